Context: an optimization exercise on an open-source flow, tuned for small area. The choices shown serve that exercise and are no tape-out recipe.
Only simulation tests tie the RTL to the original design; equivalence was not proved.
Order is by start time. A run may have started before the one above it ended, and the first run may already hold edits.
Not every run is shown, and edits may drop behaviour that the tests do not exercise.
No driver is modelled on the clock port, so clocking that relies on it looks cheaper here than on a real chip.
Power is estimated from default activity; no workload was simulated.

$ cat design/flow/config.mk
export PLATFORM = sky130hd
export DESIGN_NAME = bms_frame_codec
export DESIGN_NICKNAME = bms_frame_codec
export VERILOG_FILES = /design/flow/design.v
export SDC_FILE = /design/flow/constraint.sdc
export NUM_CORES = 4
export LEC_CHECK = 0
export CAP_MARGIN = 20
export CORE_MARGIN = 2
export CORE_UTILIZATION = 40
export SLEW_MARGIN = 20
$ cat design/flow/run.sh
#!/bin/bash
# synth_recipe.tcl (not shown) runs the flow's synth.tcl, then flattens the netlist and writes it again
# the make line also repeats each setting of config.mk as NAME=value (left out here)
make -C /OpenROAD-flow-scripts/flow DESIGN_CONFIG=/design/flow/config.mk WORK_HOME=/design/flow/orfs CLKGATE_MAP_FILE= SYNTH_SCRIPT=/design/flow/synth_recipe.tcl finish
$ cat design/flow/design.v
module bms_crc8_step (
    input  wire [7:0] crc_in,
    input  wire [7:0] data_in,
    output reg  [7:0] crc_out
);
    integer i;
    reg [7:0] a;
    always @(*) begin
        a = crc_in ^ data_in;
        for (i = 0; i < 8; i = i + 1) begin
            if (a[7])
                a = {a[6:0], 1'b0} ^ 8'h07;
            else
                a = {a[6:0], 1'b0};
        end
        crc_out = a;
    end
endmodule
module bms_frame_codec (
    input  wire        clk,
    input  wire        rst,
    input  wire        op_valid,
    output wire        op_ready,
    input  wire [7:0]  op_code,
    input  wire [31:0] op_arg,
    input  wire        hin_valid,
    output wire        hin_ready,
    input  wire [7:0]  hin_data,
    output wire        res_valid,
    input  wire        res_ready,
    output wire [3:0]  res_code,
    output wire [31:0] res_data,
    output wire        hout_valid,
    input  wire        hout_ready,
    output wire [7:0]  hout_data,
    output wire        tx_valid,
    input  wire        tx_ready,
    output wire [7:0]  tx_data,
    input  wire        rx_valid,
    output wire        rx_ready,
    input  wire        rx_tmo,
    input  wire [7:0]  rx_data
);
    localparam [7:0] OP_CRC_CLR  = 8'h00;
    localparam [7:0] OP_CRC_UPD  = 8'h01;
    localparam [7:0] OP_FRAME_TX = 8'h03;
    localparam [7:0] OP_FRAME_RX = 8'h04;
    localparam [3:0] RC_OK        = 4'd0;
    localparam [3:0] RC_NO_PACKET = 4'd2;
    localparam [3:0] RC_BAD_INPUT = 4'd3;
    localparam [3:0] RC_BAD_OP    = 4'd9;
    localparam [7:0] NP_TIMEOUT = 8'd0;
    localparam [7:0] NP_SHORT   = 8'd1;
    localparam [7:0] NP_FRAMING = 8'd2;
    localparam [7:0] NP_CRC     = 8'd3;
    localparam [2:0] S_IDLE = 3'd0;
    localparam [2:0] S_TX   = 3'd1;
    localparam [2:0] S_RX   = 3'd2;
    localparam [2:0] S_RES  = 3'd3;
    localparam [2:0] S_POUT = 3'd4;
    localparam [2:0] TX_PRE   = 3'd0;
    localparam [2:0] TX_SYNC  = 3'd1;
    localparam [2:0] TX_HDR   = 3'd2;
    localparam [2:0] TX_PAY   = 3'd3;
    localparam [2:0] TX_CRC   = 3'd4;
    localparam [2:0] TX_DRAIN = 3'd5;
    localparam [2:0] RX_SEEK_PREAMBLE = 3'd0;
    localparam [2:0] RX_SEEK_SYNC     = 3'd1;
    localparam [2:0] RX_READ_HEADER   = 3'd2;
    localparam [2:0] RX_READ_PAYLOAD  = 3'd3;
    localparam [2:0] RX_READ_CRC      = 3'd4;
    reg [2:0]  state;
    reg        res_vld;
    reg [3:0]  res_code_r;
    reg [31:0] res_data_r;
    reg [7:0]  crc_acc;
    wire [7:0] crc_acc_next;
    reg [2:0]  tx_ph;
    reg [7:0]  tx_cnt;
    reg [7:0]  tx_f, tx_a, tx_c, tx_l;
    reg [7:0]  tx_crc;
    reg        tx_vld;
    reg [7:0]  tx_byte;
    reg [7:0]  tx_next;
    wire [7:0] tx_crc_next;
    reg [2:0]  rx_st;
    reg [1:0]  rx_hcnt;
    reg [7:0]  rx_hdr [0:3];
    reg [7:0]  rx_pcnt;
    reg [7:0]  rx_crc;
    reg [7:0]  rx_pay [0:254];
    wire [7:0] rx_crc_next;
    reg [7:0]  pout_len;
    reg [7:0]  pout_ptr;
    bms_crc8_step u_crc_acc (.crc_in(crc_acc), .data_in(op_arg[7:0]), .crc_out(crc_acc_next));
    bms_crc8_step u_crc_tx  (.crc_in(tx_crc),  .data_in(tx_next),     .crc_out(tx_crc_next));
    bms_crc8_step u_crc_rx  (.crc_in(rx_crc),  .data_in(rx_data),     .crc_out(rx_crc_next));
    wire tx_slot = !tx_vld || tx_ready;
    assign op_ready   = (state == S_IDLE);
    assign res_valid  = res_vld;
    assign res_code   = res_code_r;
    assign res_data   = res_data_r;
    assign tx_valid   = tx_vld;
    assign tx_data    = tx_byte;
    assign hin_ready  = (state == S_TX) && (tx_ph == TX_PAY) && tx_slot;
    assign rx_ready   = (state == S_RX);
    assign hout_valid = (state == S_POUT);
    assign hout_data  = rx_pay[pout_ptr];
    wire op_take  = op_valid && op_ready;
    wire hin_take = hin_valid && hin_ready;
    wire rx_take  = rx_valid && rx_ready;
    always @(*) begin
        case (tx_cnt[1:0])
            2'd0:    tx_next = tx_f;
            2'd1:    tx_next = tx_a;
            2'd2:    tx_next = tx_c;
            default: tx_next = tx_l;
        endcase
        if (tx_ph == TX_PAY)
            tx_next = hin_data;
    end
    always @(posedge clk) begin
        if (rx_take && !rx_tmo && rx_st == RX_READ_PAYLOAD)
            rx_pay[rx_pcnt] <= rx_data;
    end
    always @(posedge clk) begin
        if (rst) begin
            state      <= S_IDLE;
            res_vld    <= 1'b0;
            res_code_r <= 4'd0;
            res_data_r <= 32'd0;
            crc_acc    <= 8'h00;
            tx_ph      <= TX_PRE;
            tx_cnt     <= 8'd0;
            tx_f       <= 8'd0;
            tx_a       <= 8'd0;
            tx_c       <= 8'd0;
            tx_l       <= 8'd0;
            tx_crc     <= 8'h00;
            tx_vld     <= 1'b0;
            tx_byte    <= 8'h00;
            rx_st      <= RX_SEEK_PREAMBLE;
            rx_hcnt    <= 2'd0;
            rx_pcnt    <= 8'd0;
            rx_crc     <= 8'h00;
            pout_len   <= 8'd0;
            pout_ptr   <= 8'd0;
        end else begin
            case (state)
            S_IDLE: begin
                if (op_take) begin
                    case (op_code)
                    OP_CRC_CLR: begin
                        crc_acc    <= 8'h00;
                        res_vld    <= 1'b1;
                        res_code_r <= RC_OK;
                        res_data_r <= 32'd0;
                        state      <= S_RES;
                    end
                    OP_CRC_UPD: begin
                        crc_acc    <= crc_acc_next;
                        res_vld    <= 1'b1;
                        res_code_r <= RC_OK;
                        res_data_r <= {24'd0, crc_acc_next};
                        state      <= S_RES;
                    end
                    OP_FRAME_TX: begin
                        if (op_arg[6:0] != 7'd0) begin
                            res_vld    <= 1'b1;
                            res_code_r <= RC_BAD_INPUT;
                            res_data_r <= {24'd0, op_arg[7:0]};
                            state      <= S_RES;
                        end else begin
                            tx_f   <= op_arg[7:0];
                            tx_a   <= op_arg[15:8];
                            tx_c   <= op_arg[23:16];
                            tx_l   <= op_arg[31:24];
                            tx_ph  <= TX_PRE;
                            tx_cnt <= 8'd0;
                            tx_crc <= 8'h00;
                            state  <= S_TX;
                        end
                    end
                    OP_FRAME_RX: begin
                        rx_st <= RX_SEEK_PREAMBLE;
                        state <= S_RX;
                    end
                    default: begin
                        res_vld    <= 1'b1;
                        res_code_r <= RC_BAD_OP;
                        res_data_r <= {24'd0, op_code};
                        state      <= S_RES;
                    end
                    endcase
                end
            end
            S_TX: begin
                if (tx_vld && tx_ready)
                    tx_vld <= 1'b0;
                case (tx_ph)
                TX_PRE: if (tx_slot) begin
                    tx_byte <= 8'h55;
                    tx_vld  <= 1'b1;
                    if (tx_cnt == 8'd3) begin
                        tx_cnt <= 8'd0;
                        tx_ph  <= TX_SYNC;
                    end else begin
                        tx_cnt <= tx_cnt + 8'd1;
                    end
                end
                TX_SYNC: if (tx_slot) begin
                    tx_byte <= 8'hF0;
                    tx_vld  <= 1'b1;
                    tx_cnt  <= 8'd0;
                    tx_ph   <= TX_HDR;
                end
                TX_HDR: if (tx_slot) begin
                    tx_byte <= tx_next;
                    tx_vld  <= 1'b1;
                    tx_crc  <= tx_crc_next;
                    if (tx_cnt == 8'd3) begin
                        tx_cnt <= 8'd0;
                        tx_ph  <= (tx_l != 8'd0) ? TX_PAY : TX_CRC;
                    end else begin
                        tx_cnt <= tx_cnt + 8'd1;
                    end
                end
                TX_PAY: if (hin_take) begin
                    tx_byte <= tx_next;
                    tx_vld  <= 1'b1;
                    tx_crc  <= tx_crc_next;
                    if (tx_cnt == tx_l - 8'd1) begin
                        tx_cnt <= 8'd0;
                        tx_ph  <= TX_CRC;
                    end else begin
                        tx_cnt <= tx_cnt + 8'd1;
                    end
                end
                TX_CRC: if (tx_slot) begin
                    tx_byte <= tx_crc;
                    tx_vld  <= 1'b1;
                    tx_ph   <= TX_DRAIN;
                end
                default: if (tx_vld && tx_ready) begin
                    res_vld    <= 1'b1;
                    res_code_r <= RC_OK;
                    res_data_r <= {23'd0, {1'b0, tx_l} + 9'd10};
                    tx_ph      <= TX_PRE;
                    state      <= S_RES;
                end
                endcase
            end
            S_RX: begin
                if (rx_take) begin
                    if (rx_tmo) begin
                        res_vld    <= 1'b1;
                        res_code_r <= RC_NO_PACKET;
                        res_data_r <= {24'd0, (rx_st == RX_SEEK_PREAMBLE) ? NP_TIMEOUT : NP_SHORT};
                        rx_st      <= RX_SEEK_PREAMBLE;
                        state      <= S_RES;
                    end else begin
                        case (rx_st)
                        RX_SEEK_PREAMBLE: begin
                            if (rx_data == 8'h55)
                                rx_st <= RX_SEEK_SYNC;
                        end
                        RX_SEEK_SYNC: begin
                            if (rx_data == 8'hF0) begin
                                rx_hcnt <= 2'd0;
                                rx_pcnt <= 8'd0;
                                rx_crc  <= 8'h00;
                                rx_st   <= RX_READ_HEADER;
                            end else if (rx_data != 8'h55) begin
                                res_vld    <= 1'b1;
                                res_code_r <= RC_NO_PACKET;
                                res_data_r <= {24'd0, NP_FRAMING};
                                rx_st      <= RX_SEEK_PREAMBLE;
                                state      <= S_RES;
                            end
                        end
                        RX_READ_HEADER: begin
                            rx_hdr[rx_hcnt] <= rx_data;
                            rx_hcnt <= rx_hcnt + 2'd1;
                            rx_crc  <= rx_crc_next;
                            if (rx_hcnt == 2'd3)
                                rx_st <= (rx_data != 8'd0) ? RX_READ_PAYLOAD : RX_READ_CRC;
                        end
                        RX_READ_PAYLOAD: begin
                            rx_pcnt <= rx_pcnt + 8'd1;
                            rx_crc  <= rx_crc_next;
                            if (rx_pcnt + 8'd1 == rx_hdr[3])
                                rx_st <= RX_READ_CRC;
                        end
                        default: begin  
                            rx_st   <= RX_SEEK_PREAMBLE;
                            res_vld <= 1'b1;
                            state   <= S_RES;
                            if (rx_data == rx_crc) begin
                                res_code_r <= RC_OK;
                                res_data_r <= {rx_hdr[3], rx_hdr[2], rx_hdr[1], rx_hdr[0][7], 7'd0};
                                pout_len   <= rx_hdr[3];
                                pout_ptr   <= 8'd0;
                            end else begin
                                res_code_r <= RC_NO_PACKET;
                                res_data_r <= {24'd0, NP_CRC};
                                pout_len   <= 8'd0;
                            end
                        end
                        endcase
                    end
                end
            end
            S_RES: begin
                if (res_ready) begin
                    res_vld <= 1'b0;
                    if (res_code_r == RC_OK && pout_len != 8'd0)
                        state <= S_POUT;
                    else
                        state <= S_IDLE;
                end
            end
            S_POUT: begin
                if (hout_ready) begin
                    if (pout_ptr == pout_len - 8'd1) begin
                        pout_len <= 8'd0;
                        state    <= S_IDLE;
                    end
                    pout_ptr <= pout_ptr + 8'd1;
                end
            end
            default: state <= S_IDLE;
            endcase
        end
    end
endmodule
$ cat design/flow/constraint.sdc
create_clock -name core_clock -period 10.0 [get_ports {clk}]
set_input_delay 2.0000 -clock core_clock [delete_from_list [all_inputs] [get_ports {clk}]]
set_output_delay 2.0000 -clock core_clock [all_outputs]
set_load 0.01 [all_outputs]
==> results of run 1 <==
-- Yosys cell counts (all sizes together) (7+ instances only) --
cell and count:
a2111oi 11, xnor3 7, inv 42, nor4 18, nand2 311, o221ai 59, o211ai 13, a21oi 183
or3 8, dfxtp 152, edfxtp 2065, o21ai 72, o31ai 14, nand3 85, or4 7, nand2b 22
a211oi 32, a221oi 18, ha 21, and2 35, o32ai 7, a222oi 9, nor2 422, nor3 58
nor4b 9, a21o 7, mux2i 219, a211o 10, a31oi 22, nand4 18, buf 137, xnor2 67
xor2 31, o22ai 53, nand3b 7, mux4 429, clkbuf 165, a22o 7, a311oi 8, mux2 9
nor2b 24, a22oi 35, and3 26
-- report_power, final --
part	internal, mW	leakage, nW	switching [mW]
Combinational	0.883	7.10	1.08
Sequential	10.2	19.8	0.0633
Clock	4.76	3.56	3.65
Total	15.8	30.4	4.79
-- worst min-delay path, cell delays in order, from the launching register on --
cell and delay (ns):
dfxtp_1 0.31, nand2_1 0.05, a21oi_1 0.05
-- metal layers --
metal / share of wire [%] / vias to the layer above / wire, um / global-route usage, %
met3: 8.2 / 402 / 20100 / 4.18
met5: 0.015 / - / 36 / 0
li1: - / 20456 / - / -
met4: 3.2 / 6 / 7920 / 7.17
met1: 41 / 25689 / 102000 / 30.1
met2: 47 / 2199 / 116000 / 34.0
-- flip-flops by register name (all words and copies together), names as in the netlist, 8 cells and up, named ones only --
name,flops
tx_a,8
pout_len,8
tx_crc,8
tx_l,8
res_data_r,32
tx_cnt,8
rx_pcnt,8
tx_c,8
tx_f,8
tx_byte,8
crc_acc,8
rx_hdr,25
pout_ptr,8
rx_pay,2040
rx_crc,8
-- logic make-up (layout without fill, tap and decap cells) --
kind of cell,count (synthesis),count (layout)
DFF,2217,2217
other,1,5
xor gates and xnor gates,105,105
adders and majority gates,21,21
buffers and inverters,344,680
and+or+nand+nor,1072,1072
AOI/OAI and AO/OA,612,612
muxes,657,657
-- cell usage in the layout (no fill, tap or decap), types with 56 or more instances in the layout --
master	n
dfxtp_1	147
o21ai_0	71
buf_4	92
nand2_1	302
clkdlybuf4s50_1	112
edfxtp_1	2065
nand3_1	84
a21oi_1	183
nor3_1	56
xnor2_1	67
clkbuf_16	224
mux2i_1	219
mux4_2	429
clkinv_1	57
nor2_1	420
o221ai_1	59
-- cell type report --
| type | count | area, um2 | share of cell area (%) |
|---|---|---|---|
| Multi-Input combinational cell | 2468 | 22200 | 22.1 |
| Antenna cell | 4 | 10.0 | 0.00993 |
| Inverter | 42 | 164 | 0.163 |
| Timing Repair Buffer | 227 | 2220 | 2.20 |
| Sequential cell | 2217 | 65100 | 64.6 |
| Tap cell | 2975 | 3720 | 3.69 |
| Clock buffer | 265 | 5780 | 5.73 |
| Clock inverter | 146 | 1580 | 1.56 |
-- per-stage QoR --
step / worst slack [ns] / hold slack (ns) / instance area, um2 / instances
6_report: 1.98 / 0.455 / 101000 / 8344
5_1_grt: 1.77 / 0.474 / 101000 / 8344
4_1_cts: 2.03 / 0.454 / 101000 / 8340
3_5_place_dp: 2.99 / 0.445 / 93400 / 7929
3_3_place_gp: 2.98 / 0.442 / 93400 / 7929
2_1_floorplan: 5.50 / 0.430 / 89000 / 5029
-- worst paths after layout --
kind / start / to / slack (ns) / depth (start not counted)
max: flop / hout_data[7] / 1.98 / 9
max reg2reg: state[1] / rx_pay[73][1] / 5.42 / 6
min reg2reg: res_data_r[9] / res_data_r[9] / 0.45 / 2
min: res_data_r[9] / res_data_r[9] / 0.45 / 2
==> reports/results.tsv, run 1 <==
metric	value	unit
io_buffers	121	
place_congestion	0.880	
synth_top_area_share	69.7	%
finish.utilization	45.5	%
syn_avg_cell_area	17.7	um2
routed-via-count	48752	
rsz0062_at_grt	false	
cts.sinks	2217	
h-tree-depth	4	
drt-initial-drc-count	5789	
area_growth	13.3	%
timing.final.max_slew_violations	0	
rows	173	
start_util	40.1	%
ir_drop	158	uV
synth_fa_ha_area_share	0.295	%
crit_buf_inv	3	
die-area	0.226	mm2
cts_buffers	222	
synth-edff-count	2065	
postSynthCellCount	5029	
slew_headroom	21.4	%
drive_gt1_share	17.0	%
die_w	476	um
p_leak	30.4	nW
synth_comb_area_leader	multiplexers	
hold_path_class	flop to flop	
arrival	6.02	ns
antenna_found_initial	9	
min_period_over_period	80.2	%
synthDistinctLibCells	87	
yosys_warnings	2	
drc	0	
overflow	0	
synth.area.mux_share	13.4	%
vias_per_cell	5.84	
fillCellCount	18927	
grt_pass1_vias	48174	
synth_top_area_cell	edfxtp_1	
status	finished clean	
cp_cell_sequence	buf_4 > buf_4 > mux4_2 > nand2_1 > a31oi_1 > a22o_1 > nor4_1 > o31ai_1 > clkdlybuf4s50_1	
yosysSeqAreaShare	73.1	%
dp_hpwl	153000	um
grt_pass1_wl	352000	um
cts_hold_buf	0	
min_period	8.02	ns
start_kind	flop	
ys_seq_elements	2217	
drt_wl_total	246000	um
cts_tree	done	
clock_latency	0.88	ns
worst_pin_slew	1.17	ns
synth-xor-area-share	1.14	%
synth_area_leaders	edfxtp_1 (70%), mux4_2 (11%), dfxtp_1 (3.4%)	
ys.flop_type	edfxtp_1	
clk_path_buf_depth	3	
num_io_pins	123	
crit_type	flop to primary output	
crit_family	buffers and inverters	
crit_top_cell	buf_4	
nNetsFinal	5264	
clk_pin_slew	0.06	ns
p_total	20.6	mW
grt_max_degree	214	
p_per_area	204	mW/mm2
antenna_left	0	
wl_per_cell	29.5	um
hold_viol	0	
synth_compound_area_share	4.63	%
worstPathRequired	8.00	ns
post_cts_buffers	0	
cts-root-buf	clkbuf_16	
cp_slowest_cell	dfxtp_4	
fin_setup_tns	0	ns
synthSimpleGateAreaFrac	5.42	%
end_kind	primary output	
postCtsResizedCells	0	
synthArstFlopShare	0	%
drv_cap	0	
skew	0.0771	ns
worstPathMaxFanout	42	
netlist_area	0.0890	mm2
drt-pass1-iter-count	6	
core-area	0.222	mm2
finalSetupViolCount	0	
fmax	125	MHz
dieHeight	476	um
cpPeakStageDelay	0.85	ns
grt_use_total	21.6	%
==> run 2: changes to the inputs <==
==> design/flow/design.v (replaced) <==
module bms_crc8_step (
    input  wire [7:0] crc_in,
    input  wire [7:0] data_in,
    output reg  [7:0] crc_out
);
    integer i;
    reg [7:0] a;
    always @(*) begin
        a = crc_in ^ data_in;
        for (i = 0; i < 8; i = i + 1) begin
            if (a[7])
                a = {a[6:0], 1'b0} ^ 8'h07;
            else
                a = {a[6:0], 1'b0};
        end
        crc_out = a;
    end
endmodule
module bms_frame_codec (
    input  wire        clk,
    input  wire        rst,
    input  wire        op_valid,
    output wire        op_ready,
    input  wire [7:0]  op_code,
    input  wire [31:0] op_arg,
    input  wire        hin_valid,
    output wire        hin_ready,
    input  wire [7:0]  hin_data,
    output wire        res_valid,
    input  wire        res_ready,
    output wire [3:0]  res_code,
    output wire [31:0] res_data,
    output wire        hout_valid,
    input  wire        hout_ready,
    output wire [7:0]  hout_data,
    output wire        tx_valid,
    input  wire        tx_ready,
    output wire [7:0]  tx_data,
    input  wire        rx_valid,
    output wire        rx_ready,
    input  wire        rx_tmo,
    input  wire [7:0]  rx_data
);
    localparam integer TB = 0;               
    localparam integer NTAP = 1 << TB;
    localparam integer LB = 8 - TB;          
    localparam [2:0] S_IDLE = 3'd0;
    localparam [2:0] S_TX   = 3'd1;
    localparam [2:0] S_RX   = 3'd2;
    localparam [2:0] S_RES  = 3'd3;         
    localparam [2:0] S_RESP = 3'd4;         
    localparam [2:0] S_POUT = 3'd5;
    localparam [2:0] P_HDR  = 3'd0;         
    localparam [2:0] P_PAY  = 3'd1;
    localparam [2:0] P_CRC  = 3'd2;
    localparam [2:0] P_PRE  = 3'd3;         
    localparam [2:0] P_SYNC = 3'd4;         
    localparam [2:0] P_RHDR = 3'd5;         
    localparam [1:0] X_OK = 2'd0, X_NP = 2'd1, X_BI = 2'd2, X_BO = 2'd3;
    reg [2:0]  st;
    reg [2:0]  ph_s;
    reg [1:0]  xc;
    reg [31:0] h;         
    reg [7:0]  cnt;
    reg [7:0]  crc_acc;
    reg [7:0]  crc_w;
    reg [7:0]  ph;
    reg        hv;
    reg [2047:0] ring;
    wire [7:0] len = h[31:24];
    wire [7:0] cnt_inc = cnt + 8'd1;
    wire          aligned = (ph[LB-1:0] == cnt[LB-1:0]);
    wire [TB-1:0] tap_sel;
    generate if (TB > 0) begin : g_sel
        assign tap_sel = ph[7:LB] - cnt[7:LB];
    end else begin : g_nosel
        assign tap_sel = 1'b0;
    end endgenerate
    reg [7:0] ring_rd;
    integer k;
    always @(*) begin
        ring_rd = ring[7:0];
        for (k = 0; k < NTAP; k = k + 1)
            if (tap_sel == k) ring_rd = ring[(k << LB) * 8 +: 8];
    end
    wire in_tx = (st == S_TX);
    wire in_rx = (st == S_RX);
    reg [7:0] tx_b;
    always @(*) begin
        case (ph_s)
        P_PAY:   tx_b = hin_data;
        P_CRC:   tx_b = crc_w;
        default: tx_b = cnt[3] ? h[7:0] : (cnt[2:0] == 3'd7) ? 8'hF0 : 8'h55;
        endcase
    end
    assign op_ready   = (st == S_IDLE);
    assign tx_valid   = in_tx && (ph_s != P_PAY || hin_valid);
    assign tx_data    = tx_b;
    assign hin_ready  = in_tx && (ph_s == P_PAY) && tx_ready;
    assign rx_ready   = in_rx && (ph_s != P_PAY || aligned);
    assign res_valid  = (st == S_RES) || (st == S_RESP);
    assign res_code   = {xc[1] & xc[0], 1'b0, xc[1] ^ xc[0], xc[1]};
    assign res_data   = h;
    assign hout_valid = hv;
    assign hout_data  = h[7:0];
    wire op_take = op_valid && (st == S_IDLE);
    wire tx_take = tx_valid && tx_ready;
    wire rx_take = rx_valid && rx_ready;
    wire wr      = rx_take && !rx_tmo && in_rx && (ph_s == P_PAY);
    wire [7:0] crc_acc_next, crc_tx_next, crc_rx_next;
    bms_crc8_step u_crc_acc (.crc_in(crc_acc), .data_in(op_arg[7:0]), .crc_out(crc_acc_next));
    bms_crc8_step u_crc_tx  (.crc_in(crc_w),   .data_in(tx_b),        .crc_out(crc_tx_next));
    bms_crc8_step u_crc_rx  (.crc_in(crc_w),   .data_in(rx_data),     .crc_out(crc_rx_next));
    integer p;
    always @(posedge clk) begin
        ring <= {ring[2039:0], ring[2047:2040]};
        for (p = 0; p < NTAP; p = p + 1)
            if (wr && aligned && tap_sel == p)
                ring[((p << LB) + 1) * 8 +: 8] <= rx_data;
    end
    always @(posedge clk) begin
        if (rst)
            ph <= 8'd0;
        else
            ph <= ph + 8'd1;
    end
    always @(posedge clk) begin
        if (rst) begin
            st      <= S_IDLE;
            crc_acc <= 8'h00;
            hv      <= 1'b0;
        end else begin
            case (st)
            S_IDLE: if (op_take) begin
                cnt   <= 8'd3;
                crc_w <= 8'h00;
                xc    <= X_OK;
                st    <= S_RES;
                case (op_code)
                8'h00: begin
                    crc_acc <= 8'h00;
                    h       <= 32'd0;
                end
                8'h01: begin
                    crc_acc <= crc_acc_next;
                    h       <= {24'd0, crc_acc_next};
                end
                8'h03: begin
                    h <= op_arg;
                    if (op_arg[6:0] != 7'd0) begin
                        xc <= X_BI;
                        h  <= {24'd0, op_arg[7:0]};
                    end else begin
                        ph_s <= P_HDR;
                        st   <= S_TX;
                    end
                end
                8'h04: begin
                    ph_s <= P_PRE;
                    st   <= S_RX;
                end
                default: begin
                    xc <= X_BO;
                    h  <= {24'd0, op_code};
                end
                endcase
            end
            S_TX: if (tx_take) begin
                case (ph_s)
                P_HDR: begin
                    cnt <= cnt_inc;
                    if (cnt[3]) begin
                        crc_w <= crc_tx_next;
                        h     <= {h[7:0], h[31:8]};
                    end
                    if (cnt[3] && cnt[1:0] == 2'd3) begin
                        cnt  <= 8'd0;
                        ph_s <= (h[7:0] != 8'd0) ? P_PAY : P_CRC;
                    end
                end
                P_PAY: begin
                    crc_w <= crc_tx_next;
                    cnt   <= cnt_inc;
                    if (cnt_inc == len)
                        ph_s <= P_CRC;
                end
                default: begin
                    h  <= {23'd0, {1'b0, len} + 9'd10};
                    st <= S_RES;
                end
                endcase
            end
            S_RX: if (rx_take) begin
                if (rx_tmo) begin
                    xc <= X_NP;
                    h  <= {31'd0, ph_s != P_PRE};
                    st <= S_RES;
                end else begin
                    case (ph_s)
                    P_PRE: if (rx_data == 8'h55) ph_s <= P_SYNC;
                    P_SYNC: begin
                        if (rx_data == 8'hF0) begin
                            cnt   <= 8'd0;
                            crc_w <= 8'h00;
                            ph_s  <= P_RHDR;
                        end else if (rx_data != 8'h55) begin
                            xc <= X_NP;
                            h  <= 32'd2;
                            st <= S_RES;
                        end
                    end
                    P_RHDR: begin
                        h     <= {rx_data, h[31:16], h[15], 7'd0};
                        crc_w <= crc_rx_next;
                        cnt   <= cnt_inc;
                        if (cnt[1:0] == 2'd3) begin
                            cnt  <= 8'd0;
                            ph_s <= (rx_data != 8'd0) ? P_PAY : P_CRC;
                        end
                    end
                    P_PAY: begin
                        crc_w <= crc_rx_next;
                        cnt   <= cnt_inc;
                        if (cnt_inc == len)
                            ph_s <= P_CRC;
                    end
                    default: begin
                        cnt <= 8'd0;
                        if (rx_data == crc_w) begin
                            st <= S_RESP;
                        end else begin
                            xc <= X_NP;
                            h  <= 32'd3;
                            st <= S_RES;
                        end
                    end
                    endcase
                end
            end
            S_RES: if (res_ready) st <= S_IDLE;
            S_RESP: if (res_ready) st <= S_POUT;
            default: begin  
                if ((!hv || hout_ready) && cnt == len) begin
                    hv <= 1'b0;
                    st <= S_IDLE;
                end else if ((!hv || hout_ready) && aligned) begin
                    h[7:0] <= ring_rd;
                    hv     <= 1'b1;
                    cnt    <= cnt_inc;
                end else if (hout_ready) begin
                    hv <= 1'b0;
                end
            end
            endcase
        end
    end
endmodule
==> reports/results.tsv, run 2 <==
metric	value	unit	change
status	finished clean		
postCtsResizedCells	0		unchanged
p_per_area	301	mW/mm2	+47%
worstPathRequired	8.00	ns	about the same
arrival	3.44	ns	-2.58 ns
drt-initial-drc-count	1378		-76%
finish.utilization	48.4	%	+2.9 points
cts_buffers	186		-16%
cpPeakStageDelay	0.57	ns	-0.28 ns
cp_slowest_cell	clkdlybuf4s50_1		
min_period	5.44	ns	-2.58 ns
drt-pass1-iter-count	5		-1
final_cell_mix	dfxtp_1 (2068), clkbuf_16 (193), clkdlybuf4s50_1 (121)		
antenna_found_initial	2		-7
clk_pin_slew	0.06	ns	about the same
vias_per_cell	4.00		-31%
synth_top_area_share	88.3	%	+19 points
ys_seq_elements	2121		-4.3%
skew	0.0257	ns	-0.0515 ns
cts.sinks	2121		-4.3%
drive_gt1_share	10.9	%	-6.1 points
synth_area_leaders	dfxtp_1 (88%), edfxtp_1 (3.4%), xnor2_1 (1.4%)		
overflow	0		unchanged
area_growth	19.9	%	
cp_cell_sequence	clkdlybuf4s50_1 > o22a_1 > nor2_1 > a21oi_1 > clkdlybuf4s50_1		
io_buffers	121		unchanged
drc	0		unchanged
synth.most_common_cell	dfxtp_1		
regMostFlops	ring		
fin_setup_tns	0	ns	unchanged
grt_use_met2	13.4	%	-21 points
antenna_left	0		unchanged
routed-via-count	18569		-62%
crit_buf_inv	2		-1
netlist_area	0.0469	mm2	-47%
cp.depth	5		-4
num_io_pins	123		unchanged
placed_cells	4297		-46%
rows	125		-28%
crit_type	primary input to primary output		
place_congestion	0.852		-3.2%
dp_hpwl	31700	um	-79%
wl_per_cell	13.0	um	-56%
diodes	0		-4
cts-root-buf	clkbuf_16		
start_util	40.3	%	+0.20 points
clock_power_share	42.3	%	+1.5 points
drv_cap	0		unchanged
start_kind	primary input		
rsz0062_at_grt	false		
largestRegisters	ring (2048), h (32)		
synthDistinctLibCells	81		-6.9%
stdcell_count	4637		-44%
min_period_over_period	54.4	%	-26 points
dp_slack	4.56	ns	+1.57 ns
synth_commonest_cells	dfxtp_1 (2068), xnor2_1 (73), nand2_1 (56)		
hold_path_class	flop to flop		
post_cts_buffers	0		unchanged
largest_reg_flops	2048		+0.39%
p_int	13.3	mW	-16%
worst_pin_slew	1.00	ns	-0.173 ns
slew_headroom	31.5	%	+10 points
synthArstFlopShare	0	%	unchanged
swShare	21.3	%	-1.9 points
syn_avg_cell_area	17.4	um2	-1.6%
worstPathMaxFanout	2		-95%
ir_drop	152	uV	-4.0%
layout_setup_ws	4.56	ns	+2.58 ns
grt_busiest_layer	met1		
cts_tree	done		
use_met3	3.27	%	-0.92 points
h-tree-depth	4		unchanged
fillCellCount	9646		-49%
yosysSeqAreaShare	91.7	%	+19 points
seq_power_share	51.7	%	+2.1 points
hold_viol	0		unchanged
nNetsFinal	3035		-42%
grt_max_degree	27		-87%
yosys_warnings	2		unchanged
die-area	0.120	mm2	-47%
crit_top_cell	clkdlybuf4s50_1		
grt_pass1_wl	99900	um	-72%
grt_util_met1	15.4	%	-15 points
timing.final.max_slew_violations	0		unchanged
grt_use_total	10.3	%	-11 points
dieHeight	346	um	-27%
postSynthCellCount	2692		-46%
crit_family	buffers and inverters		
ys.flop_type	dfxtp_1		
cts_hold_buf	0		unchanged
die_w	346	um	-27%
synth-edff-count	53		-97%
p_switching	3.61	mW	-25%
synth_top_area_cell	dfxtp_1		
end_kind	primary output		
holdWs	0.301	ns	-0.153 ns
clock_latency	0.75	ns	-0.13 ns
clk_path_buf_depth	3		unchanged
finalSetupViolCount	0		unchanged
holdPathStages	0		-2
p_leak	22.1	nW	-28%
reg2reg_depth	6		unchanged
grt_pass1_vias	18475		-62%
final_common_cell	dfxtp_1		
pwr-share-comb	6.0	%	-3.5 points
drt_wl_total	60400	um	-75%
core-area	0.116	mm2	-48%
fmax	184	MHz	+47%
## run 2: kinds of logic after synthesis
kind of cell / share of synthesized area [%]
xor+xnor: 2.11
flops: 91.7
buf+inv: 0.643
mux: 0.350
fa+ha+maj: 0.240
simple gates: 2.44
other cells: 0.00800
compound gates: 2.49
## run 2: per-layer routing
layer | wire length (um) | share of wire [%] | vias up
li1 | - | - | 9258
met1 | 32200 | 53 | 8663
met2 | 22500 | 37 | 501
met3 | 3890 | 6.4 | 143
met4 | 1740 | 2.9 | 4
met5 | 38 | 0.063 | -
## run 2: stage by stage
stage,cell area (um2),total power [mW]
5_1_grt,56200,17.6
6_report,56200,16.9
2_1_floorplan,46900,9.56
3_5_place_dp,49800,9.93
3_3_place_gp,49800,9.94
4_1_cts,56200,17.1
## run 2: path summary, 6_finish.rpt
kind                             startpoint    endpoint  slack [ns]
worst max register to register      ph_s[1]    crc_w[2]        6.48
worst max-delay path            hin_data[1]  tx_data[1]        4.56
worst min-delay path             ring[1232]  ring[1240]        0.30
worst min register to register   ring[1232]  ring[1240]        0.30
## run 2: layout make-up
type	count	area, um2	area share [%]
multi-input cells	515	3590	6.38
flip-flops and latches	2121	43000	76.5
inverters	7	31.3	0.0556
clock buffers	288	5730	10.2
repair buffers	130	1280	2.27
clock inverters	52	697	1.24
well taps	1524	1910	3.39
## run 2: power groups by stage
| stage | Clock (mW) | Combinational (mW) | Sequential, mW |
|---|---|---|---|
| after global routing | 7.75 | 1.09 | 8.76 |
| after global placement | 0 | 1.00 | 8.94 |
| after detailed placement | 0 | 0.991 | 8.94 |
| final | 7.16 | 1.01 | 8.76 |
| after CTS | 7.39 | 1.00 | 8.75 |
| after floorplan | 0 | 0.697 | 8.86 |
==> run 3: changes to the inputs <==
==> design/flow/design.v (replaced) <==
module bms_crc8_step (
    input  wire [7:0] crc_in,
    input  wire [7:0] data_in,
    output reg  [7:0] crc_out
);
    integer i;
    reg [7:0] a;
    always @(*) begin
        a = crc_in ^ data_in;
        for (i = 0; i < 8; i = i + 1) begin
            if (a[7])
                a = {a[6:0], 1'b0} ^ 8'h07;
            else
                a = {a[6:0], 1'b0};
        end
        crc_out = a;
    end
endmodule
module bms_frame_codec (
    input  wire        clk,
    input  wire        rst,
    input  wire        op_valid,
    output wire        op_ready,
    input  wire [7:0]  op_code,
    input  wire [31:0] op_arg,
    input  wire        hin_valid,
    output wire        hin_ready,
    input  wire [7:0]  hin_data,
    output wire        res_valid,
    input  wire        res_ready,
    output wire [3:0]  res_code,
    output wire [31:0] res_data,
    output wire        hout_valid,
    input  wire        hout_ready,
    output wire [7:0]  hout_data,
    output wire        tx_valid,
    input  wire        tx_ready,
    output wire [7:0]  tx_data,
    input  wire        rx_valid,
    output wire        rx_ready,
    input  wire        rx_tmo,
    input  wire [7:0]  rx_data
);
    localparam [3:0] S_IDLE    = 4'd0;
    localparam [3:0] S_TX_HDR  = 4'd1;      
    localparam [3:0] S_TX_PAY  = 4'd2;      
    localparam [3:0] S_RX_PRE  = 4'd3;      
    localparam [3:0] S_RX_SYNC = 4'd4;      
    localparam [3:0] S_RX_HDR  = 4'd5;      
    localparam [3:0] S_RX_PAY  = 4'd6;      
    localparam [3:0] S_RES     = 4'd7;      
    localparam [3:0] S_RESP    = 4'd8;      
    localparam [3:0] S_POUT    = 4'd9;      
    localparam [1:0] X_OK = 2'd0, X_NP = 2'd1, X_BI = 2'd2, X_BO = 2'd3;
    reg [3:0]  st;
    reg [1:0]  xc;
    reg [31:0] h;         
    reg [7:0]  cnt;
    reg [7:0]  crc_acc;
    reg [7:0]  crc_w;
    reg [7:0]  ph;        
    reg        hv;
    reg [2039:0] ring;    
    wire [7:0] len = h[31:24];
    wire       at_len = (cnt == len);
    wire       aligned = (ph == cnt);
    wire in_rx = (st == S_RX_PRE) || (st == S_RX_SYNC) || (st == S_RX_HDR) || (st == S_RX_PAY);
    reg [7:0] tx_b;
    always @(*) begin
        if (st == S_TX_PAY)
            tx_b = at_len ? crc_w : hin_data;
        else
            tx_b = cnt[3] ? h[7:0] : (cnt[2:0] == 3'd7) ? 8'hF0 : 8'h55;
    end
    assign op_ready   = (st == S_IDLE);
    assign tx_valid   = (st == S_TX_HDR) || ((st == S_TX_PAY) && (at_len || hin_valid));
    assign tx_data    = tx_b;
    assign hin_ready  = (st == S_TX_PAY) && !at_len && tx_ready;
    assign rx_ready   = in_rx && (st != S_RX_PAY || at_len || aligned);
    assign res_valid  = (st == S_RES) || (st == S_RESP);
    assign res_code   = {xc[1] & xc[0], 1'b0, xc[1] ^ xc[0], xc[1]};
    assign res_data   = h;
    assign hout_valid = hv;
    assign hout_data  = h[7:0];
    wire tx_take = tx_valid && tx_ready;
    wire rx_take = rx_valid && rx_ready;
    wire wr      = rx_take && !rx_tmo && (st == S_RX_PAY) && !at_len;
    wire [7:0] crc_acc_next, crc_w_next;
    bms_crc8_step u_crc_acc (.crc_in(crc_acc), .data_in(op_arg[7:0]), .crc_out(crc_acc_next));
    bms_crc8_step u_crc_w   (.crc_in(crc_w),   .data_in(in_rx ? rx_data : tx_b), .crc_out(crc_w_next));
    always @(posedge clk) begin
        ring <= {ring[2031:0], ring[2039:2032]};
        if (wr)
            ring[15:8] <= rx_data;
    end
    always @(posedge clk) begin
        if (rst || ph == 8'd254)
            ph <= 8'd0;
        else
            ph <= ph + 8'd1;
    end
    always @(posedge clk) begin
        if (rst) begin
            st      <= S_IDLE;
            crc_acc <= 8'h00;
            hv      <= 1'b0;
        end else begin
            case (st)
            S_IDLE: if (op_valid) begin
                cnt   <= 8'd3;
                crc_w <= 8'h00;
                xc    <= X_OK;
                st    <= S_RES;
                case (op_code)
                8'h00: begin
                    crc_acc <= 8'h00;
                    h       <= 32'd0;
                end
                8'h01: begin
                    crc_acc <= crc_acc_next;
                    h       <= {24'd0, crc_acc_next};
                end
                8'h03: begin
                    h <= op_arg;
                    if (op_arg[6:0] != 7'd0) begin
                        xc <= X_BI;
                        h  <= {24'd0, op_arg[7:0]};
                    end else begin
                        st <= S_TX_HDR;
                    end
                end
                8'h04: st <= S_RX_PRE;
                default: begin
                    xc <= X_BO;
                    h  <= {24'd0, op_code};
                end
                endcase
            end
            S_TX_HDR: if (tx_ready) begin
                cnt <= cnt + 8'd1;
                if (cnt[3]) begin
                    crc_w <= crc_w_next;
                    h     <= {h[7:0], h[31:8]};
                end
                if (cnt[3] && cnt[1:0] == 2'd3) begin
                    cnt <= 8'd0;
                    st  <= S_TX_PAY;
                end
            end
            S_TX_PAY: if (tx_take) begin
                if (at_len) begin
                    h  <= {23'd0, {1'b0, len} + 9'd10};
                    st <= S_RES;
                end else begin
                    crc_w <= crc_w_next;
                    cnt   <= cnt + 8'd1;
                end
            end
            S_RX_PRE, S_RX_SYNC, S_RX_HDR, S_RX_PAY: if (rx_take) begin
                if (rx_tmo) begin
                    xc <= X_NP;
                    h  <= {31'd0, st != S_RX_PRE};
                    st <= S_RES;
                end else begin
                    case (st)
                    S_RX_PRE: if (rx_data == 8'h55) st <= S_RX_SYNC;
                    S_RX_SYNC: begin
                        cnt <= 8'd0;
                        if (rx_data == 8'hF0) begin
                            st <= S_RX_HDR;
                        end else if (rx_data != 8'h55) begin
                            xc <= X_NP;
                            h  <= 32'd2;
                            st <= S_RES;
                        end
                    end
                    S_RX_HDR: begin
                        h     <= {rx_data, h[31:16], h[15], 7'd0};
                        crc_w <= crc_w_next;
                        cnt   <= cnt + 8'd1;
                        if (cnt[1:0] == 2'd3) begin
                            cnt <= 8'd0;
                            st  <= S_RX_PAY;
                        end
                    end
                    default: begin  
                        if (at_len) begin
                            cnt <= 8'd0;
                            if (rx_data == crc_w) begin
                                st <= S_RESP;
                            end else begin
                                xc <= X_NP;
                                h  <= 32'd3;
                                st <= S_RES;
                            end
                        end else begin
                            crc_w <= crc_w_next;
                            cnt   <= cnt + 8'd1;
                        end
                    end
                    endcase
                end
            end
            S_RES: if (res_ready) st <= S_IDLE;
            S_RESP: if (res_ready) st <= S_POUT;
            default: begin  
                if ((!hv || hout_ready) && at_len) begin
                    hv <= 1'b0;
                    st <= S_IDLE;
                end else if ((!hv || hout_ready) && aligned) begin
                    h[7:0] <= ring[7:0];
                    hv     <= 1'b1;
                    cnt    <= cnt + 8'd1;
                end else if (hout_ready) begin
                    hv <= 1'b0;
                end
            end
            endcase
        end
    end
endmodule
==> design/flow/flow/run.sh (new file) <==
#!/bin/bash
# Standard ORFS layout (standard.sh), with two changes:
#  - clock tree: clkbuf_16 buffers, clusters of at most 24 sinks within 60 um,
#    and no dummy loads;
#  - port buffers: buf_1 cells.
set -euo pipefail
bash standard.sh \
  "CTS_ARGS=-sink_clustering_enable -repair_clock_nets -dont_use_dummy_load -sink_clustering_size 24 -sink_clustering_max_diameter 60 -buf_list sky130_fd_sc_hd__clkbuf_16" \
  "BUFFER_PORTS_ARGS=-buffer_cell sky130_fd_sc_hd__buf_1" \
  finish > flow_make.log 2>&1
==> design/flow/standard.sh (new file) <==
#!/bin/bash
# synth_recipe.tcl (not shown) runs the flow's synth.tcl, then flattens the netlist and writes it again
# the make line also repeats each setting of config.mk as NAME=value (left out here)
make -C /OpenROAD-flow-scripts/flow DESIGN_CONFIG=/design/flow/config.mk WORK_HOME=/design/flow/orfs CLKGATE_MAP_FILE= SYNTH_SCRIPT=/design/flow/synth_recipe.tcl "${@:-finish}"
--- a/design/flow/config.mk
+++ b/design/flow/config.mk
@@ -7,5 +7,5 @@
 export LEC_CHECK = 0
 export CAP_MARGIN = 20
 export CORE_MARGIN = 2
-export CORE_UTILIZATION = 40
+export CORE_UTILIZATION = 65
 export SLEW_MARGIN = 20
removed: design/flow/run.sh
==> reports/results.tsv, run 3 <==
metric	value	unit	change
timing.final.max_slew_violations	0		unchanged
reg2reg_depth	8		+2
min_period	5.30	ns	-0.144 ns
cpPeakStageDelay	0.91	ns	+0.34 ns
dp_slack	5.35	ns	+0.791 ns
cts_buffers	104		-44%
cts.sinks	2111		-0.47%
finalSetupViolCount	0		unchanged
drt-initial-drc-count	1190		-14%
hold_path.startpoint	ring[1103]		
wl_per_cell	21.5	um	+65%
start_kind	flop		
hold_path_class	flop to flop		
worst_pin_slew	1.03	ns	+0.0241 ns
slew_headroom	31.1	%	-0.40 points
min_period_over_period	53.0	%	-1.4 points
largest_reg_flops	2040		-0.39%
clock_power_share	30.4	%	-12 points
pwr-share-comb	7.6	%	+1.6 points
whs_endpoint	ring[1111]		
ir_drop	246	uV	+62%
seq_power_share	62.0	%	+10 points
holdPathStages	0		unchanged
synthArstFlopShare	0	%	unchanged
placed_cells	3692		-14%
clock_latency	0.66	ns	-0.09 ns
status	finished clean		
grt_use_total	22.9	%	+13 points
place_congestion	0.868		+1.8%
drc	0		unchanged
grt_pass1_vias	20422		+11%
cts_tree	done		
p_int	10.8	mW	-19%
dieHeight	271	um	-22%
grt_max_degree	28		+3.7%
r2r_slack	6.18	ns	-0.30 ns
fmax	189	MHz	+2.7%
drt-pass1-iter-count	7		+2
drv_cap	0		unchanged
start_util	66.0	%	+26 points
arrival	3.30	ns	-0.14 ns
h-tree-depth	3		-1
vias_per_cell	4.86		+21%
skew	0.0862	ns	+0.0605 ns
p_per_area	280	mW/mm2	-6.9%
die_w	271	um	-22%
final_common_cell	dfxtp_1		
cts_hold_buf	0		unchanged
cts-root-buf	clkbuf_16		
synth_area_leaders	dfxtp_1 (89%), edfxtp_1 (3.2%), xnor2_1 (0.91%)		
r2r-end	crc_w[5]		
overflow	0		unchanged
ys_seq_elements	2111		-0.47%
grt_pass1_wl	128000	um	+28%
synth-edff-count	50		-5.7%
netlist_area	0.0464	mm2	-1.1%
yosysSeqAreaShare	92.2	%	+0.50 points
die-area	0.0735	mm2	-39%
antenna_left	0		unchanged
area_growth	8.76	%	
worstPathRequired	8.00	ns	about the same
num_io_pins	123		unchanged
layout_setup_ws	4.70	ns	+0.144 ns
synth_commonest_cells	dfxtp_1 (2061), nor2_1 (66), edfxtp_1 (50)		
syn_avg_cell_area	17.3	um2	-0.48%
rsz0062_at_grt	false		
rr_startpoint	cnt[3]		
clk_path_buf_depth	3		unchanged
drive_gt1_share	5.08	%	-5.8 points
cp_slowest_cell	edfxtp_1		
synthDistinctLibCells	71		-12%
synth_top_area_share	89.0	%	+0.66 points
post_cts_buffers	0		unchanged
finish.utilization	71.8	%	+23 points
drt_wl_total	81500	um	+35%
dp_hpwl	40300	um	+27%
p_leak	19.8	nW	-10%
io_buffers	121		unchanged
cp_cell_sequence	xnor2_1 > nand4_1 > or2_1 > o31ai_1 > nor2_1 > buf_1		
regMostFlops	ring		
nNetsFinal	2930		-3.5%
yosys_warnings	2		unchanged
largestRegisters	ring (2040), h (32)		
p_switching	3.29	mW	-9.0%
routed-via-count	18463		-0.57%
ys.flop_type	dfxtp_1		
antenna_found_initial	3		+1
end_kind	primary output		
final_cell_mix	dfxtp_1 (2061), buf_1 (121), clkbuf_16 (104)		
crit_type	flop to primary output		
hold_viol	0		unchanged
core-area	0.0703	mm2	-40%
rows	97		-22%
swShare	23.3	%	+1.9 points
postCtsResizedCells	0		unchanged
worstPathMaxFanout	22		+20
stdcell_count	3797		-18%
synth.most_common_cell	dfxtp_1		
postSynthCellCount	2676		-0.59%
synth_top_area_cell	dfxtp_1		
clk_pin_slew	0.10	ns	+0.04 ns
fin_setup_tns	0	ns	unchanged
[run 3: cell types whose count changed after synthesis, sizes merged, moves of 7 or more]
cell | before | now
a222oi | 1 | 13
a22o | 15 | 23
a22oi | 18 | 7
buf | 28 | 21
clkbuf | 21 | 33
dfxtp | 2068 | 2061
inv | 6 | 19
nand2 | 57 | 49
nor2 | 47 | 66
nor4 | 14 | 5
o21ai | 35 | 43
xnor2 | 74 | 49
[run 3: worst max-delay path by stage]
stage,startpoint,to,slack [ns],depth (start not counted)
6_report,cnt[3],tx_data[5],4.70,6
3_5_place_dp,cnt[3],tx_data[5],5.35,6
5_1_grt,cnt[3],tx_data[5],4.58,6
3_3_place_gp,hin_data[5],tx_data[5],5.36,6
4_1_cts,cnt[3],tx_data[5],4.71,6
2_1_floorplan,hin_data[7],tx_data[7],5.61,4
[run 3: critical path, delay by kind of cell (launching register included)]
family | cells | cell delay [ns]
xor+xnor | 1 | 0.19
flops | 1 | 0.91
buf+inv | 1 | 0.15
compound gates | 1 | 0.43
simple gates | 3 | 1.03
[run 3: kinds of logic (layout without fill, tap and decap cells)]
group | after synthesis | after routing | synth area share, %
AOI/OAI and AO/OA | 186 | 186 | 2.82
adders and majority gates | 7 | 7 | 0.189
other | 1 | 2 | 0.00809
xor gates and xnor gates | 77 | 77 | 1.49
buffers and inverters | 73 | 253 | 0.720
muxes | 16 | 16 | 0.378
and+or+nand+nor | 205 | 205 | 2.18
DFF | 2111 | 2111 | 92.2
[run 3: metrics by stage]
step / hold slack (ns) / cell area, um2 / total power [mW]
floorplan: 0.310 / 46400 / 9.63
global placement: 0.309 / 47800 / 10.0
detailed placement: 0.312 / 47800 / 10.0
CTS: 0.285 / 50400 / 14.2
global route: 0.295 / 50400 / 14.6
finish: 0.289 / 50400 / 14.1
[run 3: metal layers]
| layer | share of wire, % | global-route usage (%) | vias up |
|---|---|---|---|
| li1 | - | - | 8871 |
| met1 | 45 | 31.8 | 9054 |
| met2 | 49 | 38.2 | 431 |
| met3 | 4.1 | 3.53 | 107 |
| met4 | 1.7 | 5.23 | 0 |
| met5 | 0 | 0 | - |
[run 3: final cells by class]
class,count,area (um2)
tap,940,1180
clock buffer,104,2600
sequential,2111,42800
fill,3949,19800
antenna,1,2.50
inverter,19,71.3
timing repair buffer,130,522
multi-input combinational,492,3300
[run 3: power groups by stage]
| stage | registers, mW | clock network, mW | logic (mW) |
|---|---|---|---|
| after floorplan | 8.86 | 0 | 0.777 |
| after global placement | 8.95 | 0 | 1.06 |
| after detailed placement | 8.96 | 0 | 1.05 |
| after CTS | 8.76 | 4.39 | 1.06 |
| after global routing | 8.78 | 4.65 | 1.16 |
| final | 8.77 | 4.30 | 1.07 |
==> run 4: changes to the inputs <==
==> design/flow/flow/run.sh (replaced) <==
#!/bin/bash
# Standard ORFS layout (standard.sh), with two changes:
#  - clock tree: clkbuf_8 buffers, clusters of at most 12 sinks within 40 um,
#    and no dummy loads;
#  - port buffers: buf_1 cells.
set -euo pipefail
bash standard.sh \
  "CTS_ARGS=-sink_clustering_enable -repair_clock_nets -dont_use_dummy_load -sink_clustering_size 12 -sink_clustering_max_diameter 40 -buf_list sky130_fd_sc_hd__clkbuf_8" \
  "BUFFER_PORTS_ARGS=-buffer_cell sky130_fd_sc_hd__buf_1" \
  finish > flow_make.log 2>&1
==> reports/results.tsv, run 4 <==
metric	value	unit	change
largestRegisters	ring (2040), h (32)		
synth_top_area_share	89.0	%	unchanged
clk_pin_slew	0.08	ns	-0.02 ns
hold_viol	0		unchanged
place_congestion	0.868		unchanged
postCtsResizedCells	0		unchanged
drt-initial-drc-count	962		-19%
drive_gt1_share	8.32	%	+3.2 points
ys.flop_type	dfxtp_1		
final_cell_mix	dfxtp_1 (2061), clkbuf_8 (205), buf_1 (121)		
crit_buf_inv	1		unchanged
grt_pass1_wl	122000	um	-4.8%
seq_power_share	62.0	%	about the same
die-area	0.0735	mm2	unchanged
rows	97		unchanged
fin_setup_tns	0	ns	unchanged
postSynthCellCount	2676		unchanged
synthArstFlopShare	0	%	unchanged
min_period_over_period	54.5	%	+1.6 points
holdPathStages	0		unchanged
dp_slack	5.35	ns	unchanged
finish.utilization	72.1	%	+0.31 points
start_util	66.0	%	unchanged
cts_tree	done		
antenna_found_initial	2		-1
crit_type	flop to primary output		
num_io_pins	123		unchanged
drc	0		unchanged
min_period	5.45	ns	+0.157 ns
reg2reg_depth	7		-1
routed-via-count	18649		+1.0%
stdcell_count	3898		+2.7%
overflow	0		unchanged
cp.depth	6		unchanged
finalSetupViolCount	0		unchanged
cpPeakStageDelay	0.90	ns	about the same
end_kind	primary output		
swShare	23.5	%	+0.24 points
worstPathMaxFanout	22		unchanged
dp_hpwl	40300	um	unchanged
p_per_area	279	mW/mm2	-0.48%
placed_cells	3692		unchanged
synth_area_leaders	dfxtp_1 (89%), edfxtp_1 (3.2%), xnor2_1 (0.91%)		
cp-startpoint	cnt[3]		
clk_path_buf_depth	3		unchanged
yosys_warnings	2		unchanged
cts_buffers	205		+97%
drv_cap	0		unchanged
core-area	0.0703	mm2	unchanged
synth_top_area_cell	dfxtp_1		
largest_reg_flops	2040		unchanged
synthDistinctLibCells	71		unchanged
p_leak	20.0	nW	+0.97%
grt_use_total	21.6	%	-1.3 points
area_growth	9.23	%	
synth_commonest_cells	dfxtp_1 (2061), nor2_1 (66), edfxtp_1 (50)		
grt_max_degree	28		unchanged
io_buffers	121		unchanged
layout_setup_ws	4.55	ns	-0.157 ns
die_w	271	um	unchanged
syn_avg_cell_area	17.3	um2	unchanged
ir_drop	190	uV	-23%
hold_path_class	flop to flop		
ys_seq_elements	2111		unchanged
post_cts_buffers	0		unchanged
cp_slowest_cell	edfxtp_1		
cts.sinks	2111		unchanged
p_switching	3.32	mW	+0.99%
status	finished clean		
yosysSeqAreaShare	92.2	%	unchanged
cp_cell_sequence	xnor2_1 > nand4_1 > or2_1 > o31ai_1 > nor2_1 > buf_1		
final_common_cell	dfxtp_1		
vias_per_cell	4.78		-1.6%
skew	0.102	ns	+0.0155 ns
arrival	3.45	ns	+0.15 ns
h-tree-depth	4		+1
crit_family	simple AND/OR/NAND/NOR gates		
netlist_area	0.0464	mm2	unchanged
worst_pin_slew	1.03	ns	+0.00279 ns
nNetsFinal	3031		+3.4%
timing.final.max_slew_violations	0		unchanged
drt-pass1-iter-count	5		-2
rsz0062_at_grt	false		
rr_startpoint	cnt[3]		
grt_pass1_vias	20753		+1.6%
slew_headroom	30.9	%	-0.19 points
clock_latency	0.85	ns	+0.19 ns
wl_per_cell	19.5	um	-9.4%
pwr-share-comb	7.5	%	about the same
fmax	183	MHz	-2.9%
regMostFlops	ring		
antenna_left	0		unchanged
p_int	10.8	mW	-0.36%
cts_hold_buf	0		unchanged
start_kind	flop		
clock_power_share	30.5	%	about the same
p_total	14.1	mW	about the same
cts-root-buf	clkbuf_8		
synth.most_common_cell	dfxtp_1		
drt_wl_total	75900	um	-7.0%
synth-edff-count	50		unchanged
hold_path.startpoint	ring[1639]		
dieHeight	271	um	unchanged
worstPathRequired	8.00	ns	about the same
run 4: changes by cell type in the layout (fill, tap and decap cells not counted):
cell       previous run  this run
clkbuf_16           104         0
clkbuf_8              0       205
run 4: power groups by stage:
stage | logic [mW] | clock network, mW | registers [mW]
floorplan | 0.777 | 0 | 8.86
global placement | 1.06 | 0 | 8.95
detailed placement | 1.05 | 0 | 8.96
CTS | 1.06 | 4.44 | 8.76
global route | 1.16 | 4.74 | 8.78
finish | 1.06 | 4.30 | 8.77
run 4: metrics by stage:
| step | hold WS, ns | instance area [um2] |
|---|---|---|
| floorplan | 0.310 | 46400 |
| global placement | 0.309 | 47800 |
| detailed placement | 0.312 | 47800 |
| CTS | 0.251 | 50600 |
| global route | 0.255 | 50700 |
| finish | 0.256 | 50700 |
run 4: worst paths after layout:
check                           slack (ns)         end
worst max register to register        6.17        h[0]
worst min register to register        0.26  ring[1647]
worst max-delay path                  4.55  tx_data[5]
worst min-delay path                  0.26  ring[1647]
run 4: cell families (layout without fill, tap and decap cells):
| kind of cell | count (synthesis) | in the layout | synth area share (%) |
|---|---|---|---|
| and+or+nand+nor | 205 | 205 | 2.18 |
| buffers and inverters | 73 | 354 | 0.720 |
| xor gates and xnor gates | 77 | 77 | 1.49 |
| AOI/OAI and AO/OA | 186 | 186 | 2.82 |
| DFF | 2111 | 2111 | 92.2 |
| other | 1 | 2 | 0.00809 |
| muxes | 16 | 16 | 0.378 |
| adders and majority gates | 7 | 7 | 0.189 |
run 4: layer usage:
metal  GRT usage [%]  part of all wire [%]  vias to the layer above
met5               0                     0                        -
met4            7.52                   2.1                        0
met3            4.84                   4.8                      140
met2            34.5                    47                      494
met1            29.4                    46                     8946
li1                -                     -                     9069
run 4: final cells by class:
class	count	area, um2
inverters	19	71.3
flip-flops and latches	2111	42800
multi-input cells	492	3300
repair buffers	130	522
diodes	1	2.50
clock buffers	205	2820
well taps	940	1180
fillers	3852	19600
==> run 5: changes to the inputs <==
==> design/flow/flow/run.sh (replaced) <==
#!/bin/bash
# Standard ORFS layout (standard.sh), with two changes:
#  - clock tree: clkbuf_16 buffers, clusters of at most 28 sinks within 60 um,
#    and no dummy loads;
#  - port buffers: buf_1 cells.
set -euo pipefail
bash standard.sh \
  "CTS_ARGS=-sink_clustering_enable -repair_clock_nets -dont_use_dummy_load -sink_clustering_size 28 -sink_clustering_max_diameter 60 -buf_list sky130_fd_sc_hd__clkbuf_16" \
  "BUFFER_PORTS_ARGS=-buffer_cell sky130_fd_sc_hd__buf_1" \
  finish > flow_make.log 2>&1
--- a/design/flow/config.mk
+++ b/design/flow/config.mk
@@ -7,5 +7,6 @@
 export LEC_CHECK = 0
 export CAP_MARGIN = 20
 export CORE_MARGIN = 2
-export CORE_UTILIZATION = 65
+export CORE_UTILIZATION = 50
+export PLACE_DENSITY = 0.9
 export SLEW_MARGIN = 20
==> reports/results.tsv, run 5 <==
metric	value	unit	change
area_growth	8.98	%	
drc	0		unchanged
clock_latency	0.65	ns	-0.20 ns
min_period	5.16	ns	-0.291 ns
num_io_pins	123		unchanged
synth-edff-count	50		unchanged
netlist_area	0.0464	mm2	unchanged
synth_top_area_share	89.0	%	unchanged
cts_buffers	93		-55%
p_leak	19.6	nW	-1.6%
postSynthCellCount	2676		unchanged
synthArstFlopShare	0	%	unchanged
drt-pass1-iter-count	9		+4
fillCellCount	6781		+76%
drt_wl_total	66700	um	-12%
worst_pin_slew	1.16	ns	+0.135 ns
final-seq-area	0.0428	mm2	unchanged
hold_viol	0		unchanged
synth.most_common_cell	dfxtp_1		
rsz0062_at_grt	false		
stdcell_count	4089		+4.9%
clk_path_buf_depth	3		unchanged
diodes	0		-1
die-area	0.0952	mm2	+30%
cp_cell_sequence	xnor2_1 > nand4_1 > or2_1 > nand2_1 > o21ai_0 > a21oi_1 > buf_1		
holdPathStages	0		unchanged
largest_reg_flops	2040		unchanged
dieHeight	309	um	+14%
fmax	194	MHz	+5.6%
die_w	309	um	+14%
ys_seq_elements	2111		unchanged
synth_area_leaders	dfxtp_1 (89%), edfxtp_1 (3.2%), xnor2_1 (0.91%)		
cp_slowest_cell	edfxtp_1		
clk_pin_slew	0.09	ns	about the same
synthDistinctLibCells	71		unchanged
post_cts_buffers	0		unchanged
drive_gt1_share	4.71	%	-3.6 points
drt-initial-drc-count	1772		+84%
antenna_found_initial	3		+1
antenna_left	0		unchanged
end_kind	primary output		
largestRegisters	ring (2040), h (32)		
final_cell_mix	dfxtp_1 (2061), buf_1 (121), clkbuf_16 (93)		
yosysSeqAreaShare	92.2	%	unchanged
grt_pass1_vias	18619		-10%
synth_top_area_cell	dfxtp_1		
placed_cells	3996		+8.2%
vias_per_cell	4.45		-6.9%
postCtsResizedCells	0		unchanged
p_per_area	273	mW/mm2	-2.2%
fin_setup_tns	0	ns	unchanged
synth_commonest_cells	dfxtp_1 (2061), nor2_1 (66), edfxtp_1 (50)		
reg2reg_depth	7		unchanged
grt_max_degree	29		+3.6%
syn_avg_cell_area	17.3	um2	unchanged
nNetsFinal	2920		-3.7%
final_common_cell	dfxtp_1		
place_congestion	0.927		+6.9%
core-area	0.0918	mm2	+31%
yosys_warnings	2		unchanged
min_period_over_period	51.6	%	-2.9 points
h-tree-depth	3		-1
drv_cap	0		unchanged
regMostFlops	ring		
overflow	0		unchanged
status	finished clean		
ys.flop_type	dfxtp_1		
cts-root-buf	clkbuf_16		
arrival	3.16	ns	-0.29 ns
cts_tree	done		
slew_headroom	22.4	%	-8.5 points
hold_path_class	flop to flop		
rows	111		+14%
skew	0.0579	ns	-0.0438 ns
grt_pass1_wl	105000	um	-14%
crit_type	flop to primary output		
start_kind	flop		
timing.final.max_slew_violations	0		unchanged
worstPathMaxFanout	22		unchanged
worstPathRequired	8.00	ns	about the same
cpPeakStageDelay	0.87	ns	-0.03 ns
wl_per_cell	16.3	um	-16%
multiInputGateArea	0.00329	mm2	-0.19%
start_util	50.5	%	-15 points
routed-via-count	18212		-2.3%
finalSetupViolCount	0		unchanged
dp_hpwl	36400	um	-9.7%
grt_use_total	14.1	%	-7.5 points
io_buffers	121		unchanged
cts.sinks	2111		unchanged
cts_hold_buf	0		unchanged
ir_drop	143	uV	-24%
## run 5: path summary, 6_finish.rpt
path                   from         end  slack (ns)
setup / recovery     cnt[3]  tx_data[7]        4.84
hold / removal    ring[857]   ring[865]        0.28
setup reg to reg      st[1]    crc_w[0]        6.35
hold reg to reg   ring[857]   ring[865]        0.28
## run 5: kinds of logic after synthesis
group           synth area share [%]
compound gates                  2.82
mux                            0.378
buf+inv                        0.720
fa+ha+maj                      0.189
simple gates                    2.18
xor+xnor                        1.49
other cells                  0.00809
flops                           92.2
## run 5: per-stage QoR
| stage | power [mW] | area, um2 | util [%] | hold WS (ns) | setup slack [ns] |
|---|---|---|---|---|---|
| finish | 13.8 | 50500 | 55.0 | 0.279 | 4.84 |
| global route | 14.3 | 50500 | 55.0 | 0.282 | 4.60 |
| CTS | 13.9 | 50500 | 55.0 | 0.270 | 4.86 |
| detailed placement | 9.96 | 48200 | 52.5 | 0.312 | 5.32 |
| global placement | 9.95 | 48200 | 52.5 | 0.310 | 5.35 |
| floorplan | 9.63 | 46400 | - | 0.310 | 5.61 |
## run 5: worst max-delay path, delay by kind of cell (launching register included)
| family | cells | cell delay [ns] |
|---|---|---|
| compound gates | 2 | 0.30 |
| buf+inv | 1 | 0.16 |
| xor+xnor | 1 | 0.19 |
| flops | 1 | 0.87 |
| simple gates | 3 | 1.03 |
## run 5: area by class of cell
class	count	share of cell area, %
repair buffers	131	1.05
flip-flops and latches	2111	84.6
clock buffers	93	4.61
inverters	19	0.141
well taps	1243	3.08
multi-input cells	492	6.51
## run 5: per-layer routing
layer | up-vias | global-route usage, % | part of all wire, %
met3 | 167 | 2.71 | 5.9
met5 | - | 0 | 0
li1 | 8847 | - | -
met4 | 0 | 5.75 | 3.3
met1 | 8606 | 19.8 | 47
met2 | 592 | 21.6 | 44
## run 5: power breakdown
part           internal [mW]  leakage [nW]  switching [mW]
clock network           1.67          1.15            2.31
registers               8.58          17.1           0.182
logic                  0.418          1.42           0.630
==> run 6: changes to the inputs <==
==> design/flow/flow/run.sh (replaced) <==
#!/bin/bash
# Standard ORFS layout (standard.sh), with two changes:
#  - clock tree: clkbuf_16 buffers, clusters of at most 32 sinks within 60 um,
#    and no dummy loads;
#  - port buffers: buf_1 cells.
set -euo pipefail
bash standard.sh \
  "CTS_ARGS=-sink_clustering_enable -repair_clock_nets -dont_use_dummy_load -sink_clustering_size 32 -sink_clustering_max_diameter 60 -buf_list sky130_fd_sc_hd__clkbuf_16" \
  "BUFFER_PORTS_ARGS=-buffer_cell sky130_fd_sc_hd__buf_1" \
  finish > flow_make.log 2>&1
==> reports/results.tsv, run 6 <==
metric	value	unit	change
status	finished clean		
area_growth	8.71	%	
topRoutingLayerUsed	met4		
final_common_cell	dfxtp_1		
p_switching	3.09	mW	-0.89%
cpPeakStageDelay	0.89	ns	+0.02 ns
postSynthCellCount	2676		unchanged
drv_cap	0		unchanged
rows	111		unchanged
slew_headroom	20.4	%	-1.9 points
synthDistinctLibCells	71		unchanged
worstPathMaxFanout	22		unchanged
wl_met3	3730	um	-4.6%
whs_endpoint	ring[1002]		
drt-pass1-iter-count	10		+1
start_util	50.5	%	unchanged
min_period_over_period	51.9	%	+0.27 points
clock_latency	0.65	ns	about the same
yosys_warnings	2		unchanged
die_w	309	um	unchanged
overflow	0		unchanged
synth_area_leaders	dfxtp_1 (89%), edfxtp_1 (3.2%), xnor2_1 (0.91%)		
reg2reg_depth	7		unchanged
cts_tree	done		
r2r-end	crc_w[0]		
synthArstFlopShare	0	%	unchanged
synth_top_area_share	89.0	%	unchanged
min_period	5.19	ns	+0.0274 ns
place_congestion	0.927		unchanged
drt-initial-drc-count	1751		-1.2%
arrival	3.19	ns	+0.03 ns
timing.final.max_slew_violations	0		unchanged
hold_path.startpoint	ring[994]		
ys.flop_type	dfxtp_1		
p_leak	19.6	nW	-0.31%
vias_per_cell	4.42		-0.77%
met1_length	31400	um	about the same
synth.most_common_cell	dfxtp_1		
start_kind	flop		
synth-edff-count	50		unchanged
r2r_slack	6.34	ns	about the same
worstPathRequired	8.00	ns	about the same
p_int	10.6	mW	-0.78%
antenna_found_initial	1		-2
cp-startpoint	cnt[3]		
fin_setup_tns	0	ns	unchanged
rr_startpoint	st[1]		
cts_buffers	88		-5.4%
grt_pass1_vias	18397		-1.2%
regMostFlops	ring		
finish.utilization	54.9	%	-0.14 points
final-seq-area	0.0428	mm2	unchanged
yosysSeqAreaShare	92.2	%	unchanged
holdPathStages	0		unchanged
final_cell_mix	dfxtp_1 (2061), buf_1 (121), clkbuf_16 (88)		
dp_hpwl	36400	um	unchanged
grt_pass1_wl	104000	um	-1.5%
post_cts_buffers	0		unchanged
cp_cell_sequence	xnor2_1 > nand4_1 > or2_1 > nand2_1 > o21ai_0 > a21oi_1 > buf_1		
wl_met2	28800	um	-1.1%
clk_pin_slew	0.10	ns	about the same
pwr-share-comb	7.6	%	about the same
cts.sinks	2111		unchanged
stdcell_count	4084		-0.12%
seq_power_share	64.1	%	+0.5 points
hold_path_class	flop to flop		
clock_power_share	28.3	%	-0.5 points
grt_max_degree	33		+14%
finalSetupViolCount	0		unchanged
synth_commonest_cells	dfxtp_1 (2061), nor2_1 (66), edfxtp_1 (50)		
h-tree-depth	3		unchanged
io_buffers	121		unchanged
antenna_left	0		unchanged
dieHeight	309	um	unchanged
cts-root-buf	clkbuf_16		
skew	0.0666	ns	+0.00871 ns
fmax	193	MHz	-0.53%
fillCellCount	6828		+0.69%
die-area	0.0952	mm2	unchanged
syn_avg_cell_area	17.3	um2	unchanged
routed-via-count	18050		-0.89%
placed_cells	3996		unchanged
drc	0		unchanged
rsz0062_at_grt	false		
synth_top_area_cell	dfxtp_1		
multiInputGateArea	0.00329	mm2	unchanged
clk_path_buf_depth	3		unchanged
nNetsFinal	2915		-0.17%
drt_wl_total	65900	um	-1.2%
cts_hold_buf	0		unchanged
cp_slowest_cell	edfxtp_1		
end_kind	primary output		
grt_use_total	13.8	%	-0.24 points
num_io_pins	123		unchanged
worst_pin_slew	1.19	ns	+0.0290 ns
netlist_area	0.0464	mm2	unchanged
diodes	0		unchanged
ys_seq_elements	2111		unchanged
largestRegisters	ring (2040), h (32)		
core-area	0.0918	mm2	unchanged
drive_gt1_share	4.54	%	-0.17 points
p_total	13.7	mW	-0.81%
p_per_area	271	mW/mm2	-0.56%
wl_per_cell	16.1	um	-1.1%
largest_reg_flops	2040		unchanged
postCtsResizedCells	0		unchanged
crit_type	flop to primary output		
ir_drop	155	uV	+8.4%
swShare	22.6	%	about the same
hold_viol	0		unchanged
[run 6: cell counts after synthesis]
Identical to the previous run, type by type.
[run 6: power groups by stage]
stage                     clock (mW)  combinational (mW)  sequential, mW
after floorplan                    0               0.777            8.86
after global placement             0                1.01            8.94
after detailed placement           0                1.02            8.95
after CTS                       3.97                1.03            8.75
after global routing            4.24                1.12            8.77
final                           3.86                1.04            8.77
[run 6: kinds of logic (layout without fill, tap and decap cells)]
kind of cell / Yosys count / after routing / synth area share [%]
AND/OR/NAND/NOR: 205 / 205 / 2.18
other: 1 / 1 / 0.00809
buffers and inverters: 73 / 238 / 0.720
flip-flops: 2111 / 2111 / 92.2
XOR/XNOR: 77 / 77 / 1.49
adder cells (fa/ha/maj): 7 / 7 / 0.189
AO/OA/AOI/OAI: 186 / 186 / 2.82
multiplexers: 16 / 16 / 0.378
[run 6: metal layers]
layer / vias to the layer above / global-route usage, %
met4: 0 / 5.56
met1: 8545 / 19.5
met2: 529 / 21.2
met3: 140 / 2.66
li1: 8836 / -
met5: - / 0
[run 6: cell type report]
type	count	area share, %
flip-flops and latches	2111	84.8
inverters	19	0.141
clock buffers	88	4.37
well taps	1243	3.09
repair buffers	131	1.05
multi-input cells	492	6.53
[run 6: worst max-delay path: cells and delay by family (launching register included)]
kind | cells | cell delay [ns]
xor+xnor | 1 | 0.19
compound gates | 2 | 0.30
flops | 1 | 0.89
simple gates | 3 | 1.05
buf+inv | 1 | 0.16
[run 6: worst max-delay path by stage]
stage / end / slack, ns / depth (start not counted)
floorplan: tx_data[7] / 5.61 / 4
global placement: tx_data[7] / 5.35 / 6
detailed placement: tx_data[7] / 5.32 / 6
CTS: tx_data[7] / 4.87 / 7
global route: tx_data[7] / 4.59 / 7
finish: tx_data[7] / 4.81 / 7
[run 6: per-stage QoR]
stage / instance area (um2) / hold WS [ns] / setup WS [ns]
after detailed placement: 48200 / 0.312 / 5.32
after global placement: 48200 / 0.310 / 5.35
after global routing: 50400 / 0.242 / 4.59
after floorplan: 46400 / 0.310 / 5.61
after CTS: 50400 / 0.245 / 4.87
final: 50400 / 0.250 / 4.81
==> run 7: changes to the inputs <==
--- a/design/flow/design.v
+++ b/design/flow/design.v
@@ -85,9 +85,10 @@
     wire tx_take = tx_valid && tx_ready;
     wire rx_take = rx_valid && rx_ready;
     wire wr      = rx_take && !rx_tmo && (st == S_RX_PAY) && !at_len;
-    wire [7:0] crc_acc_next, crc_w_next;
-    bms_crc8_step u_crc_acc (.crc_in(crc_acc), .data_in(op_arg[7:0]), .crc_out(crc_acc_next));
-    bms_crc8_step u_crc_w   (.crc_in(crc_w),   .data_in(in_rx ? rx_data : tx_b), .crc_out(crc_w_next));
+    wire [7:0] crc_x = (st == S_IDLE) ? (crc_acc ^ op_arg[7:0]) : (crc_w ^ (in_rx ? rx_data : tx_b));
+    wire [7:0] crc_next;
+    bms_crc8_step u_crc (.crc_in(crc_x), .data_in(8'h00), .crc_out(crc_next));
+    wire [7:0] crc_acc_next = crc_next, crc_w_next = crc_next;
     always @(posedge clk) begin
         ring <= {ring[2031:0], ring[2039:2032]};
         if (wr)
@@ -186,7 +187,7 @@
                     default: begin  
                         if (at_len) begin
                             cnt <= 8'd0;
-                            if (rx_data == crc_w) begin
+                            if (crc_w_next == 8'h00) begin
                                 st <= S_RESP;
                             end else begin
                                 xc <= X_NP;
==> design/flow/flow/run.sh (replaced) <==
#!/bin/bash
# Standard ORFS layout (standard.sh), with these changes:
#  - port buffers: buf_1 cells;
#  - clock tree: clkbuf_16 buffers, no dummy loads, and the sink clustering
#    picked from a few candidates: after placement each candidate tree is
#    built on the placed design, and the one adding the least area whose
#    worst flip-flop clock-pin slew (placement parasitics) is at most
#    SLEW_CAP ns is used for the real clock tree.
set -euo pipefail
BUF="BUFFER_PORTS_ARGS=-buffer_cell sky130_fd_sc_hd__buf_1"
BASE="-sink_clustering_enable -repair_clock_nets -dont_use_dummy_load -buf_list sky130_fd_sc_hd__clkbuf_16"
SLEW_CAP=0.118
RES=orfs/results/$FLOW_PLATFORM/bms_frame_codec/base

bash standard.sh "$BUF" place > flow_place.log 2>&1

CANDS=("-sink_clustering_size 34 -sink_clustering_max_diameter 80"
       "-sink_clustering_size 32 -sink_clustering_max_diameter 80"
       "-sink_clustering_size 32 -sink_clustering_max_diameter 60"
       "-sink_clustering_size 30 -sink_clustering_max_diameter 80"
       "-sink_clustering_size 28 -sink_clustering_max_diameter 100"
       "-sink_clustering_size 24 -sink_clustering_max_diameter 60")
pids=()
for i in "${!CANDS[@]}"; do
  TRIAL_DB=$RES/3_place.odb TRIAL_SDC=$RES/3_place.sdc TRIAL_CTS_ARGS="$BASE ${CANDS[$i]}" \
    openroad -no_init -threads 1 -exit flow/cts_trial.tcl > flow_cts_trial_$i.log 2>&1 &
  pids+=($!)
  if (( ${#pids[@]} >= NUM_CORES )); then wait "${pids[0]}" || true; pids=("${pids[@]:1}"); fi
done
wait || true

best=""; best_area=""
for i in "${!CANDS[@]}"; do
  r=$(grep -h "^TRIAL_RESULT" flow_cts_trial_$i.log | tail -1 || true)
  [[ -z "$r" ]] && continue
  area=$(echo "$r" | awk '{print $2}'); slew=$(echo "$r" | awk '{print $3}')
  echo "candidate $i: ${CANDS[$i]} area $area slew $slew" >> flow_cts_pick.log
  if awk -v s="$slew" -v c="$SLEW_CAP" 'BEGIN{exit !(s <= c)}'; then
    if [[ -z "$best" ]] || awk -v a="$area" -v b="$best_area" 'BEGIN{exit !(a < b)}'; then
      best=$i; best_area=$area
    fi
  fi
done
[[ -z "$best" ]] && best=$(( ${#CANDS[@]} - 1 ))
echo "picked $best: ${CANDS[$best]}" >> flow_cts_pick.log

bash standard.sh "$BUF" "CTS_ARGS=$BASE ${CANDS[$best]}" finish > flow_make.log 2>&1
==> design/flow/flow/cts_trial.tcl (new file) <==
# Trial clock tree on the placed design. Prints the cell area the tree adds
# and the worst flip-flop clock-pin slew under placement parasitics.
set P $::env(FLOW_HOME)/platforms/$::env(FLOW_PLATFORM)
read_liberty $P/lib/sky130_fd_sc_hd__tt_025C_1v80.lib
read_db $::env(TRIAL_DB)
read_sdc $::env(TRIAL_SDC)
source $P/setRC.tcl
proc cell_area {} {
  set a 0
  foreach inst [[ord::get_db_block] getInsts] {
    set m [$inst getMaster]
    set a [expr {$a + [$m getWidth] * [$m getHeight] / 1e6}]
  }
  return $a
}
set a0 [cell_area]
clock_tree_synthesis {*}$::env(TRIAL_CTS_ARGS)
set a1 [cell_area]
detailed_placement
estimate_parasitics -placement
set worst 0
foreach pin [get_pins -hierarchical */CLK] {
  foreach e {rise fall} {
    foreach a {max min} {
      set s [get_property $pin slew_${a}_$e]
      if {$s > $worst} { set worst $s }
    }
  }
}
puts "TRIAL_RESULT [format %.1f [expr {$a1 - $a0}]] [format %.4f $worst]"
==> reports/results.tsv, run 7 <==
metric	value	unit	change
synthDistinctLibCells	85		+20%
largest_reg_flops	2040		unchanged
stdcell_count	4113		+0.71%
grt_pass1_vias	18549		+0.83%
die_w	309	um	+0.25%
cp_slowest_cell	nor4_1		
postSynthCellCount	2707		+1.2%
ys_seq_elements	2111		unchanged
hold_path.startpoint	ring[1693]		
grt_pass1_wl	109000	um	+5.8%
status	finished clean		
dp_hpwl	42400	um	+16%
drv_cap	0		unchanged
synth_top_area_cell	dfxtp_1		
dieHeight	309	um	+0.25%
synthArstFlopShare	0	%	unchanged
min_period_over_period	54.8	%	+2.8 points
yosysSeqAreaShare	91.8	%	-0.46 points
io_buffers	121		unchanged
clk_pin_slew	0.11	ns	about the same
synth-edff-count	50		unchanged
whs_endpoint	ring[1701]		
nNetsFinal	2944		+0.99%
wl_per_cell	17.4	um	+8.1%
min_period	5.48	ns	+0.284 ns
cp_cell_sequence	xor2_1 > nor4_1 > nand2_1 > buf_4 > a21oi_1 > o21ai_0 > a21oi_1 > buf_1		
slew_headroom	27.4	%	+7.0 points
hold_viol	0		unchanged
reg2reg_depth	14		+7
drive_gt1_share	4.64	%	+0.095 points
routed-via-count	18495		+2.5%
num_io_pins	123		unchanged
clock_latency	0.66	ns	about the same
cp.depth	8		+1
vias_per_cell	4.50		+1.7%
yosys_warnings	2		unchanged
antenna_left	0		unchanged
synth_commonest_cells	dfxtp_1 (2061), nand2_1 (62), nor2_1 (62)		
core-area	0.0921	mm2	+0.30%
rsz0062_at_grt	false		
cpPeakStageDelay	0.92	ns	+0.03 ns
holdPathStages	0		unchanged
synth_area_leaders	dfxtp_1 (89%), edfxtp_1 (3.2%), xor2_1 (0.60%)		
crit_type	flop to primary output		
antenna_found_initial	9		+8
netlist_area	0.0466	mm2	+0.50%
overflow	0		unchanged
start_kind	flop		
r2r-end	h[24]		
crit_buf_inv	2		+1
cts_tree	done		
cts_hold_buf	0		unchanged
skew	0.0722	ns	+0.00558 ns
fin_setup_tns	0	ns	unchanged
largestRegisters	ring (2040), h (32)		
cts.sinks	2111		unchanged
grt_use_total	14.9	%	+1.1 points
fmax	183	MHz	-5.2%
syn_avg_cell_area	17.2	um2	-0.65%
area_growth	8.26	%	
arrival	3.48	ns	+0.29 ns
crit_top_cell	a21oi_1		
p_leak	19.6	nW	+0.23%
end_kind	primary output		
timing.final.max_slew_violations	0		unchanged
post_cts_buffers	0		unchanged
rows	111		unchanged
ys.flop_type	dfxtp_1		
drt-initial-drc-count	1766		+0.86%
p_per_area	278	mW/mm2	+2.4%
place_congestion	0.945		+1.9%
r2r_slack	4.80	ns	-1.54 ns
cts_buffers	79		-10%
grt_max_degree	33		unchanged
p_total	14.0	mW	+2.5%
hold_path_class	flop to flop		
drt-pass1-iter-count	6		-4
regMostFlops	ring		
final_common_cell	dfxtp_1		
worst_pin_slew	1.08	ns	-0.114 ns
synth_top_area_share	88.5	%	-0.44 points
finalSetupViolCount	0		unchanged
synth.most_common_cell	dfxtp_1		
rr_startpoint	cnt[0]		
worstPathMaxFanout	24		+9.1%
placed_cells	4033		+0.93%
ir_drop	136	uV	-12%
postCtsResizedCells	0		unchanged
worstPathRequired	8.00	ns	about the same
crit_family	simple AND/OR/NAND/NOR gates		
final_cell_mix	dfxtp_1 (2061), buf_1 (121), clkbuf_16 (79)		
drt_wl_total	71700	um	+8.9%
drc	0		unchanged
die-area	0.0957	mm2	+0.50%
start_util	50.6	%	+0.10 points
run 7: through the flow:
| step | utilization, % | instance area (um2) | setup slack (ns) | hold slack (ns) |
|---|---|---|---|---|
| floorplan | - | 46600 | 5.03 | 0.310 |
| global placement | 52.6 | 48500 | 4.19 | 0.311 |
| detailed placement | 52.6 | 48500 | 4.04 | 0.312 |
| CTS | 54.8 | 50400 | 4.59 | 0.267 |
| global route | 54.8 | 50500 | 4.46 | 0.264 |
| finish | 54.8 | 50500 | 4.52 | 0.260 |
run 7: worst max path at each step:
stage,startpoint,endpoint,slack (ns)
finish,cnt[0],rx_ready,4.52
global route,cnt[0],rx_ready,4.46
CTS,cnt[0],tx_data[7],4.59
detailed placement,rx_data[6],h[8],4.04
global placement,rx_data[6],h[16],4.19
floorplan,rx_data[7],h[10],5.03
run 7: per-layer routing:
layer  up-vias  global-route usage, %  part of all wire (%)
met4         2                   4.75                   2.9
met3       147                   3.54                   6.9
met5         -                      0                0.0028
met2       608                   21.8                    41
li1       9010                      -                     -
met1      8728                   21.9                    49
run 7: worst register-to-register path: stages (launching register included):
cell	delay (ns)
edfxtp_1	0.51
xor2_1	0.20
nor4_1	0.92
nand2_1	0.12
buf_4	0.27
mux2i_1	0.17
a211oi_1	0.45
mux2i_1	0.34
xor2_2	0.18
inv_1	0.09
ha_1	0.15
o311ai_0	0.12
mux2_2	0.35
o31ai_1	0.40
nand2_2	0.49
run 7: area by class of cell:
cell class / count / area, um2
flip-flops and latches: 2111 / 42800
fillers: 6904 / 41600
multi-input cells: 521 / 3510
clock buffers: 79 / 1980
well taps: 1243 / 1560
repair buffers: 135 / 559
inverters: 23 / 86.3
diodes: 1 / 2.50
run 7: power by group:
part / internal [mW] / switching (mW)
clock network: 1.43 / 2.26
registers: 8.61 / 0.199
logic: 0.524 / 0.984
total: 10.6 / 3.45
run 7: logic make-up (layout without fill, tap and decap cells):
group           after synthesis  in the layout  share of synthesized area (%)
other cells                   1              2                        0.00805
compound gates              211            211                           3.31
fa+ha+maj                     8              8                          0.215
flops                      2111           2111                           91.8
buf+inv                      75            237                          0.776
xor+xnor                     54             54                           1.05
mux                          17             17                          0.403
simple gates                230            230                           2.48
==> run 8: changes to the inputs <==
--- a/design/flow/flow/run.sh
+++ b/design/flow/flow/run.sh
@@ -5,7 +5,9 @@
 #    picked from a few candidates: after placement each candidate tree is
 #    built on the placed design, and the one adding the least area whose
 #    worst flip-flop clock-pin slew (placement parasitics) is at most
-#    SLEW_CAP ns is used for the real clock tree.
+#    SLEW_CAP ns is used for the real clock tree;
+#  - after global routing, cells on paths with positive slack are downsized
+#    (RECOVER_POWER=100).
 set -euo pipefail
 BUF="BUFFER_PORTS_ARGS=-buffer_cell sky130_fd_sc_hd__buf_1"
 BASE="-sink_clustering_enable -repair_clock_nets -dont_use_dummy_load -buf_list sky130_fd_sc_hd__clkbuf_16"
@@ -44,4 +46,4 @@
 [[ -z "$best" ]] && best=$(( ${#CANDS[@]} - 1 ))
 echo "picked $best: ${CANDS[$best]}" >> flow_cts_pick.log
 
-bash standard.sh "$BUF" "CTS_ARGS=$BASE ${CANDS[$best]}" finish > flow_make.log 2>&1
+bash standard.sh "$BUF" "CTS_ARGS=$BASE ${CANDS[$best]}" RECOVER_POWER=100 finish > flow_make.log 2>&1
==> reports/results.tsv, run 8 <==
metric	value	unit	change
status	failed layout checks		
violations	max-capacitance violations, max-slew violations		
drt-initial-drc-count	1825		+3.3%
overflow	0		unchanged
cts_buffers	79		unchanged
syn_avg_cell_area	17.2	um2	unchanged
stdcell_count	4114		+0.024%
grt_pass1_vias	18549		unchanged
core-area	0.0921	mm2	unchanged
final_common_cell	dfxtp_1		
timing.final.max_slew_violations	9		+9
synth_top_area_share	88.5	%	unchanged
min_period	6.25	ns	+0.771 ns
grt_busiest_layer	met1		
holdWs	0.263	ns	+0.00320 ns
post_cts_buffers	0		unchanged
rows	111		unchanged
postCtsResizedCells	0		unchanged
area_growth	8.07	%	
netlist_area	0.0466	mm2	unchanged
clock_latency	0.67	ns	about the same
grt_use_met2	21.8	%	unchanged
postSynthCellCount	2707		unchanged
hold_viol	0		unchanged
min_period_over_period	62.5	%	+7.7 points
worstPathMaxFanout	24		unchanged
synth_top_area_cell	dfxtp_1		
yosys_warnings	2		unchanged
grt_util_met1	21.9	%	unchanged
finalSetupViolCount	0		unchanged
cpPeakStageDelay	0.92	ns	about the same
cp_slowest_cell	nor4_1		
regMostFlops	ring		
rsz0062_at_grt	false		
cp_cell_sequence	xor2_1 > nor4_1 > nand2_1 > clkbuf_1 > a2bb2o_1 > and3_1 > o31ai_1 > xor2_1 > inv_1 > ha_1 > o311ai_0 > mux2_1 > o31ai_1 > nand2_1		
synthDistinctLibCells	85		unchanged
ir_drop	136	uV	-0.12%
drt-pass1-iter-count	7		+1
start_util	50.6	%	unchanged
grt_use_total	14.9	%	unchanged
drc	0		unchanged
crit_buf_inv	2		unchanged
p_per_area	277	mW/mm2	-0.14%
die_w	309	um	unchanged
skew	0.0754	ns	+0.00318 ns
synth_commonest_cells	dfxtp_1 (2061), nand2_1 (62), nor2_1 (62)		
hold_path_class	flop to flop		
arrival	6.32	ns	+2.84 ns
dieHeight	309	um	unchanged
end_kind	flop		
p_total	14.0	mW	-0.32%
drt_wl_total	71600	um	-0.14%
slew_headroom	-96.1	%	-120 points
place_congestion	0.945		unchanged
antenna_found_initial	9		unchanged
fmax	160	MHz	-12%
num_io_pins	123		unchanged
grt_pass1_wl	109000	um	unchanged
finish.utilization	54.7	%	-0.099 points
start_kind	flop		
grt_max_degree	33		unchanged
dp_hpwl	42400	um	unchanged
clk_pin_slew	0.11	ns	about the same
use_met3	3.54	%	unchanged
p_leak	19.6	nW	-0.14%
synth-edff-count	50		unchanged
synth_area_leaders	dfxtp_1 (89%), edfxtp_1 (3.2%), xor2_1 (0.60%)		
yosysSeqAreaShare	91.8	%	unchanged
nNetsFinal	2944		unchanged
cts_tree	done		
largestRegisters	ring (2040), h (32)		
largest_reg_flops	2040		unchanged
antenna_left	0		unchanged
routed-via-count	18459		-0.19%
ys.flop_type	dfxtp_1		
synthArstFlopShare	0	%	unchanged
cts.sinks	2111		unchanged
synth.most_common_cell	dfxtp_1		
worstPathRequired	10.07	ns	+2.07 ns
worst_pin_slew	2.92	ns	+1.84 ns
crit_family	simple AND/OR/NAND/NOR gates		
crit_type	flop to flop		
ys_seq_elements	2111		unchanged
wl_per_cell	17.4	um	-0.16%
placed_cells	4033		unchanged
vias_per_cell	4.49		-0.22%
final_cell_mix	dfxtp_1 (2061), buf_1 (116), clkbuf_16 (79)		
fin_setup_tns	0	ns	unchanged
cts_hold_buf	0		unchanged
io_buffers	121		unchanged
drive_gt1_share	3.80	%	-0.84 points
drv_cap	1		+1
die-area	0.0957	mm2	unchanged
## run 8: through the flow
stage	cell area, um2	setup slack, ns
floorplan	46600	5.03
global placement	48500	4.19
detailed placement	48500	4.04
CTS	50400	4.59
global route	50400	3.49
finish	50400	3.75
## run 8: cells by family after synthesis
group	share of synthesized area (%)
fa+ha+maj	0.215
buf+inv	0.776
flops	91.8
mux	0.403
other cells	0.00805
simple gates	2.48
xor+xnor	1.05
compound gates	3.31
## run 8: power by group
group	internal (mW)	switching (mW)	total, mW
Sequential	8.61	0.197	8.81
Clock	1.43	2.27	3.70
Combinational	0.498	0.961	1.46
Total	10.5	3.43	14.0
## run 8: cell type report
class,instances,area (um2)
Sequential cell,2111,42800
Inverter,23,86.3
Multi-Input combinational cell,521,3440
Tap cell,1243,1560
Clock buffer,79,1980
Antenna cell,2,5.00
Fill cell,6923,41700
Timing Repair Buffer,135,541
## run 8: worst reg2reg max path, delay by kind of cell (launching register included)
family | cells | cell delay, ns
simple gates | 4 | 1.99
compound gates | 4 | 1.48
buf+inv | 2 | 0.65
flops | 1 | 0.51
xor+xnor | 2 | 0.50
mux | 1 | 0.40
fa+ha+maj | 1 | 0.16
## run 8: path summary, 6_finish.rpt
path,startpoint,endpoint,slack [ns],depth (start not counted)
worst max register to register,cnt[0],h[24],3.75,14
worst min register to register,ring[1693],ring[1701],0.26,0
worst min-delay path,ring[1693],ring[1701],0.26,0
worst max-delay path,cnt[0],h[24],3.75,14
## run 8: per-layer routing
metal / vias up / wire (um)
li1: 9009 / -
met1: 8737 / 35100
met2: 575 / 29500
met3: 138 / 4940
met4: 0 / 2070
met5: - / 0
==> run 9: changes to the inputs <==
--- a/design/flow/design.v
+++ b/design/flow/design.v
@@ -51,6 +51,7 @@
     localparam [3:0] S_RES     = 4'd7;      
     localparam [3:0] S_RESP    = 4'd8;      
     localparam [3:0] S_POUT    = 4'd9;      
+    localparam [3:0] S_POUTF   = 4'd10;     
     localparam [1:0] X_OK = 2'd0, X_NP = 2'd1, X_BI = 2'd2, X_BO = 2'd3;
     reg [3:0]  st;
     reg [1:0]  xc;
@@ -59,7 +60,6 @@
     reg [7:0]  crc_acc;
     reg [7:0]  crc_w;
     reg [7:0]  ph;        
-    reg        hv;
     reg [2039:0] ring;    
     wire [7:0] len = h[31:24];
     wire       at_len = (cnt == len);
@@ -80,15 +80,14 @@
     assign res_valid  = (st == S_RES) || (st == S_RESP);
     assign res_code   = {xc[1] & xc[0], 1'b0, xc[1] ^ xc[0], xc[1]};
     assign res_data   = h;
-    assign hout_valid = hv;
+    assign hout_valid = (st == S_POUTF);
     assign hout_data  = h[7:0];
     wire tx_take = tx_valid && tx_ready;
     wire rx_take = rx_valid && rx_ready;
     wire wr      = rx_take && !rx_tmo && (st == S_RX_PAY) && !at_len;
-    wire [7:0] crc_x = (st == S_IDLE) ? (crc_acc ^ op_arg[7:0]) : (crc_w ^ (in_rx ? rx_data : tx_b));
-    wire [7:0] crc_next;
-    bms_crc8_step u_crc (.crc_in(crc_x), .data_in(8'h00), .crc_out(crc_next));
-    wire [7:0] crc_acc_next = crc_next, crc_w_next = crc_next;
+    wire [7:0] crc_acc_next, crc_w_next;
+    bms_crc8_step u_crc_acc (.crc_in(crc_acc), .data_in(op_arg[7:0]), .crc_out(crc_acc_next));
+    bms_crc8_step u_crc_w   (.crc_in(crc_w),   .data_in(in_rx ? rx_data : tx_b), .crc_out(crc_w_next));
     always @(posedge clk) begin
         ring <= {ring[2031:0], ring[2039:2032]};
         if (wr)
@@ -104,7 +103,6 @@
         if (rst) begin
             st      <= S_IDLE;
             crc_acc <= 8'h00;
-            hv      <= 1'b0;
         end else begin
             case (st)
             S_IDLE: if (op_valid) begin
@@ -187,7 +185,7 @@
                     default: begin  
                         if (at_len) begin
                             cnt <= 8'd0;
-                            if (crc_w_next == 8'h00) begin
+                            if (rx_data == crc_w) begin
                                 st <= S_RESP;
                             end else begin
                                 xc <= X_NP;
@@ -205,15 +203,16 @@
             S_RES: if (res_ready) st <= S_IDLE;
             S_RESP: if (res_ready) st <= S_POUT;
             default: begin  
-                if ((!hv || hout_ready) && at_len) begin
-                    hv <= 1'b0;
-                    st <= S_IDLE;
-                end else if ((!hv || hout_ready) && aligned) begin
-                    h[7:0] <= ring[7:0];
-                    hv     <= 1'b1;
-                    cnt    <= cnt + 8'd1;
-                end else if (hout_ready) begin
-                    hv <= 1'b0;
+                if (st == S_POUT || hout_ready) begin
+                    if (at_len) begin
+                        st <= S_IDLE;
+                    end else if (aligned) begin
+                        h[7:0] <= ring[7:0];
+                        st     <= S_POUTF;
+                        cnt    <= cnt + 8'd1;
+                    end else begin
+                        st <= S_POUT;
+                    end
                 end
             end
             endcase
--- a/design/flow/flow/run.sh
+++ b/design/flow/flow/run.sh
@@ -5,9 +5,7 @@
 #    picked from a few candidates: after placement each candidate tree is
 #    built on the placed design, and the one adding the least area whose
 #    worst flip-flop clock-pin slew (placement parasitics) is at most
-#    SLEW_CAP ns is used for the real clock tree;
-#  - after global routing, cells on paths with positive slack are downsized
-#    (RECOVER_POWER=100).
+#    SLEW_CAP ns is used for the real clock tree.
 set -euo pipefail
 BUF="BUFFER_PORTS_ARGS=-buffer_cell sky130_fd_sc_hd__buf_1"
 BASE="-sink_clustering_enable -repair_clock_nets -dont_use_dummy_load -buf_list sky130_fd_sc_hd__clkbuf_16"
@@ -46,4 +44,4 @@
 [[ -z "$best" ]] && best=$(( ${#CANDS[@]} - 1 ))
 echo "picked $best: ${CANDS[$best]}" >> flow_cts_pick.log
 
-bash standard.sh "$BUF" "CTS_ARGS=$BASE ${CANDS[$best]}" RECOVER_POWER=100 finish > flow_make.log 2>&1
+bash standard.sh "$BUF" "CTS_ARGS=$BASE ${CANDS[$best]}" finish > flow_make.log 2>&1
==> reports/results.tsv, run 9 <==
metric	value	unit	change
grt_use_total	13.6	%	-1.3 points
cts_tree	done		
post_cts_buffers	0		unchanged
drt_wl_total	64000	um	-11%
p_leak	19.5	nW	-0.61%
synth_top_area_cell	dfxtp_1		
synth_compound_area_share	2.57	%	-0.75 points
crit_type	flop to primary output		
ys.flop_type	dfxtp_1		
synth_commonest_cells	dfxtp_1 (2060), nor2_1 (68), nand2_1 (56)		
synth_comb_area_leader	compound AO/OA/AOI/OAI gates		
largest_reg_flops	2040		unchanged
io_buffers	121		unchanged
fmax	180	MHz	+12%
hold_path_class	flop to flop		
drt-initial-drc-count	1775		-2.7%
r2r_slack	5.55	ns	+1.80 ns
drv_cap	0		-1
antenna_found_initial	1		-8
status	finished clean		
ys_seq_elements	2110		-0.047%
nNetsFinal	2909		-1.2%
syn_avg_cell_area	17.3	um2	+0.46%
place_congestion	0.926		-2.0%
synthSimpleGateAreaFrac	2.35	%	-0.13 points
rows	111		unchanged
synth_fa_ha_area_share	0.189	%	-0.026 points
postCtsResizedCells	0		unchanged
stdcell_count	4022		-2.2%
start_kind	flop		
synth-xor-area-share	1.61	%	+0.56 points
overflow	0		unchanged
start_util	50.5	%	-0.12 points
reg2reg_depth	8		-6
synth.most_common_cell	dfxtp_1		
fin_setup_tns	0	ns	unchanged
dieHeight	308	um	-0.34%
cts_buffers	78		-1.3%
finalSetupViolCount	0		unchanged
netlist_area	0.0463	mm2	-0.70%
grt_pass1_wl	103000	um	-6.2%
hold_viol	0		unchanged
fillCellCount	6899		-0.35%
arrival	3.57	ns	-2.75 ns
dp_slack	5.22	ns	+1.18 ns
final-seq-area	0.0427	mm2	about the same
cp_cell_sequence	xnor2_1 > nand4_1 > nor2_1 > nand2_1 > nand3_1 > and2_1 > buf_1		
layout_setup_ws	4.43	ns	+0.679 ns
ir_drop	128	uV	-5.6%
synth_area_leaders	dfxtp_1 (89%), edfxtp_1 (3.2%), xor2_1 (0.81%)		
clk_pin_slew	0.11	ns	about the same
worstPathMaxFanout	19		-21%
synth.area.mux_share	0.216	%	-0.19 points
core-area	0.0917	mm2	-0.45%
routed-via-count	17814		-3.5%
rsz0062_at_grt	false		
yosysSeqAreaShare	92.4	%	+0.60 points
grt_max_degree	33		unchanged
final_common_cell	dfxtp_1		
slew_headroom	35.8	%	+130 points
drive_gt1_share	3.84	%	+0.046 points
cts.sinks	2110		-0.047%
timing.final.max_slew_violations	0		-9
multiInputGateArea	0.00321	mm2	-6.5%
antenna_left	0		unchanged
regMostFlops	ring		
cpPeakStageDelay	0.87	ns	-0.05 ns
postSynthCellCount	2676		-1.1%
worstPathRequired	8.00	ns	-2.07 ns
area_growth	8.02	%	about the same
end_kind	primary output		
min_period	5.57	ns	-0.679 ns
die-area	0.0950	mm2	-0.69%
cts_hold_buf	0		unchanged
grt_pass1_vias	18317		-1.3%
clock_latency	0.64	ns	-0.03 ns
synthArstFlopShare	0	%	unchanged
worst_pin_slew	0.961	ns	-1.95 ns
drt-pass1-iter-count	8		+1
num_io_pins	123		unchanged
r2r-end	crc_w[5]		
synthDistinctLibCells	69		-19%
die_w	308	um	-0.34%
cp-startpoint	cnt[3]		
min_period_over_period	55.7	%	-6.8 points
p_per_area	270	mW/mm2	-2.6%
synth-edff-count	50		unchanged
wl_per_cell	15.9	um	-8.6%
drc	0		unchanged
final_cell_mix	dfxtp_1 (2060), buf_1 (121), clkbuf_16 (78)		
rr_startpoint	cnt[3]		
synth_top_area_share	89.1	%	+0.58 points
yosys_warnings	2		unchanged
largestRegisters	ring (2040), h (32)		
vias_per_cell	4.43		-1.3%
hold_path.startpoint	ring[2009]		
placed_cells	3943		-2.2%
skew	0.0610	ns	-0.0144 ns
cp_slowest_cell	nor2_1		
crit_end	tx_data[5]		
dp_hpwl	35200	um	-17%
[run 9: changes by cell type after synthesis, moves of 6 or more]
| cell | change |
|---|---|
| nand2_1 | -6 |
| nor3b_1 | -6 |
| a22o_1 | -6 |
| nor2_1 | +6 |
| xnor2_1 | +20 |
| a21oi_1 | -7 |
| xor2_1 | +11 |
[run 9: logic make-up (layout without fill, tap and decap cells)]
| group | count (synthesis) | in the layout |
|---|---|---|
| compound gates | 171 | 171 |
| xor+xnor | 84 | 84 |
| buf+inv | 70 | 229 |
| fa+ha+maj | 7 | 7 |
| mux | 9 | 9 |
| other cells | 1 | 2 |
| simple gates | 224 | 224 |
| flops | 2110 | 2110 |
[run 9: layer usage]
layer / up-vias / track usage (%) / wire length (um)
met5: - / 0 / 0
met4: 0 / 5.88 / 2300
met3: 141 / 2.71 / 3760
met2: 504 / 20.5 / 27200
met1: 8363 / 19.2 / 30700
li1: 8806 / - / -
[run 9: worst min path at each step]
stage / end / slack (ns) / depth (start not counted)
final: ring[2017] / 0.27 / 0
after global placement: ring[461] / 0.31 / 0
after CTS: ring[2017] / 0.28 / 0
after global routing: ring[2017] / 0.29 / 0
after floorplan: ring[0] / 0.31 / 0
after detailed placement: ring[1015] / 0.31 / 0
[run 9: cell type report]
| class | count | area share (%) |
|---|---|---|
| inverters | 22 | 0.165 |
| multi-input cells | 496 | 6.43 |
| diodes | 1 | 0.00501 |
| flip-flops and latches | 2110 | 85.5 |
| clock buffers | 78 | 3.90 |
| well taps | 1186 | 2.97 |
| repair buffers | 129 | 1.03 |
[run 9: power by group]
| part | switching [mW] | leakage (nW) | internal, mW |
|---|---|---|---|
| registers | 0.166 | 17.1 | 8.59 |
| clock network | 2.25 | 0.961 | 1.42 |
| logic | 0.674 | 1.45 | 0.414 |
| total | 3.09 | 19.5 | 10.4 |
[run 9: through the flow]
stage | hold slack [ns] | utilization [%] | total power [mW] | area (um2)
floorplan | 0.310 | - | 9.67 | 46300
global placement | 0.311 | 52.4 | 9.98 | 48000
detailed placement | 0.312 | 52.4 | 10.0 | 48000
CTS | 0.278 | 54.5 | 13.6 | 50000
global route | 0.286 | 54.5 | 14.0 | 50000
finish | 0.275 | 54.5 | 13.5 | 50000
[run 9: critical path, delay by kind of cell, from the launching register on]
family	cells	cell delay, ns
buffers and inverters	1	0.15
AND/OR/NAND/NOR	5	1.74
XOR/XNOR	1	0.21
flip-flops	1	0.85
==> run 10: changes to the inputs <==
--- a/design/flow/flow/run.sh
+++ b/design/flow/flow/run.sh
@@ -5,14 +5,17 @@
 #    picked from a few candidates: after placement each candidate tree is
 #    built on the placed design, and the one adding the least area whose
 #    worst flip-flop clock-pin slew (placement parasitics) is at most
-#    SLEW_CAP ns is used for the real clock tree.
+#    SLEW_CAP ns is used for the real clock tree;
+#  - the buffers synthesis inserted are removed at floorplan
+#    (REMOVE_ABC_BUFFERS=1); repair_design adds back the ones needed.
 set -euo pipefail
 BUF="BUFFER_PORTS_ARGS=-buffer_cell sky130_fd_sc_hd__buf_1"
+RAB="REMOVE_ABC_BUFFERS=1"
 BASE="-sink_clustering_enable -repair_clock_nets -dont_use_dummy_load -buf_list sky130_fd_sc_hd__clkbuf_16"
 SLEW_CAP=0.118
 RES=orfs/results/$FLOW_PLATFORM/bms_frame_codec/base
 
-bash standard.sh "$BUF" place > flow_place.log 2>&1
+bash standard.sh "$BUF" "$RAB" place > flow_place.log 2>&1
 
 CANDS=("-sink_clustering_size 34 -sink_clustering_max_diameter 80"
        "-sink_clustering_size 32 -sink_clustering_max_diameter 80"
@@ -44,4 +47,4 @@
 [[ -z "$best" ]] && best=$(( ${#CANDS[@]} - 1 ))
 echo "picked $best: ${CANDS[$best]}" >> flow_cts_pick.log
 
-bash standard.sh "$BUF" "CTS_ARGS=$BASE ${CANDS[$best]}" finish > flow_make.log 2>&1
+bash standard.sh "$BUF" "$RAB" "CTS_ARGS=$BASE ${CANDS[$best]}" finish > flow_make.log 2>&1
==> reports/results.tsv, run 10 <==
metric	value	unit	change
antenna_left	0		unchanged
skew	0.0596	ns	-0.00139 ns
yosysSeqAreaShare	92.4	%	unchanged
slew_headroom	39.4	%	+3.6 points
synth_top_area_cell	dfxtp_1		
synth_top_area_share	89.1	%	unchanged
hold_viol	0		unchanged
crit_end	tx_data[2]		
syn_avg_cell_area	17.3	um2	unchanged
cts_hold_buf	0		unchanged
cts_tree	done		
rows	111		unchanged
worstPathRequired	8.00	ns	about the same
routed-via-count	17864		+0.28%
fmax	192	MHz	+7.1%
clock_latency	0.64	ns	about the same
synth-edff-count	50		unchanged
grt_max_degree	33		unchanged
grt_pass1_vias	18119		-1.1%
post_cts_buffers	0		unchanged
worstPathMaxFanout	19		unchanged
crit_type	flop to primary output		
worst_pin_slew	0.908	ns	-0.0527 ns
grt_pass1_wl	101000	um	-1.9%
r2r_slack	5.98	ns	+0.43 ns
fin_setup_tns	0	ns	unchanged
largest_reg_flops	2040		unchanged
clk_pin_slew	0.11	ns	about the same
drive_gt1_share	3.98	%	+0.14 points
min_period_over_period	52.0	%	-3.7 points
io_buffers	121		unchanged
place_congestion	0.883		-4.6%
final_common_cell	dfxtp_1		
ir_drop	143	uV	+12%
wl_met2	26700	um	-1.8%
start_kind	flop		
rsz0062_at_grt	false		
timing.final.max_slew_violations	0		unchanged
end_kind	primary output		
cp-startpoint	cnt[3]		
wl_per_cell	15.6	um	-1.6%
core-area	0.0917	mm2	unchanged
area_growth	8.08	%	about the same
synth.most_common_cell	dfxtp_1		
grt_use_total	13.3	%	-0.32 points
drv_cap	0		unchanged
start_util	50.5	%	unchanged
hold_path.startpoint	ring[1018]		
yosys_warnings	2		unchanged
synthDistinctLibCells	69		unchanged
final_cell_mix	dfxtp_1 (2060), buf_1 (121), clkbuf_16 (78)		
die_w	308	um	unchanged
dieHeight	308	um	unchanged
die-area	0.0950	mm2	unchanged
largestRegisters	ring (2040), h (32)		
postCtsResizedCells	0		unchanged
final_area	0.0500	mm2	about the same
rr_startpoint	cnt[3]		
netlist_area	0.0463	mm2	unchanged
arrival	3.20	ns	-0.37 ns
drc	0		unchanged
met1_length	31000	um	+1.0%
vias_per_cell	4.44		+0.21%
postSynthCellCount	2676		unchanged
finalSetupViolCount	0		unchanged
status	finished clean		
antenna_found_initial	0		-1
p_leak	19.5	nW	+0.10%
hold_path_class	flop to flop		
ys_seq_elements	2110		unchanged
cts.sinks	2110		unchanged
num_io_pins	123		unchanged
cts_buffers	78		unchanged
regMostFlops	ring		
dp_hpwl	34500	um	-2.0%
overflow	0		unchanged
drt-pass1-iter-count	7		-1
drt-initial-drc-count	1750		-1.4%
synthArstFlopShare	0	%	unchanged
placed_area	0.0481	mm2	about the same
synth_commonest_cells	dfxtp_1 (2060), nor2_1 (68), nand2_1 (56)		
ys.flop_type	dfxtp_1		
r2r-end	crc_w[2]		
diodes	0		-1
p_per_area	270	mW/mm2	-0.14%
reg2reg_depth	9		+1
wl_met3	3420	um	-8.8%
drt_wl_total	63000	um	-1.6%
synth_area_leaders	dfxtp_1 (89%), edfxtp_1 (3.2%), xor2_1 (0.81%)		
min_period	5.20	ns	-0.367 ns
finish.utilization	54.6	%	about the same
nNetsFinal	2913		+0.14%
topRoutingLayerUsed	met4		
## run 10: cell counts after synthesis
No cell type changed its count.
## run 10: critical path: stages, from the launching register on
cell and delay (ns):
edfxtp_1 0.87, xnor2_1 0.21, nand4_1 0.53, or4_4 0.71, nand2_1 0.09, nor2_1 0.05, buf_1 0.13
## run 10: area by class of cell
| type | count | area [um2] |
|---|---|---|
| clock buffers | 78 | 1950 |
| fillers | 6908 | 41600 |
| inverters | 22 | 82.6 |
| multi-input cells | 496 | 3210 |
| flip-flops and latches | 2110 | 42700 |
| well taps | 1186 | 1480 |
| repair buffers | 133 | 544 |
## run 10: kinds of logic (layout without fill, tap and decap cells)
family	Yosys count	after routing	share of synthesized area, %
compound gates	171	171	2.57
other cells	1	1	0.00810
buf+inv	70	233	0.706
flops	2110	2110	92.4
simple gates	224	224	2.35
fa+ha+maj	7	7	0.189
xor+xnor	84	84	1.61
mux	9	9	0.216
## run 10: metrics by stage
step | power [mW] | std cells | hold WS [ns] | worst slack, ns
6_report | 13.5 | 4025 | 0.257 | 4.80
4_1_cts | 13.6 | 4025 | 0.260 | 4.87
5_1_grt | 14.0 | 4025 | 0.257 | 4.67
3_5_place_dp | 9.99 | 3947 | 0.312 | 5.21
3_3_place_gp | 9.96 | 3947 | 0.310 | 5.21
2_1_floorplan | 9.62 | 2628 | 0.310 | 5.51
## run 10: where the power goes
| part | switching (mW) | internal [mW] | total, mW |
|---|---|---|---|
| logic | 0.680 | 0.417 | 1.10 |
| registers | 0.150 | 8.59 | 8.74 |
| clock network | 2.24 | 1.42 | 3.66 |
## run 10: layer usage
layer  global-route usage, %  up-vias
met2                    19.8      489
li1                        -     8823
met5                       0        -
met4                    5.34        0
met3                    2.60      131
met1                    19.1     8421
## run 10: worst min path at each step
stage | end | slack [ns] | depth (start not counted)
detailed placement | ring[1650] | 0.31 | 0
finish | ring[1026] | 0.26 | 0
global route | ring[1026] | 0.26 | 0
global placement | ring[1653] | 0.31 | 0
CTS | ring[1026] | 0.26 | 0
floorplan | ring[0] | 0.31 | 0
==> run 11: changes to the inputs <==
--- a/design/flow/flow/run.sh
+++ b/design/flow/flow/run.sh
@@ -5,21 +5,20 @@
 #    picked from a few candidates: after placement each candidate tree is
 #    built on the placed design, and the one adding the least area whose
 #    worst flip-flop clock-pin slew (placement parasitics) is at most
-#    SLEW_CAP ns is used for the real clock tree;
-#  - the buffers synthesis inserted are removed at floorplan
-#    (REMOVE_ABC_BUFFERS=1); repair_design adds back the ones needed.
+#    SLEW_CAP ns is used for the real clock tree.
 set -euo pipefail
 BUF="BUFFER_PORTS_ARGS=-buffer_cell sky130_fd_sc_hd__buf_1"
-RAB="REMOVE_ABC_BUFFERS=1"
 BASE="-sink_clustering_enable -repair_clock_nets -dont_use_dummy_load -buf_list sky130_fd_sc_hd__clkbuf_16"
-SLEW_CAP=0.118
+SLEW_CAP=0.120
 RES=orfs/results/$FLOW_PLATFORM/bms_frame_codec/base
 
-bash standard.sh "$BUF" "$RAB" place > flow_place.log 2>&1
+bash standard.sh "$BUF" place > flow_place.log 2>&1
 
-CANDS=("-sink_clustering_size 34 -sink_clustering_max_diameter 80"
+CANDS=("-sink_clustering_size 36 -sink_clustering_max_diameter 100"
+       "-sink_clustering_size 34 -sink_clustering_max_diameter 80"
+       "-sink_clustering_size 33 -sink_clustering_max_diameter 90"
+       "-sink_clustering_size 32 -sink_clustering_max_diameter 100"
        "-sink_clustering_size 32 -sink_clustering_max_diameter 80"
-       "-sink_clustering_size 32 -sink_clustering_max_diameter 60"
        "-sink_clustering_size 30 -sink_clustering_max_diameter 80"
        "-sink_clustering_size 28 -sink_clustering_max_diameter 100"
        "-sink_clustering_size 24 -sink_clustering_max_diameter 60")
@@ -47,4 +46,4 @@
 [[ -z "$best" ]] && best=$(( ${#CANDS[@]} - 1 ))
 echo "picked $best: ${CANDS[$best]}" >> flow_cts_pick.log
 
-bash standard.sh "$BUF" "$RAB" "CTS_ARGS=$BASE ${CANDS[$best]}" finish > flow_make.log 2>&1
+bash standard.sh "$BUF" "CTS_ARGS=$BASE ${CANDS[$best]}" finish > flow_make.log 2>&1
==> reports/results.tsv, run 11 <==
metric	value	unit	change
p_per_area	269	mW/mm2	-0.35%
crit_buf_inv	1		unchanged
postCtsResizedCells	0		unchanged
final_common_cell	dfxtp_1		
largest_reg_flops	2040		unchanged
drt_wl_total	62700	um	-0.44%
netlist_area	0.0463	mm2	unchanged
synth_commonest_cells	dfxtp_1 (2060), nor2_1 (68), nand2_1 (56)		
regMostFlops	ring		
end_kind	primary output		
hold_viol	0		unchanged
min_period_over_period	55.4	%	+3.4 points
routed-via-count	17785		-0.44%
worstPathMaxFanout	19		unchanged
rsz0062_at_grt	false		
io_buffers	121		unchanged
synthDistinctLibCells	69		unchanged
antenna_found_initial	1		+1
fmax	181	MHz	-6.1%
grt_max_degree	35		+6.1%
overflow	0		unchanged
fin_setup_tns	0	ns	unchanged
drt-pass1-iter-count	6		-1
clk_pin_slew	0.11	ns	about the same
synth_top_area_share	89.1	%	unchanged
clock_latency	0.63	ns	about the same
die_w	308	um	unchanged
drive_gt1_share	3.74	%	-0.24 points
ys.flop_type	dfxtp_1		
synth_area_leaders	dfxtp_1 (89%), edfxtp_1 (3.2%), xor2_1 (0.81%)		
place_congestion	0.926		+4.9%
nNetsFinal	2906		-0.24%
cts_tree	done		
worst_pin_slew	0.953	ns	+0.0446 ns
arrival	3.54	ns	+0.34 ns
num_io_pins	123		unchanged
cts_buffers	75		-3.8%
hold_path_class	flop to flop		
timing.final.max_slew_violations	0		unchanged
largestRegisters	ring (2040), h (32)		
start_util	50.5	%	unchanged
drc	0		unchanged
ys_seq_elements	2110		unchanged
yosys_warnings	2		unchanged
grt_pass1_wl	100000	um	-0.77%
worstPathRequired	8.00	ns	about the same
drt-initial-drc-count	1568		-10%
antenna_left	0		unchanged
holdWs	0.285	ns	+0.0282 ns
cts_hold_buf	0		unchanged
syn_avg_cell_area	17.3	um2	unchanged
synth.most_common_cell	dfxtp_1		
final_cell_mix	dfxtp_1 (2060), buf_1 (121), clkbuf_16 (75)		
crit_type	flop to primary output		
postSynthCellCount	2676		unchanged
dieHeight	308	um	unchanged
cp_slowest_cell	nor2_1		
dp_hpwl	35200	um	+2.0%
status	finished clean		
min_period	5.54	ns	+0.338 ns
crit_family	simple AND/OR/NAND/NOR gates		
cpPeakStageDelay	0.88	ns	about the same
yosysSeqAreaShare	92.4	%	unchanged
cp_cell_sequence	xnor2_1 > nand4_1 > nor2_1 > nand2_1 > nand3_1 > and2_1 > buf_1		
p_leak	19.4	nW	-0.29%
rows	111		unchanged
core-area	0.0917	mm2	unchanged
skew	0.0574	ns	-0.00225 ns
synth_top_area_cell	dfxtp_1		
post_cts_buffers	0		unchanged
grt_pass1_vias	18072		-0.26%
die-area	0.0950	mm2	unchanged
synthArstFlopShare	0	%	unchanged
area_growth	7.86	%	
cts.sinks	2110		unchanged
vias_per_cell	4.43		-0.29%
start_kind	flop		
drv_cap	0		unchanged
finalSetupViolCount	0		unchanged
synth-edff-count	50		unchanged
slew_headroom	36.4	%	-3.1 points
wl_per_cell	15.6	um	-0.30%
ir_drop	141	uV	-1.5%
grt_use_total	13.2	%	-0.055 points
==> run 11: cell counts after synthesis <==
Identical to the previous run, type by type.
==> run 11: path summary, 6_finish.rpt <==
kind | depth (start not counted) | endpoint | slack [ns] | from
min reg2reg | 0 | ring[2017] | 0.29 | ring[2009]
min | 0 | ring[2017] | 0.29 | ring[2009]
max | 7 | tx_data[5] | 4.46 | cnt[3]
max reg2reg | 8 | crc_w[7] | 5.56 | cnt[3]
==> run 11: stage by stage <==
step / cell area, um2 / power (mW) / util [%] / worst slack, ns / cells
floorplan: 46300 / 9.67 / - / 5.52 / 2676
global placement: 48000 / 9.98 / 52.4 / 5.22 / 3943
detailed placement: 48000 / 10.0 / 52.4 / 5.22 / 3943
CTS: 49900 / 13.5 / 54.5 / 4.58 / 4018
global route: 49900 / 13.9 / 54.5 / 4.37 / 4018
finish: 49900 / 13.4 / 54.5 / 4.46 / 4019
==> run 11: layout make-up <==
class / count / area [um2]
Sequential cell: 2110 / 42700
Fill cell: 6876 / 41700
Multi-Input combinational cell: 496 / 3210
Clock buffer: 75 / 1880
Tap cell: 1186 / 1480
Timing Repair Buffer: 129 / 514
Inverter: 22 / 82.6
Antenna cell: 1 / 2.50
==> run 11: report_power, final <==
group	leakage, nW	internal, mW	total [mW]	switching [mW]
Sequential	17.1	8.59	8.75	0.164
Combinational	1.45	0.414	1.08	0.669
Clock	0.924	1.37	3.59	2.22
==> run 11: kinds of logic (layout without fill, tap and decap cells) <==
logic type | after synthesis | after routing | share of synthesized area (%)
flip-flops | 2110 | 2110 | 92.4
AND/OR/NAND/NOR | 224 | 224 | 2.35
AO/OA/AOI/OAI | 171 | 171 | 2.57
XOR/XNOR | 84 | 84 | 1.61
buffers and inverters | 70 | 226 | 0.706
multiplexers | 9 | 9 | 0.216
adder cells (fa/ha/maj) | 7 | 7 | 0.189
other | 1 | 2 | 0.00810
==> run 11: routing by layer <==
metal / GRT usage, % / vias up / wire [um]
met2: 19.9 / 523 / 26100
met1: 18.8 / 8310 / 30700
met4: 5.55 / 0 / 2310
met5: 0 / - / 0
li1: - / 8810 / -
met3: 2.70 / 142 / 3590
==> run 12: changes to the inputs <==
--- a/design/flow/design.v
+++ b/design/flow/design.v
@@ -58,7 +58,7 @@
     reg [31:0] h;         
     reg [7:0]  cnt;
     reg [7:0]  crc_acc;
-    reg [7:0]  crc_w;
+    reg [7:0]  crc_w;     
     reg [7:0]  ph;        
     reg [2039:0] ring;    
     wire [7:0] len = h[31:24];
@@ -81,7 +81,7 @@
     assign res_code   = {xc[1] & xc[0], 1'b0, xc[1] ^ xc[0], xc[1]};
     assign res_data   = h;
     assign hout_valid = (st == S_POUTF);
-    assign hout_data  = h[7:0];
+    assign hout_data  = crc_w;
     wire tx_take = tx_valid && tx_ready;
     wire rx_take = rx_valid && rx_ready;
     wire wr      = rx_take && !rx_tmo && (st == S_RX_PAY) && !at_len;
@@ -207,7 +207,7 @@
                     if (at_len) begin
                         st <= S_IDLE;
                     end else if (aligned) begin
-                        h[7:0] <= ring[7:0];
+                        crc_w  <= ring[7:0];
                         st     <= S_POUTF;
                         cnt    <= cnt + 8'd1;
                     end else begin
==> reports/results.tsv, run 12 <==
metric	value	unit	change
status	finished clean		
worstPathMaxFanout	19		unchanged
core-area	0.0917	mm2	unchanged
fin_setup_tns	0	ns	unchanged
synth_area_leaders	dfxtp_1 (89%), edfxtp_1 (3.2%), xnor2_1 (1.1%)		
dp_hpwl	39200	um	+11%
yosys_warnings	2		unchanged
slew_headroom	25.5	%	-11 points
postCtsResizedCells	0		unchanged
hold_viol	0		unchanged
reg2reg_depth	7		-1
ir_drop	150	uV	+6.5%
p_leak	19.4	nW	-0.37%
ys_seq_elements	2110		unchanged
synth_top_area_cell	dfxtp_1		
r2r_slack	5.81	ns	+0.25 ns
rows	111		unchanged
largestRegisters	ring (2040), h (32)		
cts_hold_buf	0		unchanged
wl_per_cell	17.5	um	+12%
drive_gt1_share	3.79	%	+0.050 points
grt_max_degree	35		unchanged
cp-startpoint	cnt[3]		
io_buffers	121		unchanged
grt_pass1_vias	18853		+4.3%
syn_avg_cell_area	17.4	um2	+0.61%
drc	0		unchanged
die-area	0.0949	mm2	-0.15%
drt-pass1-iter-count	8		+2
crit_end	tx_data[7]		
finalSetupViolCount	0		unchanged
finish.utilization	54.4	%	about the same
grt_pass1_wl	110000	um	+10%
end_kind	primary output		
synth-edff-count	50		unchanged
synthDistinctLibCells	73		+5.8%
timing.final.max_slew_violations	0		unchanged
final_area	0.0499	mm2	about the same
p_total	13.7	mW	+2.1%
final_common_cell	dfxtp_1		
vias_per_cell	4.50		+1.8%
yosysSeqAreaShare	92.5	%	+0.14 points
placed_area	0.0481	mm2	about the same
synthArstFlopShare	0	%	unchanged
cts_tree	done		
die_w	308	um	about the same
fmax	180	MHz	-0.18%
final_cell_mix	dfxtp_1 (2060), buf_1 (121), clkbuf_16 (72)		
arrival	3.55	ns	about the same
cts.sinks	2110		unchanged
rr_startpoint	cnt[3]		
area_growth	7.92	%	about the same
skew	0.0493	ns	-0.00806 ns
post_cts_buffers	0		unchanged
drt-initial-drc-count	1811		+15%
routed-via-count	18056		+1.5%
hold_path_class	flop to flop		
dp_slack	4.86	ns	-0.362 ns
drv_cap	0		unchanged
worstPathRequired	8.00	ns	about the same
p_switching	3.25	mW	+6.4%
nNetsFinal	2895		-0.38%
swShare	23.7	%	+0.96 points
crit_type	flop to primary output		
antenna_found_initial	1		unchanged
fillCellCount	6662		-3.1%
ys.flop_type	dfxtp_1		
drt_wl_total	70300	um	+12%
dieHeight	308	um	about the same
antenna_left	0		unchanged
num_io_pins	123		unchanged
regMostFlops	ring		
start_kind	flop		
layout_setup_ws	4.45	ns	-0.00974 ns
start_util	50.4	%	-0.074 points
clock_latency	0.65	ns	+0.02 ns
min_period	5.55	ns	+0.00974 ns
worst_pin_slew	1.11	ns	+0.158 ns
postSynthCellCount	2656		-0.75%
p_per_area	275	mW/mm2	+2.2%
synth_top_area_share	89.2	%	+0.13 points
grt_use_total	14.9	%	+1.7 points
synth.most_common_cell	dfxtp_1		
pwr-share-comb	9.9	%	+1.8 points
largest_reg_flops	2040		unchanged
p_int	10.5	mW	+0.83%
cts_buffers	72		-4.0%
r2r-end	crc_w[0]		
synth_commonest_cells	dfxtp_1 (2060), nor2_1 (65), xnor2_1 (56)		
min_period_over_period	55.5	%	+0.097 points
seq_power_share	64.2	%	-1.0 points
clock_power_share	26.0	%	-0.7 points
overflow	0		unchanged
clk_pin_slew	0.12	ns	about the same
rsz0062_at_grt	false		
place_congestion	0.930		+0.35%
netlist_area	0.0462	mm2	-0.15%
-- run 12: changes by cell type in the layout (fill, tap and decap cells not counted), moves of 4 or more --
cell	delta
a221oi_1	+5
a222oi_1	-5
a22oi_1	+7
mux2i_1	+4
nand3_1	-4
nor2_1	-4
nor2b_1	-4
nor3_1	-5
o21ai_1	+5
xnor2_1	+16
xor2_1	-20
-- run 12: how the worst min path moves through the flow --
stage                           from         end  slack [ns]  cells after the start
after floorplan           ring[2032]     ring[0]        0.31                      0
after global placement     ring[882]   ring[890]        0.31                      0
after detailed placement  ring[1030]  ring[1038]        0.31                      0
after CTS                 ring[1461]  ring[1469]        0.29                      0
after global routing      ring[1461]  ring[1469]        0.31                      0
final                     ring[1461]  ring[1469]        0.29                      0
-- run 12: power groups by stage --
stage | logic [mW] | clock network [mW] | registers, mW
floorplan | 0.942 | 0 | 8.91
global placement | 1.27 | 0 | 8.96
detailed placement | 1.31 | 0 | 8.97
CTS | 1.32 | 3.63 | 8.78
global route | 1.44 | 3.88 | 8.81
finish | 1.35 | 3.56 | 8.79
-- run 12: final cells by class --
| class | instances | area (um2) | area share [%] |
|---|---|---|---|
| multi-input cells | 489 | 3250 | 6.51 |
| clock buffers | 72 | 1800 | 3.61 |
| flip-flops and latches | 2110 | 42700 | 85.7 |
| diodes | 1 | 2.50 | 0.00502 |
| well taps | 1186 | 1480 | 2.98 |
| inverters | 21 | 78.8 | 0.158 |
| repair buffers | 129 | 514 | 1.03 |
-- run 12: critical path, cell delays in order, from the launching register on --
cell      delay (ns)
edfxtp_1        0.86
xnor2_1         0.21
nand4_1         0.47
nor2_2          0.75
or3_1           0.21
o21ai_0         0.07
a21boi_0        0.18
buf_1           0.17
-- run 12: cells by family (layout without fill, tap and decap cells) --
| kind of cell | after synthesis | after routing | share of synthesized area [%] |
|---|---|---|---|
| compound gates | 184 | 184 | 2.74 |
| other cells | 1 | 2 | 0.00811 |
| mux | 13 | 13 | 0.303 |
| simple gates | 201 | 201 | 2.09 |
| fa+ha+maj | 7 | 7 | 0.190 |
| buf+inv | 57 | 222 | 0.512 |
| xor+xnor | 83 | 83 | 1.67 |
| flops | 2110 | 2110 | 92.5 |
-- run 12: metrics by stage --
stage / std cells / hold slack, ns
floorplan: 2656 / 0.310
global placement: 3935 / 0.311
detailed placement: 3935 / 0.312
CTS: 4007 / 0.295
global route: 4008 / 0.311
finish: 4008 / 0.294
-- run 12: layer usage --
metal  part of all wire [%]  global-route usage [%]  vias to the layer above
li1                       -                       -                     8778
met1                     44                    19.4                     8548
met2                     48                    25.3                      582
met3                    5.5                    2.59                      148
met4                    3.0                    5.06                        0
met5                      0                       0                        -
==> run 13: changes to the inputs <==
==> design/flow/flow/run.sh (replaced) <==
#!/bin/bash
# Standard ORFS layout (standard.sh), with these changes:
#  - port buffers: buf_1 cells;
#  - clock tree: clkbuf_16 buffers, no dummy loads, and the sink clustering
#    picked from a few candidates: after placement each candidate tree is
#    built on the placed design, and the one adding the least area whose
#    worst flip-flop clock-pin slew (placement parasitics) is at most
#    SLEW_CAP ns is used for the real clock tree. Each candidate is also
#    tried with its non-leaf clock buffers (those that drive clock buffers)
#    resized to clkbuf_8 or clkbuf_4 (flow/post_cts.tcl).
set -euo pipefail
BUF="BUFFER_PORTS_ARGS=-buffer_cell sky130_fd_sc_hd__buf_1"
BASE="-sink_clustering_enable -repair_clock_nets -dont_use_dummy_load -buf_list sky130_fd_sc_hd__clkbuf_16"
SLEW_CAP=0.120
RES=orfs/results/$FLOW_PLATFORM/bms_frame_codec/base

bash standard.sh "$BUF" place > flow_place.log 2>&1

CANDS=("-sink_clustering_size 36 -sink_clustering_max_diameter 100"
       "-sink_clustering_size 34 -sink_clustering_max_diameter 80"
       "-sink_clustering_size 33 -sink_clustering_max_diameter 90"
       "-sink_clustering_size 32 -sink_clustering_max_diameter 100"
       "-sink_clustering_size 32 -sink_clustering_max_diameter 80"
       "-sink_clustering_size 30 -sink_clustering_max_diameter 80"
       "-sink_clustering_size 28 -sink_clustering_max_diameter 100"
       "-sink_clustering_size 24 -sink_clustering_max_diameter 60")
NLBUFS=(sky130_fd_sc_hd__clkbuf_16 sky130_fd_sc_hd__clkbuf_8 sky130_fd_sc_hd__clkbuf_4)
pids=()
for i in "${!CANDS[@]}"; do
  for j in "${!NLBUFS[@]}"; do
    TRIAL_DB=$RES/3_place.odb TRIAL_SDC=$RES/3_place.sdc TRIAL_CTS_ARGS="$BASE ${CANDS[$i]}" \
      TRIAL_NLBUF=${NLBUFS[$j]} \
      openroad -no_init -threads 1 -exit flow/cts_trial.tcl > flow_cts_trial_${i}_$j.log 2>&1 &
    pids+=($!)
    if (( ${#pids[@]} >= NUM_CORES )); then wait "${pids[0]}" || true; pids=("${pids[@]:1}"); fi
  done
done
wait || true

best=""; best_nl=""; best_area=""
for i in "${!CANDS[@]}"; do
  for j in "${!NLBUFS[@]}"; do
    r=$(grep -h "^TRIAL_RESULT" flow_cts_trial_${i}_$j.log | tail -1 || true)
    [[ -z "$r" ]] && continue
    area=$(echo "$r" | awk '{print $2}'); slew=$(echo "$r" | awk '{print $3}')
    echo "candidate $i/$j: ${CANDS[$i]} ${NLBUFS[$j]} area $area slew $slew" >> flow_cts_pick.log
    if awk -v s="$slew" -v c="$SLEW_CAP" 'BEGIN{exit !(s <= c)}'; then
      if [[ -z "$best" ]] || awk -v a="$area" -v b="$best_area" 'BEGIN{exit !(a < b)}'; then
        best=$i; best_nl=$j; best_area=$area
      fi
    fi
  done
done
if [[ -z "$best" ]]; then best=$(( ${#CANDS[@]} - 1 )); best_nl=0; fi
echo "picked $best/$best_nl: ${CANDS[$best]} ${NLBUFS[$best_nl]}" >> flow_cts_pick.log

NLBUF=${NLBUFS[$best_nl]} bash standard.sh "$BUF" "CTS_ARGS=$BASE ${CANDS[$best]}" \
  "POST_CTS_TCL=$PWD/flow/post_cts.tcl" finish > flow_make.log 2>&1
--- a/design/flow/flow/cts_trial.tcl
+++ b/design/flow/flow/cts_trial.tcl
@@ -15,6 +15,8 @@
 }
 set a0 [cell_area]
 clock_tree_synthesis {*}$::env(TRIAL_CTS_ARGS)
+set ::env(NLBUF) $::env(TRIAL_NLBUF)
+source [file dirname [info script]]/post_cts.tcl
 set a1 [cell_area]
 detailed_placement
 estimate_parasitics -placement
==> design/flow/flow/post_cts.tcl (new file) <==
# Resize the clock tree's non-leaf buffers (the ones that drive other clock
# buffers, not flip-flops) to $::env(NLBUF).
if {[info exists ::env(NLBUF)] && $::env(NLBUF) ne ""} {
  foreach i [get_cells clkbuf_*] {
    if {![string match clkbuf_leaf_* [get_full_name $i]]} {
      replace_cell $i $::env(NLBUF)
    }
  }
}
==> reports/results.tsv, run 13 <==
metric	value	unit	change
status	finished clean		
final_area	0.0499	mm2	unchanged
final-seq-area	0.0427	mm2	unchanged
area_growth	7.92	%	unchanged
yosysSeqAreaShare	92.5	%	unchanged
drt-pass1-iter-count	8		unchanged
min_period_over_period	55.5	%	unchanged
synthSimpleGateAreaFrac	2.09	%	unchanged
start_kind	flop		
clk_pin_slew	0.12	ns	about the same
cts.sinks	2110		unchanged
worstPathRequired	8.00	ns	about the same
p_per_area	275	mW/mm2	unchanged
fin_setup_tns	0	ns	unchanged
rows	111		unchanged
r2r_slack	5.81	ns	about the same
fillCellCount	6662		unchanged
antenna_found_initial	1		unchanged
drt-initial-drc-count	1811		unchanged
cp_slowest_cell	edfxtp_1		
hold_path.startpoint	ring[1461]		
dieHeight	308	um	unchanged
placed_area	0.0481	mm2	unchanged
routed-via-count	18056		unchanged
whs_endpoint	ring[1469]		
skew	0.0493	ns	unchanged
yosys_warnings	2		unchanged
finish.utilization	54.4	%	unchanged
drt_wl_total	70300	um	unchanged
ys_seq_elements	2110		unchanged
antenna_left	0		unchanged
synth.most_common_cell	dfxtp_1		
nNetsFinal	2895		unchanged
p_leak	19.4	nW	unchanged
grt_use_total	14.9	%	unchanged
timing.final.max_slew_violations	0		unchanged
cpPeakStageDelay	0.86	ns	about the same
end_kind	primary output		
min_period	5.55	ns	unchanged
reg2reg_depth	7		unchanged
crit_type	flop to primary output		
multiInputGateArea	0.00325	mm2	unchanged
final_cell_mix	dfxtp_1 (2060), buf_1 (121), clkbuf_16 (72)		
drv_cap	0		unchanged
num_io_pins	123		unchanged
regMostFlops	ring		
synth_top_area_cell	dfxtp_1		
ys.flop_type	dfxtp_1		
worstPathMaxFanout	19		unchanged
wl_per_cell	17.5	um	unchanged
r2r-end	crc_w[0]		
hold_viol	0		unchanged
synthArstFlopShare	0	%	unchanged
dp_hpwl	39200	um	unchanged
synth-xor-area-share	1.67	%	unchanged
hold_path_class	flop to flop		
fmax	180	MHz	unchanged
synth-edff-count	50		unchanged
die_w	308	um	unchanged
core-area	0.0917	mm2	unchanged
p_total	13.7	mW	unchanged
worst_pin_slew	1.11	ns	unchanged
cp_cell_sequence	xnor2_1 > nand4_1 > nor2_2 > or3_1 > o21ai_0 > a21boi_0 > buf_1		
rr_startpoint	cnt[3]		
cts_tree	done		
io_buffers	121		unchanged
clock_latency	0.65	ns	about the same
final_common_cell	dfxtp_1		
holdPathStages	0		unchanged
drive_gt1_share	3.79	%	unchanged
arrival	3.55	ns	about the same
synth.area.mux_share	0.303	%	unchanged
grt_max_degree	35		unchanged
synth_commonest_cells	dfxtp_1 (2060), nor2_1 (65), xnor2_1 (56)		
largestRegisters	ring (2040), h (32)		
netlist_area	0.0462	mm2	unchanged
ir_drop	150	uV	unchanged
vias_per_cell	4.50		unchanged
synth_comb_area_leader	compound AO/OA/AOI/OAI gates		
rsz0062_at_grt	false		
drc	0		unchanged
synth_top_area_share	89.2	%	unchanged
grt_pass1_vias	18853		unchanged
holdWs	0.294	ns	unchanged
overflow	0		unchanged
finalSetupViolCount	0		unchanged
grt_pass1_wl	110000	um	unchanged
slew_headroom	25.5	%	unchanged
postSynthCellCount	2656		unchanged
largest_reg_flops	2040		unchanged
syn_avg_cell_area	17.4	um2	unchanged
die-area	0.0949	mm2	unchanged
start_util	50.4	%	unchanged
place_congestion	0.930		unchanged
synth_compound_area_share	2.74	%	unchanged
synth_fa_ha_area_share	0.190	%	unchanged
synthDistinctLibCells	73		unchanged
synth_area_leaders	dfxtp_1 (89%), edfxtp_1 (3.2%), xnor2_1 (1.1%)		
[run 13: cell counts in the layout (fill, tap and decap cells not counted)]
No cell type changed its count.
[run 13: critical path: cells and delay by family, from the launching register on]
kind                   cells  cell delay (ns)
AND/OR/NAND/NOR            3             1.43
flip-flops                 1             0.86
AO/OA/AOI/OAI              2             0.25
XOR/XNOR                   1             0.21
buffers and inverters      1             0.17
[run 13: metal layers]
metal  GRT usage [%]  vias up  wire length (um)
met5               0        -                 0
met4            5.06        0              2080
met3            2.59      148              3840
met2            25.3      582             33800
met1            19.4     8548             30600
li1                -     8778                 -
[run 13: logic make-up (layout without fill, tap and decap cells)]
| family | after synthesis | in the layout |
|---|---|---|
| AOI/OAI and AO/OA | 184 | 184 |
| xor gates and xnor gates | 83 | 83 |
| adders and majority gates | 7 | 7 |
| buffers and inverters | 57 | 222 |
| DFF | 2110 | 2110 |
| muxes | 13 | 13 |
| other | 1 | 2 |
| and+or+nand+nor | 201 | 201 |
[run 13: how the worst max path moves through the flow]
stage / startpoint / to
floorplan: hin_data[7] / tx_data[7]
global placement: cnt[3] / tx_data[7]
detailed placement: cnt[3] / tx_data[7]
global route: cnt[3] / tx_data[7]
finish: cnt[3] / tx_data[7]
[run 13: power breakdown]
part | switching (mW) | total, mW | internal (mW) | leakage [nW]
combinational | 0.824 | 1.35 | 0.527 | 1.42
sequential | 0.184 | 8.79 | 8.61 | 17.1
clock | 2.24 | 3.56 | 1.32 | 0.887
[run 13: per-stage QoR]
step | setup slack, ns | cells
floorplan | 5.44 | 2656
detailed placement | 4.86 | 3935
global route | 4.18 | 4008
finish | 4.45 | 4008
global placement | 4.99 | 3935
[run 13: area by class of cell]
class / count / area share (%)
antenna: 1 / 0.00502
tap: 1186 / 2.98
timing repair buffer: 129 / 1.03
sequential: 2110 / 85.7
inverter: 21 / 0.158
multi-input combinational: 489 / 6.51
clock buffer: 72 / 3.61
==> run 14: changes to the inputs <==
==> design/flow/flow/run.sh (replaced) <==
#!/bin/bash
# Standard ORFS layout (standard.sh), with these changes:
#  - port buffers: buf_1 cells;
#  - clock tree: clkbuf_16 buffers, no dummy loads, and the sink clustering
#    picked from a few candidates: after placement each candidate tree is
#    built on the placed design, and the one adding the least area whose
#    worst flip-flop clock-pin slew (placement parasitics) is at most
#    SLEW_CAP ns is used for the real clock tree.
set -euo pipefail
BUF="BUFFER_PORTS_ARGS=-buffer_cell sky130_fd_sc_hd__buf_1"
BASE="-sink_clustering_enable -repair_clock_nets -dont_use_dummy_load -buf_list sky130_fd_sc_hd__clkbuf_16"
SLEW_CAP=0.120
RES=orfs/results/$FLOW_PLATFORM/bms_frame_codec/base

bash standard.sh "$BUF" place > flow_place.log 2>&1

CANDS=("-sink_clustering_size 36 -sink_clustering_max_diameter 100"
       "-sink_clustering_size 34 -sink_clustering_max_diameter 80"
       "-sink_clustering_size 33 -sink_clustering_max_diameter 90"
       "-sink_clustering_size 32 -sink_clustering_max_diameter 100"
       "-sink_clustering_size 32 -sink_clustering_max_diameter 80"
       "-sink_clustering_size 30 -sink_clustering_max_diameter 80"
       "-sink_clustering_size 28 -sink_clustering_max_diameter 100"
       "-sink_clustering_size 24 -sink_clustering_max_diameter 60")
pids=()
for i in "${!CANDS[@]}"; do
  TRIAL_DB=$RES/3_place.odb TRIAL_SDC=$RES/3_place.sdc TRIAL_CTS_ARGS="$BASE ${CANDS[$i]}" \
    openroad -no_init -threads 1 -exit flow/cts_trial.tcl > flow_cts_trial_$i.log 2>&1 &
  pids+=($!)
  if (( ${#pids[@]} >= NUM_CORES )); then wait "${pids[0]}" || true; pids=("${pids[@]:1}"); fi
done
wait || true

best=""; best_area=""
for i in "${!CANDS[@]}"; do
  r=$(grep -h "^TRIAL_RESULT" flow_cts_trial_$i.log | tail -1 || true)
  [[ -z "$r" ]] && continue
  area=$(echo "$r" | awk '{print $2}'); slew=$(echo "$r" | awk '{print $3}')
  echo "candidate $i: ${CANDS[$i]} area $area slew $slew" >> flow_cts_pick.log
  if awk -v s="$slew" -v c="$SLEW_CAP" 'BEGIN{exit !(s <= c)}'; then
    if [[ -z "$best" ]] || awk -v a="$area" -v b="$best_area" 'BEGIN{exit !(a < b)}'; then
      best=$i; best_area=$area
    fi
  fi
done
[[ -z "$best" ]] && best=$(( ${#CANDS[@]} - 1 ))
echo "picked $best: ${CANDS[$best]}" >> flow_cts_pick.log

bash standard.sh "$BUF" "CTS_ARGS=$BASE ${CANDS[$best]}" finish > flow_make.log 2>&1
--- a/design/flow/flow/cts_trial.tcl
+++ b/design/flow/flow/cts_trial.tcl
@@ -15,8 +15,6 @@
 }
 set a0 [cell_area]
 clock_tree_synthesis {*}$::env(TRIAL_CTS_ARGS)
-set ::env(NLBUF) $::env(TRIAL_NLBUF)
-source [file dirname [info script]]/post_cts.tcl
 set a1 [cell_area]
 detailed_placement
 estimate_parasitics -placement
--- a/design/flow/config.mk
+++ b/design/flow/config.mk
@@ -10,3 +10,4 @@
 export CORE_UTILIZATION = 50
 export PLACE_DENSITY = 0.9
 export SLEW_MARGIN = 20
+export SYNTH_HIERARCHICAL = 1
removed: design/flow/flow/post_cts.tcl
==> reports/results.tsv, run 14 <==
metric	value	unit	change
placed_cells	3893		-1.1%
dieHeight	308	um	-0.16%
crit_type	flop to primary output		
arrival	2.84	ns	-0.71 ns
timing.final.max_slew_violations	0		unchanged
min_period_over_period	48.4	%	-7.1 points
end_kind	primary output		
synth.most_common_cell	dfxtp_1		
p_per_area	271	mW/mm2	-1.5%
cts.sinks	2110		unchanged
holdWs	0.292	ns	-0.00201 ns
cpPeakStageDelay	0.94	ns	+0.08 ns
synth_top_area_share	89.5	%	+0.28 points
area_growth	8.07	%	
largestRegisters	ring (2040), h (32)		
synth_compound_area_share	2.25	%	-0.49 points
hold_path_class	flop to flop		
drive_gt1_share	4.03	%	+0.23 points
grt_use_total	13.6	%	-1.3 points
dp_hpwl	35100	um	-10%
postSynthCellCount	2614		-1.6%
skew	0.0609	ns	+0.0116 ns
nNetsFinal	2856		-1.3%
worstPathMaxFanout	25		+6
regMostFlops	ring		
finish.utilization	54.4	%	about the same
status	finished clean		
rows	111		unchanged
drt-initial-drc-count	1348		-26%
synth_commonest_cells	dfxtp_1 (2060), xnor2_1 (55), edfxtp_1 (50)		
cts_buffers	74		
syn_avg_cell_area	17.6	um2	+1.3%
hold_viol	0		unchanged
drc	0		unchanged
ys.flop_type	dfxtp_1		
ir_drop	143	uV	-5.0%
antenna_found_initial	1		unchanged
crit_buf_inv	2		+1
netlist_area	0.0461	mm2	-0.32%
synthArstFlopShare	0	%	unchanged
grt_pass1_wl	102000	um	-7.6%
io_buffers	121		unchanged
start_kind	flop		
reg2reg_depth	12		+5
final_area	0.0498	mm2	-0.18%
synth_comb_area_leader	compound AO/OA/AOI/OAI gates		
finalSetupViolCount	0		unchanged
overflow	0		unchanged
synthSimpleGateAreaFrac	1.99	%	-0.097 points
synth-xor-area-share	1.56	%	-0.11 points
cts_hold_buf	0		
synth.area.mux_share	0.608	%	+0.31 points
worst_pin_slew	0.986	ns	-0.125 ns
postCtsResizedCells	0		
final_common_cell	dfxtp_1		
num_io_pins	123		unchanged
cp_slowest_cell	dfxtp_1		
largest_reg_flops	2040		unchanged
worstPathRequired	8.00	ns	about the same
grt_max_degree	34		-2.9%
grt_pass1_vias	17972		-4.7%
wl_per_cell	16.2	um	-7.9%
synthDistinctLibCells	67		-8.2%
drt-pass1-iter-count	6		-2
cp.depth	6		-1
antenna_left	0		unchanged
post_cts_buffers	0		
synth_area_leaders	dfxtp_1 (90%), edfxtp_1 (3.3%), xnor2_1 (1.0%)		
core-area	0.0915	mm2	-0.15%
yosys_warnings	8		+6
cp_cell_sequence	nand2b_1 > nor3_2 > buf_4 > a211oi_1 > a21oi_1 > buf_1		
synth_fa_ha_area_share	0.212	%	+0.022 points
vias_per_cell	4.40		-2.2%
p_leak	19.3	nW	-0.30%
rsz0062_at_grt	false		
diodes	0		-1
placed_area	0.0479	mm2	-0.28%
clk_pin_slew	0.11	ns	about the same
drt_wl_total	64100	um	-8.8%
die_w	308	um	-0.16%
ys_seq_elements	2110		unchanged
min_period	4.84	ns	-0.707 ns
place_congestion	0.907		-2.4%
synth_top_area_cell	dfxtp_1		
holdPathStages	0		unchanged
clock_latency	0.65	ns	about the same
fin_setup_tns	0	ns	unchanged
stdcell_count	3968		-1.0%
yosysSeqAreaShare	92.8	%	+0.29 points
crit_family	flip-flops		
die-area	0.0946	mm2	-0.31%
start_util	50.3	%	-0.083 points
final_cell_mix	dfxtp_1 (2060), buf_1 (121), clkbuf_16 (74)		
synth-edff-count	50		unchanged
drv_cap	0		unchanged
fmax	207	MHz	+15%
slew_headroom	34.2	%	+8.8 points
routed-via-count	17478		-3.2%
cts_tree	done		
run 14: area by class of cell:
| class | instances | area [um2] |
|---|---|---|
| flip-flops and latches | 2110 | 42700 |
| fillers | 6804 | 41700 |
| multi-input cells | 438 | 3070 |
| clock buffers | 74 | 1850 |
| well taps | 1186 | 1480 |
| repair buffers | 132 | 534 |
| inverters | 28 | 105 |
run 14: stage by stage:
stage               power (mW)  setup WS, ns
detailed placement        10.0          5.43
floorplan                 9.70          3.52
global placement          10.0          5.47
global route              14.0          4.94
CTS                       13.6          5.18
finish                    13.5          5.16
run 14: worst reg2reg max path: cells and delay by family, from the launching register on:
kind,cells,cell delay [ns]
AOI/OAI and AO/OA,2,0.48
xor gates and xnor gates,4,0.94
buffers and inverters,2,0.40
DFF,1,0.81
muxes,2,0.59
and+or+nand+nor,2,0.28
run 14: path summary, 6_finish.rpt:
| check | endpoint | startpoint | slack [ns] |
|---|---|---|---|
| worst max-delay path | tx_data[0] | st[1] | 5.16 |
| worst min-delay path | ring[509] | ring[501] | 0.29 |
| worst max register to register | crc_w[0] | cnt[3] | 6.28 |
| worst min register to register | ring[509] | ring[501] | 0.29 |
run 14: cell families (layout without fill, tap and decap cells):
| family | after synthesis | in the layout |
|---|---|---|
| other | 1 | 1 |
| adder cells (fa/ha/maj) | 8 | 8 |
| AO/OA/AOI/OAI | 142 | 142 |
| flip-flops | 2110 | 2110 |
| XOR/XNOR | 82 | 82 |
| multiplexers | 26 | 26 |
| buffers and inverters | 66 | 234 |
| AND/OR/NAND/NOR | 179 | 179 |
run 14: layer usage:
layer	track usage [%]	part of all wire (%)	up-vias
li1	-	-	8633
met1	19.2	48	8264
met2	21.3	44	446
met3	2.48	4.8	133
met4	4.73	3.2	2
met5	0	0.016	-
run 14: modules after synthesis (local to each module, per instance):
| module | cells | flops+latches | area, um2 |
|---|---|---|---|
| bms_frame_codec | 2572 | 2110 | 45700 |
| bms_crc8_step | 21 | 0 | 184 |
run 14: where the power goes:
group / switching (mW) / total, mW / internal, mW / leakage [nW]
combinational: 0.653 / 1.13 / 0.473 / 1.34
clock: 2.23 / 3.58 / 1.35 / 0.912
sequential: 0.176 / 8.77 / 8.59 / 17.1

[port drivers added, routing unchanged]
Ports are ideal in the flow. The routed layouts listed here were re-timed in OpenROAD.
Step 1 sets driving cells, clkbuf_16 on the clock port and buf_2 on the other inputs (assumed; they add their load-dependent delay and slew).
Step 2 times the ports against the registers' clock, not the clock port: input delays grow and output delays shrink by t, the midpoint of the rising clock arrivals with the driver on.
Slacks: no drivers / after step 1 / after step 2; pairs: no drivers / after step 1.
run	t, ns	setup slack, ns	hold slack, ns
run 1	0.934	1.980 / 1.889 / 2.823	0.455 / 0.455 / 0.455
run 2	0.797	4.559 / 4.531 / 4.531	0.301 / 0.301 / 0.301
run 3	0.698	4.703 / 4.636 / 5.330	0.289 / 0.289 / 0.289
run 4	0.863	4.546 / 4.489 / 5.322	0.256 / 0.256 / 0.256
run 5	0.687	4.837 / 4.772 / 5.287	0.279 / 0.279 / 0.279
run 6	0.686	4.809 / 4.743 / 5.284	0.250 / 0.250 / 0.250
run 7	0.681	4.525 / 4.462 / 4.227	0.260 / 0.260 / 0.260
run 8	0.682	3.754 / 3.747 / 3.568	0.263 / 0.263 / 0.263
run 9	0.677	4.433 / 4.368 / 5.031	0.275 / 0.275 / 0.275
run 10	0.679	4.800 / 4.734 / 5.115	0.257 / 0.257 / 0.257
run 11	0.676	4.462 / 4.401 / 5.077	0.285 / 0.285 / 0.285
run 12	0.678	4.452 / 4.392 / 5.071	0.294 / 0.294 / 0.294
run 13	0.678	4.452 / 4.392 / 5.071	0.294 / 0.294 / 0.294
run 14	0.684	5.159 / 5.094 / 5.394	0.292 / 0.292 / 0.292
The setup slack of run 7, which loses most, moves by -0.063 ns with the drivers and by -0.298 ns with both steps.
